From an optimization exercise on the open Yosys and OpenROAD flow, aimed at small area, a short achievable clock period and few clock cycles; shortcuts taken in it are not production practice. At most, simulation tests tie the RTL to the original design; equivalence was not proved. Runs are listed by start time; runs that overlapped did not see each other's results, and the first one shown may already differ from the original design. Some runs may be left out. An edit can pass the tests and still lose a function that they never use. The RTL of runs 1, 2, 7, 9, 10 and 14 was laid out without a check of its function. In runs 15 to 19 the design's own scripts or RTL, not TritonCTS, make the clock network. The flow treats the clock pin as an ideal source. Dropping or thinning the clock tree relies on that and would not hold on a real chip. No activity file was given, so power comes from the tool's default toggle rates.

**config.mk**
```make
export PLATFORM = sky130hd
export DESIGN_NAME = krobots_alu
export DESIGN_NICKNAME = krobots_alu
export VERILOG_FILES = /design/flow/design.v
export SDC_FILE = /design/flow/constraint.sdc
export NUM_CORES = 4
export LEC_CHECK = 0
export CAP_MARGIN = 20
export CORE_MARGIN = 2
export CORE_UTILIZATION = 40
export SLEW_MARGIN = 20
```
**constraint.sdc**
```tcl
create_clock -name core_clock -period 42.0 [get_ports {clk}]
set_input_delay 8.4000 -clock core_clock [delete_from_list [all_inputs] [get_ports {clk}]]
set_output_delay 8.4000 -clock core_clock [all_outputs]
set_load 0.01 [all_outputs]
```
**design.v**
```verilog
module krobots_alu (
    input  wire        clk,
    input  wire        rst,
    input  wire        in_valid,
    output wire        in_ready,
    input  wire [5:0]  in_op,
    input  wire [15:0] in_a,
    input  wire [15:0] in_b,
    input  wire [15:0] in_flags,
    output reg         out_valid,
    output reg  [15:0] out_result,
    output reg  [1:0]  out_dest,
    output reg         out_taken,
    output reg         out_fault
);
    localparam OP_ADD  = 6'd1,  OP_SUB  = 6'd2,  OP_OR   = 6'd3,  OP_AND  = 6'd4;
    localparam OP_XOR  = 6'd5,  OP_NOT  = 6'd6,  OP_MPY  = 6'd7,  OP_DIV  = 6'd8;
    localparam OP_MOD  = 6'd9,  OP_JMP  = 6'd12, OP_JLS  = 6'd13, OP_JGR  = 6'd14;
    localparam OP_JNE  = 6'd15, OP_JEQ  = 6'd16, OP_DO   = 6'd18, OP_LOOP = 6'd19;
    localparam OP_CMP  = 6'd20, OP_TEST = 6'd21, OP_MOV  = 6'd22, OP_INC  = 6'd33;
    localparam OP_DEC  = 6'd34, OP_SHL  = 6'd35, OP_SHR  = 6'd36, OP_ROL  = 6'd37;
    localparam OP_ROR  = 6'd38, OP_JZ   = 6'd39, OP_JNZ  = 6'd40, OP_JAE  = 6'd41;
    localparam OP_JBE  = 6'd42, OP_SAL  = 6'd43, OP_SAR  = 6'd44, OP_NEG  = 6'd45;
    localparam DEST_NONE = 2'd0, DEST_A = 2'd1, DEST_FLAGS = 2'd2, DEST_CX = 2'd3;
    reg         rdy;
    reg         s_v;
    reg  [5:0]  s_op;
    reg  [15:0] s_a, s_b, s_f;
    reg         dv;         
    reg  [2:0]  dcnt;       
    reg         d_mod;      
    reg         d_nq;       
    reg         d_nr;       
    assign in_ready = rdy;
    wire acc      = in_valid & rdy;
    wire in_isdiv = (in_op[5:1] == 5'b00100);
    wire s_isdiv  = (s_op[5:1] == 5'b00100);
    wire setup    = s_v & s_isdiv;
    wire [15:0] absa = s_a[15] ? (16'd0 - s_a) : s_a;
    wire [15:0] absb = s_b[15] ? (16'd0 - s_b) : s_b;
    function [4:0] lzc16(input [15:0] v);
        integer i;
        begin
            lzc16 = 5'd16;
            for (i = 0; i < 16; i = i + 1)
                if (v[i]) lzc16 = 5'd15 - i[4:0];
        end
    endfunction
    wire [4:0]  lza   = lzc16(absa);
    wire [4:0]  lzb   = lzc16(absb);
    wire [5:0]  dlz   = {1'b0, lzb} - {1'b0, lza};    
    wire        bzero = (s_b == 16'd0);
    wire        qzero = dlz[5];                       
    wire [3:0]  skip  = {~dlz[3:1], 1'b0};
    wire [31:0] norm  = {16'd0, absa} << skip;
    wire [16:0] t1 = {out_result, s_a[15]};
    wire [16:0] d1 = t1 - {1'b0, s_b};
    wire        q1 = ~d1[16];
    wire [15:0] r1 = q1 ? d1[15:0] : t1[15:0];
    wire [16:0] t2 = {r1, s_a[14]};
    wire [16:0] d2 = t2 - {1'b0, s_b};
    wire        q2 = ~d2[16];
    wire [15:0] r2 = q2 ? d2[15:0] : t2[15:0];
    wire [15:0] xq = {s_a[13:0], q1, q2};
    wire [15:0] fin_v = d_mod ? r2 : xq;
    wire        fin_n = d_mod ? d_nr : d_nq;
    wire [15:0] fin   = fin_n ? (16'd0 - fin_v) : fin_v;
    wire [15:0] a = s_a;
    wire [15:0] b = s_b;
    wire signed [15:0] sa = a;
    wire signed [15:0] sb = b;
    wire [3:0]  cnt = b[3:0];
    wire [15:0] add_r = a + b;
    wire [15:0] sub_r = a - b;
    wire [15:0] inc_r = a + 16'd1;
    wire [15:0] dec_r = a - 16'd1;
    wire [15:0] neg_r = 16'd0 - a;
    wire [15:0] mpy_r = a * b;
    wire [15:0] shl_r = a << cnt;
    wire [15:0] shr_r = a >> cnt;
    wire [15:0] sar_r = sa >>> cnt;
    wire [31:0] rol_w = {a, a} << cnt;
    wire [15:0] rol_r = rol_w[31:16];
    wire [31:0] ror_w = {a, a} >> cnt;
    wire [15:0] ror_r = ror_w[15:0];
    wire        cmp_e = (a == b);
    wire        cmp_l = (sa < sb);
    wire        cmp_g = (sa > sb);
    wire        cmp_z = (a == 16'd0) && (b == 16'd0);
    wire [15:0] cmp_r = {s_f[15:4], cmp_z, cmp_g, cmp_l, cmp_e};
    wire [15:0] tst_k = a & b;
    wire [15:0] tst_r = {s_f[15:4], (tst_k == 16'd0), 1'b0, 1'b0, (tst_k == b)};
    wire        loop_t = ($signed(dec_r) > 16'sd0);
    wire fl_e = s_f[0];
    wire fl_l = s_f[1];
    wire fl_g = s_f[2];
    wire fl_z = s_f[3];
    reg  [15:0] res;
    reg  [1:0]  dest;
    reg         taken;
    always @(*) begin
        res   = 16'd0;
        dest  = DEST_NONE;
        taken = 1'b0;
        case (s_op)
            OP_ADD:  begin res = add_r;       dest = DEST_A; end
            OP_SUB:  begin res = sub_r;       dest = DEST_A; end
            OP_OR:   begin res = a | b;       dest = DEST_A; end
            OP_AND:  begin res = a & b;       dest = DEST_A; end
            OP_XOR:  begin res = a ^ b;       dest = DEST_A; end
            OP_NOT:  begin res = ~a;          dest = DEST_A; end
            OP_MPY:  begin res = mpy_r;       dest = DEST_A; end
            OP_INC:  begin res = inc_r;       dest = DEST_A; end
            OP_DEC:  begin res = dec_r;       dest = DEST_A; end
            OP_NEG:  begin res = neg_r;       dest = DEST_A; end
            OP_SHL, OP_SAL: begin res = shl_r; dest = DEST_A; end
            OP_SHR:  begin res = shr_r;       dest = DEST_A; end
            OP_SAR:  begin res = sar_r;       dest = DEST_A; end
            OP_ROL:  begin res = rol_r;       dest = DEST_A; end
            OP_ROR:  begin res = ror_r;       dest = DEST_A; end
            OP_CMP:  begin res = cmp_r;       dest = DEST_FLAGS; end
            OP_TEST: begin res = tst_r;       dest = DEST_FLAGS; end
            OP_MOV:  begin res = b;           dest = DEST_A; end
            OP_DO:   begin res = a;           dest = DEST_CX; end
            OP_LOOP: begin res = dec_r;       dest = DEST_CX; taken = loop_t; end
            OP_JMP:  taken = 1'b1;
            OP_JLS:  taken = fl_l;
            OP_JGR:  taken = fl_g;
            OP_JNE:  taken = ~fl_e;
            OP_JEQ:  taken = fl_e;
            OP_JZ:   taken = fl_z;
            OP_JNZ:  taken = ~fl_z;
            OP_JAE:  taken = fl_e | fl_g;
            OP_JBE:  taken = fl_e | fl_l;
            default: ;
        endcase
    end
    always @(posedge clk) begin
        s_op <= in_op;
        s_f  <= in_flags;
        s_a  <= rdy ? in_a : (dv ? xq : norm[15:0]);
        s_b  <= rdy ? in_b : (dv ? s_b : absb);
        if (rst) begin
            rdy       <= 1'b1;
            s_v       <= 1'b0;
            dv        <= 1'b0;
            out_valid <= 1'b0;
        end else begin
            s_v <= acc;
            if (dv) begin
                dcnt <= dcnt - 3'd1;
                if (dcnt == 3'd0) begin
                    dv         <= 1'b0;
                    out_valid  <= 1'b1;
                    out_result <= fin;
                    out_dest   <= DEST_A;
                    out_taken  <= 1'b0;
                    out_fault  <= 1'b0;
                    rdy        <= ~(acc & in_isdiv);
                end else begin
                    out_valid  <= 1'b0;
                    out_result <= r2;
                    rdy        <= (dcnt == 3'd1);
                end
            end else if (setup) begin
                d_mod     <= s_op[0];
                d_nq      <= s_a[15] ^ s_b[15];
                d_nr      <= s_a[15];
                out_taken <= 1'b0;
                if (bzero) begin
                    out_valid  <= 1'b1;
                    out_result <= 16'd0;
                    out_dest   <= DEST_NONE;
                    out_fault  <= 1'b1;
                    rdy        <= 1'b1;
                end else if (qzero) begin
                    out_valid  <= 1'b1;
                    out_result <= s_op[0] ? s_a : 16'd0;
                    out_dest   <= DEST_A;
                    out_fault  <= 1'b0;
                    rdy        <= 1'b1;
                end else begin
                    out_valid  <= 1'b0;
                    out_result <= norm[31:16];
                    dv         <= 1'b1;
                    dcnt       <= dlz[3:1];
                    rdy        <= (dlz[3:1] == 3'd0);
                end
            end else begin
                out_valid  <= s_v;
                out_result <= res;
                out_dest   <= dest;
                out_taken  <= taken;
                out_fault  <= 1'b0;
                rdy        <= ~(acc & in_isdiv);
            end
        end
    end
endmodule
```
**run.sh**
```bash
#!/bin/bash
# synth_recipe.tcl (not shown) runs the flow's synth.tcl, then flattens the netlist and writes it again
# the make line also repeats each setting of config.mk as NAME=value (left out here)
make -C /OpenROAD-flow-scripts/flow DESIGN_CONFIG=/design/flow/config.mk WORK_HOME=/design/flow/orfs CLKGATE_MAP_FILE= SYNTH_SCRIPT=/design/flow/synth_recipe.tcl finish
```
==> notes.md, run 1 <==
Die X 214 um; crit path DAT 1.52 ns; Slew @ Worst Pin 1.04 ns; met2 WL 35200 um; count leader, synth nand2_1; synth cell count leaders nand2_1 (251), nor2_1 (237), a21oi_1 (184), inv_1 (180), ha_1 (176); sequential fraction of the synthesis area 11.9%; # setup viols final 0; CP top delay family buffers and inverters; met1 wire length 35200 um; initial antenna violation count 2; via count 19000; Crit-path slowest cell clkdlybuf4s50_1; Cell Area, Placed 0.0191 mm^2; ys async rst share 0%; Slowest Stage Delay on Critical Path 0.63 ns; top cell type's share of synthesized area 12.5%; Clock Skew 0.0268 ns; power density cells 50.3 mW/mm^2; Congestion Overflow GR 0; core area 0.0439 mm^2; DR WL/cell 28.6 um; main flop type after synthesis edfxtp_1; first-pass GRT wire length 123000 um; Total Die Area 0.0459 mm^2; fin nets 2676; status finished clean; Setup Buffers After CTS 0; Die Span Y 214 um; synthesized area 0.0177 mm^2; Layout Utilization 44.3%; DRC violations left 0; Yosys cell types 107; post-route cell area 0.0195 mm^2; Mean Syn Cell Area 7.54 um^2; Final Cycle Share 23.6%; total negative slack 0 ns; H-tree lvl count 3; crit end category primary output; largest net degree at the start of global routing 60; Area Overhead vs Synth 10.0%; hold-fix buffers at CTS 0; Initial Util 40.3%; shortest period the worst path allows 9.92 ns; Max Cap Violations 0; CTS tree built; Routed WL 84500 um; slew margin rel. 28.5%; clock slew at reported path FFs 0.09 ns; CP Cell Sequence clkdlybuf4s50_1; crit-path max FO 5; RSZ-0062 raised after global routing no; maximum vdd ir drop 0.0381 mV; cell count along the critical path 1; CTS buffer count 9; post-synth top area cell ha_1; Fmax achieved 101 MHz; placed cells 2940; clock sink count 84; ANT nets after route 0; fillers 4543; post-CTS sizing 0; IO Pins 79; Post-Layout Cell Count 2958; fraction of layout cells with a size suffix above 1 7.49%; Pleak 8.22 nW; initial DRC count 2419; EDFF count, synth 42; hold depth 1; num rows 77; Yosys Warn Count 1; Worst Setup Start Kind flip-flop; DRT Pass-1 Iters 7; worst min path class reg -> reg; critical path class reg -> out; Setup WS post-layout 32.08 ns; PortBufs 78; dpl hpwl 64200 um; Final Hold Viols 0; top sig layer met5; r2r worst-path depth 24; clock root cell clkbuf_16; met3 wire length 9040 um; clk buf depth 2; CP bufs+invs 1; WP data required 33.60 ns; RD Place Congestion 1.04; Vias/cell 6.42; Post-Syn Instances 2344; Total GRT Usage 36.2%; vias in the first global route 18100; synth top area cells ha_1 (12%), fa_1 (9.5%), edfxtp_1 (7.1%); worst slack, placed 31.64 ns; register bit total from synthesis 84; clk latency of the worst-skew pair 0.41 ns; Slew Viols, Final 0
==> metrics by stage <==
| step | power (mW) | hold slack, ns |
|---|---|---|
| 2_1_floorplan | 0.626 | 0.406 |
| 3_3_place_gp | 0.864 | 0.604 |
| 3_5_place_dp | 0.870 | 0.617 |
| 4_1_cts | 0.963 | 0.627 |
| 5_1_grt | 1.05 | 0.657 |
| 6_report | 0.979 | 0.624 |
==> metal layers <==
| layer | global-route usage, % | up-vias |
|---|---|---|
| met5 | 0 | - |
| met3 | 8.82 | 275 |
| met4 | 18.7 | 2 |
| met1 | 48.4 | 9169 |
| met2 | 54.0 | 1133 |
| li1 | - | 8411 |
==> final cells by class <==
| class | instances | area [um^2] | share of cell area [%] |
|---|---|---|---|
| well taps | 592 | 741 | 3.81 |
| inverters | 189 | 709 | 3.65 |
| repair buffers | 151 | 1330 | 6.83 |
| flip-flops and latches | 84 | 2100 | 10.8 |
| diodes | 2 | 5.00 | 0.0257 |
| multi-input cells | 1924 | 14300 | 73.3 |
| clock inverters | 6 | 48.8 | 0.251 |
| clock buffers | 10 | 250 | 1.29 |
==> layout by cell type, fill, tap and decap left out, drive strengths merged, types with 23 or more instances in the layout <==
master and n:
mux2i 52, edfxtp 42, nand2 251, xnor2 125
dfxtp 42, o211ai 27, nand2b 28, buf 73
nand3 44, nor4 23, fa 84, clkdlybuf4s50 78
inv 188, a221oi 24, o21ai 140, a21o 23
xor2 25, nor3 54, ha 176, a21oi 185
mux2 35, o22ai 24, nor2 237, a31oi 25
==> report_power, final <==
group	switching (mW)	internal, mW	total (mW)	leakage (nW)
sequential	0.00552	0.0928	0.0983	0.777
clock	0.0442	0.0446	0.0888	0.151
combinational	0.499	0.292	0.792	7.30
total	0.549	0.430	0.979	8.22
==> path summary, 6_finish.rpt <==
check	end	start	slack, ns
worst max-delay path	out_result[0]	out_result[0]	32.08
worst min register to register	dcnt[0]	dcnt[0]	0.62
worst min-delay path	dcnt[0]	dcnt[0]	0.62
worst max register to register	out_result[11]	s_a[15]	33.45
==> kinds of logic (layout without fill, tap and decap cells) <==
family | Yosys count | in the layout | share of synthesized area [%]
compound gates | 662 | 662 | 25.2
mux | 92 | 92 | 5.85
simple gates | 759 | 759 | 20.1
buf+inv | 336 | 356 | 7.50
xor+xnor | 150 | 150 | 7.47
fa+ha+maj | 261 | 261 | 22.0
other cells | 0 | 2 | 0
flops | 84 | 84 | 11.9
==> flip-flops by register name, summed over array words and instances (netlist names) <==
signal	flops
s_v	1
out_dest	2
dv	1
rdy	1
d_nq	1
s_f	16
s_op	6
dcnt	3
d_mod	1
out_valid	1
d_nr	1
s_a	16
s_b	16
out_taken	1
out_fault	1
out_result	16
==> worst register-to-register path: cells and delay by family (launching register included) <==
family	cells	cell delay (ns)
compound gates	12	3.69
xor+xnor	1	0.11
fa+ha+maj	3	1.10
buf+inv	2	0.65
flops	1	0.40
mux	1	0.29
simple gates	5	2.08
==> run 2, diff against run 1 <==
==> design.v (replaced) <==
module krobots_alu (
    input  wire        clk,
    input  wire        rst,
    input  wire        in_valid,
    output wire        in_ready,
    input  wire [5:0]  in_op,
    input  wire [15:0] in_a,
    input  wire [15:0] in_b,
    input  wire [15:0] in_flags,
    output reg         out_valid,
    output reg  [15:0] out_result,
    output reg  [1:0]  out_dest,
    output reg         out_taken,
    output reg         out_fault
);
    localparam OP_ADD  = 6'd1,  OP_SUB  = 6'd2,  OP_OR   = 6'd3,  OP_AND  = 6'd4;
    localparam OP_XOR  = 6'd5,  OP_NOT  = 6'd6,  OP_MPY  = 6'd7,  OP_DIV  = 6'd8;
    localparam OP_MOD  = 6'd9,  OP_JMP  = 6'd12, OP_JLS  = 6'd13, OP_JGR  = 6'd14;
    localparam OP_JNE  = 6'd15, OP_JEQ  = 6'd16, OP_DO   = 6'd18, OP_LOOP = 6'd19;
    localparam OP_CMP  = 6'd20, OP_TEST = 6'd21, OP_MOV  = 6'd22, OP_INC  = 6'd33;
    localparam OP_DEC  = 6'd34, OP_SHL  = 6'd35, OP_SHR  = 6'd36, OP_ROL  = 6'd37;
    localparam OP_ROR  = 6'd38, OP_JZ   = 6'd39, OP_JNZ  = 6'd40, OP_JAE  = 6'd41;
    localparam OP_JBE  = 6'd42, OP_SAL  = 6'd43, OP_SAR  = 6'd44, OP_NEG  = 6'd45;
    localparam DEST_NONE = 2'd0, DEST_A = 2'd1, DEST_FLAGS = 2'd2, DEST_CX = 2'd3;
    reg         rdy;
    reg         s_v;
    reg  [5:0]  s_op;
    reg  [15:0] s_a, s_b, s_f;
    reg         dv;         
    reg  [2:0]  dcnt;       
    reg         d_mod;      
    reg         d_sa;       
    assign in_ready = rdy;
    wire acc      = in_valid & rdy;
    wire in_isdiv = (in_op[5:1] == 5'b00100);
    wire [5:0] o = s_op;
    wire op_add  = (o == OP_ADD);
    wire op_sub  = (o == OP_SUB);
    wire op_or   = (o == OP_OR);
    wire op_and  = (o == OP_AND);
    wire op_xor  = (o == OP_XOR);
    wire op_not  = (o == OP_NOT);
    wire op_mpy  = (o == OP_MPY);
    wire op_div  = (o[5:1] == 5'b00100);
    wire op_do   = (o == OP_DO);
    wire op_loop = (o == OP_LOOP);
    wire op_cmp  = (o == OP_CMP);
    wire op_test = (o == OP_TEST);
    wire op_mov  = (o == OP_MOV);
    wire op_inc  = (o == OP_INC);
    wire op_dec  = (o == OP_DEC);
    wire op_shl  = (o == OP_SHL) | (o == OP_SAL);
    wire op_shr  = (o == OP_SHR);
    wire op_sar  = (o == OP_SAR);
    wire op_rol  = (o == OP_ROL);
    wire op_ror  = (o == OP_ROR);
    wire op_neg  = (o == OP_NEG);
    wire op_sh   = op_shl | op_shr | op_sar | op_rol | op_ror;
    wire setup = ~dv & s_v & op_div;     
    wire        d_nq  = d_sa ^ s_b[15];
    wire [15:0] fin_v;                         
    wire        fin_n = d_mod ? d_sa : d_nq;   
    wire        xinv  = dv ? fin_n : (setup ? s_a[15] : (op_neg | op_not));
    wire        ybsel = ~dv & ~setup & (op_add | op_sub | op_cmp);
    wire        yinv  = ~dv & ~setup & (op_sub | op_cmp | op_dec | op_loop);
    wire        cin   = dv ? fin_n : (setup ? s_a[15] : (op_sub | op_cmp | op_inc | op_neg));
    wire [15:0] xsrc  = dv ? fin_v : s_a;
    wire [15:0] ax    = xsrc ^ {16{xinv}};
    wire [15:0] ay    = ({16{ybsel}} & s_b) ^ {16{yinv}};
    wire [15:0] sum   = ax + ay + {15'd0, cin};
    wire        sum_z = (sum == 16'd0);
    wire [15:0] a = s_a;
    wire [15:0] b = s_b;
    wire [15:0] a_or  = a | b;
    wire [15:0] a_and = a & b;
    reg  [15:0] lu;
    always @(*) begin
        if (op_or)       lu = a_or;
        else if (op_and) lu = a_and;
        else if (op_xor) lu = a ^ b;
        else if (op_mov) lu = b;
        else             lu = a;
    end
    function [4:0] lzc16(input [15:0] v);
        integer i;
        begin
            lzc16 = 5'd16;
            for (i = 0; i < 16; i = i + 1)
                if (v[i]) lzc16 = 5'd15 - i[4:0];
        end
    endfunction
    wire [4:0]  lza   = lzc16(sum);                        
    wire [4:0]  lzb   = lzc16(s_b ^ {16{s_b[15]}});        
    wire [5:0]  dlz   = {1'b0, lzb} - {1'b0, lza};
    wire        bzero = (s_b == 16'd0);
    wire        qzero = dlz[5];                            
    wire [2:0]  m     = dlz[4] ? 3'd7 : dlz[3:1];          
    wire [3:0]  c     = s_b[3:0];
    wire        sh_r  = op_shr | op_sar | op_ror;
    wire [3:0]  amt   = setup ? {~m, 1'b0} : (sh_r ? (4'd0 - c) : c);
    wire [31:0] rot_w = {sum, sum} << amt;
    wire [15:0] rot   = rot_w[31:16];
    reg  [15:0] thr;                                       
    integer k;
    always @(*)
        for (k = 0; k < 16; k = k + 1)
            thr[k] = (k[3:0] >= amt);
    wire        keep_t  = setup | op_shl | op_rol | op_ror | (c == 4'd0);
    wire        keep_n  = ~setup & ~op_shl;
    wire        fill    = op_sar & s_a[15];
    wire [15:0] sh_out;
    genvar g;
    generate
        for (g = 0; g < 16; g = g + 1) begin : g_sh
            assign sh_out[g] = (thr[g] ? keep_t : keep_n) ? rot[g] : fill;
        end
    endgenerate
    wire [15:0] norm_r = rot & ~thr;                       
    wire [16:0] yd = {1'b1, s_b ^ {16{~s_b[15]}}};
    wire        cd = ~s_b[15];
    wire [16:0] t1 = {out_result, s_a[15]};
    wire [17:0] d1 = {1'b0, t1} + {1'b0, yd} + {17'd0, cd};
    wire        q1 = d1[17];
    wire [15:0] r1 = q1 ? d1[15:0] : t1[15:0];
    wire [16:0] t2 = {r1, s_a[14]};
    wire [17:0] d2 = {1'b0, t2} + {1'b0, yd} + {17'd0, cd};
    wire        q2 = d2[17];
    wire [15:0] r2 = q2 ? d2[15:0] : t2[15:0];
    wire [15:0] xq = {s_a[13:0], q1, q2};
    assign fin_v = d_mod ? r2 : xq;
    wire [15:0] mpy_r;
    mul16lo u_mul (.a(s_a), .b(s_b), .y(mpy_r));
    wire cmp_e = sum_z;
    wire cmp_l = (a[15] ^ b[15]) ? a[15] : sum[15];
    wire cmp_g = ~cmp_l & ~cmp_e;
    wire cmp_z = (a_or == 16'd0);
    wire tst_z = (a_and == 16'd0);
    wire tst_e = ((b & ~a) == 16'd0);
    wire [3:0] flg = op_cmp ? {cmp_z, cmp_g, cmp_l, cmp_e} : {tst_z, 2'b00, tst_e};
    wire fl_e = s_f[0];
    wire fl_l = s_f[1];
    wire fl_g = s_f[2];
    wire fl_z = s_f[3];
    reg taken;
    always @(*) begin
        case (o)
            OP_LOOP: taken = ~sum[15] & ~sum_z;
            OP_JMP:  taken = 1'b1;
            OP_JLS:  taken = fl_l;
            OP_JGR:  taken = fl_g;
            OP_JNE:  taken = ~fl_e;
            OP_JEQ:  taken = fl_e;
            OP_JZ:   taken = fl_z;
            OP_JNZ:  taken = ~fl_z;
            OP_JAE:  taken = fl_e | fl_g;
            OP_JBE:  taken = fl_e | fl_l;
            default: taken = 1'b0;
        endcase
    end
    wire use_sum  = op_add | op_sub | op_inc | op_dec | op_neg | op_not | op_loop;
    wire use_lu   = op_or | op_and | op_xor | op_mov | op_do;
    wire use_flg  = op_cmp | op_test;
    wire dest_a   = use_sum & ~op_loop | op_or | op_and | op_xor | op_mov | op_mpy | op_sh;
    wire dest_cx  = op_do | op_loop;
    wire [1:0] dest = use_flg ? DEST_FLAGS : {dest_cx, dest_a | dest_cx};
    reg [15:0] res;
    always @(*) begin
        if (use_sum)      res = sum;
        else if (use_lu)  res = lu;
        else if (use_flg) res = {s_f[15:4], flg};
        else if (op_mpy)  res = mpy_r;
        else if (op_sh)   res = sh_out;
        else              res = 16'd0;
    end
    always @(posedge clk) begin
        s_op <= in_op;
        s_f  <= in_flags;
        s_a  <= rdy ? in_a : (dv ? xq : sh_out);
        if (rdy) s_b <= in_b;
        if (setup) begin
            d_mod <= o[0];
            d_sa  <= s_a[15];
            dcnt  <= m;
        end else begin
            dcnt  <= dcnt - 3'd1;
        end
        out_taken <= 1'b0;
        out_fault <= 1'b0;
        if (dv) begin
            out_result <= (dcnt == 3'd0) ? sum : r2;
            out_dest   <= DEST_A;
        end else if (setup) begin
            out_result <= bzero ? 16'd0 : (qzero ? (o[0] ? a : 16'd0) : norm_r);
            out_dest   <= bzero ? DEST_NONE : DEST_A;
            out_fault  <= bzero;
        end else begin
            out_result <= res;
            out_dest   <= dest;
            out_taken  <= taken;
        end
        if (rst) begin
            rdy       <= 1'b1;
            s_v       <= 1'b0;
            dv        <= 1'b0;
            out_valid <= 1'b0;
        end else begin
            s_v <= acc;
            if (dv) begin
                dv        <= (dcnt != 3'd0);
                out_valid <= (dcnt == 3'd0);
                rdy       <= (dcnt == 3'd1) | ((dcnt == 3'd0) & ~(acc & in_isdiv));
            end else if (setup) begin
                dv        <= ~bzero & ~qzero;
                out_valid <= bzero | qzero;
                rdy       <= bzero | qzero | (m == 3'd0);
            end else begin
                out_valid <= s_v;
                rdy       <= ~(acc & in_isdiv);
            end
        end
    end
endmodule
module mul16lo(input [15:0] a, input [15:0] b, output [15:0] y);
    wire pp0_0 = a[0] & b[0];
    wire pp0_1 = a[0] & b[1];
    wire pp0_2 = a[0] & b[2];
    wire pp0_3 = a[0] & b[3];
    wire pp0_4 = a[0] & b[4];
    wire pp0_5 = a[0] & b[5];
    wire pp0_6 = a[0] & b[6];
    wire pp0_7 = a[0] & b[7];
    wire pp0_8 = a[0] & b[8];
    wire pp0_9 = a[0] & b[9];
    wire pp0_10 = a[0] & b[10];
    wire pp0_11 = a[0] & b[11];
    wire pp0_12 = a[0] & b[12];
    wire pp0_13 = a[0] & b[13];
    wire pp0_14 = a[0] & b[14];
    wire pp0_15 = a[0] & b[15];
    wire pp1_0 = a[1] & b[0];
    wire pp1_1 = a[1] & b[1];
    wire pp1_2 = a[1] & b[2];
    wire pp1_3 = a[1] & b[3];
    wire pp1_4 = a[1] & b[4];
    wire pp1_5 = a[1] & b[5];
    wire pp1_6 = a[1] & b[6];
    wire pp1_7 = a[1] & b[7];
    wire pp1_8 = a[1] & b[8];
    wire pp1_9 = a[1] & b[9];
    wire pp1_10 = a[1] & b[10];
    wire pp1_11 = a[1] & b[11];
    wire pp1_12 = a[1] & b[12];
    wire pp1_13 = a[1] & b[13];
    wire pp1_14 = a[1] & b[14];
    wire pp2_0 = a[2] & b[0];
    wire pp2_1 = a[2] & b[1];
    wire pp2_2 = a[2] & b[2];
    wire pp2_3 = a[2] & b[3];
    wire pp2_4 = a[2] & b[4];
    wire pp2_5 = a[2] & b[5];
    wire pp2_6 = a[2] & b[6];
    wire pp2_7 = a[2] & b[7];
    wire pp2_8 = a[2] & b[8];
    wire pp2_9 = a[2] & b[9];
    wire pp2_10 = a[2] & b[10];
    wire pp2_11 = a[2] & b[11];
    wire pp2_12 = a[2] & b[12];
    wire pp2_13 = a[2] & b[13];
    wire pp3_0 = a[3] & b[0];
    wire pp3_1 = a[3] & b[1];
    wire pp3_2 = a[3] & b[2];
    wire pp3_3 = a[3] & b[3];
    wire pp3_4 = a[3] & b[4];
    wire pp3_5 = a[3] & b[5];
    wire pp3_6 = a[3] & b[6];
    wire pp3_7 = a[3] & b[7];
    wire pp3_8 = a[3] & b[8];
    wire pp3_9 = a[3] & b[9];
    wire pp3_10 = a[3] & b[10];
    wire pp3_11 = a[3] & b[11];
    wire pp3_12 = a[3] & b[12];
    wire pp4_0 = a[4] & b[0];
    wire pp4_1 = a[4] & b[1];
    wire pp4_2 = a[4] & b[2];
    wire pp4_3 = a[4] & b[3];
    wire pp4_4 = a[4] & b[4];
    wire pp4_5 = a[4] & b[5];
    wire pp4_6 = a[4] & b[6];
    wire pp4_7 = a[4] & b[7];
    wire pp4_8 = a[4] & b[8];
    wire pp4_9 = a[4] & b[9];
    wire pp4_10 = a[4] & b[10];
    wire pp4_11 = a[4] & b[11];
    wire pp5_0 = a[5] & b[0];
    wire pp5_1 = a[5] & b[1];
    wire pp5_2 = a[5] & b[2];
    wire pp5_3 = a[5] & b[3];
    wire pp5_4 = a[5] & b[4];
    wire pp5_5 = a[5] & b[5];
    wire pp5_6 = a[5] & b[6];
    wire pp5_7 = a[5] & b[7];
    wire pp5_8 = a[5] & b[8];
    wire pp5_9 = a[5] & b[9];
    wire pp5_10 = a[5] & b[10];
    wire pp6_0 = a[6] & b[0];
    wire pp6_1 = a[6] & b[1];
    wire pp6_2 = a[6] & b[2];
    wire pp6_3 = a[6] & b[3];
    wire pp6_4 = a[6] & b[4];
    wire pp6_5 = a[6] & b[5];
    wire pp6_6 = a[6] & b[6];
    wire pp6_7 = a[6] & b[7];
    wire pp6_8 = a[6] & b[8];
    wire pp6_9 = a[6] & b[9];
    wire pp7_0 = a[7] & b[0];
    wire pp7_1 = a[7] & b[1];
    wire pp7_2 = a[7] & b[2];
    wire pp7_3 = a[7] & b[3];
    wire pp7_4 = a[7] & b[4];
    wire pp7_5 = a[7] & b[5];
    wire pp7_6 = a[7] & b[6];
    wire pp7_7 = a[7] & b[7];
    wire pp7_8 = a[7] & b[8];
    wire pp8_0 = a[8] & b[0];
    wire pp8_1 = a[8] & b[1];
    wire pp8_2 = a[8] & b[2];
    wire pp8_3 = a[8] & b[3];
    wire pp8_4 = a[8] & b[4];
    wire pp8_5 = a[8] & b[5];
    wire pp8_6 = a[8] & b[6];
    wire pp8_7 = a[8] & b[7];
    wire pp9_0 = a[9] & b[0];
    wire pp9_1 = a[9] & b[1];
    wire pp9_2 = a[9] & b[2];
    wire pp9_3 = a[9] & b[3];
    wire pp9_4 = a[9] & b[4];
    wire pp9_5 = a[9] & b[5];
    wire pp9_6 = a[9] & b[6];
    wire pp10_0 = a[10] & b[0];
    wire pp10_1 = a[10] & b[1];
    wire pp10_2 = a[10] & b[2];
    wire pp10_3 = a[10] & b[3];
    wire pp10_4 = a[10] & b[4];
    wire pp10_5 = a[10] & b[5];
    wire pp11_0 = a[11] & b[0];
    wire pp11_1 = a[11] & b[1];
    wire pp11_2 = a[11] & b[2];
    wire pp11_3 = a[11] & b[3];
    wire pp11_4 = a[11] & b[4];
    wire pp12_0 = a[12] & b[0];
    wire pp12_1 = a[12] & b[1];
    wire pp12_2 = a[12] & b[2];
    wire pp12_3 = a[12] & b[3];
    wire pp13_0 = a[13] & b[0];
    wire pp13_1 = a[13] & b[1];
    wire pp13_2 = a[13] & b[2];
    wire pp14_0 = a[14] & b[0];
    wire pp14_1 = a[14] & b[1];
    wire pp15_0 = a[15] & b[0];
    wire hs0 = pp0_13 ^ pp1_12;
    wire hc0 = pp0_13 & pp1_12;
    wire fs1 = pp0_14 ^ pp1_13 ^ pp2_12;
    wire fc1 = (pp0_14 & pp1_13) | (pp0_14 & pp2_12) | (pp1_13 & pp2_12);
    wire hs2 = pp3_11 ^ pp4_10;
    wire hc2 = pp3_11 & pp4_10;
    wire fs3 = pp0_15 ^ pp1_14 ^ pp2_13;
    wire fc3 = (pp0_15 & pp1_14) | (pp0_15 & pp2_13) | (pp1_14 & pp2_13);
    wire fs4 = pp3_12 ^ pp4_11 ^ pp5_10;
    wire fc4 = (pp3_12 & pp4_11) | (pp3_12 & pp5_10) | (pp4_11 & pp5_10);
    wire hs5 = pp6_9 ^ pp7_8;
    wire hc5 = pp6_9 & pp7_8;
    wire hs6 = pp0_9 ^ pp1_8;
    wire hc6 = pp0_9 & pp1_8;
    wire fs7 = pp0_10 ^ pp1_9 ^ pp2_8;
    wire fc7 = (pp0_10 & pp1_9) | (pp0_10 & pp2_8) | (pp1_9 & pp2_8);
    wire hs8 = pp3_7 ^ pp4_6;
    wire hc8 = pp3_7 & pp4_6;
    wire fs9 = pp0_11 ^ pp1_10 ^ pp2_9;
    wire fc9 = (pp0_11 & pp1_10) | (pp0_11 & pp2_9) | (pp1_10 & pp2_9);
    wire fs10 = pp3_8 ^ pp4_7 ^ pp5_6;
    wire fc10 = (pp3_8 & pp4_7) | (pp3_8 & pp5_6) | (pp4_7 & pp5_6);
    wire hs11 = pp6_5 ^ pp7_4;
    wire hc11 = pp6_5 & pp7_4;
    wire fs12 = pp0_12 ^ pp1_11 ^ pp2_10;
    wire fc12 = (pp0_12 & pp1_11) | (pp0_12 & pp2_10) | (pp1_11 & pp2_10);
    wire fs13 = pp3_9 ^ pp4_8 ^ pp5_7;
    wire fc13 = (pp3_9 & pp4_8) | (pp3_9 & pp5_7) | (pp4_8 & pp5_7);
    wire fs14 = pp6_6 ^ pp7_5 ^ pp8_4;
    wire fc14 = (pp6_6 & pp7_5) | (pp6_6 & pp8_4) | (pp7_5 & pp8_4);
    wire hs15 = pp9_3 ^ pp10_2;
    wire hc15 = pp9_3 & pp10_2;
    wire fs16 = hs0 ^ pp2_11 ^ pp3_10;
    wire fc16 = (hs0 & pp2_11) | (hs0 & pp3_10) | (pp2_11 & pp3_10);
    wire fs17 = pp4_9 ^ pp5_8 ^ pp6_7;
    wire fc17 = (pp4_9 & pp5_8) | (pp4_9 & pp6_7) | (pp5_8 & pp6_7);
    wire fs18 = pp7_6 ^ pp8_5 ^ pp9_4;
    wire fc18 = (pp7_6 & pp8_5) | (pp7_6 & pp9_4) | (pp8_5 & pp9_4);
    wire fs19 = pp10_3 ^ pp11_2 ^ pp12_1;
    wire fc19 = (pp10_3 & pp11_2) | (pp10_3 & pp12_1) | (pp11_2 & pp12_1);
    wire fs20 = fs1 ^ hs2 ^ pp5_9;
    wire fc20 = (fs1 & hs2) | (fs1 & pp5_9) | (hs2 & pp5_9);
    wire fs21 = pp6_8 ^ pp7_7 ^ pp8_6;
    wire fc21 = (pp6_8 & pp7_7) | (pp6_8 & pp8_6) | (pp7_7 & pp8_6);
    wire fs22 = pp9_5 ^ pp10_4 ^ pp11_3;
    wire fc22 = (pp9_5 & pp10_4) | (pp9_5 & pp11_3) | (pp10_4 & pp11_3);
    wire fs23 = pp12_2 ^ pp13_1 ^ pp14_0;
    wire fc23 = (pp12_2 & pp13_1) | (pp12_2 & pp14_0) | (pp13_1 & pp14_0);
    wire fs24 = fs3 ^ fs4 ^ hs5;
    wire fc24 = (fs3 & fs4) | (fs3 & hs5) | (fs4 & hs5);
    wire fs25 = pp8_7 ^ pp9_6 ^ pp10_5;
    wire fc25 = (pp8_7 & pp9_6) | (pp8_7 & pp10_5) | (pp9_6 & pp10_5);
    wire fs26 = pp11_4 ^ pp12_3 ^ pp13_2;
    wire fc26 = (pp11_4 & pp12_3) | (pp11_4 & pp13_2) | (pp12_3 & pp13_2);
    wire fs27 = pp14_1 ^ pp15_0 ^ fc1;
    wire fc27 = (pp14_1 & pp15_0) | (pp14_1 & fc1) | (pp15_0 & fc1);
    wire hs28 = pp0_6 ^ pp1_5;
    wire hc28 = pp0_6 & pp1_5;
    wire fs29 = pp0_7 ^ pp1_6 ^ pp2_5;
    wire fc29 = (pp0_7 & pp1_6) | (pp0_7 & pp2_5) | (pp1_6 & pp2_5);
    wire hs30 = pp3_4 ^ pp4_3;
    wire hc30 = pp3_4 & pp4_3;
    wire fs31 = pp0_8 ^ pp1_7 ^ pp2_6;
    wire fc31 = (pp0_8 & pp1_7) | (pp0_8 & pp2_6) | (pp1_7 & pp2_6);
    wire fs32 = pp3_5 ^ pp4_4 ^ pp5_3;
    wire fc32 = (pp3_5 & pp4_4) | (pp3_5 & pp5_3) | (pp4_4 & pp5_3);
    wire hs33 = pp6_2 ^ pp7_1;
    wire hc33 = pp6_2 & pp7_1;
    wire fs34 = hs6 ^ pp2_7 ^ pp3_6;
    wire fc34 = (hs6 & pp2_7) | (hs6 & pp3_6) | (pp2_7 & pp3_6);
    wire fs35 = pp4_5 ^ pp5_4 ^ pp6_3;
    wire fc35 = (pp4_5 & pp5_4) | (pp4_5 & pp6_3) | (pp5_4 & pp6_3);
    wire fs36 = pp7_2 ^ pp8_1 ^ pp9_0;
    wire fc36 = (pp7_2 & pp8_1) | (pp7_2 & pp9_0) | (pp8_1 & pp9_0);
    wire fs37 = fs7 ^ hs8 ^ pp5_5;
    wire fc37 = (fs7 & hs8) | (fs7 & pp5_5) | (hs8 & pp5_5);
    wire fs38 = pp6_4 ^ pp7_3 ^ pp8_2;
    wire fc38 = (pp6_4 & pp7_3) | (pp6_4 & pp8_2) | (pp7_3 & pp8_2);
    wire fs39 = pp9_1 ^ pp10_0 ^ hc6;
    wire fc39 = (pp9_1 & pp10_0) | (pp9_1 & hc6) | (pp10_0 & hc6);
    wire fs40 = fs9 ^ fs10 ^ hs11;
    wire fc40 = (fs9 & fs10) | (fs9 & hs11) | (fs10 & hs11);
    wire fs41 = pp8_3 ^ pp9_2 ^ pp10_1;
    wire fc41 = (pp8_3 & pp9_2) | (pp8_3 & pp10_1) | (pp9_2 & pp10_1);
    wire fs42 = pp11_0 ^ fc7 ^ hc8;
    wire fc42 = (pp11_0 & fc7) | (pp11_0 & hc8) | (fc7 & hc8);
    wire fs43 = fs12 ^ fs13 ^ fs14;
    wire fc43 = (fs12 & fs13) | (fs12 & fs14) | (fs13 & fs14);
    wire fs44 = hs15 ^ pp11_1 ^ pp12_0;
    wire fc44 = (hs15 & pp11_1) | (hs15 & pp12_0) | (pp11_1 & pp12_0);
    wire fs45 = fc9 ^ fc10 ^ hc11;
    wire fc45 = (fc9 & fc10) | (fc9 & hc11) | (fc10 & hc11);
    wire fs46 = fs16 ^ fs17 ^ fs18;
    wire fc46 = (fs16 & fs17) | (fs16 & fs18) | (fs17 & fs18);
    wire fs47 = fs19 ^ pp13_0 ^ fc12;
    wire fc47 = (fs19 & pp13_0) | (fs19 & fc12) | (pp13_0 & fc12);
    wire fs48 = fc13 ^ fc14 ^ hc15;
    wire fc48 = (fc13 & fc14) | (fc13 & hc15) | (fc14 & hc15);
    wire fs49 = fs20 ^ fs21 ^ fs22;
    wire fc49 = (fs20 & fs21) | (fs20 & fs22) | (fs21 & fs22);
    wire fs50 = fs23 ^ hc0 ^ fc16;
    wire fc50 = (fs23 & hc0) | (fs23 & fc16) | (hc0 & fc16);
    wire fs51 = fc17 ^ fc18 ^ fc19;
    wire fc51 = (fc17 & fc18) | (fc17 & fc19) | (fc18 & fc19);
    wire fs52 = fs24 ^ fs25 ^ fs26;
    wire fc52 = (fs24 & fs25) | (fs24 & fs26) | (fs25 & fs26);
    wire fs53 = fs27 ^ hc2 ^ fc20;
    wire fc53 = (fs27 & hc2) | (fs27 & fc20) | (hc2 & fc20);
    wire fs54 = fc21 ^ fc22 ^ fc23;
    wire fc54 = (fc21 & fc22) | (fc21 & fc23) | (fc22 & fc23);
    wire hs55 = pp0_4 ^ pp1_3;
    wire hc55 = pp0_4 & pp1_3;
    wire fs56 = pp0_5 ^ pp1_4 ^ pp2_3;
    wire fc56 = (pp0_5 & pp1_4) | (pp0_5 & pp2_3) | (pp1_4 & pp2_3);
    wire hs57 = pp3_2 ^ pp4_1;
    wire hc57 = pp3_2 & pp4_1;
    wire fs58 = hs28 ^ pp2_4 ^ pp3_3;
    wire fc58 = (hs28 & pp2_4) | (hs28 & pp3_3) | (pp2_4 & pp3_3);
    wire fs59 = pp4_2 ^ pp5_1 ^ pp6_0;
    wire fc59 = (pp4_2 & pp5_1) | (pp4_2 & pp6_0) | (pp5_1 & pp6_0);
    wire fs60 = fs29 ^ hs30 ^ pp5_2;
    wire fc60 = (fs29 & hs30) | (fs29 & pp5_2) | (hs30 & pp5_2);
    wire fs61 = pp6_1 ^ pp7_0 ^ hc28;
    wire fc61 = (pp6_1 & pp7_0) | (pp6_1 & hc28) | (pp7_0 & hc28);
    wire fs62 = fs31 ^ fs32 ^ hs33;
    wire fc62 = (fs31 & fs32) | (fs31 & hs33) | (fs32 & hs33);
    wire fs63 = pp8_0 ^ fc29 ^ hc30;
    wire fc63 = (pp8_0 & fc29) | (pp8_0 & hc30) | (fc29 & hc30);
    wire fs64 = fs34 ^ fs35 ^ fs36;
    wire fc64 = (fs34 & fs35) | (fs34 & fs36) | (fs35 & fs36);
    wire fs65 = fc31 ^ fc32 ^ hc33;
    wire fc65 = (fc31 & fc32) | (fc31 & hc33) | (fc32 & hc33);
    wire fs66 = fs37 ^ fs38 ^ fs39;
    wire fc66 = (fs37 & fs38) | (fs37 & fs39) | (fs38 & fs39);
    wire fs67 = fc34 ^ fc35 ^ fc36;
    wire fc67 = (fc34 & fc35) | (fc34 & fc36) | (fc35 & fc36);
    wire fs68 = fs40 ^ fs41 ^ fs42;
    wire fc68 = (fs40 & fs41) | (fs40 & fs42) | (fs41 & fs42);
    wire fs69 = fc37 ^ fc38 ^ fc39;
    wire fc69 = (fc37 & fc38) | (fc37 & fc39) | (fc38 & fc39);
    wire fs70 = fs43 ^ fs44 ^ fs45;
    wire fc70 = (fs43 & fs44) | (fs43 & fs45) | (fs44 & fs45);
    wire fs71 = fc40 ^ fc41 ^ fc42;
    wire fc71 = (fc40 & fc41) | (fc40 & fc42) | (fc41 & fc42);
    wire fs72 = fs46 ^ fs47 ^ fs48;
    wire fc72 = (fs46 & fs47) | (fs46 & fs48) | (fs47 & fs48);
    wire fs73 = fc43 ^ fc44 ^ fc45;
    wire fc73 = (fc43 & fc44) | (fc43 & fc45) | (fc44 & fc45);
    wire fs74 = fs49 ^ fs50 ^ fs51;
    wire fc74 = (fs49 & fs50) | (fs49 & fs51) | (fs50 & fs51);
    wire fs75 = fc46 ^ fc47 ^ fc48;
    wire fc75 = (fc46 & fc47) | (fc46 & fc48) | (fc47 & fc48);
    wire fs76 = fs52 ^ fs53 ^ fs54;
    wire fc76 = (fs52 & fs53) | (fs52 & fs54) | (fs53 & fs54);
    wire fs77 = fc49 ^ fc50 ^ fc51;
    wire fc77 = (fc49 & fc50) | (fc49 & fc51) | (fc50 & fc51);
    wire hs78 = pp0_3 ^ pp1_2;
    wire hc78 = pp0_3 & pp1_2;
    wire fs79 = hs55 ^ pp2_2 ^ pp3_1;
    wire fc79 = (hs55 & pp2_2) | (hs55 & pp3_1) | (pp2_2 & pp3_1);
    wire fs80 = fs56 ^ hs57 ^ pp5_0;
    wire fc80 = (fs56 & hs57) | (fs56 & pp5_0) | (hs57 & pp5_0);
    wire fs81 = fs58 ^ fs59 ^ fc56;
    wire fc81 = (fs58 & fs59) | (fs58 & fc56) | (fs59 & fc56);
    wire fs82 = fs60 ^ fs61 ^ fc58;
    wire fc82 = (fs60 & fs61) | (fs60 & fc58) | (fs61 & fc58);
    wire fs83 = fs62 ^ fs63 ^ fc60;
    wire fc83 = (fs62 & fs63) | (fs62 & fc60) | (fs63 & fc60);
    wire fs84 = fs64 ^ fs65 ^ fc62;
    wire fc84 = (fs64 & fs65) | (fs64 & fc62) | (fs65 & fc62);
    wire fs85 = fs66 ^ fs67 ^ fc64;
    wire fc85 = (fs66 & fs67) | (fs66 & fc64) | (fs67 & fc64);
    wire fs86 = fs68 ^ fs69 ^ fc66;
    wire fc86 = (fs68 & fs69) | (fs68 & fc66) | (fs69 & fc66);
    wire fs87 = fs70 ^ fs71 ^ fc68;
    wire fc87 = (fs70 & fs71) | (fs70 & fc68) | (fs71 & fc68);
    wire fs88 = fs72 ^ fs73 ^ fc70;
    wire fc88 = (fs72 & fs73) | (fs72 & fc70) | (fs73 & fc70);
    wire fs89 = fs74 ^ fs75 ^ fc72;
    wire fc89 = (fs74 & fs75) | (fs74 & fc72) | (fs75 & fc72);
    wire fs90 = fs76 ^ fs77 ^ fc74;
    wire fc90 = (fs76 & fs77) | (fs76 & fc74) | (fs77 & fc74);
    wire hs91 = pp0_2 ^ pp1_1;
    wire hc91 = pp0_2 & pp1_1;
    wire fs92 = hs78 ^ pp2_1 ^ pp3_0;
    wire fc92 = (hs78 & pp2_1) | (hs78 & pp3_0) | (pp2_1 & pp3_0);
    wire fs93 = fs79 ^ pp4_0 ^ hc78;
    wire fc93 = (fs79 & pp4_0) | (fs79 & hc78) | (pp4_0 & hc78);
    wire fs94 = fs80 ^ hc55 ^ fc79;
    wire fc94 = (fs80 & hc55) | (fs80 & fc79) | (hc55 & fc79);
    wire fs95 = fs81 ^ hc57 ^ fc80;
    wire fc95 = (fs81 & hc57) | (fs81 & fc80) | (hc57 & fc80);
    wire fs96 = fs82 ^ fc59 ^ fc81;
    wire fc96 = (fs82 & fc59) | (fs82 & fc81) | (fc59 & fc81);
    wire fs97 = fs83 ^ fc61 ^ fc82;
    wire fc97 = (fs83 & fc61) | (fs83 & fc82) | (fc61 & fc82);
    wire fs98 = fs84 ^ fc63 ^ fc83;
    wire fc98 = (fs84 & fc63) | (fs84 & fc83) | (fc63 & fc83);
    wire fs99 = fs85 ^ fc65 ^ fc84;
    wire fc99 = (fs85 & fc65) | (fs85 & fc84) | (fc65 & fc84);
    wire fs100 = fs86 ^ fc67 ^ fc85;
    wire fc100 = (fs86 & fc67) | (fs86 & fc85) | (fc67 & fc85);
    wire fs101 = fs87 ^ fc69 ^ fc86;
    wire fc101 = (fs87 & fc69) | (fs87 & fc86) | (fc69 & fc86);
    wire fs102 = fs88 ^ fc71 ^ fc87;
    wire fc102 = (fs88 & fc71) | (fs88 & fc87) | (fc71 & fc87);
    wire fs103 = fs89 ^ fc73 ^ fc88;
    wire fc103 = (fs89 & fc73) | (fs89 & fc88) | (fc73 & fc88);
    wire fs104 = fs90 ^ fc75 ^ fc89;
    wire fc104 = (fs90 & fc75) | (fs90 & fc89) | (fc75 & fc89);
    wire [15:0] ra = {fs104, fs103, fs102, fs101, fs100, fs99, fs98, fs97, fs96, fs95, fs94, fs93, fs92, hs91, pp0_1, pp0_0};
    wire [15:0] rb = {fc103, fc102, fc101, fc100, fc99, fc98, fc97, fc96, fc95, fc94, fc93, fc92, hc91, pp2_0, pp1_0, 1'b0};
    assign y = ra + rb;
endmodule
==> run 2 against run 1 <==
Net effect: setup slack got worse by 4.8 ns; clock power increased by 0.7%; global-route usage decreased by 5.1 points; sequential power increased by 7%; clock skew decreased by 0.013 ns; critical path type is now reg -> reg.
==> notes.md, run 2 <==
status finished clean; Pwr Total 0.761 mW (-22%); Total GRT Usage 31.1% (-5.1 points); Final Cycle Share 35.1% (+11 points); Routed WL 59600 um (-30%); Slowest Stage Delay on Critical Path 0.88 ns (+0.25 ns); synthesized area 0.0144 mm^2 (-18%); CP top delay family compound AO/OA/AOI/OAI gates; shortest period the worst path allows 14.73 ns (+4.81 ns); PortBufs 78 (unchanged); Die X 194 um (-9.5%); Die Span Y 194 um (-9.5%); FF-to-FF End out_result[2]; clock power share 11.8% (+2.7 points); CTS tree built; Worst Setup Start Kind flip-flop; synth top area cells fa_1 (12%), ha_1 (11%), dfxtp_1 (9.0%); maximum vdd ir drop 0.0504 mV (+32%); Vias/cell 6.22 (-3.1%); initial antenna violation count 1 (-1); clock sink count 83 (-1.2%); Crit-path slowest cell o21ai_1; fraction of layout cells with a size suffix above 1 5.02% (-2.5 points); Gate power share 74.5% (-6.4 points); r2r worst-path depth 46 (+92%); IO Pins 79 (unchanged); DRC violations left 0 (unchanged); Final Hold Viols 0 (unchanged); Layout Utilization 44.6% (+0.36 points); post-synth top area cell fa_1; Slew @ Worst Pin 1.14 ns (+0.0989 ns); crit path DAT 14.95 ns (+13.43 ns); sw frac 52.2% (-3.8 points); fillers 3631 (-20%); first-pass GRT wire length 89500 um (-27%); H-tree lvl count 3 (unchanged); num rows 69 (-10%); Setup Buffers After CTS 0 (unchanged); cell internal pwr 0.363 mW (-16%); Reg power frac 13.7% (+3.7 points); most frequent cells in the layout nor2_1 (247), nand2_1 (194), a21oi_1 (178); cell count along the critical path 46 (+45); vias in the first global route 14100 (-22%); crit end category flip-flop; Clock Skew 0.0136 ns (-0.0132 ns); CP bufs+invs 2 (+1); Total Die Area 0.0376 mm^2 (-18%); P_sw 0.397 mW (-28%); sequential fraction of the synthesis area 12.8% (+0.88 points); commonest non-fill, non-tap cell in the layout nor2_1; Slew Viols, Final 0 (unchanged); largest net degree at the start of global routing 72 (+20%); post-route cell area 0.0159 mm^2 (-18%); fin nets 2219 (-17%); Congestion Overflow GR 0 (unchanged); Yosys cell types 96 (-10%); clk latency of the worst-skew pair 0.37 ns (-0.04 ns); via count 15000 (-21%); WP data required 42.23 ns (+8.63 ns); Max Cap Violations 0 (unchanged); clock slew at reported path FFs 0.07 ns (-0.02 ns); register bit total from synthesis 83 (-1.2%); crit-path max FO 30 (+25); ANT nets after route 0 (unchanged); initial DRC count 1488 (-38%); DR WL/cell 24.7 um (-14%); critical path class reg -> reg; r2r startpoint s_b[15]; Mean Syn Cell Area 7.41 um^2 (-1.8%); top cell type's share of synthesized area 11.7% (-0.80 points); Area Overhead vs Synth 10.1% (about the same); EDFF count, synth 18 (-57%); slew margin rel. 23.4% (-5.1 points); clk buf depth 2 (unchanged); synth cell count leaders nor2_1 (247), nand2_1 (194), a21oi_1 (178), ha_1 (129), inv_1 (126); power density cells 47.9 mW/mm^2 (-4.8%); main flop type after synthesis dfxtp_1; clock root cell clkbuf_16; DRT Pass-1 Iters 6 (-1); Antenna diodes 0 (-2); core area 0.0356 mm^2 (-19%); hold-fix buffers at CTS 0 (unchanged); Critical Path End out_result[2]; Pleak 6.95 nW (-16%); CTS buffer count 9 (unchanged); RD Place Congestion 1.04 (about the same); RSZ-0062 raised after global routing no; count leader, synth nor2_1; Yosys Warn Count 1 (unchanged); Post-Syn Instances 1948 (-17%); ys async rst share 0% (unchanged); post-CTS sizing 0 (unchanged); Fmax achieved 67.9 MHz (-33%); Cell Area, Placed 0.0155 mm^2 (-19%); dpl hpwl 46200 um (-28%); flop2flop setup slack 27.27 ns (-6.18 ns); Initial Util 40.6% (+0.30 points); total negative slack 0 ns (unchanged); worst min path class reg -> reg; critical path startpoint s_b[15]; # setup viols final 0 (unchanged)
==> run 2: cell count changes after synthesis, moves of 14 or more <==
| cell | before | now |
|---|---|---|
| nand2_1 | 251 | 194 |
| edfxtp_1 | 42 | 18 |
| xnor2_1 | 124 | 77 |
| nor3_1 | 50 | 30 |
| inv_1 | 180 | 126 |
| dfxtp_1 | 42 | 65 |
| mux2_2 | 32 | 18 |
| ha_1 | 176 | 129 |
| buf_1 | 31 | 10 |
| a211oi_1 | 17 | 42 |
==> run 2: cells by family after synthesis <==
family                     synth area share [%]
and+or+nand+nor                            20.5
muxes                                      4.98
xor gates and xnor gates                   6.19
AOI/OAI and AO/OA                          25.9
adders and majority gates                  22.8
DFF                                        12.8
buffers and inverters                      6.78
==> run 2: layer usage <==
metal	vias to the layer above	GRT usage, %	part of all wire [%]
met2	774	46.1	42
met1	7224	44.9	45
met3	136	5.98	9.5
met5	-	0	0
met4	0	10.7	3.6
li1	6894	-	-
==> run 2: power groups by stage <==
stage	clock network (mW)	registers [mW]	logic [mW]
floorplan	0	0.0972	0.391
global placement	0	0.106	0.550
detailed placement	0	0.106	0.553
CTS	0.0901	0.104	0.559
global route	0.0926	0.105	0.620
finish	0.0894	0.105	0.567
==> run 2: final cells by class <==
type / count / area [um^2] / area share, %
inverters: 136 / 510 / 3.22
flip-flops and latches: 83 / 1840 / 11.6
well taps: 461 / 577 / 3.63
clock buffers: 13 / 272 / 1.71
clock inverters: 3 / 45.0 / 0.284
multi-input cells: 1612 / 11600 / 73.1
repair buffers: 107 / 1020 / 6.41
==> run 2: worst register-to-register path: cells and delay by family, from the launching register on <==
| family | cells | cell delay, ns |
|---|---|---|
| buffers and inverters | 2 | 0.35 |
| flip-flops | 1 | 0.62 |
| AO/OA/AOI/OAI | 22 | 7.43 |
| adder cells (fa/ha/maj) | 4 | 1.51 |
| XOR/XNOR | 4 | 1.22 |
| multiplexers | 4 | 1.14 |
| AND/OR/NAND/NOR | 10 | 2.34 |
==> run 2: through the flow <==
step / setup slack, ns / hold WS, ns / cells
6_report: 27.27 / 0.471 / 2415
5_1_grt: 26.46 / 0.507 / 2415
4_1_cts: 27.47 / 0.477 / 2414
3_5_place_dp: 27.53 / 0.469 / 2398
3_3_place_gp: 27.68 / 0.451 / 2398
2_1_floorplan: 30.53 / 0.438 / 1948
==> run 2: worst min path at each step <==
stage / from / to / slack (ns) / cells after the start
finish: dcnt[0] / dcnt[0] / 0.47 / 1
global route: dcnt[0] / dcnt[0] / 0.51 / 1
CTS: dcnt[0] / dcnt[0] / 0.48 / 1
detailed placement: dcnt[0] / dcnt[0] / 0.47 / 1
global placement: dcnt[0] / dcnt[0] / 0.45 / 1
floorplan: dcnt[0] / dcnt[0] / 0.44 / 1
==> run 3, diff against run 2 <==
--- a/design.v
+++ b/design.v
@@ -28,7 +28,9 @@
     reg  [15:0] s_a, s_b, s_f;
     reg         dv;         
+    reg         fx;         
     reg  [2:0]  dcnt;       
     reg         d_mod;      
-    reg         d_sa;       
+    reg         d_neg;      
+    reg         d_cd;       
     assign in_ready = rdy;
     wire acc      = in_valid & rdy;
@@ -57,16 +59,16 @@
     wire op_neg  = (o == OP_NEG);
     wire op_sh   = op_shl | op_shr | op_sar | op_rol | op_ror;
-    wire setup = ~dv & s_v & op_div;     
-    wire        d_nq  = d_sa ^ s_b[15];
-    wire [15:0] fin_v;                         
-    wire        fin_n = d_mod ? d_sa : d_nq;   
-    wire        xinv  = dv ? fin_n : (setup ? s_a[15] : (op_neg | op_not));
-    wire        ybsel = ~dv & ~setup & (op_add | op_sub | op_cmp);
-    wire        yinv  = ~dv & ~setup & (op_sub | op_cmp | op_dec | op_loop);
-    wire        cin   = dv ? fin_n : (setup ? s_a[15] : (op_sub | op_cmp | op_inc | op_neg));
-    wire [15:0] xsrc  = dv ? fin_v : s_a;
-    wire [15:0] ax    = xsrc ^ {16{xinv}};
-    wire [15:0] ay    = ({16{ybsel}} & s_b) ^ {16{yinv}};
-    wire [15:0] sum   = ax + ay + {15'd0, cin};
+    wire alu   = ~dv & ~fx;                 
+    wire setup = alu & s_v & op_div;        
+    wire mpy   = alu & op_mpy;
+    wire [15:0] m_ra, m_rb;
+    mul16lo u_mul (.a(s_a), .b(s_b), .ra(m_ra), .rb(m_rb));
+    wire        xinv  = fx | (setup ? s_a[15] : (op_neg | op_not));
+    wire        ybsel = alu & ~setup & (op_add | op_sub | op_cmp);
+    wire        yinv  = alu & ~setup & (op_sub | op_cmp | op_dec | op_loop);
+    wire        cin   = fx | (setup ? s_a[15] : (op_sub | op_cmp | op_inc | op_neg));
+    wire [15:0] ax    = (mpy ? m_ra : s_a) ^ {16{xinv & ~mpy}};
+    wire [15:0] ay    = mpy ? m_rb : (({16{ybsel}} & s_b) ^ {16{yinv}});
+    wire [15:0] sum   = ax + ay + {15'd0, cin & ~mpy};
     wire        sum_z = (sum == 16'd0);
     wire [15:0] a = s_a;
@@ -90,7 +92,7 @@
         end
     endfunction
-    wire [4:0]  lza   = lzc16(sum);                        
-    wire [4:0]  lzb   = lzc16(s_b ^ {16{s_b[15]}});        
-    wire [5:0]  dlz   = {1'b0, lzb} - {1'b0, lza};
+    wire [4:0]  lza   = lzc16(s_a ^ {16{s_a[15]}});
+    wire [4:0]  lzb   = lzc16(s_b ^ {16{s_b[15]}});
+    wire [5:0]  dlz   = {1'b0, lzb} - {1'b0, lza} + {5'd0, s_a[15]};
     wire        bzero = (s_b == 16'd0);
     wire        qzero = dlz[5];                            
@@ -99,6 +101,8 @@
     wire        sh_r  = op_shr | op_sar | op_ror;
     wire [3:0]  amt   = setup ? {~m, 1'b0} : (sh_r ? (4'd0 - c) : c);
-    wire [31:0] rot_w = {sum, sum} << amt;
-    wire [15:0] rot   = rot_w[31:16];
+    wire [15:0] r1s   = amt[0] ? {sum[14:0], sum[15]}   : sum;
+    wire [15:0] r2s   = amt[1] ? {r1s[13:0], r1s[15:14]} : r1s;
+    wire [15:0] r3s   = amt[2] ? {r2s[11:0], r2s[15:12]} : r2s;
+    wire [15:0] rot   = amt[3] ? {r3s[7:0], r3s[15:8]}  : r3s;
     reg  [15:0] thr;                                       
     integer k;
@@ -117,18 +121,16 @@
     endgenerate
     wire [15:0] norm_r = rot & ~thr;                       
-    wire [16:0] yd = {1'b1, s_b ^ {16{~s_b[15]}}};
-    wire        cd = ~s_b[15];
+    wire [16:0] yd = {1'b1, s_b};
     wire [16:0] t1 = {out_result, s_a[15]};
-    wire [17:0] d1 = {1'b0, t1} + {1'b0, yd} + {17'd0, cd};
+    wire [17:0] d1 = {1'b0, t1} + {1'b0, yd} + {17'd0, d_cd};
     wire        q1 = d1[17];
     wire [15:0] r1 = q1 ? d1[15:0] : t1[15:0];
     wire [16:0] t2 = {r1, s_a[14]};
-    wire [17:0] d2 = {1'b0, t2} + {1'b0, yd} + {17'd0, cd};
+    wire [17:0] d2 = {1'b0, t2} + {1'b0, yd} + {17'd0, d_cd};
     wire        q2 = d2[17];
     wire [15:0] r2 = q2 ? d2[15:0] : t2[15:0];
     wire [15:0] xq = {s_a[13:0], q1, q2};
-    assign fin_v = d_mod ? r2 : xq;
-    wire [15:0] mpy_r;
-    mul16lo u_mul (.a(s_a), .b(s_b), .y(mpy_r));
+    wire [15:0] dres = d_mod ? r2 : xq;
+    wire        last = (dcnt == 3'd0);
     wire cmp_e = sum_z;
     wire cmp_l = (a[15] ^ b[15]) ? a[15] : sum[15];
@@ -158,68 +160,71 @@
         endcase
     end
-    wire use_sum  = op_add | op_sub | op_inc | op_dec | op_neg | op_not | op_loop;
+    wire use_sum  = op_add | op_sub | op_inc | op_dec | op_neg | op_not | op_loop | op_mpy;
     wire use_lu   = op_or | op_and | op_xor | op_mov | op_do;
     wire use_flg  = op_cmp | op_test;
-    wire dest_a   = use_sum & ~op_loop | op_or | op_and | op_xor | op_mov | op_mpy | op_sh;
+    wire dest_a   = use_sum & ~op_loop | op_or | op_and | op_xor | op_mov | op_sh;
     wire dest_cx  = op_do | op_loop;
     wire [1:0] dest = use_flg ? DEST_FLAGS : {dest_cx, dest_a | dest_cx};
-    reg [15:0] res;
+    wire sel_sum = fx | (alu & ~setup & use_sum);
+    reg [15:0] res_o;
     always @(*) begin
-        if (use_sum)      res = sum;
-        else if (use_lu)  res = lu;
-        else if (use_flg) res = {s_f[15:4], flg};
-        else if (op_mpy)  res = mpy_r;
-        else if (op_sh)   res = sh_out;
-        else              res = 16'd0;
+        if (dv)           res_o = last ? dres : r2;
+        else if (setup)   res_o = bzero ? 16'd0 : (qzero ? (o[0] ? a : 16'd0) : norm_r);
+        else if (use_lu)  res_o = lu;
+        else if (use_flg) res_o = {s_f[15:4], flg};
+        else if (op_sh)   res_o = sh_out;
+        else              res_o = 16'd0;
     end
+    wire rdy_base = dv ? (last | ((dcnt == 3'd1) & ~d_neg)) :
+                    (bzero | qzero | ((m == 3'd0) & ~(o[0] ? s_a[15] : (s_a[15] ^ s_b[15]))));
     always @(posedge clk) begin
         s_op <= in_op;
         s_f  <= in_flags;
-        s_a  <= rdy ? in_a : (dv ? xq : sh_out);
-        if (rdy) s_b <= in_b;
+        s_a  <= rdy ? in_a : (dv ? ((last & d_neg) ? dres : xq) : sh_out);
+        if (rdy)
+            s_b <= in_b;
+        else if (setup)
+            s_b <= s_b ^ {16{~s_b[15]}};
         if (setup) begin
             d_mod <= o[0];
-            d_sa  <= s_a[15];
+            d_neg <= o[0] ? s_a[15] : (s_a[15] ^ s_b[15]);
+            d_cd  <= ~s_b[15];
             dcnt  <= m;
         end else begin
             dcnt  <= dcnt - 3'd1;
         end
+        out_result <= sel_sum ? sum : res_o;
         out_taken <= 1'b0;
         out_fault <= 1'b0;
-        if (dv) begin
-            out_result <= (dcnt == 3'd0) ? sum : r2;
-            out_dest   <= DEST_A;
-        end else if (setup) begin
-            out_result <= bzero ? 16'd0 : (qzero ? (o[0] ? a : 16'd0) : norm_r);
+        out_dest  <= DEST_A;
+        if (setup) begin
             out_dest   <= bzero ? DEST_NONE : DEST_A;
             out_fault  <= bzero;
-        end else begin
-            out_result <= res;
+        end else if (alu) begin
             out_dest   <= dest;
             out_taken  <= taken;
         end
+        rdy <= rst | (rdy ? ~(in_valid & in_isdiv) : rdy_base);
         if (rst) begin
-            rdy       <= 1'b1;
             s_v       <= 1'b0;
             dv        <= 1'b0;
+            fx        <= 1'b0;
             out_valid <= 1'b0;
         end else begin
             s_v <= acc;
+            fx  <= dv & last & d_neg;
             if (dv) begin
-                dv        <= (dcnt != 3'd0);
-                out_valid <= (dcnt == 3'd0);
-                rdy       <= (dcnt == 3'd1) | ((dcnt == 3'd0) & ~(acc & in_isdiv));
+                dv        <= ~last;
+                out_valid <= last & ~d_neg;
             end else if (setup) begin
                 dv        <= ~bzero & ~qzero;
                 out_valid <= bzero | qzero;
-                rdy       <= bzero | qzero | (m == 3'd0);
             end else begin
-                out_valid <= s_v;
-                rdy       <= ~(acc & in_isdiv);
+                out_valid <= s_v | fx;
             end
         end
     end
 endmodule
-module mul16lo(input [15:0] a, input [15:0] b, output [15:0] y);
+module mul16lo(input [15:0] a, input [15:0] b, output [15:0] ra, output [15:0] rb);
     wire pp0_0 = a[0] & b[0];
     wire pp0_1 = a[0] & b[1];
@@ -568,6 +573,5 @@
     wire fs104 = fs90 ^ fc75 ^ fc89;
     wire fc104 = (fs90 & fc75) | (fs90 & fc89) | (fc75 & fc89);
-    wire [15:0] ra = {fs104, fs103, fs102, fs101, fs100, fs99, fs98, fs97, fs96, fs95, fs94, fs93, fs92, hs91, pp0_1, pp0_0};
-    wire [15:0] rb = {fc103, fc102, fc101, fc100, fc99, fc98, fc97, fc96, fc95, fc94, fc93, fc92, hc91, pp2_0, pp1_0, 1'b0};
-    assign y = ra + rb;
+    assign ra = {fs104, fs103, fs102, fs101, fs100, fs99, fs98, fs97, fs96, fs95, fs94, fs93, fs92, hs91, pp0_1, pp0_0};
+    assign rb = {fc103, fc102, fc101, fc100, fc99, fc98, fc97, fc96, fc95, fc94, fc93, fc92, hc91, pp2_0, pp1_0, 1'b0};
 endmodule
==> run 3 against run 2 <==
Net effect: setup slack improved by 5.0 ns; still clean; first-iteration DRC count increased by 38%; fmax up 51%; clock skew barely moved; total power shrank 29%; global-route usage is 1.0 points higher; highest routed layer is now met5; utilization is 0.38 points higher; routed wire length grew 3.6%; die area decreased by 0.25%; design area is 0.61% higher.
==> notes.md, run 3 <==
status finished clean; synth top area cells fa_1 (12%), ha_1 (11%), dfxtp_1 (9.2%); Clock Skew 0.0140 ns (+0.000336 ns); DRT Pass-1 Iters 8 (+2); post-synth top area cell fa_1; register bit total from synthesis 85 (+2.4%); CTS tree built; largest net degree at the start of global routing 53 (-26%); Antenna diodes 0 (unchanged); RD Place Congestion 1.02 (-1.5%); PortBufs 78 (unchanged); register area 0.00189 mm^2 (+2.6%); CP Cell Sequence clkdlybuf4s50_1; post-synthesis mux area share 4.89% (-0.092 points); critical path class reg -> out; Layout Utilization 45.0% (+0.38 points); complex-gate fraction of the synthesized area 24.7% (-1.2 points); Congestion Overflow GR 0 (unchanged); sw frac 48.1% (-4.2 points); count leader, synth nand2_1; RSZ-0062 raised after global routing no; simple-gate area share of the yosys netlist 22.4% (+1.9 points); Post-Syn Instances 1949 (+0.051%); dpl hpwl 45500 um (-1.6%); Final Cycle Share 23.2% (-12 points); fillers 3645 (+0.39%); Reg power frac 17.8% (+4.1 points); area of the multi-input gates 0.0115 mm^2 (-0.97%); clock root cell clkbuf_16; # setup viols final 0 (unchanged); crit end category primary output; Total GRT Usage 32.1% (+1.0 points); crit path DAT 1.36 ns (-13.59 ns); worst slack, placed 32.09 ns (+4.56 ns); fraction of layout cells with a size suffix above 1 6.05% (+1.0 points); slew margin rel. 17.7% (-5.8 points); clk buf depth 2 (unchanged); core area 0.0355 mm^2 (-0.24%); hold slack 0.488 ns (+0.0177 ns); total negative slack 0 ns (unchanged); synthesized area 0.0144 mm^2 (-0.25%); Initial Util 40.6% (about the same); Pwr Total 0.542 mW (-29%); Slew Viols, Final 0 (unchanged); ys async rst share 0% (unchanged); CTS buffer count 9 (unchanged); main flop type after synthesis dfxtp_1; power density cells 33.9 mW/mm^2 (-29%); P_sw 0.261 mW (-34%); Slowest Stage Delay on Critical Path 0.58 ns (-0.30 ns); vias in the first global route 14900 (+5.6%); initial DRC count 2057 (+38%); Mean Syn Cell Area 7.38 um^2 (-0.30%); IO Pins 79 (unchanged); Crit-path slowest cell clkdlybuf4s50_1; hold-fix buffers at CTS 0 (unchanged); EDFF count, synth 19 (+1); top cell type's share of synthesized area 11.8% (+0.17 points); Gate power share 65.1% (-9.4 points); Area Overhead vs Synth 11.0%; Yosys cell types 93 (-3.1%); H-tree lvl count 3 (unchanged); maximum vdd ir drop 0.0291 mV (-42%); Die X 194 um (-0.12%); Final Hold Viols 0 (unchanged); Setup WS post-layout 32.24 ns (+4.97 ns); Worst Setup Start Kind flip-flop; via count 15700 (+4.5%); crit-path max FO 4 (-87%); clock power share 17.1% (+5.3 points); clk latency of the worst-skew pair 0.37 ns (about the same); XOR/XNOR Fraction of Synth Area 5.45% (-0.74 points); first-pass GRT wire length 92400 um (+3.2%); cell internal pwr 0.281 mW (-22%); most frequent cells in the layout nand2_1 (241), nor2_1 (223), o21ai_0 (137); CP top delay family buffers and inverters; Pleak 6.78 nW (-2.3%); largest family of logic cells by synthesized area compound AO/OA/AOI/OAI gates; flop2flop setup slack 34.23 ns (+6.96 ns); shortest period the worst path allows 9.76 ns (-4.97 ns); sequential fraction of the synthesis area 13.1% (+0.38 points); worst min path class reg -> reg; commonest non-fill, non-tap cell in the layout nand2_1; fin nets 2224 (+0.23%); ANT nets after route 0 (unchanged); post-CTS sizing 0 (unchanged); WP data required 33.60 ns (-8.63 ns); Adder-Cell Fraction of Synth Area 22.3% (-0.50 points); Max Cap Violations 0 (unchanged); Total Die Area 0.0375 mm^2 (-0.25%); Yosys Warn Count 1 (unchanged); DRC violations left 0 (unchanged); num rows 69 (unchanged); Setup Buffers After CTS 0 (unchanged); Slew @ Worst Pin 1.23 ns (+0.0872 ns); DR WL/cell 25.4 um (+3.1%); clock sink count 85 (+2.4%); Fmax achieved 102 MHz (+51%); initial antenna violation count 4 (+3); Die Span Y 194 um (-0.12%); synth cell count leaders nand2_1 (241), nor2_1 (223), o21ai_0 (137), inv_1 (122), ha_1 (121); clock slew at reported path FFs 0.08 ns (about the same); Vias/cell 6.47 (+4.0%); Routed WL 61700 um (+3.6%); CP bufs+invs 1 (-1)
run 3: kinds of logic after synthesis:
logic type | Yosys count
flip-flops | 85
AND/OR/NAND/NOR | 701
XOR/XNOR | 88
buffers and inverters | 263
multiplexers | 68
adder cells (fa/ha/maj) | 206
AO/OA/AOI/OAI | 538
run 3: cell type report:
class	instances	share of cell area, %
inverters	133	3.13
multi-input cells	1601	72.0
flip-flops and latches	85	11.9
repair buffers	131	7.38
well taps	461	3.61
clock inverters	7	0.642
clock buffers	9	1.41
run 3: per-stage QoR:
stage               instances  instance area (um^2)
floorplan                1949                 14400
global placement         2411                 15600
detailed placement       2411                 15600
CTS                      2427                 16000
global route             2427                 16000
finish                   2427                 16000
run 3: worst reg2reg max path, stage by stage, from the launching register on:
cell and delay (ns):
dfxtp_1 0.31, buf_4 0.30, inv_1 0.39, nor2_1 0.29, ha_1 0.29, fa_1 0.48, inv_1 0.05, fa_1 0.47
inv_1 0.06, fa_1 0.48, fa_1 0.50, nor2_1 0.05, a211oi_1 0.26, ha_1 0.35, a21oi_1 0.22, nand2_1 0.10
or3_1 0.31, o22a_1 0.25, and3_1 0.20, or4_4 0.61, mux2i_1 0.28, o21a_2 0.20, a211oi_1 0.14, or4_1 0.43
a32oi_1 0.57
run 3: power by group through the flow:
stage | clock network (mW) | registers [mW] | logic, mW
4_1_cts | 0.0933 | 0.0963 | 0.342
2_1_floorplan | 0 | 0.0973 | 0.226
6_report | 0.0926 | 0.0966 | 0.353
3_3_place_gp | 0 | 0.0980 | 0.335
3_5_place_dp | 0 | 0.0981 | 0.338
5_1_grt | 0.0961 | 0.0973 | 0.379
run 3: worst paths after layout:
check,startpoint,to,depth (start not counted)
worst max register to register,s_a[0],out_result[2],24
worst max-delay path,out_result[0],out_result[0],1
worst min register to register,dcnt[0],dcnt[0],1
worst min-delay path,dcnt[0],dcnt[0],1
run 3: routing by layer:
layer | vias to the layer above | track usage, % | routed length, um
met5 | - | 0 | 46
met1 | 7496 | 43.4 | 25200
met2 | 1024 | 47.3 | 25600
met4 | 6 | 16.3 | 3620
met3 | 231 | 7.98 | 7210
li1 | 6946 | - | -
Testbench counts for the RTL of run 3, summed over its fixed seeds: cycles 36,227.
==> run 4, diff against run 3 <==
==> flow/run.sh (new file) <==
#!/bin/bash
# Standard layout, with repair_timing asked to leave setup slack of at least
# MARGIN ns at the design's clock period (so it sizes the critical paths),
# and small plain buffers on the ports.
set -euo pipefail
MARGIN=32.6
bash standard.sh SETUP_SLACK_MARGIN=$MARGIN \
  "BUFFER_PORTS_ARGS=-buffer_cell sky130_fd_sc_hd__buf_1" \
  GPL_TIMING_DRIVEN=0 finish > standard_make.log 2>&1
==> standard.sh (new file) <==
#!/bin/bash
# synth_recipe.tcl (not shown) runs the flow's synth.tcl, then flattens the netlist and writes it again
# the make line also repeats each setting of config.mk as NAME=value (left out here)
make -C /OpenROAD-flow-scripts/flow DESIGN_CONFIG=/design/flow/config.mk WORK_HOME=/design/flow/orfs CLKGATE_MAP_FILE= SYNTH_SCRIPT=/design/flow/synth_recipe.tcl "${@:-finish}"
removed: run.sh
==> run 4 against run 3 <==
Net effect: die area is the same; combinational power grew 4%; critical path type unchanged; register-to-register slack lost 1.3 ns; setup slack gained 0.40 ns; total power grew 2.0%; routed wire length grew 15%; clock-buffer cell count grew 1; global-route usage grew 4.8 points.
==> notes.md, run 4 <==
status finished clean; DR WL/cell 28.4 um (+12%); Total Die Area 0.0375 mm^2 (unchanged); critical path class reg -> out; CTS tree built; ANT nets after route 0 (unchanged); maximum vdd ir drop 0.0264 mV (-9.3%); WP data required 33.60 ns (about the same); core area 0.0355 mm^2 (unchanged); Congestion Overflow GR 0 (unchanged); largest family of logic cells by synthesized area compound AO/OA/AOI/OAI gates; Initial Util 40.6% (unchanged); clock root cell clkbuf_16; Fmax achieved 107 MHz (+4.2%); count leader, synth nand2_1; Worst Setup Start Kind flip-flop; synthesized area 0.0144 mm^2 (unchanged); total negative slack 0 ns (unchanged); PortBufs 78 (unchanged); Post-Syn Instances 1949 (unchanged); Die Span Y 194 um (unchanged); hold slack 0.506 ns (+0.0171 ns); Pleak 6.51 nW (-4.0%); crit path DAT 0.96 ns (-0.40 ns); Clock Skew 0.0146 ns (+0.000655 ns); Yosys cell types 93 (unchanged); clk buf depth 2 (unchanged); IO Pins 79 (unchanged); largest net degree at the start of global routing 17 (-68%); Slew @ Worst Pin 1.28 ns (+0.0470 ns); Adder-Cell Fraction of Synth Area 22.3% (unchanged); shortest period the worst path allows 9.36 ns (-0.397 ns); Slowest Stage Delay on Critical Path 0.43 ns (-0.15 ns); sequential fraction of the synthesis area 13.1% (unchanged); Final Cycle Share 22.3% (-0.95 points); Yosys Warn Count 1 (unchanged); hold depth 1 (unchanged); CP top delay family flip-flops; CTS buffer count 9 (unchanged); crit-path max FO 3 (-1); RD Place Congestion 1.00 (-2.0%); commonest non-fill, non-tap cell in the layout nand2_1; Crit-path slowest cell dfxtp_1; post-synth top area cell fa_1; Area Overhead vs Synth 8.22%; first-pass GRT wire length 102000 um (+11%); r2r worst-path depth 23 (-4.2%); ys async rst share 0% (unchanged); DRC violations left 0 (unchanged); RSZ-0062 raised after global routing no; Routed WL 71300 um (+15%); fillers 3679 (+0.93%); post-synthesis mux area share 4.89% (unchanged); most frequent cells in the layout nand2_1 (241), nor2_1 (223), o21ai_0 (137); Final Hold Viols 0 (unchanged); synth top area cells fa_1 (12%), ha_1 (11%), dfxtp_1 (9.2%); XOR/XNOR Fraction of Synth Area 5.45% (unchanged); Total GRT Usage 36.8% (+4.8 points); synth cell count leaders nand2_1 (241), nor2_1 (223), o21ai_0 (137), inv_1 (122), ha_1 (121); cell count along the critical path 1 (unchanged); Mean Syn Cell Area 7.38 um^2 (unchanged); slew margin rel. 14.5% (-3.2 points); power density cells 35.5 mW/mm^2 (+4.7%); num rows 69 (unchanged); top cell type's share of synthesized area 11.8% (unchanged); DRT Pass-1 Iters 6 (-2); H-tree lvl count 3 (unchanged); initial DRC count 2053 (-0.19%); Vias/cell 6.42 (-0.77%); vias in the first global route 14900 (-0.42%); clock sink count 85 (unchanged); complex-gate fraction of the synthesized area 24.7% (unchanged); Max Cap Violations 0 (unchanged); initial antenna violation count 2 (-2); dpl hpwl 55600 um (+22%); worst min path class reg -> reg; fin nets 2301 (+3.5%); crit end category primary output; clk latency of the worst-skew pair 0.37 ns (about the same); Setup Buffers After CTS 0 (unchanged); register bit total from synthesis 85 (unchanged); Slew Viols, Final 0 (unchanged); Die X 194 um (unchanged); via count 16100 (+2.5%); simple-gate area share of the yosys netlist 22.4% (unchanged); CP Cell Sequence buf_1; main flop type after synthesis dfxtp_1; clock slew at reported path FFs 0.07 ns (about the same); CP bufs+invs 1 (unchanged); # setup viols final 0 (unchanged); EDFF count, synth 19 (unchanged); fraction of layout cells with a size suffix above 1 3.52% (-2.5 points)
-- run 4: kinds of logic after synthesis --
group                      after synthesis
buffers and inverters                  263
muxes                                   68
and+or+nand+nor                        701
adders and majority gates              206
xor gates and xnor gates                88
DFF                                     85
AOI/OAI and AO/OA                      538
-- run 4: worst paths after layout --
kind | startpoint | to | slack [ns]
worst max-delay path | out_result[5] | out_result[5] | 32.64
worst min-delay path | dcnt[0] | dcnt[0] | 0.51
worst max register to register | s_a[4] | out_result[1] | 32.96
worst min register to register | dcnt[0] | dcnt[0] | 0.51
-- run 4: per-stage QoR --
stage	util, %	worst slack [ns]	power, mW	cell area [um^2]	std cells
finish	43.9	32.64	0.553	15600	2506
floorplan	-	32.62	0.323	14400	1949
detailed placement	43.0	32.44	0.450	15300	2488
global placement	43.0	32.45	0.450	15300	2488
global route	43.9	32.60	0.577	15600	2504
CTS	43.8	32.63	0.537	15600	2504
-- run 4: routing by layer --
layer	track usage [%]	part of all wire [%]	up-vias
met5	0	0.017	-
met4	13.6	4.4	2
met3	7.17	11	190
met2	54.9	42	1122
met1	52.5	43	7671
li1	-	-	7105
-- run 4: power by group --
part	internal, mW	switching, mW
Combinational	0.135	0.232
Clock	0.0468	0.0394
Sequential	0.0901	0.00975
-- run 4: cell type report --
class | count | area (um^2) | share of cell area (%)
Antenna cell | 2 | 5.00 | 0.0321
Buffer | 130 | 520 | 3.34
Clock buffer | 10 | 229 | 1.47
Clock inverter | 6 | 67.6 | 0.434
Inverter | 133 | 499 | 3.21
Multi-Input combinational cell | 1601 | 11500 | 73.8
Sequential cell | 85 | 1890 | 12.2
Tap cell | 461 | 577 | 3.70
Timing Repair Buffer | 78 | 293 | 1.88
-- run 4: repair_timing --
item,4_1_cts,5_1_grt
setup endpoints to repair,1,5
resized for setup,1,6
hold buffers,0,0
==> run 5, diff against run 4 <==
==> flow/run.sh (replaced) <==
#!/bin/bash
# Standard layout, with repair_timing asked to leave setup slack of at least
# MARGIN ns at the design's clock period (so it sizes the critical paths).
set -euo pipefail
MARGIN=32.6
bash standard.sh SETUP_SLACK_MARGIN=$MARGIN finish > standard_make.log 2>&1
==> run 5 against run 4 <==
Net effect: utilization rose by 1.0 points; sequential share of layout area fell by 0.21 points; critical path depth did not move; clock skew fell by 0.0010 ns; die area did not move.
==> notes.md, run 5 <==
H-tree lvl count 3 (unchanged); Area Overhead vs Synth 10.7%; Antenna diodes 0 (-2); Routed WL 61700 um (-13%); CP Cell Sequence clkdlybuf4s15_2; Max Cap Violations 0 (unchanged); post-route cell area 0.0159 mm^2 (+2.3%); DRC violations left 0 (unchanged); Slew Viols, Final 0 (unchanged); most frequent cells in the layout nand2_1 (241), nor2_1 (223), o21ai_0 (137); clock root cell clkbuf_16; Vias/cell 6.43 (+0.21%); shortest period the worst path allows 9.37 ns (+0.00150 ns); top cell type's share of synthesized area 11.8% (unchanged); core area 0.0355 mm^2 (unchanged); Final Hold Viols 0 (unchanged); synth cell count leaders nand2_1 (241), nor2_1 (223), o21ai_0 (137), inv_1 (122), ha_1 (121); clock slew at reported path FFs 0.07 ns (about the same); Post-Syn Instances 1949 (unchanged); CTS buffer count 9 (unchanged); ANT nets after route 0 (unchanged); clk buf depth 2 (unchanged); Fmax achieved 107 MHz (about the same); WP data required 33.60 ns (about the same); sequential fraction of the synthesis area 13.1% (unchanged); maximum vdd ir drop 0.0293 mV (+11%); count leader, synth nand2_1; hold-fix buffers at CTS 0 (unchanged); main flop type after synthesis dfxtp_1; PortBufs 78 (unchanged); Yosys Warn Count 1 (unchanged); Final Cycle Share 22.3% (about the same); Worst Setup Start Kind flip-flop; Cell Area, Placed 0.0156 mm^2 (+2.5%); CP top delay family flip-flops; clock sink count 85 (unchanged); clk latency of the worst-skew pair 0.37 ns (about the same); Clock Skew 0.0136 ns (-0.00100 ns); Pleak 6.82 nW (+4.8%); IO Pins 79 (unchanged); RD Place Congestion 1.02 (+2.0%); DR WL/cell 25.4 um (-11%); post-CTS sizing 45 (+44); Total Die Area 0.0375 mm^2 (unchanged); EDFF count, synth 19 (unchanged); largest net degree at the start of global routing 53 (+36); Die X 194 um (unchanged); Setup Buffers After CTS 0 (unchanged); commonest non-fill, non-tap cell in the layout nand2_1; sw frac 48.1% (-2.7 points); num rows 69 (unchanged); initial antenna violation count 4 (+2); Initial Util 40.6% (unchanged); Yosys cell types 93 (unchanged); via count 15600 (-2.9%); worst min path class reg -> reg; post-synth top area cell fa_1; # setup viols final 0 (unchanged); fraction of layout cells with a size suffix above 1 7.22% (+3.7 points); total negative slack 0 ns (unchanged); power density cells 33.9 mW/mm^2 (-4.7%); crit-path max FO 3 (unchanged); Congestion Overflow GR 0 (unchanged); Total GRT Usage 32.1% (-4.8 points); ys async rst share 0% (unchanged); crit end category primary output; fin nets 2224 (-3.3%); CTS tree built; Slowest Stage Delay on Critical Path 0.36 ns (-0.07 ns); dpl hpwl 45500 um (-18%); Die Span Y 194 um (unchanged); status finished clean; first-pass GRT wire length 92400 um (-9.8%); cell internal pwr 0.280 mW (+2.9%); register bit total from synthesis 85 (unchanged); Mean Syn Cell Area 7.38 um^2 (unchanged); synth top area cells fa_1 (12%), ha_1 (11%), dfxtp_1 (9.2%); initial DRC count 2024 (-1.4%); synthesized area 0.0144 mm^2 (unchanged); DRT Pass-1 Iters 6 (unchanged); Slew @ Worst Pin 1.19 ns (-0.0827 ns); hold slack 0.489 ns (-0.0168 ns); Gate power share 64.9% (-1.5 points); clock power share 17.1% (+1.5 points); RSZ-0062 raised after global routing no; vias in the first global route 14900 (+0.47%); crit path DAT 0.97 ns (about the same); Reg power frac 17.9% (-0.2 points); P_sw 0.260 mW (-7.6%); slew margin rel. 20.1% (+5.6 points); critical path class reg -> out; CP bufs+invs 1 (unchanged); Crit-path slowest cell dfxtp_2
## run 5: cell counts after synthesis
No cell type changed its count.
## run 5: area by class of cell
cell class | instances | area [um^2]
inverters | 133 | 499
clock inverters | 7 | 103
repair buffers | 131 | 1120
fillers | 3650 | 19500
clock buffers | 9 | 225
multi-input cells | 1601 | 11500
well taps | 461 | 577
flip-flops and latches | 85 | 1900
## run 5: worst paths after layout
| check | startpoint | end | slack, ns | cells after the start |
|---|---|---|---|---|
| max | out_result[13] | out_result[13] | 32.63 | 1 |
| min | dcnt[0] | dcnt[0] | 0.49 | 1 |
| min reg2reg | dcnt[0] | dcnt[0] | 0.49 | 1 |
| max reg2reg | s_a[0] | out_result[2] | 34.20 | 24 |
## run 5: power groups by stage
| stage | Clock [mW] | Sequential [mW] | Combinational, mW |
|---|---|---|---|
| floorplan | 0 | 0.0973 | 0.226 |
| global placement | 0 | 0.0980 | 0.335 |
| detailed placement | 0 | 0.0981 | 0.338 |
| CTS | 0.0933 | 0.0964 | 0.341 |
| global route | 0.0962 | 0.0975 | 0.377 |
| finish | 0.0925 | 0.0968 | 0.350 |
## run 5: layer usage
| metal | track usage [%] | vias up | share of wire (%) |
|---|---|---|---|
| li1 | - | 6941 | - |
| met3 | 7.98 | 205 | 11 |
| met1 | 43.4 | 7493 | 41 |
| met5 | 0 | - | 0.16 |
| met4 | 16.3 | 8 | 5.4 |
| met2 | 47.3 | 969 | 42 |
## run 5: cells by family after synthesis
kind of cell    Yosys count  share of synthesized area, %
mux                      68                          4.89
xor+xnor                 88                          5.45
compound gates          538                          24.7
simple gates            701                          22.4
flops                    85                          13.1
buf+inv                 263                          7.06
fa+ha+maj               206                          22.3
## run 5: stage by stage
| step | cells | worst slack (ns) | utilization [%] | power (mW) |
|---|---|---|---|---|
| 2_1_floorplan | 1949 | 32.62 | - | 0.323 |
| 3_3_place_gp | 2411 | 32.08 | 44.1 | 0.433 |
| 3_5_place_dp | 2411 | 32.09 | 44.1 | 0.436 |
| 4_1_cts | 2427 | 32.51 | 45.0 | 0.531 |
| 5_1_grt | 2427 | 32.60 | 44.9 | 0.571 |
| 6_report | 2427 | 32.63 | 44.9 | 0.540 |
==> run 6, diff against run 5 <==
==> flow/run.sh (replaced) <==
#!/bin/bash
# Standard layout, with repair_timing asked to leave setup slack of at least
# MARGIN ns at the design's clock period (so it sizes the critical paths),
# small plain buffers on the ports, and synthesis's buffers removed before
# placement (repair_design buffers what needs it).
set -euo pipefail
MARGIN=32.6
bash standard.sh SETUP_SLACK_MARGIN=$MARGIN \
  "BUFFER_PORTS_ARGS=-buffer_cell sky130_fd_sc_hd__buf_1" \
  GPL_TIMING_DRIVEN=0 REMOVE_ABC_BUFFERS=1 \
  "CTS_BUF_LIST=sky130_fd_sc_hd__clkbuf_4 sky130_fd_sc_hd__clkbuf_8" finish > standard_make.log 2>&1
==> run 6 against run 5 <==
Net effect: sequential power is 15% higher; first-iteration DRC count rose by 2.7%; sequential share of layout area increased by 0.49 points; design area shrank 3.3%; critical path depth grew 1.
==> notes.md, run 6 <==
crit end category primary output; Die X 194 um (unchanged); IO Pins 79 (unchanged); PortBufs 78 (unchanged); clock slew at reported path FFs 0.09 ns (+0.02 ns); Yosys Warn Count 1 (unchanged); Final Hold Viols 0 (unchanged); Clock Skew 0.0183 ns (+0.00466 ns); DRT Pass-1 Iters 7 (+1); post-synthesis mux area share 4.89% (unchanged); clock power share 13.6% (-3.5 points); vias in the first global route 14800 (-0.86%); total negative slack 0 ns (unchanged); post-synth top area cell fa_1; slew margin rel. 21.2% (+1.2 points); XOR/XNOR Fraction of Synth Area 5.45% (unchanged); sequential fraction of the synthesis area 13.1% (unchanged); CP Cell Sequence buf_12 > buf_6; Reg power frac 22.0% (+4.1 points); RSZ-0062 raised after global routing yes; complex-gate fraction of the synthesized area 24.7% (unchanged); Worst Setup Start Kind flip-flop; EDFF count, synth 19 (unchanged); critical path startpoint rdy; Congestion Overflow GR 0 (unchanged); critical path class reg -> out; Total Die Area 0.0375 mm^2 (unchanged); initial DRC count 2079 (+2.7%); DR WL/cell 26.7 um (+5.0%); count leader, synth nand2_1; Cell Area, Placed 0.0151 mm^2 (-3.8%); initial antenna violation count 1 (-3); Initial Util 40.6% (unchanged); main flop type after synthesis dfxtp_1; Gate power share 64.4% (-0.5 points); # setup viols final 0 (unchanged); clk buf depth 2 (unchanged); commonest non-fill, non-tap cell in the layout nand2_1; Yosys cell types 93 (unchanged); CTS buffer count 9 (unchanged); Area Overhead vs Synth 7.03%; clock root cell clkbuf_8; Pleak 6.50 nW (-4.7%); worst min path class reg -> reg; Vias/cell 6.49 (+0.84%); Crit-path slowest cell dfxtp_4; clock sink count 85 (unchanged); clk latency of the worst-skew pair 0.44 ns (+0.07 ns); WP data required 33.60 ns (about the same); maximum vdd ir drop 0.0277 mV (-5.5%); shortest period the worst path allows 9.43 ns (+0.0685 ns); Slew Viols, Final 0 (unchanged); Antenna diodes 0 (unchanged); DRC violations left 0 (unchanged); sw frac 49.3% (+1.1 points); power density cells 32.7 mW/mm^2 (-3.6%); Final Cycle Share 22.5% (+0.16 points); Hold Crit Start dcnt[0]; Total GRT Usage 33.7% (+1.6 points); CP top delay family flip-flops; top cell type's share of synthesized area 11.8% (unchanged); ys async rst share 0% (unchanged); RD Place Congestion 0.974 (-4.8%); register bit total from synthesis 85 (unchanged); r2r startpoint s_a[0]; Die Span Y 194 um (unchanged); core area 0.0355 mm^2 (unchanged); ANT nets after route 0 (unchanged); dpl hpwl 47200 um (+3.8%); crit-path max FO 2 (-1); synth cell count leaders nand2_1 (241), nor2_1 (223), o21ai_0 (137), inv_1 (122), ha_1 (121); crit path DAT 1.03 ns (+0.06 ns); synthesized area 0.0144 mm^2 (unchanged); Adder-Cell Fraction of Synth Area 22.3% (unchanged); hold-fix buffers at CTS 0 (unchanged); via count 15600 (-0.40%); Post-Syn Instances 1949 (unchanged); fraction of layout cells with a size suffix above 1 6.40% (-0.82 points); CP bufs+invs 2 (+1); Routed WL 64000 um (+3.7%); largest net degree at the start of global routing 40 (-25%); Slowest Stage Delay on Critical Path 0.36 ns (about the same); num rows 69 (unchanged); cell internal pwr 0.255 mW (-8.8%); post-route cell area 0.0154 mm^2 (-3.3%); CTS tree built; most frequent cells in the layout nand2_1 (241), nor2_1 (217), o21ai_0 (137); P_sw 0.248 mW (-4.6%); Slew @ Worst Pin 1.18 ns (-0.0124 ns); status finished clean; simple-gate area share of the yosys netlist 22.4% (unchanged); Mean Syn Cell Area 7.38 um^2 (unchanged); synth top area cells fa_1 (12%), ha_1 (11%), dfxtp_1 (9.2%); fin nets 2194 (-1.3%); largest family of logic cells by synthesized area compound AO/OA/AOI/OAI gates; H-tree lvl count 3 (unchanged); first-pass GRT wire length 95000 um (+2.8%); Fmax achieved 106 MHz (-0.73%); Max Cap Violations 0 (unchanged)
run 6: cell counts after synthesis:
No cell type changed its count.
run 6: power groups by stage:
| stage | Clock [mW] | Combinational (mW) | Sequential, mW |
|---|---|---|---|
| after global placement | 0 | 0.306 | 0.113 |
| after detailed placement | 0 | 0.314 | 0.112 |
| after floorplan | 0 | 0.217 | 0.102 |
| after global routing | 0.0713 | 0.352 | 0.111 |
| after CTS | 0.0687 | 0.317 | 0.110 |
| final | 0.0684 | 0.324 | 0.111 |
run 6: through the flow:
| step | cells | total power, mW | utilization (%) | setup slack (ns) | hold slack (ns) |
|---|---|---|---|---|---|
| 3_5_place_dp | 2374 | 0.426 | 42.4 | 32.50 | 0.479 |
| 2_1_floorplan | 1819 | 0.319 | - | 32.52 | 0.446 |
| 5_1_grt | 2397 | 0.534 | 43.4 | 32.56 | 0.532 |
| 3_3_place_gp | 2358 | 0.418 | 41.5 | 31.67 | 0.468 |
| 4_1_cts | 2395 | 0.495 | 43.3 | 32.55 | 0.492 |
| 6_report | 2397 | 0.503 | 43.4 | 32.57 | 0.491 |
run 6: metal layers:
| metal | routed length, um | GRT usage [%] | vias up |
|---|---|---|---|
| met2 | 26500 | 49.1 | 1011 |
| met4 | 3810 | 18.3 | 2 |
| li1 | - | - | 6878 |
| met3 | 7220 | 8.58 | 191 |
| met5 | 11 | 0 | - |
| met1 | 26500 | 45.4 | 7471 |
run 6: repair_timing:
item | in CTS | in global routing
setup buffers | 4 | 0
gates cloned | 1 | 0
pin swaps | 0 | 0
endpoints found under the setup margin | 12 | 5
resized for setup | 19 | 4
run 6: cell type report:
type	count	area [um^2]
Clock buffer	13	173
Fill cell	3648	20100
Tap cell	461	577
Inverter	133	499
Multi-Input combinational cell	1601	11600
Timing Repair Buffer	101	634
Sequential cell	85	1920
Clock inverter	3	41.3
run 6: kinds of logic after synthesis:
kind of cell / after synthesis
AND/OR/NAND/NOR: 701
flip-flops: 85
multiplexers: 68
AO/OA/AOI/OAI: 538
adder cells (fa/ha/maj): 206
buffers and inverters: 263
XOR/XNOR: 88
run 6: final timing paths:
path,endpoint,slack (ns),depth (start not counted)
setup / recovery,in_ready,32.57,2
hold / removal,dcnt[0],0.49,1
setup reg to reg,out_result[10],33.45,26
hold reg to reg,dcnt[0],0.49,1
run 6: worst register-to-register path: stages (launching register included):
cell	delay (ns)
dfxtp_1	1.02
inv_1	0.63
a21oi_1	0.25
o21ai_0	0.10
mux2_2	0.33
a21oi_1	0.13
o21ai_0	0.09
o22ai_1	0.28
o21ai_0	0.11
a21oi_1	0.18
o21ai_0	0.08
and2_1	0.21
ha_1	0.32
nor2_1	0.13
fa_1	0.52
or3_1	0.40
mux2i_1	0.30
nor3_2	0.12
nor2_2	0.77
a2111oi_0	0.19
or4_4	0.63
mux2i_1	0.22
o21ai_1	0.19
o22ai_1	0.28
nand2_1	0.11
a221oi_1	0.57
o221a_1	0.32
==> run 7, diff against run 6 <==
--- a/design.v
+++ b/design.v
@@ -64,11 +64,14 @@
     wire [15:0] m_ra, m_rb;
     mul16lo u_mul (.a(s_a), .b(s_b), .ra(m_ra), .rb(m_rb));
-    wire        xinv  = fx | (setup ? s_a[15] : (op_neg | op_not));
-    wire        ybsel = alu & ~setup & (op_add | op_sub | op_cmp);
+    wire [15:0] t1;
+    wire        xinv  = fx | (setup ? s_a[15] : (alu & (op_neg | op_not)));
+    wire        ybsel = dv | (alu & ~setup & (op_add | op_sub | op_cmp));
     wire        yinv  = alu & ~setup & (op_sub | op_cmp | op_dec | op_loop);
-    wire        cin   = fx | (setup ? s_a[15] : (op_sub | op_cmp | op_inc | op_neg));
-    wire [15:0] ax    = (mpy ? m_ra : s_a) ^ {16{xinv & ~mpy}};
+    wire        cin   = dv ? d_cd : (fx | (setup ? s_a[15] : (alu & (op_sub | op_cmp | op_inc | op_neg))));
+    wire [15:0] ax    = mpy ? m_ra : (dv ? t1 : (s_a ^ {16{xinv}}));
     wire [15:0] ay    = mpy ? m_rb : (({16{ybsel}} & s_b) ^ {16{yinv}});
-    wire [15:0] sum   = ax + ay + {15'd0, cin & ~mpy};
+    wire [15:0] sum;
+    wire        sum_c;
+    assign {sum_c, sum} = {1'b0, ax} + {1'b0, ay} + {16'd0, cin & ~mpy};
     wire        sum_z = (sum == 16'd0);
     wire [15:0] a = s_a;
@@ -121,13 +124,11 @@
     endgenerate
     wire [15:0] norm_r = rot & ~thr;                       
-    wire [16:0] yd = {1'b1, s_b};
-    wire [16:0] t1 = {out_result, s_a[15]};
-    wire [17:0] d1 = {1'b0, t1} + {1'b0, yd} + {17'd0, d_cd};
-    wire        q1 = d1[17];
-    wire [15:0] r1 = q1 ? d1[15:0] : t1[15:0];
-    wire [16:0] t2 = {r1, s_a[14]};
-    wire [17:0] d2 = {1'b0, t2} + {1'b0, yd} + {17'd0, d_cd};
-    wire        q2 = d2[17];
-    wire [15:0] r2 = q2 ? d2[15:0] : t2[15:0];
+    assign t1 = {out_result[14:0], s_a[15]};
+    wire        q1 = sum_c;
+    wire [15:0] r1 = q1 ? sum : t1;
+    wire [15:0] t2 = {r1[14:0], s_a[14]};
+    wire [16:0] d2 = {1'b0, t2} + {1'b0, s_b} + {16'd0, d_cd};
+    wire        q2 = d2[16];
+    wire [15:0] r2 = q2 ? d2[15:0] : t2;
     wire [15:0] xq = {s_a[13:0], q1, q2};
     wire [15:0] dres = d_mod ? r2 : xq;
--- a/flow/run.sh
+++ b/flow/run.sh
@@ -8,4 +8,3 @@
 bash standard.sh SETUP_SLACK_MARGIN=$MARGIN \
   "BUFFER_PORTS_ARGS=-buffer_cell sky130_fd_sc_hd__buf_1" \
-  GPL_TIMING_DRIVEN=0 REMOVE_ABC_BUFFERS=1 \
-  "CTS_BUF_LIST=sky130_fd_sc_hd__clkbuf_4 sky130_fd_sc_hd__clkbuf_8" finish > standard_make.log 2>&1
+  GPL_TIMING_DRIVEN=0 REMOVE_ABC_BUFFERS=1 finish > standard_make.log 2>&1
==> run 7 against run 6 <==
Net effect: sequential power down 4%; non-clock buffer count rose by 35; cell count grew 2.3%; clock power up 23%; largest cell class unchanged; fmax increased by 0.55%.
==> notes.md, run 7 <==
status finished clean; crit path DAT 0.98 ns (-0.05 ns); fin nets 2233 (+1.8%); PortBufs 78 (unchanged); dpl hpwl 49300 um (+4.4%); Mean Syn Cell Area 7.35 um^2 (-0.48%); fillers 3658 (+0.27%); WP data required 33.60 ns (about the same); clock root cell clkbuf_16; CP Cell Sequence buf_16 > buf_6; synth cell count leaders nand2_1 (260), nor2_1 (188), inv_1 (132), a21oi_1 (129), o21ai_0 (112); largest net degree at the start of global routing 39 (-2.5%); Slew Viols, Final 0 (unchanged); count leader, synth nand2_1; clk latency of the worst-skew pair 0.37 ns (-0.07 ns); Yosys Warn Count 1 (unchanged); most frequent cells in the layout nand2_1 (260), nor2_1 (187), inv_1 (129); commonest non-fill, non-tap cell in the layout nand2_1; total negative slack 0 ns (unchanged); maximum vdd ir drop 0.0226 mV (-18%); Vias/cell 6.56 (+1.2%); Worst Setup Start Kind flip-flop; Yosys cell types 110 (+18%); Final Hold Viols 0 (unchanged); Initial Util 40.7% (+0.13 points); Antenna diodes 0 (unchanged); Congestion Overflow GR 0 (unchanged); Crit-path slowest cell dfxtp_4; Die X 194 um (+0.39%); r2r startpoint s_b[11]; DRC violations left 0 (unchanged); worst min path class reg -> reg; slew margin rel. 18.3% (-2.9 points); flop2flop setup slack 32.92 ns (-0.53 ns); area of the multi-input gates 0.0117 mm^2 (+0.80%); FF-to-FF End out_result[5]; EDFF count, synth 19 (unchanged); Total Die Area 0.0378 mm^2 (+0.79%); clock slew at reported path FFs 0.06 ns (-0.03 ns); IO Pins 79 (unchanged); clock sink count 85 (unchanged); Slowest Stage Delay on Critical Path 0.36 ns (about the same); CTS buffer count 9 (unchanged); synthesized area 0.0145 mm^2 (+0.80%); Hold Crit Start dcnt[0]; register bit total from synthesis 85 (unchanged); Area Overhead vs Synth 9.62%; DRT Pass-1 Iters 8 (+1); register area 0.00192 mm^2 (+0.39%); via count 16100 (+3.5%); top cell type's share of synthesized area 11.5% (-0.37 points); Die Span Y 194 um (+0.39%); fraction of layout cells with a size suffix above 1 9.04% (+2.6 points); Worst Hold Endpoint dcnt[0]; synth top area cells fa_1 (11%), ha_1 (9.2%), dfxtp_1 (9.1%); ys async rst share 0% (unchanged); crit-path max FO 16 (+14); core area 0.0357 mm^2 (+0.49%); Final Cycle Share 22.3% (-0.12 points); Max Cap Violations 0 (unchanged); H-tree lvl count 3 (unchanged); hold depth 2 (+1); Total GRT Usage 34.7% (+1.0 points); first-pass GRT wire length 98100 um (+3.2%); Routed WL 67200 um (+5.0%); crit end category primary output; RD Place Congestion 1.01 (+3.9%); ANT nets after route 0 (unchanged); post-synth top area cell fa_1; power density cells 32.5 mW/mm^2 (-0.53%); critical path class reg -> out; hold-fix buffers at CTS 0 (unchanged); initial antenna violation count 1 (unchanged); Slew @ Worst Pin 1.23 ns (+0.0449 ns); DR WL/cell 27.4 um (+2.6%); sequential fraction of the synthesis area 13.0% (-0.10 points); Post-Syn Instances 1974 (+1.3%); Fmax achieved 107 MHz (+0.55%); Clock Skew 0.0140 ns (-0.00432 ns); # setup viols final 0 (unchanged); shortest period the worst path allows 9.38 ns (-0.0515 ns); num rows 69 (unchanged); r2r worst-path depth 27 (+3.8%); clk buf depth 2 (unchanged); main flop type after synthesis dfxtp_1; initial DRC count 2236 (+7.6%); Pwr Total 0.517 mW (+2.7%); Pleak 6.65 nW (+2.3%); vias in the first global route 15100 (+2.0%); RSZ-0062 raised after global routing no; CTS tree built
run 7: cell types whose count changed after synthesis, sizes merged, moves of 12 or more:
cell    change
ha         -14
a31oi      +18
o21ai      -12
nor2       -34
clkbuf     -13
buf        +18
nand2      +21
run 7: layout make-up:
cell class | instances | share of cell area, %
clock inverters | 5 | 0.244
flip-flops and latches | 85 | 12.1
multi-input cells | 1609 | 73.3
repair buffers | 136 | 5.58
inverters | 145 | 3.49
well taps | 461 | 3.63
clock buffers | 11 | 1.66
run 7: worst max path at each step:
stage                        from            end  slack [ns]  cells after the start
floorplan                     rdy       in_ready       32.51                      0
global placement          s_op[0]        s_a[13]       30.21                     20
detailed placement         s_a[1]        s_a[13]       31.50                     30
CTS                 out_result[1]  out_result[1]       32.61                      1
global route                  rdy       in_ready       32.60                      2
finish                        rdy       in_ready       32.62                      2
run 7: timing repair:
action | 4_1_cts | 5_1_grt
cloned | 1 | 0
endpoints found under the setup margin | 33 | 33
pin swaps | 1 | 3
gates resized for setup | 20 | 15
setup buffers | 14 | 27
run 7: metal layers:
metal  global-route usage [%]  vias to the layer above  wire, um
met2                     52.6                     1125     28400
li1                         -                     7054         -
met1                     46.2                     7692     26600
met3                     7.32                      221      7960
met5                        0                        -         7
met4                     18.5                        2      4200
run 7: cells by family (layout without fill, tap and decap cells):
group / after synthesis / count (layout) / synth area share, %
DFF: 85 / 85 / 13.0
adders and majority gates: 190 / 190 / 20.7
and+or+nand+nor: 707 / 707 / 22.8
muxes: 64 / 64 / 4.58
xor gates and xnor gates: 91 / 91 / 5.55
AOI/OAI and AO/OA: 557 / 557 / 25.7
buffers and inverters: 280 / 297 / 7.65
run 7: power by group:
| group | internal [mW] | leakage (nW) | switching [mW] | total [mW] |
|---|---|---|---|---|
| sequential | 0.0903 | 0.751 | 0.0172 | 0.107 |
| combinational | 0.121 | 5.75 | 0.204 | 0.325 |
| clock | 0.0458 | 0.148 | 0.0384 | 0.0842 |
run 7: per-stage QoR:
stage	instance area (um^2)	instances	setup slack (ns)	hold slack, ns	util [%]
2_1_floorplan	13900	1839	32.51	0.520	-
3_3_place_gp	14800	2378	30.21	0.554	41.5
3_5_place_dp	15100	2394	31.50	0.588	42.4
4_1_cts	15700	2425	32.61	0.603	43.9
5_1_grt	15900	2452	32.60	0.615	44.6
6_report	15900	2452	32.62	0.603	44.6
run 7: worst max-delay path, delay by kind of cell (launching register included):
family,cells,cell delay (ns)
buffers and inverters,2,0.27
DFF,1,0.36
==> run 8, diff against run 7 <==
--- a/design.v
+++ b/design.v
@@ -64,14 +64,11 @@
     wire [15:0] m_ra, m_rb;
     mul16lo u_mul (.a(s_a), .b(s_b), .ra(m_ra), .rb(m_rb));
-    wire [15:0] t1;
-    wire        xinv  = fx | (setup ? s_a[15] : (alu & (op_neg | op_not)));
-    wire        ybsel = dv | (alu & ~setup & (op_add | op_sub | op_cmp));
+    wire        xinv  = fx | (setup ? s_a[15] : (op_neg | op_not));
+    wire        ybsel = alu & ~setup & (op_add | op_sub | op_cmp);
     wire        yinv  = alu & ~setup & (op_sub | op_cmp | op_dec | op_loop);
-    wire        cin   = dv ? d_cd : (fx | (setup ? s_a[15] : (alu & (op_sub | op_cmp | op_inc | op_neg))));
-    wire [15:0] ax    = mpy ? m_ra : (dv ? t1 : (s_a ^ {16{xinv}}));
+    wire        cin   = fx | (setup ? s_a[15] : (op_sub | op_cmp | op_inc | op_neg));
+    wire [15:0] ax    = (mpy ? m_ra : s_a) ^ {16{xinv & ~mpy}};
     wire [15:0] ay    = mpy ? m_rb : (({16{ybsel}} & s_b) ^ {16{yinv}});
-    wire [15:0] sum;
-    wire        sum_c;
-    assign {sum_c, sum} = {1'b0, ax} + {1'b0, ay} + {16'd0, cin & ~mpy};
+    wire [15:0] sum   = ax + ay + {15'd0, cin & ~mpy};
     wire        sum_z = (sum == 16'd0);
     wire [15:0] a = s_a;
@@ -124,11 +121,13 @@
     endgenerate
     wire [15:0] norm_r = rot & ~thr;                       
-    assign t1 = {out_result[14:0], s_a[15]};
-    wire        q1 = sum_c;
-    wire [15:0] r1 = q1 ? sum : t1;
-    wire [15:0] t2 = {r1[14:0], s_a[14]};
-    wire [16:0] d2 = {1'b0, t2} + {1'b0, s_b} + {16'd0, d_cd};
-    wire        q2 = d2[16];
-    wire [15:0] r2 = q2 ? d2[15:0] : t2;
+    wire [16:0] yd = {1'b1, s_b};
+    wire [16:0] t1 = {out_result, s_a[15]};
+    wire [17:0] d1 = {1'b0, t1} + {1'b0, yd} + {17'd0, d_cd};
+    wire        q1 = d1[17];
+    wire [15:0] r1 = q1 ? d1[15:0] : t1[15:0];
+    wire [16:0] t2 = {r1, s_a[14]};
+    wire [17:0] d2 = {1'b0, t2} + {1'b0, yd} + {17'd0, d_cd};
+    wire        q2 = d2[17];
+    wire [15:0] r2 = q2 ? d2[15:0] : t2[15:0];
     wire [15:0] xq = {s_a[13:0], q1, q2};
     wire [15:0] dres = d_mod ? r2 : xq;
==> run 8 against run 7 <==
Net effect: still clean; clock power increased by 4.6%; critical path depth unchanged; via count decreased by 3.0%; sequential cell count unchanged; design area decreased by 2.7%; die area decreased by 0.78%; synthesized cell count decreased by 1.3%; setup slack got worse by 0.018 ns; utilization decreased by 1.0 points; cell count decreased by 2.3%; highest routed layer unchanged.
==> notes.md, run 8 <==
DR WL/cell 26.8 um (-2.2%); top cell type's share of synthesized area 11.8% (+0.37 points); crit-path max FO 3 (-13); Congestion Overflow GR 0 (unchanged); # setup viols final 0 (unchanged); r2r startpoint s_a[0]; ANT nets after route 0 (unchanged); Yosys cell types 93 (-15%); Die Span Y 194 um (-0.39%); synth cell count leaders nand2_1 (241), nor2_1 (223), o21ai_0 (137), inv_1 (122), ha_1 (121); DRT Pass-1 Iters 7 (-1); Worst Setup Start Kind flip-flop; count leader, synth nand2_1; crit end category primary output; CTS buffer count 9 (unchanged); IO Pins 79 (unchanged); vias in the first global route 14800 (-1.7%); RD Place Congestion 0.974 (-3.8%); Area Overhead vs Synth 7.46%; clock sink count 85 (unchanged); dpl hpwl 47200 um (-4.2%); Total GRT Usage 33.7% (-0.98 points); EDFF count, synth 19 (unchanged); CTS tree built; FF-to-FF End out_result[10]; fraction of layout cells with a size suffix above 1 5.48% (-3.6 points); initial antenna violation count 1 (unchanged); sequential fraction of the synthesis area 13.1% (+0.10 points); r2r worst-path depth 26 (-3.7%); Slew Viols, Final 0 (unchanged); Initial Util 40.6% (-0.13 points); clk buf depth 2 (unchanged); Routed WL 64200 um (-4.4%); total negative slack 0 ns (unchanged); flop2flop setup slack 33.48 ns (+0.56 ns); power density cells 33.7 mW/mm^2 (+3.8%); Worst Hold Endpoint dcnt[0]; Total Die Area 0.0375 mm^2 (-0.78%); initial DRC count 2072 (-7.3%); fin nets 2193 (-1.8%); clock slew at reported path FFs 0.07 ns (about the same); WP data required 33.60 ns (about the same); worst min path class reg -> reg; Mean Syn Cell Area 7.38 um^2 (+0.48%); core area 0.0355 mm^2 (-0.48%); clk latency of the worst-skew pair 0.39 ns (+0.02 ns); Fmax achieved 106 MHz (-0.19%); crit path DAT 1.00 ns (+0.02 ns); Layout Utilization 43.6% (-1.0 points); Final Hold Viols 0 (unchanged); maximum vdd ir drop 0.0281 mV (+24%); Clock Skew 0.0104 ns (-0.00357 ns); clock root cell clkbuf_16; Slew @ Worst Pin 1.14 ns (-0.0885 ns); synthesized area 0.0144 mm^2 (-0.79%); Max Cap Violations 0 (unchanged); PortBufs 78 (unchanged); status finished clean; H-tree lvl count 3 (unchanged); Final Cycle Share 22.4% (+0.042 points); RSZ-0062 raised after global routing yes; hold-fix buffers at CTS 0 (unchanged); ys async rst share 0% (unchanged); synth top area cells fa_1 (12%), ha_1 (11%), dfxtp_1 (9.2%); num rows 69 (unchanged); hold depth 1 (-1); Pleak 6.50 nW (-2.2%); most frequent cells in the layout nand2_1 (241), nor2_1 (217), o21ai_0 (137); largest net degree at the start of global routing 40 (+2.6%); first-pass GRT wire length 95200 um (-3.0%); via count 15600 (-3.0%); fillers 3639 (-0.52%); DRC violations left 0 (unchanged); Vias/cell 6.52 (-0.71%); Yosys Warn Count 1 (unchanged); shortest period the worst path allows 9.40 ns (+0.0176 ns); Die X 194 um (-0.39%); Antenna diodes 0 (unchanged); Post-Syn Instances 1949 (-1.3%); worst slack, placed 32.50 ns (+0.996 ns); commonest non-fill, non-tap cell in the layout nand2_1; Setup WS post-layout 32.60 ns (-0.0176 ns); slew margin rel. 24.1% (+5.8 points); Hold Crit Start dcnt[0]; critical path class reg -> out; post-synth top area cell fa_1; register bit total from synthesis 85 (unchanged); main flop type after synthesis dfxtp_1
==> run 8: changes by cell type in the layout (fill, tap and decap cells not counted), moves of 9 or more <==
cell     before  now
nor3_1       44   35
o21a_1        9   18
nand2_1     260  241
nor2_1      187  217
ha_1        107  121
o21ai_0     111  137
xnor2_1      63   52
a31oi_1      32   15
buf_4        42    7
a21oi_1     128  119
dfxtp_1      49   58
o21ai_1      19    9
==> run 8: kinds of logic after synthesis <==
logic type | count (synthesis) | share of synthesized area (%)
AOI/OAI and AO/OA | 538 | 24.7
xor gates and xnor gates | 88 | 5.45
adders and majority gates | 206 | 22.3
buffers and inverters | 263 | 7.06
DFF | 85 | 13.1
muxes | 68 | 4.89
and+or+nand+nor | 701 | 22.4
==> run 8: where the power goes <==
group	internal (mW)	leakage (nW)	switching [mW]
Clock	0.0509	0.156	0.0373
Sequential	0.0902	0.749	0.0205
Combinational	0.132	5.60	0.191
Total	0.273	6.50	0.249
==> run 8: routing by layer <==
metal / up-vias / global-route usage [%] / share of wire [%]
li1: 6890 / - / -
met1: 7533 / 45.3 / 41
met2: 995 / 49.4 / 41
met3: 194 / 8.68 / 11
met4: 2 / 18.0 / 5.9
met5: - / 0 / 0.019
==> run 8: layout make-up <==
class	count	area, um^2	area share [%]
clock buffers	13	270	1.75
clock inverters	3	41.3	0.267
inverters	133	499	3.23
multi-input cells	1601	11600	74.8
flip-flops and latches	85	1900	12.3
well taps	461	577	3.73
repair buffers	100	609	3.94
==> run 8: stage by stage <==
| step | total power [mW] | std cells | instance area [um^2] | hold WS [ns] |
|---|---|---|---|---|
| 2_1_floorplan | 0.319 | 1819 | 13900 | 0.446 |
| 3_3_place_gp | 0.418 | 2358 | 14700 | 0.468 |
| 3_5_place_dp | 0.426 | 2374 | 15100 | 0.479 |
| 4_1_cts | 0.515 | 2393 | 15400 | 0.489 |
| 5_1_grt | 0.554 | 2396 | 15500 | 0.527 |
| 6_report | 0.521 | 2396 | 15500 | 0.487 |
==> run 8: repair_timing <==
action	CTS	global route
endpoints found under the setup margin	2	3
gates cloned	1	0
gates resized for setup	3	2
setup buffers	2	1
==> run 8: worst max-delay path by stage <==
stage	start	end	slack (ns)	depth (start not counted)
after global placement	rdy	in_ready	31.67	1
final	rdy	in_ready	32.60	2
after CTS	rdy	in_ready	32.56	2
after detailed placement	in_op[2]	rdy	32.50	4
after global routing	rdy	in_ready	32.59	2
after floorplan	rdy	in_ready	32.52	0
==> run 8: critical path, stage by stage (launching register included) <==
cell	delay, ns
dfxtp_4	0.36
buf_12	0.13
buf_2	0.13
Testbench counts for the RTL of run 8, summed over its fixed seeds: cycles 36,227.
==> run 9, diff against run 8 <==
--- a/design.v
+++ b/design.v
@@ -24,4 +24,5 @@
     localparam DEST_NONE = 2'd0, DEST_A = 2'd1, DEST_FLAGS = 2'd2, DEST_CX = 2'd3;
     reg         rdy;
+    reg         rdy_o;      
     reg         s_v;
     reg  [5:0]  s_op;
@@ -33,5 +34,5 @@
     reg         d_neg;      
     reg         d_cd;       
-    assign in_ready = rdy;
+    assign in_ready = rdy_o;
     wire acc      = in_valid & rdy;
     wire in_isdiv = (in_op[5:1] == 5'b00100);
@@ -205,5 +206,6 @@
             out_taken  <= taken;
         end
-        rdy <= rst | (rdy ? ~(in_valid & in_isdiv) : rdy_base);
+        rdy   <= rst | (rdy ? ~(in_valid & in_isdiv) : rdy_base);
+        rdy_o <= rst | (rdy_o ? ~(in_valid & in_isdiv) : rdy_base);
         if (rst) begin
             s_v       <= 1'b0;
@@ -227,164 +229,164 @@
 endmodule
 module mul16lo(input [15:0] a, input [15:0] b, output [15:0] ra, output [15:0] rb);
-    wire pp0_0 = a[0] & b[0];
-    wire pp0_1 = a[0] & b[1];
-    wire pp0_2 = a[0] & b[2];
-    wire pp0_3 = a[0] & b[3];
-    wire pp0_4 = a[0] & b[4];
-    wire pp0_5 = a[0] & b[5];
-    wire pp0_6 = a[0] & b[6];
-    wire pp0_7 = a[0] & b[7];
-    wire pp0_8 = a[0] & b[8];
-    wire pp0_9 = a[0] & b[9];
-    wire pp0_10 = a[0] & b[10];
-    wire pp0_11 = a[0] & b[11];
-    wire pp0_12 = a[0] & b[12];
-    wire pp0_13 = a[0] & b[13];
-    wire pp0_14 = a[0] & b[14];
-    wire pp0_15 = a[0] & b[15];
-    wire pp1_0 = a[1] & b[0];
-    wire pp1_1 = a[1] & b[1];
-    wire pp1_2 = a[1] & b[2];
-    wire pp1_3 = a[1] & b[3];
-    wire pp1_4 = a[1] & b[4];
-    wire pp1_5 = a[1] & b[5];
-    wire pp1_6 = a[1] & b[6];
-    wire pp1_7 = a[1] & b[7];
-    wire pp1_8 = a[1] & b[8];
-    wire pp1_9 = a[1] & b[9];
-    wire pp1_10 = a[1] & b[10];
-    wire pp1_11 = a[1] & b[11];
-    wire pp1_12 = a[1] & b[12];
-    wire pp1_13 = a[1] & b[13];
-    wire pp1_14 = a[1] & b[14];
-    wire pp2_0 = a[2] & b[0];
-    wire pp2_1 = a[2] & b[1];
-    wire pp2_2 = a[2] & b[2];
-    wire pp2_3 = a[2] & b[3];
-    wire pp2_4 = a[2] & b[4];
-    wire pp2_5 = a[2] & b[5];
-    wire pp2_6 = a[2] & b[6];
-    wire pp2_7 = a[2] & b[7];
-    wire pp2_8 = a[2] & b[8];
-    wire pp2_9 = a[2] & b[9];
-    wire pp2_10 = a[2] & b[10];
-    wire pp2_11 = a[2] & b[11];
-    wire pp2_12 = a[2] & b[12];
-    wire pp2_13 = a[2] & b[13];
-    wire pp3_0 = a[3] & b[0];
-    wire pp3_1 = a[3] & b[1];
-    wire pp3_2 = a[3] & b[2];
-    wire pp3_3 = a[3] & b[3];
-    wire pp3_4 = a[3] & b[4];
-    wire pp3_5 = a[3] & b[5];
-    wire pp3_6 = a[3] & b[6];
-    wire pp3_7 = a[3] & b[7];
-    wire pp3_8 = a[3] & b[8];
-    wire pp3_9 = a[3] & b[9];
-    wire pp3_10 = a[3] & b[10];
-    wire pp3_11 = a[3] & b[11];
-    wire pp3_12 = a[3] & b[12];
-    wire pp4_0 = a[4] & b[0];
-    wire pp4_1 = a[4] & b[1];
-    wire pp4_2 = a[4] & b[2];
-    wire pp4_3 = a[4] & b[3];
-    wire pp4_4 = a[4] & b[4];
-    wire pp4_5 = a[4] & b[5];
-    wire pp4_6 = a[4] & b[6];
-    wire pp4_7 = a[4] & b[7];
-    wire pp4_8 = a[4] & b[8];
-    wire pp4_9 = a[4] & b[9];
-    wire pp4_10 = a[4] & b[10];
-    wire pp4_11 = a[4] & b[11];
-    wire pp5_0 = a[5] & b[0];
-    wire pp5_1 = a[5] & b[1];
-    wire pp5_2 = a[5] & b[2];
-    wire pp5_3 = a[5] & b[3];
-    wire pp5_4 = a[5] & b[4];
-    wire pp5_5 = a[5] & b[5];
-    wire pp5_6 = a[5] & b[6];
-    wire pp5_7 = a[5] & b[7];
-    wire pp5_8 = a[5] & b[8];
-    wire pp5_9 = a[5] & b[9];
-    wire pp5_10 = a[5] & b[10];
-    wire pp6_0 = a[6] & b[0];
-    wire pp6_1 = a[6] & b[1];
-    wire pp6_2 = a[6] & b[2];
-    wire pp6_3 = a[6] & b[3];
-    wire pp6_4 = a[6] & b[4];
-    wire pp6_5 = a[6] & b[5];
-    wire pp6_6 = a[6] & b[6];
-    wire pp6_7 = a[6] & b[7];
-    wire pp6_8 = a[6] & b[8];
-    wire pp6_9 = a[6] & b[9];
-    wire pp7_0 = a[7] & b[0];
-    wire pp7_1 = a[7] & b[1];
-    wire pp7_2 = a[7] & b[2];
-    wire pp7_3 = a[7] & b[3];
-    wire pp7_4 = a[7] & b[4];
-    wire pp7_5 = a[7] & b[5];
-    wire pp7_6 = a[7] & b[6];
-    wire pp7_7 = a[7] & b[7];
-    wire pp7_8 = a[7] & b[8];
-    wire pp8_0 = a[8] & b[0];
-    wire pp8_1 = a[8] & b[1];
-    wire pp8_2 = a[8] & b[2];
-    wire pp8_3 = a[8] & b[3];
-    wire pp8_4 = a[8] & b[4];
-    wire pp8_5 = a[8] & b[5];
-    wire pp8_6 = a[8] & b[6];
-    wire pp8_7 = a[8] & b[7];
-    wire pp9_0 = a[9] & b[0];
-    wire pp9_1 = a[9] & b[1];
-    wire pp9_2 = a[9] & b[2];
-    wire pp9_3 = a[9] & b[3];
-    wire pp9_4 = a[9] & b[4];
-    wire pp9_5 = a[9] & b[5];
-    wire pp9_6 = a[9] & b[6];
-    wire pp10_0 = a[10] & b[0];
-    wire pp10_1 = a[10] & b[1];
-    wire pp10_2 = a[10] & b[2];
-    wire pp10_3 = a[10] & b[3];
-    wire pp10_4 = a[10] & b[4];
-    wire pp10_5 = a[10] & b[5];
-    wire pp11_0 = a[11] & b[0];
-    wire pp11_1 = a[11] & b[1];
-    wire pp11_2 = a[11] & b[2];
-    wire pp11_3 = a[11] & b[3];
-    wire pp11_4 = a[11] & b[4];
-    wire pp12_0 = a[12] & b[0];
-    wire pp12_1 = a[12] & b[1];
-    wire pp12_2 = a[12] & b[2];
-    wire pp12_3 = a[12] & b[3];
-    wire pp13_0 = a[13] & b[0];
-    wire pp13_1 = a[13] & b[1];
-    wire pp13_2 = a[13] & b[2];
-    wire pp14_0 = a[14] & b[0];
-    wire pp14_1 = a[14] & b[1];
-    wire pp15_0 = a[15] & b[0];
-    wire hs0 = pp0_13 ^ pp1_12;
-    wire hc0 = pp0_13 & pp1_12;
+    wire pp0_0 = ~(a[0] & b[0]);
+    wire pp0_1 = ~(a[0] & b[1]);
+    wire pp0_2 = ~(a[0] & b[2]);
+    wire pp0_3 = ~(a[0] & b[3]);
+    wire pp0_4 = ~(a[0] & b[4]);
+    wire pp0_5 = ~(a[0] & b[5]);
+    wire pp0_6 = ~(a[0] & b[6]);
+    wire pp0_7 = ~(a[0] & b[7]);
+    wire pp0_8 = ~(a[0] & b[8]);
+    wire pp0_9 = ~(a[0] & b[9]);
+    wire pp0_10 = ~(a[0] & b[10]);
+    wire pp0_11 = ~(a[0] & b[11]);
+    wire pp0_12 = ~(a[0] & b[12]);
+    wire pp0_13 = ~(a[0] & b[13]);
+    wire pp0_14 = ~(a[0] & b[14]);
+    wire pp0_15 = ~(a[0] & b[15]);
+    wire pp1_0 = ~(a[1] & b[0]);
+    wire pp1_1 = ~(a[1] & b[1]);
+    wire pp1_2 = ~(a[1] & b[2]);
+    wire pp1_3 = ~(a[1] & b[3]);
+    wire pp1_4 = ~(a[1] & b[4]);
+    wire pp1_5 = ~(a[1] & b[5]);
+    wire pp1_6 = ~(a[1] & b[6]);
+    wire pp1_7 = ~(a[1] & b[7]);
+    wire pp1_8 = ~(a[1] & b[8]);
+    wire pp1_9 = ~(a[1] & b[9]);
+    wire pp1_10 = ~(a[1] & b[10]);
+    wire pp1_11 = ~(a[1] & b[11]);
+    wire pp1_12 = ~(a[1] & b[12]);
+    wire pp1_13 = ~(a[1] & b[13]);
+    wire pp1_14 = ~(a[1] & b[14]);
+    wire pp2_0 = ~(a[2] & b[0]);
+    wire pp2_1 = ~(a[2] & b[1]);
+    wire pp2_2 = ~(a[2] & b[2]);
+    wire pp2_3 = ~(a[2] & b[3]);
+    wire pp2_4 = ~(a[2] & b[4]);
+    wire pp2_5 = ~(a[2] & b[5]);
+    wire pp2_6 = ~(a[2] & b[6]);
+    wire pp2_7 = ~(a[2] & b[7]);
+    wire pp2_8 = ~(a[2] & b[8]);
+    wire pp2_9 = ~(a[2] & b[9]);
+    wire pp2_10 = ~(a[2] & b[10]);
+    wire pp2_11 = ~(a[2] & b[11]);
+    wire pp2_12 = ~(a[2] & b[12]);
+    wire pp2_13 = ~(a[2] & b[13]);
+    wire pp3_0 = ~(a[3] & b[0]);
+    wire pp3_1 = ~(a[3] & b[1]);
+    wire pp3_2 = ~(a[3] & b[2]);
+    wire pp3_3 = ~(a[3] & b[3]);
+    wire pp3_4 = ~(a[3] & b[4]);
+    wire pp3_5 = ~(a[3] & b[5]);
+    wire pp3_6 = ~(a[3] & b[6]);
+    wire pp3_7 = ~(a[3] & b[7]);
+    wire pp3_8 = ~(a[3] & b[8]);
+    wire pp3_9 = ~(a[3] & b[9]);
+    wire pp3_10 = ~(a[3] & b[10]);
+    wire pp3_11 = ~(a[3] & b[11]);
+    wire pp3_12 = ~(a[3] & b[12]);
+    wire pp4_0 = ~(a[4] & b[0]);
+    wire pp4_1 = ~(a[4] & b[1]);
+    wire pp4_2 = ~(a[4] & b[2]);
+    wire pp4_3 = ~(a[4] & b[3]);
+    wire pp4_4 = ~(a[4] & b[4]);
+    wire pp4_5 = ~(a[4] & b[5]);
+    wire pp4_6 = ~(a[4] & b[6]);
+    wire pp4_7 = ~(a[4] & b[7]);
+    wire pp4_8 = ~(a[4] & b[8]);
+    wire pp4_9 = ~(a[4] & b[9]);
+    wire pp4_10 = ~(a[4] & b[10]);
+    wire pp4_11 = ~(a[4] & b[11]);
+    wire pp5_0 = ~(a[5] & b[0]);
+    wire pp5_1 = ~(a[5] & b[1]);
+    wire pp5_2 = ~(a[5] & b[2]);
+    wire pp5_3 = ~(a[5] & b[3]);
+    wire pp5_4 = ~(a[5] & b[4]);
+    wire pp5_5 = ~(a[5] & b[5]);
+    wire pp5_6 = ~(a[5] & b[6]);
+    wire pp5_7 = ~(a[5] & b[7]);
+    wire pp5_8 = ~(a[5] & b[8]);
+    wire pp5_9 = ~(a[5] & b[9]);
+    wire pp5_10 = ~(a[5] & b[10]);
+    wire pp6_0 = ~(a[6] & b[0]);
+    wire pp6_1 = ~(a[6] & b[1]);
+    wire pp6_2 = ~(a[6] & b[2]);
+    wire pp6_3 = ~(a[6] & b[3]);
+    wire pp6_4 = ~(a[6] & b[4]);
+    wire pp6_5 = ~(a[6] & b[5]);
+    wire pp6_6 = ~(a[6] & b[6]);
+    wire pp6_7 = ~(a[6] & b[7]);
+    wire pp6_8 = ~(a[6] & b[8]);
+    wire pp6_9 = ~(a[6] & b[9]);
+    wire pp7_0 = ~(a[7] & b[0]);
+    wire pp7_1 = ~(a[7] & b[1]);
+    wire pp7_2 = ~(a[7] & b[2]);
+    wire pp7_3 = ~(a[7] & b[3]);
+    wire pp7_4 = ~(a[7] & b[4]);
+    wire pp7_5 = ~(a[7] & b[5]);
+    wire pp7_6 = ~(a[7] & b[6]);
+    wire pp7_7 = ~(a[7] & b[7]);
+    wire pp7_8 = ~(a[7] & b[8]);
+    wire pp8_0 = ~(a[8] & b[0]);
+    wire pp8_1 = ~(a[8] & b[1]);
+    wire pp8_2 = ~(a[8] & b[2]);
+    wire pp8_3 = ~(a[8] & b[3]);
+    wire pp8_4 = ~(a[8] & b[4]);
+    wire pp8_5 = ~(a[8] & b[5]);
+    wire pp8_6 = ~(a[8] & b[6]);
+    wire pp8_7 = ~(a[8] & b[7]);
+    wire pp9_0 = ~(a[9] & b[0]);
+    wire pp9_1 = ~(a[9] & b[1]);
+    wire pp9_2 = ~(a[9] & b[2]);
+    wire pp9_3 = ~(a[9] & b[3]);
+    wire pp9_4 = ~(a[9] & b[4]);
+    wire pp9_5 = ~(a[9] & b[5]);
+    wire pp9_6 = ~(a[9] & b[6]);
+    wire pp10_0 = ~(a[10] & b[0]);
+    wire pp10_1 = ~(a[10] & b[1]);
+    wire pp10_2 = ~(a[10] & b[2]);
+    wire pp10_3 = ~(a[10] & b[3]);
+    wire pp10_4 = ~(a[10] & b[4]);
+    wire pp10_5 = ~(a[10] & b[5]);
+    wire pp11_0 = ~(a[11] & b[0]);
+    wire pp11_1 = ~(a[11] & b[1]);
+    wire pp11_2 = ~(a[11] & b[2]);
+    wire pp11_3 = ~(a[11] & b[3]);
+    wire pp11_4 = ~(a[11] & b[4]);
+    wire pp12_0 = ~(a[12] & b[0]);
+    wire pp12_1 = ~(a[12] & b[1]);
+    wire pp12_2 = ~(a[12] & b[2]);
+    wire pp12_3 = ~(a[12] & b[3]);
+    wire pp13_0 = ~(a[13] & b[0]);
+    wire pp13_1 = ~(a[13] & b[1]);
+    wire pp13_2 = ~(a[13] & b[2]);
+    wire pp14_0 = ~(a[14] & b[0]);
+    wire pp14_1 = ~(a[14] & b[1]);
+    wire pp15_0 = ~(a[15] & b[0]);
+    wire hs0 = ~(pp0_13 ^ pp1_12);
+    wire hc0 = pp0_13 | pp1_12;
     wire fs1 = pp0_14 ^ pp1_13 ^ pp2_12;
     wire fc1 = (pp0_14 & pp1_13) | (pp0_14 & pp2_12) | (pp1_13 & pp2_12);
-    wire hs2 = pp3_11 ^ pp4_10;
-    wire hc2 = pp3_11 & pp4_10;
+    wire hs2 = ~(pp3_11 ^ pp4_10);
+    wire hc2 = pp3_11 | pp4_10;
     wire fs3 = pp0_15 ^ pp1_14 ^ pp2_13;
     wire fc3 = (pp0_15 & pp1_14) | (pp0_15 & pp2_13) | (pp1_14 & pp2_13);
     wire fs4 = pp3_12 ^ pp4_11 ^ pp5_10;
     wire fc4 = (pp3_12 & pp4_11) | (pp3_12 & pp5_10) | (pp4_11 & pp5_10);
-    wire hs5 = pp6_9 ^ pp7_8;
-    wire hc5 = pp6_9 & pp7_8;
-    wire hs6 = pp0_9 ^ pp1_8;
-    wire hc6 = pp0_9 & pp1_8;
+    wire hs5 = ~(pp6_9 ^ pp7_8);
+    wire hc5 = pp6_9 | pp7_8;
+    wire hs6 = ~(pp0_9 ^ pp1_8);
+    wire hc6 = pp0_9 | pp1_8;
     wire fs7 = pp0_10 ^ pp1_9 ^ pp2_8;
     wire fc7 = (pp0_10 & pp1_9) | (pp0_10 & pp2_8) | (pp1_9 & pp2_8);
-    wire hs8 = pp3_7 ^ pp4_6;
-    wire hc8 = pp3_7 & pp4_6;
+    wire hs8 = ~(pp3_7 ^ pp4_6);
+    wire hc8 = pp3_7 | pp4_6;
     wire fs9 = pp0_11 ^ pp1_10 ^ pp2_9;
     wire fc9 = (pp0_11 & pp1_10) | (pp0_11 & pp2_9) | (pp1_10 & pp2_9);
     wire fs10 = pp3_8 ^ pp4_7 ^ pp5_6;
     wire fc10 = (pp3_8 & pp4_7) | (pp3_8 & pp5_6) | (pp4_7 & pp5_6);
-    wire hs11 = pp6_5 ^ pp7_4;
-    wire hc11 = pp6_5 & pp7_4;
+    wire hs11 = ~(pp6_5 ^ pp7_4);
+    wire hc11 = pp6_5 | pp7_4;
     wire fs12 = pp0_12 ^ pp1_11 ^ pp2_10;
     wire fc12 = (pp0_12 & pp1_11) | (pp0_12 & pp2_10) | (pp1_11 & pp2_10);
@@ -393,6 +395,6 @@
     wire fs14 = pp6_6 ^ pp7_5 ^ pp8_4;
     wire fc14 = (pp6_6 & pp7_5) | (pp6_6 & pp8_4) | (pp7_5 & pp8_4);
-    wire hs15 = pp9_3 ^ pp10_2;
-    wire hc15 = pp9_3 & pp10_2;
+    wire hs15 = ~(pp9_3 ^ pp10_2);
+    wire hc15 = pp9_3 | pp10_2;
     wire fs16 = hs0 ^ pp2_11 ^ pp3_10;
     wire fc16 = (hs0 & pp2_11) | (hs0 & pp3_10) | (pp2_11 & pp3_10);
@@ -419,16 +421,16 @@
     wire fs27 = pp14_1 ^ pp15_0 ^ fc1;
     wire fc27 = (pp14_1 & pp15_0) | (pp14_1 & fc1) | (pp15_0 & fc1);
-    wire hs28 = pp0_6 ^ pp1_5;
-    wire hc28 = pp0_6 & pp1_5;
+    wire hs28 = ~(pp0_6 ^ pp1_5);
+    wire hc28 = pp0_6 | pp1_5;
     wire fs29 = pp0_7 ^ pp1_6 ^ pp2_5;
     wire fc29 = (pp0_7 & pp1_6) | (pp0_7 & pp2_5) | (pp1_6 & pp2_5);
-    wire hs30 = pp3_4 ^ pp4_3;
-    wire hc30 = pp3_4 & pp4_3;
+    wire hs30 = ~(pp3_4 ^ pp4_3);
+    wire hc30 = pp3_4 | pp4_3;
     wire fs31 = pp0_8 ^ pp1_7 ^ pp2_6;
     wire fc31 = (pp0_8 & pp1_7) | (pp0_8 & pp2_6) | (pp1_7 & pp2_6);
     wire fs32 = pp3_5 ^ pp4_4 ^ pp5_3;
     wire fc32 = (pp3_5 & pp4_4) | (pp3_5 & pp5_3) | (pp4_4 & pp5_3);
-    wire hs33 = pp6_2 ^ pp7_1;
-    wire hc33 = pp6_2 & pp7_1;
+    wire hs33 = ~(pp6_2 ^ pp7_1);
+    wire hc33 = pp6_2 | pp7_1;
     wire fs34 = hs6 ^ pp2_7 ^ pp3_6;
     wire fc34 = (hs6 & pp2_7) | (hs6 & pp3_6) | (pp2_7 & pp3_6);
@@ -473,10 +475,10 @@
     wire fs54 = fc21 ^ fc22 ^ fc23;
     wire fc54 = (fc21 & fc22) | (fc21 & fc23) | (fc22 & fc23);
-    wire hs55 = pp0_4 ^ pp1_3;
-    wire hc55 = pp0_4 & pp1_3;
+    wire hs55 = ~(pp0_4 ^ pp1_3);
+    wire hc55 = pp0_4 | pp1_3;
     wire fs56 = pp0_5 ^ pp1_4 ^ pp2_3;
     wire fc56 = (pp0_5 & pp1_4) | (pp0_5 & pp2_3) | (pp1_4 & pp2_3);
-    wire hs57 = pp3_2 ^ pp4_1;
-    wire hc57 = pp3_2 & pp4_1;
+    wire hs57 = ~(pp3_2 ^ pp4_1);
+    wire hc57 = pp3_2 | pp4_1;
     wire fs58 = hs28 ^ pp2_4 ^ pp3_3;
     wire fc58 = (hs28 & pp2_4) | (hs28 & pp3_3) | (pp2_4 & pp3_3);
@@ -519,6 +521,6 @@
     wire fs77 = fc49 ^ fc50 ^ fc51;
     wire fc77 = (fc49 & fc50) | (fc49 & fc51) | (fc50 & fc51);
-    wire hs78 = pp0_3 ^ pp1_2;
-    wire hc78 = pp0_3 & pp1_2;
+    wire hs78 = ~(pp0_3 ^ pp1_2);
+    wire hc78 = pp0_3 | pp1_2;
     wire fs79 = hs55 ^ pp2_2 ^ pp3_1;
     wire fc79 = (hs55 & pp2_2) | (hs55 & pp3_1) | (pp2_2 & pp3_1);
@@ -545,6 +547,6 @@
     wire fs90 = fs76 ^ fs77 ^ fc74;
     wire fc90 = (fs76 & fs77) | (fs76 & fc74) | (fs77 & fc74);
-    wire hs91 = pp0_2 ^ pp1_1;
-    wire hc91 = pp0_2 & pp1_1;
+    wire hs91 = ~(pp0_2 ^ pp1_1);
+    wire hc91 = pp0_2 | pp1_1;
     wire fs92 = hs78 ^ pp2_1 ^ pp3_0;
     wire fc92 = (hs78 & pp2_1) | (hs78 & pp3_0) | (pp2_1 & pp3_0);
@@ -573,5 +575,5 @@
     wire fs104 = fs90 ^ fc75 ^ fc89;
     wire fc104 = (fs90 & fc75) | (fs90 & fc89) | (fc75 & fc89);
-    assign ra = {fs104, fs103, fs102, fs101, fs100, fs99, fs98, fs97, fs96, fs95, fs94, fs93, fs92, hs91, pp0_1, pp0_0};
-    assign rb = {fc103, fc102, fc101, fc100, fc99, fc98, fc97, fc96, fc95, fc94, fc93, fc92, hc91, pp2_0, pp1_0, 1'b0};
+    assign ra = ~{fs104, fs103, fs102, fs101, fs100, fs99, fs98, fs97, fs96, fs95, fs94, fs93, fs92, hs91, pp0_1, pp0_0};
+    assign rb = ~{fc103, fc102, fc101, fc100, fc99, fc98, fc97, fc96, fc95, fc94, fc93, fc92, hc91, pp2_0, pp1_0, 1'b1};
 endmodule
==> run 9 against run 8 <==
Net effect: still clean on timing, DRC and antenna; combinational power is 2% higher; cell count is 0.33% higher; design area is 0.66% lower; utilization is 0.39 points lower; clock power is 2% lower; clock-buffer cell count is 1 lower; global-route usage is 2.2 points lower; critical path depth is 1 lower; die area is 0.29% higher.
==> notes.md, run 9 <==
status finished clean; Slew Viols, Final 0 (unchanged); # setup viols final 0 (unchanged); clock root cell clkbuf_16; count leader, synth nor2_1; main flop type after synthesis dfxtp_1; initial antenna violation count 2 (+1); Routed WL 59700 um (-6.9%); Hold Crit Start dcnt[0]; register area 0.00192 mm^2 (+0.59%); ANT nets after route 0 (unchanged); via count 15200 (-2.5%); dpl hpwl 44400 um (-5.9%); fillers 3669 (+0.82%); Area Overhead vs Synth 6.43%; IO Pins 79 (unchanged); flop2flop setup slack 33.34 ns (-0.14 ns); Final Cycle Share 22.3% (-0.076 points); fin nets 2202 (+0.41%); Die Span Y 194 um (+0.15%); FF-to-FF End out_result[2]; total negative slack 0 ns (unchanged); crit path DAT 0.97 ns (-0.03 ns); r2r startpoint s_a[2]; CTS buffer count 9 (unchanged); hold slack 0.485 ns (-0.00151 ns); Clock Skew 0.0204 ns (+0.0100 ns); hold-fix buffers at CTS 0 (unchanged); Pwr Total 0.527 mW (+1.1%); Antenna diodes 0 (unchanged); Congestion Overflow GR 0 (unchanged); Die X 194 um (+0.15%); clock sink count 86 (+1.2%); r2r worst-path depth 21 (-19%); post-synth top area cell fa_1; Crit-path slowest cell dfxtp_1; commonest non-fill, non-tap cell in the layout nor2_1; RSZ-0062 raised after global routing no; Yosys Warn Count 1 (unchanged); Max Cap Violations 0 (unchanged); core area 0.0356 mm^2 (+0.24%); sequential fraction of the synthesis area 13.2% (+0.10 points); CP bufs+invs 1 (-1); RD Place Congestion 1.04 (+7.0%); Slowest Stage Delay on Critical Path 0.43 ns (+0.07 ns); cell count along the critical path 1 (-1); first-pass GRT wire length 90700 um (-4.7%); Fmax achieved 107 MHz (+0.34%); DRC violations left 0 (unchanged); clock slew at reported path FFs 0.07 ns (about the same); hold depth 1 (unchanged); CP Cell Sequence buf_1; CTS tree built; WP data required 33.60 ns (about the same); ys async rst share 0% (unchanged); power density cells 34.3 mW/mm^2 (+1.8%); PortBufs 78 (unchanged); synth top area cells fa_1 (12%), ha_1 (10%), dfxtp_1 (9.3%); most frequent cells in the layout nor2_1 (256), nand2_1 (245), inv_1 (126), a21oi_1 (126), o21ai_0 (126); Final Hold Viols 0 (unchanged); area of the multi-input gates 0.0116 mm^2 (+0.15%); vias in the first global route 14700 (-1.1%); Worst Hold Endpoint dcnt[0]; Worst Setup Start Kind flip-flop; DR WL/cell 24.8 um (-7.2%); shortest period the worst path allows 9.37 ns (-0.0319 ns); Vias/cell 6.33 (-2.9%); post-route cell area 0.0154 mm^2 (-0.66%); Pleak 6.50 nW (about the same); Post-Syn Instances 1970 (+1.1%); crit end category primary output; Cell Area, Placed 0.0150 mm^2 (-0.14%); Mean Syn Cell Area 7.33 um^2 (-0.77%); top cell type's share of synthesized area 11.8% (-0.035 points); CP top delay family flip-flops; Yosys cell types 90 (-3.2%); slew margin rel. 20.3% (-3.8 points); synth cell count leaders nor2_1 (258), nand2_1 (245), a21oi_1 (130), inv_1 (126), o21ai_0 (126); EDFF count, synth 19 (unchanged); num rows 69 (unchanged); Total GRT Usage 31.5% (-2.2 points); DRT Pass-1 Iters 6 (-1); H-tree lvl count 3 (unchanged); fraction of layout cells with a size suffix above 1 5.04% (-0.43 points); crit-path max FO 3 (unchanged); clk latency of the worst-skew pair 0.37 ns (-0.02 ns); critical path class reg -> out; maximum vdd ir drop 0.0302 mV (+7.6%); synthesized area 0.0144 mm^2 (+0.30%); clk buf depth 2 (unchanged); Slew @ Worst Pin 1.19 ns (+0.0568 ns); Total Die Area 0.0376 mm^2 (+0.29%); worst min path class reg -> reg; register bit total from synthesis 86 (+1.2%); largest net degree at the start of global routing 40 (unchanged); Initial Util 40.6% (about the same); initial DRC count 1960 (-5.4%)
-- run 9: cell count changes after synthesis, moves of 10 or more --
cell / change
a211oi_1: +16
a31oi_1: +10
nor2_1: +35
a22oi_1: -11
a21oi_1: +10
buf_2: +12
nand3_1: -16
o21ai_0: -11
mux2i_1: -11
-- run 9: how the worst max path moves through the flow --
stage | startpoint | end
2_1_floorplan | in_op[1] | rdy_o
3_3_place_gp | in_op[1] | rdy
3_5_place_dp | in_op[1] | rdy
4_1_cts | out_result[0] | out_result[0]
5_1_grt | out_result[12] | out_result[12]
6_report | out_result[6] | out_result[6]
-- run 9: layout make-up --
class	count	area share (%)
multi-input combinational	1616	75.4
inverter	136	3.32
sequential	86	12.5
tap	461	3.76
clock buffer	12	1.68
timing repair buffer	90	3.10
clock inverter	3	0.285
-- run 9: cell families after synthesis --
| logic type | share of synthesized area (%) |
|---|---|
| simple gates | 22.4 |
| buf+inv | 7.20 |
| flops | 13.2 |
| mux | 5.14 |
| fa+ha+maj | 22.3 |
| compound gates | 24.7 |
| xor+xnor | 5.02 |
-- run 9: what timing repair did --
| action | 4_1_cts | 5_1_grt |
|---|---|---|
| resized for setup | 2 | 4 |
| endpoints found under the setup margin | 2 | 3 |
| setup buffers | 0 | 0 |
| pin swaps | 1 | 1 |
-- run 9: through the flow --
stage                     setup WS [ns]  utilization, %  std cells
final                             32.63            43.2       2404
after global routing              32.60            43.2       2404
after CTS                         32.62            43.1       2404
after detailed placement          32.06            42.3       2389
after global placement            32.07            41.5       2377
after floorplan                   32.25               -       1838
-- run 9: routing by layer --
metal  routed length, um  vias to the layer above  part of all wire, %  track usage, %
met2               25300                      853                   42            47.2
met5                  13                        -                0.022               0
met4                3240                        2                  5.4            15.7
li1                    -                     6888                    -               -
met1               25100                     7324                   42            42.9
met3                6170                      152                   10            6.38
-- run 9: power breakdown --
| group | internal, mW | switching (mW) | leakage, nW |
|---|---|---|---|
| clock network | 0.0495 | 0.0368 | 0.148 |
| registers | 0.0911 | 0.0212 | 0.756 |
| logic | 0.135 | 0.194 | 5.60 |
| total | 0.276 | 0.252 | 6.50 |
==> run 10, diff against run 9 <==
--- a/design.v
+++ b/design.v
@@ -24,5 +24,4 @@
     localparam DEST_NONE = 2'd0, DEST_A = 2'd1, DEST_FLAGS = 2'd2, DEST_CX = 2'd3;
     reg         rdy;
-    reg         rdy_o;      
     reg         s_v;
     reg  [5:0]  s_op;
@@ -34,5 +33,5 @@
     reg         d_neg;      
     reg         d_cd;       
-    assign in_ready = rdy_o;
+    assign in_ready = rdy;
     wire acc      = in_valid & rdy;
     wire in_isdiv = (in_op[5:1] == 5'b00100);
@@ -95,5 +94,6 @@
     wire [4:0]  lza   = lzc16(s_a ^ {16{s_a[15]}});
     wire [4:0]  lzb   = lzc16(s_b ^ {16{s_b[15]}});
-    wire [5:0]  dlz   = {1'b0, lzb} - {1'b0, lza} + {5'd0, s_a[15]};
+    wire        a_p2  = s_a[15] & ~|(~s_a[15:1] & s_a[14:0]);
+    wire [5:0]  dlz   = {1'b0, lzb} - {1'b0, lza} + {5'd0, a_p2};
     wire        bzero = (s_b == 16'd0);
     wire        qzero = dlz[5];                            
@@ -206,6 +206,5 @@
             out_taken  <= taken;
         end
-        rdy   <= rst | (rdy ? ~(in_valid & in_isdiv) : rdy_base);
-        rdy_o <= rst | (rdy_o ? ~(in_valid & in_isdiv) : rdy_base);
+        rdy <= rst | (rdy ? ~(in_valid & in_isdiv) : rdy_base);
         if (rst) begin
             s_v       <= 1'b0;
@@ -229,164 +228,164 @@
 endmodule
 module mul16lo(input [15:0] a, input [15:0] b, output [15:0] ra, output [15:0] rb);
-    wire pp0_0 = ~(a[0] & b[0]);
-    wire pp0_1 = ~(a[0] & b[1]);
-    wire pp0_2 = ~(a[0] & b[2]);
-    wire pp0_3 = ~(a[0] & b[3]);
-    wire pp0_4 = ~(a[0] & b[4]);
-    wire pp0_5 = ~(a[0] & b[5]);
-    wire pp0_6 = ~(a[0] & b[6]);
-    wire pp0_7 = ~(a[0] & b[7]);
-    wire pp0_8 = ~(a[0] & b[8]);
-    wire pp0_9 = ~(a[0] & b[9]);
-    wire pp0_10 = ~(a[0] & b[10]);
-    wire pp0_11 = ~(a[0] & b[11]);
-    wire pp0_12 = ~(a[0] & b[12]);
-    wire pp0_13 = ~(a[0] & b[13]);
-    wire pp0_14 = ~(a[0] & b[14]);
-    wire pp0_15 = ~(a[0] & b[15]);
-    wire pp1_0 = ~(a[1] & b[0]);
-    wire pp1_1 = ~(a[1] & b[1]);
-    wire pp1_2 = ~(a[1] & b[2]);
-    wire pp1_3 = ~(a[1] & b[3]);
-    wire pp1_4 = ~(a[1] & b[4]);
-    wire pp1_5 = ~(a[1] & b[5]);
-    wire pp1_6 = ~(a[1] & b[6]);
-    wire pp1_7 = ~(a[1] & b[7]);
-    wire pp1_8 = ~(a[1] & b[8]);
-    wire pp1_9 = ~(a[1] & b[9]);
-    wire pp1_10 = ~(a[1] & b[10]);
-    wire pp1_11 = ~(a[1] & b[11]);
-    wire pp1_12 = ~(a[1] & b[12]);
-    wire pp1_13 = ~(a[1] & b[13]);
-    wire pp1_14 = ~(a[1] & b[14]);
-    wire pp2_0 = ~(a[2] & b[0]);
-    wire pp2_1 = ~(a[2] & b[1]);
-    wire pp2_2 = ~(a[2] & b[2]);
-    wire pp2_3 = ~(a[2] & b[3]);
-    wire pp2_4 = ~(a[2] & b[4]);
-    wire pp2_5 = ~(a[2] & b[5]);
-    wire pp2_6 = ~(a[2] & b[6]);
-    wire pp2_7 = ~(a[2] & b[7]);
-    wire pp2_8 = ~(a[2] & b[8]);
-    wire pp2_9 = ~(a[2] & b[9]);
-    wire pp2_10 = ~(a[2] & b[10]);
-    wire pp2_11 = ~(a[2] & b[11]);
-    wire pp2_12 = ~(a[2] & b[12]);
-    wire pp2_13 = ~(a[2] & b[13]);
-    wire pp3_0 = ~(a[3] & b[0]);
-    wire pp3_1 = ~(a[3] & b[1]);
-    wire pp3_2 = ~(a[3] & b[2]);
-    wire pp3_3 = ~(a[3] & b[3]);
-    wire pp3_4 = ~(a[3] & b[4]);
-    wire pp3_5 = ~(a[3] & b[5]);
-    wire pp3_6 = ~(a[3] & b[6]);
-    wire pp3_7 = ~(a[3] & b[7]);
-    wire pp3_8 = ~(a[3] & b[8]);
-    wire pp3_9 = ~(a[3] & b[9]);
-    wire pp3_10 = ~(a[3] & b[10]);
-    wire pp3_11 = ~(a[3] & b[11]);
-    wire pp3_12 = ~(a[3] & b[12]);
-    wire pp4_0 = ~(a[4] & b[0]);
-    wire pp4_1 = ~(a[4] & b[1]);
-    wire pp4_2 = ~(a[4] & b[2]);
-    wire pp4_3 = ~(a[4] & b[3]);
-    wire pp4_4 = ~(a[4] & b[4]);
-    wire pp4_5 = ~(a[4] & b[5]);
-    wire pp4_6 = ~(a[4] & b[6]);
-    wire pp4_7 = ~(a[4] & b[7]);
-    wire pp4_8 = ~(a[4] & b[8]);
-    wire pp4_9 = ~(a[4] & b[9]);
-    wire pp4_10 = ~(a[4] & b[10]);
-    wire pp4_11 = ~(a[4] & b[11]);
-    wire pp5_0 = ~(a[5] & b[0]);
-    wire pp5_1 = ~(a[5] & b[1]);
-    wire pp5_2 = ~(a[5] & b[2]);
-    wire pp5_3 = ~(a[5] & b[3]);
-    wire pp5_4 = ~(a[5] & b[4]);
-    wire pp5_5 = ~(a[5] & b[5]);
-    wire pp5_6 = ~(a[5] & b[6]);
-    wire pp5_7 = ~(a[5] & b[7]);
-    wire pp5_8 = ~(a[5] & b[8]);
-    wire pp5_9 = ~(a[5] & b[9]);
-    wire pp5_10 = ~(a[5] & b[10]);
-    wire pp6_0 = ~(a[6] & b[0]);
-    wire pp6_1 = ~(a[6] & b[1]);
-    wire pp6_2 = ~(a[6] & b[2]);
-    wire pp6_3 = ~(a[6] & b[3]);
-    wire pp6_4 = ~(a[6] & b[4]);
-    wire pp6_5 = ~(a[6] & b[5]);
-    wire pp6_6 = ~(a[6] & b[6]);
-    wire pp6_7 = ~(a[6] & b[7]);
-    wire pp6_8 = ~(a[6] & b[8]);
-    wire pp6_9 = ~(a[6] & b[9]);
-    wire pp7_0 = ~(a[7] & b[0]);
-    wire pp7_1 = ~(a[7] & b[1]);
-    wire pp7_2 = ~(a[7] & b[2]);
-    wire pp7_3 = ~(a[7] & b[3]);
-    wire pp7_4 = ~(a[7] & b[4]);
-    wire pp7_5 = ~(a[7] & b[5]);
-    wire pp7_6 = ~(a[7] & b[6]);
-    wire pp7_7 = ~(a[7] & b[7]);
-    wire pp7_8 = ~(a[7] & b[8]);
-    wire pp8_0 = ~(a[8] & b[0]);
-    wire pp8_1 = ~(a[8] & b[1]);
-    wire pp8_2 = ~(a[8] & b[2]);
-    wire pp8_3 = ~(a[8] & b[3]);
-    wire pp8_4 = ~(a[8] & b[4]);
-    wire pp8_5 = ~(a[8] & b[5]);
-    wire pp8_6 = ~(a[8] & b[6]);
-    wire pp8_7 = ~(a[8] & b[7]);
-    wire pp9_0 = ~(a[9] & b[0]);
-    wire pp9_1 = ~(a[9] & b[1]);
-    wire pp9_2 = ~(a[9] & b[2]);
-    wire pp9_3 = ~(a[9] & b[3]);
-    wire pp9_4 = ~(a[9] & b[4]);
-    wire pp9_5 = ~(a[9] & b[5]);
-    wire pp9_6 = ~(a[9] & b[6]);
-    wire pp10_0 = ~(a[10] & b[0]);
-    wire pp10_1 = ~(a[10] & b[1]);
-    wire pp10_2 = ~(a[10] & b[2]);
-    wire pp10_3 = ~(a[10] & b[3]);
-    wire pp10_4 = ~(a[10] & b[4]);
-    wire pp10_5 = ~(a[10] & b[5]);
-    wire pp11_0 = ~(a[11] & b[0]);
-    wire pp11_1 = ~(a[11] & b[1]);
-    wire pp11_2 = ~(a[11] & b[2]);
-    wire pp11_3 = ~(a[11] & b[3]);
-    wire pp11_4 = ~(a[11] & b[4]);
-    wire pp12_0 = ~(a[12] & b[0]);
-    wire pp12_1 = ~(a[12] & b[1]);
-    wire pp12_2 = ~(a[12] & b[2]);
-    wire pp12_3 = ~(a[12] & b[3]);
-    wire pp13_0 = ~(a[13] & b[0]);
-    wire pp13_1 = ~(a[13] & b[1]);
-    wire pp13_2 = ~(a[13] & b[2]);
-    wire pp14_0 = ~(a[14] & b[0]);
-    wire pp14_1 = ~(a[14] & b[1]);
-    wire pp15_0 = ~(a[15] & b[0]);
-    wire hs0 = ~(pp0_13 ^ pp1_12);
-    wire hc0 = pp0_13 | pp1_12;
+    wire pp0_0 = a[0] & b[0];
+    wire pp0_1 = a[0] & b[1];
+    wire pp0_2 = a[0] & b[2];
+    wire pp0_3 = a[0] & b[3];
+    wire pp0_4 = a[0] & b[4];
+    wire pp0_5 = a[0] & b[5];
+    wire pp0_6 = a[0] & b[6];
+    wire pp0_7 = a[0] & b[7];
+    wire pp0_8 = a[0] & b[8];
+    wire pp0_9 = a[0] & b[9];
+    wire pp0_10 = a[0] & b[10];
+    wire pp0_11 = a[0] & b[11];
+    wire pp0_12 = a[0] & b[12];
+    wire pp0_13 = a[0] & b[13];
+    wire pp0_14 = a[0] & b[14];
+    wire pp0_15 = a[0] & b[15];
+    wire pp1_0 = a[1] & b[0];
+    wire pp1_1 = a[1] & b[1];
+    wire pp1_2 = a[1] & b[2];
+    wire pp1_3 = a[1] & b[3];
+    wire pp1_4 = a[1] & b[4];
+    wire pp1_5 = a[1] & b[5];
+    wire pp1_6 = a[1] & b[6];
+    wire pp1_7 = a[1] & b[7];
+    wire pp1_8 = a[1] & b[8];
+    wire pp1_9 = a[1] & b[9];
+    wire pp1_10 = a[1] & b[10];
+    wire pp1_11 = a[1] & b[11];
+    wire pp1_12 = a[1] & b[12];
+    wire pp1_13 = a[1] & b[13];
+    wire pp1_14 = a[1] & b[14];
+    wire pp2_0 = a[2] & b[0];
+    wire pp2_1 = a[2] & b[1];
+    wire pp2_2 = a[2] & b[2];
+    wire pp2_3 = a[2] & b[3];
+    wire pp2_4 = a[2] & b[4];
+    wire pp2_5 = a[2] & b[5];
+    wire pp2_6 = a[2] & b[6];
+    wire pp2_7 = a[2] & b[7];
+    wire pp2_8 = a[2] & b[8];
+    wire pp2_9 = a[2] & b[9];
+    wire pp2_10 = a[2] & b[10];
+    wire pp2_11 = a[2] & b[11];
+    wire pp2_12 = a[2] & b[12];
+    wire pp2_13 = a[2] & b[13];
+    wire pp3_0 = a[3] & b[0];
+    wire pp3_1 = a[3] & b[1];
+    wire pp3_2 = a[3] & b[2];
+    wire pp3_3 = a[3] & b[3];
+    wire pp3_4 = a[3] & b[4];
+    wire pp3_5 = a[3] & b[5];
+    wire pp3_6 = a[3] & b[6];
+    wire pp3_7 = a[3] & b[7];
+    wire pp3_8 = a[3] & b[8];
+    wire pp3_9 = a[3] & b[9];
+    wire pp3_10 = a[3] & b[10];
+    wire pp3_11 = a[3] & b[11];
+    wire pp3_12 = a[3] & b[12];
+    wire pp4_0 = a[4] & b[0];
+    wire pp4_1 = a[4] & b[1];
+    wire pp4_2 = a[4] & b[2];
+    wire pp4_3 = a[4] & b[3];
+    wire pp4_4 = a[4] & b[4];
+    wire pp4_5 = a[4] & b[5];
+    wire pp4_6 = a[4] & b[6];
+    wire pp4_7 = a[4] & b[7];
+    wire pp4_8 = a[4] & b[8];
+    wire pp4_9 = a[4] & b[9];
+    wire pp4_10 = a[4] & b[10];
+    wire pp4_11 = a[4] & b[11];
+    wire pp5_0 = a[5] & b[0];
+    wire pp5_1 = a[5] & b[1];
+    wire pp5_2 = a[5] & b[2];
+    wire pp5_3 = a[5] & b[3];
+    wire pp5_4 = a[5] & b[4];
+    wire pp5_5 = a[5] & b[5];
+    wire pp5_6 = a[5] & b[6];
+    wire pp5_7 = a[5] & b[7];
+    wire pp5_8 = a[5] & b[8];
+    wire pp5_9 = a[5] & b[9];
+    wire pp5_10 = a[5] & b[10];
+    wire pp6_0 = a[6] & b[0];
+    wire pp6_1 = a[6] & b[1];
+    wire pp6_2 = a[6] & b[2];
+    wire pp6_3 = a[6] & b[3];
+    wire pp6_4 = a[6] & b[4];
+    wire pp6_5 = a[6] & b[5];
+    wire pp6_6 = a[6] & b[6];
+    wire pp6_7 = a[6] & b[7];
+    wire pp6_8 = a[6] & b[8];
+    wire pp6_9 = a[6] & b[9];
+    wire pp7_0 = a[7] & b[0];
+    wire pp7_1 = a[7] & b[1];
+    wire pp7_2 = a[7] & b[2];
+    wire pp7_3 = a[7] & b[3];
+    wire pp7_4 = a[7] & b[4];
+    wire pp7_5 = a[7] & b[5];
+    wire pp7_6 = a[7] & b[6];
+    wire pp7_7 = a[7] & b[7];
+    wire pp7_8 = a[7] & b[8];
+    wire pp8_0 = a[8] & b[0];
+    wire pp8_1 = a[8] & b[1];
+    wire pp8_2 = a[8] & b[2];
+    wire pp8_3 = a[8] & b[3];
+    wire pp8_4 = a[8] & b[4];
+    wire pp8_5 = a[8] & b[5];
+    wire pp8_6 = a[8] & b[6];
+    wire pp8_7 = a[8] & b[7];
+    wire pp9_0 = a[9] & b[0];
+    wire pp9_1 = a[9] & b[1];
+    wire pp9_2 = a[9] & b[2];
+    wire pp9_3 = a[9] & b[3];
+    wire pp9_4 = a[9] & b[4];
+    wire pp9_5 = a[9] & b[5];
+    wire pp9_6 = a[9] & b[6];
+    wire pp10_0 = a[10] & b[0];
+    wire pp10_1 = a[10] & b[1];
+    wire pp10_2 = a[10] & b[2];
+    wire pp10_3 = a[10] & b[3];
+    wire pp10_4 = a[10] & b[4];
+    wire pp10_5 = a[10] & b[5];
+    wire pp11_0 = a[11] & b[0];
+    wire pp11_1 = a[11] & b[1];
+    wire pp11_2 = a[11] & b[2];
+    wire pp11_3 = a[11] & b[3];
+    wire pp11_4 = a[11] & b[4];
+    wire pp12_0 = a[12] & b[0];
+    wire pp12_1 = a[12] & b[1];
+    wire pp12_2 = a[12] & b[2];
+    wire pp12_3 = a[12] & b[3];
+    wire pp13_0 = a[13] & b[0];
+    wire pp13_1 = a[13] & b[1];
+    wire pp13_2 = a[13] & b[2];
+    wire pp14_0 = a[14] & b[0];
+    wire pp14_1 = a[14] & b[1];
+    wire pp15_0 = a[15] & b[0];
+    wire hs0 = pp0_13 ^ pp1_12;
+    wire hc0 = pp0_13 & pp1_12;
     wire fs1 = pp0_14 ^ pp1_13 ^ pp2_12;
     wire fc1 = (pp0_14 & pp1_13) | (pp0_14 & pp2_12) | (pp1_13 & pp2_12);
-    wire hs2 = ~(pp3_11 ^ pp4_10);
-    wire hc2 = pp3_11 | pp4_10;
+    wire hs2 = pp3_11 ^ pp4_10;
+    wire hc2 = pp3_11 & pp4_10;
     wire fs3 = pp0_15 ^ pp1_14 ^ pp2_13;
     wire fc3 = (pp0_15 & pp1_14) | (pp0_15 & pp2_13) | (pp1_14 & pp2_13);
     wire fs4 = pp3_12 ^ pp4_11 ^ pp5_10;
     wire fc4 = (pp3_12 & pp4_11) | (pp3_12 & pp5_10) | (pp4_11 & pp5_10);
-    wire hs5 = ~(pp6_9 ^ pp7_8);
-    wire hc5 = pp6_9 | pp7_8;
-    wire hs6 = ~(pp0_9 ^ pp1_8);
-    wire hc6 = pp0_9 | pp1_8;
+    wire hs5 = pp6_9 ^ pp7_8;
+    wire hc5 = pp6_9 & pp7_8;
+    wire hs6 = pp0_9 ^ pp1_8;
+    wire hc6 = pp0_9 & pp1_8;
     wire fs7 = pp0_10 ^ pp1_9 ^ pp2_8;
     wire fc7 = (pp0_10 & pp1_9) | (pp0_10 & pp2_8) | (pp1_9 & pp2_8);
-    wire hs8 = ~(pp3_7 ^ pp4_6);
-    wire hc8 = pp3_7 | pp4_6;
+    wire hs8 = pp3_7 ^ pp4_6;
+    wire hc8 = pp3_7 & pp4_6;
     wire fs9 = pp0_11 ^ pp1_10 ^ pp2_9;
     wire fc9 = (pp0_11 & pp1_10) | (pp0_11 & pp2_9) | (pp1_10 & pp2_9);
     wire fs10 = pp3_8 ^ pp4_7 ^ pp5_6;
     wire fc10 = (pp3_8 & pp4_7) | (pp3_8 & pp5_6) | (pp4_7 & pp5_6);
-    wire hs11 = ~(pp6_5 ^ pp7_4);
-    wire hc11 = pp6_5 | pp7_4;
+    wire hs11 = pp6_5 ^ pp7_4;
+    wire hc11 = pp6_5 & pp7_4;
     wire fs12 = pp0_12 ^ pp1_11 ^ pp2_10;
     wire fc12 = (pp0_12 & pp1_11) | (pp0_12 & pp2_10) | (pp1_11 & pp2_10);
@@ -395,6 +394,6 @@
     wire fs14 = pp6_6 ^ pp7_5 ^ pp8_4;
     wire fc14 = (pp6_6 & pp7_5) | (pp6_6 & pp8_4) | (pp7_5 & pp8_4);
-    wire hs15 = ~(pp9_3 ^ pp10_2);
-    wire hc15 = pp9_3 | pp10_2;
+    wire hs15 = pp9_3 ^ pp10_2;
+    wire hc15 = pp9_3 & pp10_2;
     wire fs16 = hs0 ^ pp2_11 ^ pp3_10;
     wire fc16 = (hs0 & pp2_11) | (hs0 & pp3_10) | (pp2_11 & pp3_10);
@@ -421,16 +420,16 @@
     wire fs27 = pp14_1 ^ pp15_0 ^ fc1;
     wire fc27 = (pp14_1 & pp15_0) | (pp14_1 & fc1) | (pp15_0 & fc1);
-    wire hs28 = ~(pp0_6 ^ pp1_5);
-    wire hc28 = pp0_6 | pp1_5;
+    wire hs28 = pp0_6 ^ pp1_5;
+    wire hc28 = pp0_6 & pp1_5;
     wire fs29 = pp0_7 ^ pp1_6 ^ pp2_5;
     wire fc29 = (pp0_7 & pp1_6) | (pp0_7 & pp2_5) | (pp1_6 & pp2_5);
-    wire hs30 = ~(pp3_4 ^ pp4_3);
-    wire hc30 = pp3_4 | pp4_3;
+    wire hs30 = pp3_4 ^ pp4_3;
+    wire hc30 = pp3_4 & pp4_3;
     wire fs31 = pp0_8 ^ pp1_7 ^ pp2_6;
     wire fc31 = (pp0_8 & pp1_7) | (pp0_8 & pp2_6) | (pp1_7 & pp2_6);
     wire fs32 = pp3_5 ^ pp4_4 ^ pp5_3;
     wire fc32 = (pp3_5 & pp4_4) | (pp3_5 & pp5_3) | (pp4_4 & pp5_3);
-    wire hs33 = ~(pp6_2 ^ pp7_1);
-    wire hc33 = pp6_2 | pp7_1;
+    wire hs33 = pp6_2 ^ pp7_1;
+    wire hc33 = pp6_2 & pp7_1;
     wire fs34 = hs6 ^ pp2_7 ^ pp3_6;
     wire fc34 = (hs6 & pp2_7) | (hs6 & pp3_6) | (pp2_7 & pp3_6);
@@ -475,10 +474,10 @@
     wire fs54 = fc21 ^ fc22 ^ fc23;
     wire fc54 = (fc21 & fc22) | (fc21 & fc23) | (fc22 & fc23);
-    wire hs55 = ~(pp0_4 ^ pp1_3);
-    wire hc55 = pp0_4 | pp1_3;
+    wire hs55 = pp0_4 ^ pp1_3;
+    wire hc55 = pp0_4 & pp1_3;
     wire fs56 = pp0_5 ^ pp1_4 ^ pp2_3;
     wire fc56 = (pp0_5 & pp1_4) | (pp0_5 & pp2_3) | (pp1_4 & pp2_3);
-    wire hs57 = ~(pp3_2 ^ pp4_1);
-    wire hc57 = pp3_2 | pp4_1;
+    wire hs57 = pp3_2 ^ pp4_1;
+    wire hc57 = pp3_2 & pp4_1;
     wire fs58 = hs28 ^ pp2_4 ^ pp3_3;
     wire fc58 = (hs28 & pp2_4) | (hs28 & pp3_3) | (pp2_4 & pp3_3);
@@ -521,6 +520,6 @@
     wire fs77 = fc49 ^ fc50 ^ fc51;
     wire fc77 = (fc49 & fc50) | (fc49 & fc51) | (fc50 & fc51);
-    wire hs78 = ~(pp0_3 ^ pp1_2);
-    wire hc78 = pp0_3 | pp1_2;
+    wire hs78 = pp0_3 ^ pp1_2;
+    wire hc78 = pp0_3 & pp1_2;
     wire fs79 = hs55 ^ pp2_2 ^ pp3_1;
     wire fc79 = (hs55 & pp2_2) | (hs55 & pp3_1) | (pp2_2 & pp3_1);
@@ -547,6 +546,6 @@
     wire fs90 = fs76 ^ fs77 ^ fc74;
     wire fc90 = (fs76 & fs77) | (fs76 & fc74) | (fs77 & fc74);
-    wire hs91 = ~(pp0_2 ^ pp1_1);
-    wire hc91 = pp0_2 | pp1_1;
+    wire hs91 = pp0_2 ^ pp1_1;
+    wire hc91 = pp0_2 & pp1_1;
     wire fs92 = hs78 ^ pp2_1 ^ pp3_0;
     wire fc92 = (hs78 & pp2_1) | (hs78 & pp3_0) | (pp2_1 & pp3_0);
@@ -575,5 +574,5 @@
     wire fs104 = fs90 ^ fc75 ^ fc89;
     wire fc104 = (fs90 & fc75) | (fs90 & fc89) | (fc75 & fc89);
-    assign ra = ~{fs104, fs103, fs102, fs101, fs100, fs99, fs98, fs97, fs96, fs95, fs94, fs93, fs92, hs91, pp0_1, pp0_0};
-    assign rb = ~{fc103, fc102, fc101, fc100, fc99, fc98, fc97, fc96, fc95, fc94, fc93, fc92, hc91, pp2_0, pp1_0, 1'b1};
+    assign ra = {fs104, fs103, fs102, fs101, fs100, fs99, fs98, fs97, fs96, fs95, fs94, fs93, fs92, hs91, pp0_1, pp0_0};
+    assign rb = {fc103, fc102, fc101, fc100, fc99, fc98, fc97, fc96, fc95, fc94, fc93, fc92, hc91, pp2_0, pp1_0, 1'b0};
 endmodule
--- a/flow/run.sh
+++ b/flow/run.sh
@@ -8,3 +8,3 @@
 bash standard.sh SETUP_SLACK_MARGIN=$MARGIN \
   "BUFFER_PORTS_ARGS=-buffer_cell sky130_fd_sc_hd__buf_1" \
-  GPL_TIMING_DRIVEN=0 REMOVE_ABC_BUFFERS=1 finish > standard_make.log 2>&1
+  GPL_TIMING_DRIVEN=0 REMOVE_ABC_BUFFERS=1 CORE_UTILIZATION=60 finish > standard_make.log 2>&1
==> run 10 against run 9 <==
Net effect: setup slack worse by 0.020 ns; total power rose by 5.5%; combinational power grew about 10%; synthesized cell count is 0.51% lower; critical path depth increased by 1; sequential share of layout area is 0.19 points lower; clock power shrank 4.5%; critical path type unchanged; critical endpoint is now in_ready; highest routed layer is now met4.
==> notes.md, run 10 <==
fin nets 2190 (-0.54%); slew margin rel. 17.5% (-2.8 points); fraction of layout cells with a size suffix above 1 5.44% (+0.39 points); post-synth top area cell fa_1; worst slack, placed 32.46 ns (+0.401 ns); clk latency of the worst-skew pair 0.37 ns (about the same); Total Die Area 0.0257 mm^2 (-32%); flop2flop setup slack 32.79 ns (-0.55 ns); Yosys Warn Count 1 (unchanged); met3 wire length 8530 um (+38%); met1 wire length 22200 um (-11%); DR WL/cell 26.3 um (+5.9%); critical path class reg -> out; WP data required 33.60 ns (about the same); clk buf depth 2 (unchanged); shortest period the worst path allows 9.39 ns (+0.0199 ns); synth top area cells fa_1 (12%), ha_1 (10%), dfxtp_1 (9.0%); FF-to-FF End out_result[2]; Slew @ Worst Pin 1.24 ns (+0.0434 ns); first-pass GRT wire length 88800 um (-2.1%); Worst Setup Start Kind flip-flop; crit end category primary output; Area Overhead vs Synth 5.25%; post-route cell area 0.0155 mm^2 (+0.65%); sequential fraction of the synthesis area 12.9% (-0.37 points); Final Cycle Share 22.4% (+0.047 points); maximum vdd ir drop 0.0516 mV (+71%); EDFF count, synth 19 (unchanged); power density cells 36.0 mW/mm^2 (+4.8%); register bit total from synthesis 85 (-1.2%); Initial Util 60.8% (+20 points); Routed WL 59400 um (-0.59%); initial antenna violation count 1 (-1); Vias/cell 7.12 (+12%); core area 0.0242 mm^2 (-32%); status finished clean; r2r startpoint s_a[1]; vias in the first global route 14800 (+1.0%); main flop type after synthesis dfxtp_1; Clock Skew 0.0216 ns (+0.00123 ns); # setup viols final 0 (unchanged); clock sink count 85 (-1.2%); synth cell count leaders nor2_1 (230), nand2_1 (208), a21oi_1 (135), inv_1 (129), ha_1 (122); worst min path class reg -> reg; r2r worst-path depth 25 (+19%); Max Cap Violations 0 (unchanged); CTS buffer count 9 (unchanged); hold-fix buffers at CTS 0 (unchanged); most frequent cells in the layout nor2_1 (228), nand2_1 (208), a21oi_1 (135); crit path DAT 0.99 ns (+0.02 ns); count leader, synth nor2_1; IO Pins 79 (unchanged); top cell type's share of synthesized area 11.6% (-0.21 points); placed cells 2234 (-6.5%); num rows 57 (-17%); Setup WS post-layout 32.61 ns (-0.0199 ns); crit-path max FO 2 (-1); H-tree lvl count 3 (unchanged); initial DRC count 2598 (+33%); RD Place Congestion 1.05 (+0.39%); commonest non-fill, non-tap cell in the layout nor2_1; Yosys cell types 86 (-4.4%); Total GRT Usage 45.2% (+14 points); Congestion Overflow GR 0 (unchanged); critical path startpoint rdy; DRC violations left 0 (unchanged); Fmax achieved 107 MHz (-0.21%); CTS tree built; largest net degree at the start of global routing 33 (-18%); Die X 160 um (-17%); Cell Area, Placed 0.0151 mm^2 (+0.42%); Mean Syn Cell Area 7.49 um^2 (+2.3%); dpl hpwl 43000 um (-3.1%); ANT nets after route 0 (unchanged); ys async rst share 0% (unchanged); Final Hold Viols 0 (unchanged); Post-Layout Cell Count 2256 (-6.2%); hold slack 0.480 ns (-0.00579 ns); Critical Path End in_ready; total negative slack 0 ns (unchanged); met2 WL 24800 um (-1.7%); top sig layer met4; clock root cell clkbuf_16; PortBufs 78 (unchanged); Slew Viols, Final 0 (unchanged); via count 16100 (+5.5%); Die Span Y 160 um (-17%); Post-Syn Instances 1960 (-0.51%); synthesized area 0.0147 mm^2 (+1.8%); Pleak 6.58 nW (+1.2%); DRT Pass-1 Iters 9 (+3); RSZ-0062 raised after global routing no; clock slew at reported path FFs 0.08 ns (about the same)
[run 10: logic make-up (layout without fill, tap and decap cells)]
group,count (synthesis),after routing,share of synthesized area [%]
simple gates,654,654,20.3
compound gates,574,574,26.8
buf+inv,280,251,7.38
fa+ha+maj,207,207,22.0
xor+xnor,86,86,5.22
flops,85,85,12.9
mux,74,74,5.43
other cells,0,1,0
[run 10: layer usage]
metal / up-vias / GRT usage (%)
li1: 6983 / -
met1: 7468 / 59.5
met2: 1317 / 67.8
met3: 288 / 12.5
met4: 0 / 23.5
met5: - / 0
[run 10: report_power, final]
part | total [mW] | internal (mW) | leakage, nW | switching [mW]
combinational | 0.362 | 0.141 | 5.69 | 0.220
clock | 0.0824 | 0.0422 | 0.136 | 0.0402
sequential | 0.112 | 0.0903 | 0.749 | 0.0215
total | 0.556 | 0.274 | 6.58 | 0.282
[run 10: worst min-delay path by stage]
stage	start	to	depth (start not counted)
2_1_floorplan	dcnt[0]	dcnt[0]	1
3_3_place_gp	dcnt[0]	dcnt[0]	1
3_5_place_dp	dcnt[0]	dcnt[0]	1
4_1_cts	dcnt[0]	dcnt[0]	1
5_1_grt	dcnt[0]	dcnt[0]	1
6_report	dcnt[0]	dcnt[0]	1
[run 10: critical path: stages (launching register included)]
cell     delay, ns
dfxtp_4       0.37
buf_16        0.12
buf_2         0.13
[run 10: final cells by class]
| type | count | area, um^2 |
|---|---|---|
| antenna | 1 | 2.50 |
| clock inverter | 6 | 43.8 |
| inverter | 136 | 510 |
| clock buffer | 10 | 239 |
| sequential | 85 | 1900 |
| fill | 2171 | 8720 |
| timing repair buffer | 99 | 543 |
| tap | 324 | 405 |
| multi-input combinational | 1595 | 11800 |
[run 10: what timing repair did]
| item | in CTS | in global routing |
|---|---|---|
| gates resized for setup | 3 | 0 |
| cloned | 1 | 0 |
| setup buffers | 2 | 1 |
| endpoints found under the setup margin | 2 | 1 |
[run 10: metrics by stage]
| stage | utilization (%) | total power [mW] |
|---|---|---|
| final | 63.9 | 0.556 |
| after global routing | 63.9 | 0.580 |
| after CTS | 63.8 | 0.538 |
| after detailed placement | 62.4 | 0.454 |
| after global placement | 61.3 | 0.445 |
| after floorplan | - | 0.335 |
==> run 11, diff against run 10 <==
--- a/design.v
+++ b/design.v
@@ -94,6 +94,5 @@
     wire [4:0]  lza   = lzc16(s_a ^ {16{s_a[15]}});
     wire [4:0]  lzb   = lzc16(s_b ^ {16{s_b[15]}});
-    wire        a_p2  = s_a[15] & ~|(~s_a[15:1] & s_a[14:0]);
-    wire [5:0]  dlz   = {1'b0, lzb} - {1'b0, lza} + {5'd0, a_p2};
+    wire [5:0]  dlz   = {1'b0, lzb} - {1'b0, lza} + {5'd0, s_a[15]};
     wire        bzero = (s_b == 16'd0);
     wire        qzero = dlz[5];                            
==> run 11 against run 10 <==
Net effect: still clean on timing, DRC and antenna; clock power grew 4.6%; worst hold slack better by 0.0012 ns; utilization increased by 0.22 points; first-iteration DRC count is 5.4% higher; cell count down 0.53%; register-to-register slack better by 0.37 ns; clock skew increased by 0.0019 ns; largest power group unchanged; critical path type unchanged; sequential share of layout area grew 0.29 points.
==> notes.md, run 11 <==
clk latency of the worst-skew pair 0.38 ns (about the same); Area Overhead vs Synth 4.99%; EDFF count, synth 19 (unchanged); clock sink count 85 (unchanged); CTS buffer count 9 (unchanged); Initial Util 61.1% (+0.36 points); Total Die Area 0.0252 mm^2 (-2.0%); Final Cycle Share 22.3% (-0.083 points); Max Cap Violations 0 (unchanged); Worst Setup Start Kind flip-flop; CTS tree built; critical path class reg -> out; CP Cell Sequence buf_1; CP bufs+invs 1 (-1); Mean Syn Cell Area 7.38 um^2 (-1.5%); vias in the first global route 15200 (+2.6%); fraction of layout cells with a size suffix above 1 4.68% (-0.76 points); Setup WS post-layout 32.65 ns (+0.0347 ns); Antenna diodes 0 (-1); PortBufs 78 (unchanged); CP top delay family flip-flops; num rows 56 (-1.8%); Slew Viols, Final 0 (unchanged); crit path DAT 0.95 ns (-0.04 ns); synthesized area 0.0144 mm^2 (-2.0%); synth top area cells fa_1 (12%), ha_1 (11%), dfxtp_1 (9.2%); synth cell count leaders nand2_1 (241), nor2_1 (223), o21ai_0 (137), inv_1 (122), ha_1 (121); Yosys cell types 93 (+8.1%); RSZ-0062 raised after global routing no; slew margin rel. 20.5% (+2.9 points); fin nets 2183 (-0.32%); initial antenna violation count 1 (unchanged); crit end category primary output; H-tree lvl count 3 (unchanged); hold slack 0.481 ns (+0.00117 ns); DRT Pass-1 Iters 10 (+1); Fmax achieved 107 MHz (+0.37%); Pwr Total 0.512 mW (-8.0%); shortest period the worst path allows 9.35 ns (-0.0347 ns); main flop type after synthesis dfxtp_1; register area 0.00190 mm^2 (about the same); largest net degree at the start of global routing 40 (+21%); Routed WL 60200 um (+1.4%); dpl hpwl 43800 um (+1.7%); Vias/cell 7.12 (about the same); WP data required 33.60 ns (about the same); ANT nets after route 0 (unchanged); count leader, synth nand2_1; fillers 2219 (+2.2%); worst slack, placed 32.49 ns (+0.0271 ns); clock slew at reported path FFs 0.09 ns (about the same); Yosys Warn Count 1 (unchanged); Cell Area, Placed 0.0148 mm^2 (-1.9%); Die Span Y 159 um (-1.0%); Total GRT Usage 46.4% (+1.2 points); hold-fix buffers at CTS 0 (unchanged); first-pass GRT wire length 89800 um (+1.1%); Final Hold Viols 0 (unchanged); register bit total from synthesis 85 (unchanged); initial DRC count 2737 (+5.4%); Die X 159 um (-1.0%); clk buf depth 2 (unchanged); Post-Layout Cell Count 2244 (-0.53%); IO Pins 79 (unchanged); Post-Syn Instances 1949 (-0.56%); sequential fraction of the synthesis area 13.1% (+0.27 points); post-synth top area cell fa_1; # setup viols final 0 (unchanged); Pleak 6.41 nW (-2.5%); top cell type's share of synthesized area 11.8% (+0.24 points); most frequent cells in the layout nand2_1 (241), nor2_1 (219), o21ai_0 (137); Congestion Overflow GR 0 (unchanged); area of the multi-input gates 0.0116 mm^2 (-2.2%); status finished clean; flop2flop setup slack 33.16 ns (+0.37 ns); post-route cell area 0.0151 mm^2 (-2.3%); via count 16000 (-0.45%); ys async rst share 0% (unchanged); core area 0.0235 mm^2 (-2.6%); power density cells 33.9 mW/mm^2 (-5.8%); Layout Utilization 64.2% (+0.22 points); clock root cell clkbuf_16; total negative slack 0 ns (unchanged); worst min path class reg -> reg; Crit-path slowest cell dfxtp_1; DR WL/cell 26.8 um (+2.0%); DRC violations left 0 (unchanged); Clock Skew 0.0235 ns (+0.00186 ns); placed cells 2227 (-0.31%); Slew @ Worst Pin 1.19 ns (-0.0481 ns); commonest non-fill, non-tap cell in the layout nand2_1; Slowest Stage Delay on Critical Path 0.41 ns (+0.04 ns); maximum vdd ir drop 0.0270 mV (-48%); crit-path max FO 4 (+2); RD Place Congestion 1.06 (+1.2%)
-- run 11: worst paths after layout --
kind	startpoint	endpoint	depth (start not counted)
worst max-delay path	out_result[0]	out_result[0]	1
worst min-delay path	dcnt[0]	dcnt[0]	1
worst max register to register	s_a[2]	out_result[10]	26
worst min register to register	dcnt[0]	dcnt[0]	1
-- run 11: area by class of cell --
| class | count | area share (%) |
|---|---|---|
| tap | 319 | 2.64 |
| multi-input combinational | 1601 | 76.5 |
| clock buffer | 10 | 1.58 |
| inverter | 133 | 3.30 |
| clock inverter | 6 | 0.348 |
| timing repair buffer | 90 | 3.06 |
| sequential | 85 | 12.6 |
-- run 11: kinds of logic (layout without fill, tap and decap cells) --
group | Yosys count | after routing | share of synthesized area, %
muxes | 68 | 68 | 4.89
xor gates and xnor gates | 88 | 88 | 5.45
AOI/OAI and AO/OA | 538 | 538 | 24.7
buffers and inverters | 263 | 239 | 7.06
adders and majority gates | 206 | 206 | 22.3
DFF | 85 | 85 | 13.1
and+or+nand+nor | 701 | 701 | 22.4
-- run 11: metal layers --
| layer | track usage, % | vias up | wire length [um] |
|---|---|---|---|
| met2 | 67.4 | 1400 | 24400 |
| met4 | 26.2 | 0 | 4150 |
| met5 | 0 | - | 0 |
| met1 | 59.8 | 7420 | 22200 |
| met3 | 16.2 | 310 | 9500 |
| li1 | - | 6853 | - |
-- run 11: repair_timing --
action,4_1_cts,5_1_grt
pin swaps,0,0
setup buffers,1,0
gates resized for setup,1,1
setup endpoints to repair,1,1
-- run 11: report_power, final --
group / leakage (nW) / switching, mW / internal, mW
clock network: 0.146 / 0.0431 / 0.0431
logic: 5.51 / 0.186 / 0.129
registers: 0.749 / 0.0203 / 0.0900
Testbench counts for the RTL of run 11, summed over its fixed seeds: cycles 36,227.
==> run 12, diff against run 11 <==
--- a/flow/run.sh
+++ b/flow/run.sh
@@ -5,5 +5,5 @@
 # placement (repair_design buffers what needs it).
 set -euo pipefail
-MARGIN=32.6
+MARGIN=32.8
 bash standard.sh SETUP_SLACK_MARGIN=$MARGIN \
   "BUFFER_PORTS_ARGS=-buffer_cell sky130_fd_sc_hd__buf_1" \
==> run 12 against run 11 <==
Net effect: still clean; setup slack improved by 0.11 ns; clock skew rose by 0.0012 ns; cell count rose by 0.62%; clock power rose by 0.5%; critical endpoint is now out_result[7].
==> notes.md, run 12 <==
Slew @ Worst Pin 1.22 ns (+0.0317 ns); dpl hpwl 43800 um (unchanged); Crit-path slowest cell dfxtp_4; Clock Skew 0.0247 ns (+0.00121 ns); H-tree lvl count 3 (unchanged); simple-gate area share of the yosys netlist 22.4% (unchanged); clock sink count 85 (unchanged); sequential fraction of the synthesis area 13.1% (unchanged); CP top delay family flip-flops; DRC violations left 0 (unchanged); flop2flop setup slack 33.14 ns (-0.02 ns); r2r worst-path depth 26 (unchanged); post-synthesis mux area share 4.89% (unchanged); IO Pins 79 (unchanged); Routed WL 60500 um (+0.40%); CTS buffer count 9 (unchanged); Die X 159 um (unchanged); shortest period the worst path allows 9.24 ns (-0.109 ns); Total Die Area 0.0252 mm^2 (unchanged); Pleak 6.60 nW (+2.9%); clk latency of the worst-skew pair 0.38 ns (about the same); ANT nets after route 0 (unchanged); synth cell count leaders nand2_1 (241), nor2_1 (223), o21ai_0 (137), inv_1 (122), ha_1 (121); Worst Setup Start Kind flip-flop; RD Place Congestion 1.06 (unchanged); first-pass GRT wire length 90400 um (+0.67%); register bit total from synthesis 85 (unchanged); CTS tree built; Worst Hold Endpoint dcnt[0]; Adder-Cell Fraction of Synth Area 22.3% (unchanged); clock root cell clkbuf_16; DR WL/cell 26.8 um (-0.22%); Final Hold Viols 0 (unchanged); Setup WS post-layout 32.76 ns (+0.109 ns); Max Cap Violations 0 (unchanged); Total GRT Usage 46.6% (+0.27 points); Post-Syn Instances 1949 (unchanged); initial DRC count 2640 (-3.5%); vias in the first global route 15300 (+0.63%); top cell type's share of synthesized area 11.8% (unchanged); Congestion Overflow GR 0 (unchanged); CP Cell Sequence buf_6; Hold Crit Start dcnt[0]; worst slack, placed 32.49 ns (unchanged); fraction of layout cells with a size suffix above 1 7.43% (+2.8 points); total negative slack 0 ns (unchanged); Area Overhead vs Synth 6.93%; hold depth 1 (unchanged); via count 16100 (+0.82%); slew margin rel. 18.6% (-1.8 points); Yosys cell types 93 (unchanged); RSZ-0062 raised after global routing yes; most frequent cells in the layout nand2_1 (241), nor2_1 (219), o21ai_0 (137); post-synth top area cell fa_1; PortBufs 78 (unchanged); critical path class reg -> out; area of the multi-input gates 0.0116 mm^2 (about the same); Die Span Y 159 um (unchanged); synthesized area 0.0144 mm^2 (unchanged); clock slew at reported path FFs 0.08 ns (about the same); crit end category primary output; largest family of logic cells by synthesized area compound AO/OA/AOI/OAI gates; XOR/XNOR Fraction of Synth Area 5.45% (unchanged); largest net degree at the start of global routing 40 (unchanged); power density cells 33.7 mW/mm^2 (-0.56%); ys async rst share 0% (unchanged); Yosys Warn Count 1 (unchanged); DRT Pass-1 Iters 8 (-2); CP bufs+invs 1 (unchanged); count leader, synth nand2_1; r2r startpoint s_a[2]; Vias/cell 7.14 (+0.19%); clk buf depth 2 (unchanged); Antenna diodes 0 (unchanged); Initial Util 61.1% (unchanged); hold-fix buffers at CTS 0 (unchanged); Slew Viols, Final 0 (unchanged); Final Cycle Share 22.0% (-0.26 points); num rows 56 (unchanged); maximum vdd ir drop 0.0271 mV (+0.69%); # setup viols final 0 (unchanged); initial antenna violation count 1 (unchanged); register area 0.00193 mm^2 (+1.5%); crit-path max FO 3 (-1); synth top area cells fa_1 (12%), ha_1 (11%), dfxtp_1 (9.2%); fillers 2189 (-1.4%); Fmax achieved 108 MHz (+1.2%); Slowest Stage Delay on Critical Path 0.36 ns (-0.05 ns); Mean Syn Cell Area 7.38 um^2 (unchanged); crit path DAT 0.84 ns (-0.11 ns); complex-gate fraction of the synthesized area 24.7% (unchanged); EDFF count, synth 19 (unchanged); fin nets 2197 (+0.64%); FF-to-FF End out_result[10]; commonest non-fill, non-tap cell in the layout nand2_1; worst min path class reg -> reg; WP data required 33.60 ns (about the same); main flop type after synthesis dfxtp_1; core area 0.0235 mm^2 (unchanged); status finished clean
==> run 12: stage by stage <==
stage | cells | hold WS [ns] | cell area (um^2) | power (mW) | utilization, %
2_1_floorplan | 1819 | 0.446 | 13900 | 0.319 | -
3_3_place_gp | 2216 | 0.468 | 14600 | 0.401 | 61.9
3_5_place_dp | 2227 | 0.477 | 14800 | 0.413 | 62.9
4_1_cts | 2256 | 0.488 | 15400 | 0.503 | 65.2
5_1_grt | 2258 | 0.528 | 15400 | 0.543 | 65.4
6_report | 2258 | 0.481 | 15400 | 0.518 | 65.4
==> run 12: final cells by class <==
cell class / instances / share of cell area [%]
clock buffer: 10 / 1.55
timing repair buffer: 104 / 4.59
inverter: 133 / 3.24
tap: 319 / 2.59
sequential: 85 / 12.5
multi-input combinational: 1601 / 75.1
clock inverter: 6 / 0.342
==> run 12: what timing repair did <==
action | in CTS | in global routing
setup buffers | 13 | 2
gates cloned | 0 | 0
gates resized for setup | 58 | 5
setup endpoints to repair | 22 | 21
==> run 12: per-layer routing <==
| layer | GRT usage [%] | up-vias | wire length, um |
|---|---|---|---|
| met5 | 0 | - | 0 |
| met4 | 26.2 | 0 | 4370 |
| met1 | 60.3 | 7488 | 22300 |
| met3 | 15.8 | 343 | 9400 |
| li1 | - | 6880 | - |
| met2 | 68.1 | 1403 | 24400 |
==> run 12: kinds of logic after synthesis <==
family | after synthesis
and+or+nand+nor | 701
muxes | 68
AOI/OAI and AO/OA | 538
buffers and inverters | 263
adders and majority gates | 206
DFF | 85
xor gates and xnor gates | 88
==> run 12: worst max-delay path by stage <==
stage,startpoint,end,cells past startpoint
2_1_floorplan,rdy,in_ready,0
3_3_place_gp,rdy,in_ready,1
3_5_place_dp,in_op[2],rdy,4
4_1_cts,out_result[9],out_result[9],1
5_1_grt,out_result[7],out_result[7],1
6_report,out_result[7],out_result[7],1
==> run 12: report_power, final <==
group | total, mW | internal (mW) | leakage (nW) | switching [mW]
logic | 0.321 | 0.134 | 5.69 | 0.187
clock network | 0.0866 | 0.0431 | 0.146 | 0.0435
registers | 0.111 | 0.0904 | 0.755 | 0.0201
total | 0.518 | 0.267 | 6.60 | 0.251
==> run 13, diff against run 12 <==
--- a/flow/run.sh
+++ b/flow/run.sh
@@ -5,6 +5,6 @@
 # placement (repair_design buffers what needs it).
 set -euo pipefail
-MARGIN=32.8
+MARGIN=32.6
 bash standard.sh SETUP_SLACK_MARGIN=$MARGIN \
   "BUFFER_PORTS_ARGS=-buffer_cell sky130_fd_sc_hd__buf_1" \
-  GPL_TIMING_DRIVEN=0 REMOVE_ABC_BUFFERS=1 CORE_UTILIZATION=60 finish > standard_make.log 2>&1
+  GPL_TIMING_DRIVEN=0 REMOVE_ABC_BUFFERS=1 CORE_UTILIZATION=60 CAP_MARGIN=5 SLEW_MARGIN=5 finish > standard_make.log 2>&1
==> run 13 against run 12 <==
Net effect: utilization fell by 1.4 points; area after synthesis did not move; critical path depth did not move; cell count fell by 0.80%; sequential share of layout area rose by 0.092 points; routed wire length fell by 1.6%; fmax fell by 1.3%; non-clock buffer count fell by 18; largest cell class unchanged; largest power group unchanged.
==> notes.md, run 13 <==
CTS buffer count 9 (unchanged); Yosys cell types 93 (unchanged); count leader, synth nand2_1; Final Cycle Share 22.3% (+0.29 points); ANT nets after route 0 (unchanged); Fmax achieved 107 MHz (-1.3%); complex-gate fraction of the synthesized area 24.7% (unchanged); Post-Layout Cell Count 2240 (-0.80%); CP Cell Sequence buf_1; Total GRT Usage 46.0% (-0.69 points); clk buf depth 2 (unchanged); PortBufs 78 (unchanged); Initial Util 61.1% (unchanged); Total Die Area 0.0252 mm^2 (unchanged); vias in the first global route 15000 (-1.7%); # setup viols final 0 (unchanged); post-synthesis mux area share 4.89% (unchanged); initial DRC count 2518 (-4.6%); RSZ-0062 raised after global routing no; CTS tree built; clock root cell clkbuf_16; via count 15800 (-1.8%); slew margin rel. 18.7% (+0.063 points); fraction of layout cells with a size suffix above 1 4.37% (-3.1 points); XOR/XNOR Fraction of Synth Area 5.45% (unchanged); core area 0.0235 mm^2 (unchanged); main flop type after synthesis dfxtp_1; ys async rst share 0% (unchanged); WP data required 33.60 ns (about the same); largest family of logic cells by synthesized area compound AO/OA/AOI/OAI gates; synthesized area 0.0144 mm^2 (unchanged); Area Overhead vs Synth 4.57%; IO Pins 79 (unchanged); Clock Skew 0.0224 ns (-0.00230 ns); worst min path class reg -> reg; r2r startpoint s_a[2]; synth top area cells fa_1 (12%), ha_1 (11%), dfxtp_1 (9.2%); top cell type's share of synthesized area 11.8% (unchanged); DRT Pass-1 Iters 10 (+2); simple-gate area share of the yosys netlist 22.4% (unchanged); critical path class reg -> out; Yosys Warn Count 1 (unchanged); Slowest Stage Delay on Critical Path 0.41 ns (+0.05 ns); Adder-Cell Fraction of Synth Area 22.3% (unchanged); Die Span Y 159 um (unchanged); num rows 56 (unchanged); crit end category primary output; initial antenna violation count 1 (unchanged); Routed WL 59500 um (-1.6%); fin nets 2179 (-0.82%); crit-path max FO 4 (+1); first-pass GRT wire length 88800 um (-1.8%); placed cells 2222 (-0.22%); Mean Syn Cell Area 7.38 um^2 (unchanged); Slew Viols, Final 0 (unchanged); total negative slack 0 ns (unchanged); CP bufs+invs 1 (unchanged); Max Cap Violations 0 (unchanged); commonest non-fill, non-tap cell in the layout nand2_1; Vias/cell 7.06 (-1.0%); Congestion Overflow GR 0 (unchanged); Crit-path slowest cell dfxtp_1; register bit total from synthesis 85 (unchanged); fillers 2188 (-0.046%); EDFF count, synth 19 (unchanged); sequential fraction of the synthesis area 13.1% (unchanged); dpl hpwl 43400 um (-0.97%); Worst Hold Endpoint dcnt[0]; most frequent cells in the layout nand2_1 (241), nor2_1 (220), o21ai_0 (137); shortest period the worst path allows 9.36 ns (+0.121 ns); DRC violations left 0 (unchanged); power density cells 33.9 mW/mm^2 (+0.56%); Slew @ Worst Pin 1.21 ns (-0.00543 ns); hold depth 1 (unchanged); r2r worst-path depth 26 (unchanged); Antenna diodes 0 (unchanged); maximum vdd ir drop 0.0218 mV (-20%); clk latency of the worst-skew pair 0.37 ns (about the same); Final Hold Viols 0 (unchanged); Worst Setup Start Kind flip-flop; status finished clean; clock slew at reported path FFs 0.09 ns (about the same); CP top delay family flip-flops; H-tree lvl count 3 (unchanged); FF-to-FF End out_result[10]; Hold Crit Start dcnt[0]; largest net degree at the start of global routing 40 (unchanged); flop2flop setup slack 32.99 ns (-0.15 ns); DR WL/cell 26.6 um (-0.77%); Pleak 6.37 nW (-3.4%); clock sink count 85 (unchanged); RD Place Congestion 1.06 (unchanged); Post-Syn Instances 1949 (unchanged); Die X 159 um (unchanged); post-synth top area cell fa_1; synth cell count leaders nand2_1 (241), nor2_1 (223), o21ai_0 (137), inv_1 (122), ha_1 (121); critical path startpoint out_result[0]; crit path DAT 0.96 ns (+0.12 ns)
run 13: cell types whose count changed in the layout (fill, tap and decap cells not counted), moves of 2 or more:
cell        delta
buf_1         +22
buf_2          -4
buf_4         -15
buf_6         -19
clkinvlp_4     +2
dfxtp_1       +17
dfxtp_2       -14
dfxtp_4        -3
inv_6          -2
run 13: timing repair:
item                                   4_1_cts  5_1_grt
endpoints found under the hold margin        0        0
hold buffers                                 0        0
setup buffers                                1        0
setup endpoints to repair                    1        1
gates resized for setup                      1        1
run 13: cell type report:
cell class	instances	area (um^2)	share of cell area [%]
clock buffers	10	239	1.59
clock inverters	6	55.1	0.366
inverters	133	499	3.32
multi-input cells	1601	11600	76.8
flip-flops and latches	85	1900	12.6
well taps	319	399	2.65
repair buffers	86	400	2.66
run 13: worst max-delay path by stage:
stage / to / slack, ns / cells after the start
global placement: in_ready / 31.73 / 1
detailed placement: rdy / 32.49 / 4
CTS: out_result[15] / 32.60 / 1
global route: out_result[0] / 32.62 / 1
floorplan: in_ready / 32.52 / 0
finish: out_result[0] / 32.64 / 1
run 13: logic make-up (layout without fill, tap and decap cells):
group	Yosys count	in the layout
and+or+nand+nor	701	701
DFF	85	85
xor gates and xnor gates	88	88
buffers and inverters	263	235
muxes	68	68
adders and majority gates	206	206
AOI/OAI and AO/OA	538	538
run 13: layer usage:
metal | vias up | wire length [um] | track usage, %
met5 | - | 0 | 0
met4 | 0 | 4330 | 25.1
met3 | 335 | 9410 | 17.1
met2 | 1340 | 23800 | 67.1
met1 | 7293 | 21900 | 58.8
li1 | 6852 | - | -
run 13: where the power goes:
| group | internal, mW | switching [mW] | total, mW |
|---|---|---|---|
| clock | 0.0430 | 0.0430 | 0.0859 |
| sequential | 0.0900 | 0.0205 | 0.111 |
| combinational | 0.128 | 0.186 | 0.313 |
run 13: per-stage QoR:
stage	cell area (um^2)	utilization (%)	power, mW	worst slack, ns	hold WS, ns
floorplan	13900	-	0.319	32.52	0.446
global placement	14600	61.9	0.401	31.73	0.468
detailed placement	14700	62.6	0.412	32.49	0.476
CTS	15000	63.8	0.496	32.60	0.487
global route	15000	63.9	0.535	32.62	0.515
finish	15000	63.9	0.510	32.64	0.481
==> run 14, diff against run 13 <==
--- a/design.v
+++ b/design.v
@@ -24,4 +24,5 @@
     localparam DEST_NONE = 2'd0, DEST_A = 2'd1, DEST_FLAGS = 2'd2, DEST_CX = 2'd3;
     reg         rdy;
+    reg         rdy_o;      
     reg         s_v;
     reg  [5:0]  s_op;
@@ -33,5 +34,5 @@
     reg         d_neg;      
     reg         d_cd;       
-    assign in_ready = rdy;
+    assign in_ready = rdy_o;
     wire acc      = in_valid & rdy;
     wire in_isdiv = (in_op[5:1] == 5'b00100);
@@ -122,5 +123,5 @@
     wire [15:0] norm_r = rot & ~thr;                       
     wire [16:0] yd = {1'b1, s_b};
-    wire [16:0] t1 = {out_result, s_a[15]};
+    wire [16:0] t1 = {s_f, s_a[15]};
     wire [17:0] d1 = {1'b0, t1} + {1'b0, yd} + {17'd0, d_cd};
     wire        q1 = d1[17];
@@ -169,6 +170,6 @@
     reg [15:0] res_o;
     always @(*) begin
-        if (dv)           res_o = last ? dres : r2;
-        else if (setup)   res_o = bzero ? 16'd0 : (qzero ? (o[0] ? a : 16'd0) : norm_r);
+        if (dv)           res_o = dres;
+        else if (setup)   res_o = (o[0] & ~bzero) ? a : 16'd0;
         else if (use_lu)  res_o = lu;
         else if (use_flg) res_o = {s_f[15:4], flg};
@@ -180,5 +181,5 @@
     always @(posedge clk) begin
         s_op <= in_op;
-        s_f  <= in_flags;
+        s_f  <= rdy ? in_flags : (dv ? r2 : norm_r);
         s_a  <= rdy ? in_a : (dv ? ((last & d_neg) ? dres : xq) : sh_out);
         if (rdy)
@@ -205,5 +206,6 @@
             out_taken  <= taken;
         end
-        rdy <= rst | (rdy ? ~(in_valid & in_isdiv) : rdy_base);
+        rdy   <= rst | (rdy ? ~(in_valid & in_isdiv) : rdy_base);
+        rdy_o <= rst | (rdy_o ? ~(in_valid & in_isdiv) : rdy_base);
         if (rst) begin
             s_v       <= 1'b0;
--- a/flow/run.sh
+++ b/flow/run.sh
@@ -8,3 +8,3 @@
 bash standard.sh SETUP_SLACK_MARGIN=$MARGIN \
   "BUFFER_PORTS_ARGS=-buffer_cell sky130_fd_sc_hd__buf_1" \
-  GPL_TIMING_DRIVEN=0 REMOVE_ABC_BUFFERS=1 CORE_UTILIZATION=60 CAP_MARGIN=5 SLEW_MARGIN=5 finish > standard_make.log 2>&1
+  GPL_TIMING_DRIVEN=0 REMOVE_ABC_BUFFERS=1 CORE_UTILIZATION=60 finish > standard_make.log 2>&1
==> run 14 against run 13 <==
Net effect: synthesized cell count grew 2.3%; design area grew 2.4%; critical path depth grew 4; largest cell class unchanged; still clean on timing, DRC and antenna.
==> notes.md, run 14 <==
top cell type's share of synthesized area 11.6% (-0.25 points); # setup viols final 0 (unchanged); Worst Setup Start Kind input pin; flop2flop setup slack 32.88 ns (-0.11 ns); first-pass GRT wire length 86000 um (-3.1%); power density cells 33.3 mW/mm^2 (-1.8%); Initial Util 60.8% (-0.33 points); H-tree lvl count 3 (unchanged); hold-fix buffers at CTS 0 (unchanged); synth cell count leaders nand2_1 (229), nor2_1 (223), o21ai_0 (170), a21oi_1 (139); clock sink count 86 (+1.2%); Crit-path slowest cell or4b_4; RD Place Congestion 0.986 (-6.9%); Setup Buffers After CTS 0 (-1); clock root cell clkbuf_16; synth top area cells fa_1 (12%), ha_1 (10%), dfxtp_1 (9.1%); synthesized area 0.0147 mm^2 (+2.1%); crit end category flip-flop; clk latency of the worst-skew pair 0.37 ns (about the same); Layout Utilization 63.7% (-0.18 points); CP Cell Sequence buf_1 > or4b_4 > nor3b_4 > mux2i_1 > or2_4; most frequent cells in the layout nand2_1 (229), nor2_1 (223), o21ai_0 (169); Reg power frac 21.4% (-0.3 points); crit path DAT 9.62 ns (+8.66 ns); CTS tree built; IO Pins 79 (unchanged); ys async rst share 0% (unchanged); Mean Syn Cell Area 7.37 um^2 (-0.11%); initial DRC count 2172 (-14%); DR WL/cell 24.8 um (-6.5%); CP bufs+invs 1 (unchanged); DRT Pass-1 Iters 8 (-2); slew margin rel. 24.4% (+5.7 points); commonest non-fill, non-tap cell in the layout nand2_1; clock power share 16.4% (-0.5 points); count leader, synth nand2_1; Gate power share 62.3% (+0.9 points); RSZ-0062 raised after global routing yes; maximum vdd ir drop 0.0437 mV (+100%); shortest period the worst path allows 9.36 ns (-0.00130 ns); Worst Hold Endpoint dcnt[0]; DRC violations left 0 (unchanged); Fmax achieved 107 MHz (about the same); PortBufs 78 (unchanged); Routed WL 56700 um (-4.7%); EDFF count, synth 19 (unchanged); Clock Skew 0.0105 ns (-0.0119 ns); Max Cap Violations 0 (unchanged); critical path class in -> reg; num rows 57 (+1.8%); post-synth top area cell fa_1; Vias/cell 6.81 (-3.6%); Antenna diodes 0 (unchanged); crit-path max FO 2 (-2); register bit total from synthesis 86 (+1.2%); Slew @ Worst Pin 1.13 ns (-0.0833 ns); Total Die Area 0.0258 mm^2 (+2.1%); sw frac 49.4% (+0.56 points); r2r worst-path depth 26 (unchanged); Slowest Stage Delay on Critical Path 0.58 ns (+0.17 ns); core area 0.0242 mm^2 (+2.7%); Slew Viols, Final 0 (unchanged); fraction of layout cells with a size suffix above 1 6.38% (+2.0 points); initial antenna violation count 2 (+1); main flop type after synthesis dfxtp_1; CP top delay family simple AND/OR/NAND/NOR gates; cell internal pwr 0.259 mW (-0.51%); hold depth 1 (unchanged); clk buf depth 2 (unchanged); worst min path class reg -> reg; Pleak 6.43 nW (+0.89%); clock slew at reported path FFs 0.07 ns (-0.02 ns); r2r startpoint s_a[1]; CTS buffer count 9 (unchanged); total negative slack 0 ns (unchanged); Area Overhead vs Synth 4.84%; dpl hpwl 41700 um (-3.7%); fin nets 2217 (+1.7%); sequential fraction of the synthesis area 13.0% (-0.14 points); Die X 161 um (+1.0%); Final Cycle Share 22.3% (about the same); via count 15500 (-1.8%); Yosys Warn Count 1 (unchanged); Hold Crit Start dcnt[0]; Die Span Y 161 um (+1.0%); Final Hold Viols 0 (unchanged); Post-Syn Instances 1993 (+2.3%); Congestion Overflow GR 0 (unchanged); Total GRT Usage 43.5% (-2.5 points); status finished clean; P_sw 0.253 mW (+1.8%); Yosys cell types 97 (+4.3%); FF-to-FF End out_result[9]; largest net degree at the start of global routing 79 (+98%); vias in the first global route 14700 (-2.3%); WP data required 42.26 ns (+8.66 ns); ANT nets after route 0 (unchanged)
## run 14: cell count changes after synthesis, sizes merged, moves of 11 or more
cell and change:
nand3 -11, a31oi +25, a221oi -15, a21oi +21, nand2 -12, nor2b +16, o211ai +19, o21ai +34
buf +20, mux2i -12, mux2 +18
## run 14: logic make-up after synthesis
family,after synthesis,share of synthesized area [%]
xor+xnor,88,5.52
mux,75,5.52
compound gates,594,25.9
simple gates,668,20.7
fa+ha+maj,206,21.9
flops,86,13.0
buf+inv,276,7.48
## run 14: stage by stage
stage                     total power, mW  cells  worst slack, ns  instance area [um^2]  hold slack, ns
after floorplan                     0.308   1850            32.19                 14100           0.435
final                               0.513   2283            32.64                 15400           0.533
after detailed placement            0.416   2266            31.93                 15100           0.508
after global routing                0.538   2283            32.57                 15400           0.540
after CTS                           0.501   2282            32.63                 15400           0.522
after global placement              0.407   2252            31.84                 14800           0.463
## run 14: final cells by class
type                            count  area, um^2
Multi-Input combinational cell   1631       11800
Fill cell                        2254        8770
Sequential cell                    86        1920
Timing Repair Buffer               93         532
Inverter                          133         499
Tap cell                          324         405
Clock buffer                       11         254
Clock inverter                      5        38.8
## run 14: worst max path at each step
stage | from | end | slack [ns] | cells past startpoint
final | in_op[1] | rdy_o | 32.64 | 5
after global routing | in_op[1] | rdy_o | 32.57 | 5
after CTS | in_op[4] | rdy_o | 32.63 | 5
after detailed placement | in_op[1] | rdy | 31.93 | 5
after global placement | in_op[1] | rdy | 31.84 | 5
after floorplan | in_op[1] | rdy | 32.19 | 4
## run 14: per-layer routing
layer / track usage, % / wire length (um)
met1: 55.1 / 21500
met5: 0 / 13
met4: 29.4 / 4800
met3: 9.38 / 6370
met2: 66.6 / 24000
## run 14: timing repair
action,4_1_cts,5_1_grt
setup endpoints to repair,2,2
gates cloned,0,0
resized for setup,5,0
pin swaps,2,2
## run 14: power by group through the flow
stage / registers [mW] / logic, mW / clock network [mW]
CTS: 0.108 / 0.309 / 0.0835
detailed placement: 0.110 / 0.306 / 0
global placement: 0.111 / 0.296 / 0
global route: 0.109 / 0.343 / 0.0859
finish: 0.110 / 0.319 / 0.0838
floorplan: 0.103 / 0.205 / 0
==> run 15, diff against run 14 <==
--- a/design.v
+++ b/design.v
@@ -24,5 +24,4 @@
     localparam DEST_NONE = 2'd0, DEST_A = 2'd1, DEST_FLAGS = 2'd2, DEST_CX = 2'd3;
     reg         rdy;
-    reg         rdy_o;      
     reg         s_v;
     reg  [5:0]  s_op;
@@ -34,5 +33,5 @@
     reg         d_neg;      
     reg         d_cd;       
-    assign in_ready = rdy_o;
+    assign in_ready = rdy;
     wire acc      = in_valid & rdy;
     wire in_isdiv = (in_op[5:1] == 5'b00100);
@@ -123,5 +122,5 @@
     wire [15:0] norm_r = rot & ~thr;                       
     wire [16:0] yd = {1'b1, s_b};
-    wire [16:0] t1 = {s_f, s_a[15]};
+    wire [16:0] t1 = {out_result, s_a[15]};
     wire [17:0] d1 = {1'b0, t1} + {1'b0, yd} + {17'd0, d_cd};
     wire        q1 = d1[17];
@@ -170,6 +169,6 @@
     reg [15:0] res_o;
     always @(*) begin
-        if (dv)           res_o = dres;
-        else if (setup)   res_o = (o[0] & ~bzero) ? a : 16'd0;
+        if (dv)           res_o = last ? dres : r2;
+        else if (setup)   res_o = bzero ? 16'd0 : (qzero ? (o[0] ? a : 16'd0) : norm_r);
         else if (use_lu)  res_o = lu;
         else if (use_flg) res_o = {s_f[15:4], flg};
@@ -181,5 +180,5 @@
     always @(posedge clk) begin
         s_op <= in_op;
-        s_f  <= rdy ? in_flags : (dv ? r2 : norm_r);
+        s_f  <= in_flags;
         s_a  <= rdy ? in_a : (dv ? ((last & d_neg) ? dres : xq) : sh_out);
         if (rdy)
@@ -206,6 +205,5 @@
             out_taken  <= taken;
         end
-        rdy   <= rst | (rdy ? ~(in_valid & in_isdiv) : rdy_base);
-        rdy_o <= rst | (rdy_o ? ~(in_valid & in_isdiv) : rdy_base);
+        rdy <= rst | (rdy ? ~(in_valid & in_isdiv) : rdy_base);
         if (rst) begin
             s_v       <= 1'b0;
==> flow/run.sh (replaced) <==
#!/bin/bash
# Standard layout, with repair_timing asked to leave setup slack of at least
# MARGIN ns at the design's clock period (so it sizes the critical paths),
# small plain buffers on the ports, synthesis's buffers removed before
# placement (repair_design buffers what needs it), and the clock tree that
# CTS builds replaced by one level of buffers (flow/flat_clock.tcl).
set -euo pipefail
MARGIN=32.6
export POST_CTS_TCL="$(pwd)/flow/flat_clock.tcl"
bash standard.sh SETUP_SLACK_MARGIN=$MARGIN \
  "BUFFER_PORTS_ARGS=-buffer_cell sky130_fd_sc_hd__buf_1" \
  GPL_TIMING_DRIVEN=0 REMOVE_ABC_BUFFERS=1 CORE_UTILIZATION=60 \
  CAP_MARGIN=5 SLEW_MARGIN=5 finish > standard_make.log 2>&1
==> flow/flat_clock.tcl (new file) <==
# Replace the clock tree that CTS built with one level of four clkbuf_16
# buffers driven by the clock port, each feeding the registers of one
# quarter of the core.
set block [ord::get_db_block]
set db [ord::get_db]
set master [$db findMaster sky130_fd_sc_hd__clkbuf_16]
set clknet [$block findNet clk]

# the registers' clock pins
set sinks {}
foreach inst [$block getInsts] {
  set mname [[$inst getMaster] getName]
  if { [regexp {__e?dfx?[a-z]*tp_} $mname] } {
    set it [$inst findITerm CLK]
    if { $it != "NULL" } { lappend sinks $it }
  }
}
puts "flat_clock: [llength $sinks] register clock pins"

# remove the CTS buffers and dummy loads, and their nets
set old_nets {}
foreach inst [$block getInsts] {
  set n [$inst getName]
  if { [string match "clkbuf_*_clk*" $n] || [string match "clkload*" $n] } {
    foreach it [$inst getITerms] {
      set net [$it getNet]
      if { $net != "NULL" && [$net getName] != "clk" } { lappend old_nets $net }
      $it disconnect
    }
    odb::dbInst_destroy $inst
  }
}
foreach it $sinks { $it disconnect }
foreach net [lsort -unique $old_nets] {
  if { [llength [$net getITerms]] == 0 && [llength [$net getBTerms]] == 0 } { odb::dbNet_destroy $net }
}

# split the registers into four groups (two halves by x, each split in two
# by y), then place a buffer at each group's centre
set xs {}
foreach it $sinks {
  set loc [[$it getInst] getLocation]
  lappend xs [list [lindex $loc 0] [lindex $loc 1] $it]
}
set xs [lsort -integer -index 0 $xs]
set half [expr {[llength $xs] / 2}]
set groups {}
foreach part [list [lrange $xs 0 [expr {$half - 1}]] [lrange $xs $half end]] {
  set part [lsort -integer -index 1 $part]
  set q [expr {[llength $part] / 2}]
  lappend groups [lrange $part 0 [expr {$q - 1}]] [lrange $part $q end]
}
# refine the four groups, keeping them the same size: each register joins
# the nearest centre with room, then the centres move to their groups
set cx {}
set cy {}
foreach grp $groups {
  set sx 0
  set sy 0
  foreach e $grp {
    incr sx [lindex $e 0]
    incr sy [lindex $e 1]
  }
  lappend cx [expr {$sx / double([llength $grp])}]
  lappend cy [expr {$sy / double([llength $grp])}]
}
set cap [expr {int(ceil([llength $xs] / 4.0))}]
for {set iter 0} {$iter < 10} {incr iter} {
  # balanced assignment: registers with the most to lose choose first
  set order {}
  foreach e $xs {
    set ds {}
    for {set k 0} {$k < 4} {incr k} {
      lappend ds [list [expr {abs([lindex $e 0] - [lindex $cx $k]) + abs([lindex $e 1] - [lindex $cy $k])}] $k]
    }
    set ds [lsort -real -index 0 $ds]
    lappend order [list [expr {[lindex $ds 1 0] - [lindex $ds 0 0]}] $e $ds]
  }
  set order [lsort -real -decreasing -index 0 $order]
  set groups [list {} {} {} {}]
  set fill [list 0 0 0 0]
  foreach o $order {
    foreach d [lindex $o 2] {
      set k [lindex $d 1]
      if { [lindex $fill $k] < $cap } {
        lset groups $k [concat [lindex $groups $k] [list [lindex $o 1]]]
        lset fill $k [expr {[lindex $fill $k] + 1}]
        break
      }
    }
  }
  for {set k 0} {$k < 4} {incr k} {
    set grp [lindex $groups $k]
    if { [llength $grp] == 0 } { continue }
    set sx 0
    set sy 0
    foreach e $grp {
      incr sx [lindex $e 0]
      incr sy [lindex $e 1]
    }
    lset cx $k [expr {$sx / double([llength $grp])}]
    lset cy $k [expr {$sy / double([llength $grp])}]
  }
}
set k 0
foreach grp $groups {
  if { [llength $grp] == 0 } { continue }
  puts "flat_clock: buffer $k drives [llength $grp] registers"
  set buf [odb::dbInst_create $block $master "clkbuf_flat_$k"]
  set net [odb::dbNet_create $block "clknet_flat_$k"]
  $net setSigType CLOCK
  $buf setLocation [expr {int([lindex $cx $k])}] [expr {int([lindex $cy $k])}]
  $buf setPlacementStatus PLACED
  [$buf findITerm A] connect $clknet
  [$buf findITerm X] connect $net
  foreach e $grp { [lindex $e 2] connect $net }
  incr k
}
$clknet setSigType CLOCK
detailed_placement
check_placement -verbose
estimate_parasitics -placement
report_clock_latency
==> run 15 against run 14 <==
Net effect: synthesized cell count fell by 2.2%; register-to-register slack improved by 0.19 ns; clock skew rose by 0.026 ns; sequential power barely moved; sequential cell count fell by 1; critical endpoint is now rdy; largest cell class unchanged.
==> notes.md, run 15 <==
Yosys Warn Count 1 (unchanged); ANT nets after route 0 (unchanged); Pwr Total 0.465 mW (-9.3%); Post-Syn Instances 1949 (-2.2%); status finished clean; crit-path max FO 2 (unchanged); Clock Skew 0.0365 ns (+0.0260 ns); Congestion Overflow GR 0 (unchanged); Final Cycle Share 22.0% (-0.29 points); worst slack, placed 32.49 ns (+0.560 ns); post-synth top area cell fa_1; sequential fraction of the synthesis area 13.1% (+0.14 points); most frequent cells in the layout nand2_1 (241), nor2_1 (219), o21ai_0 (137); Setup WS post-layout 32.76 ns (+0.124 ns); Die Span Y 159 um (-1.0%); RSZ-0062 raised after global routing no; Total GRT Usage 45.5% (+2.0 points); Die X 159 um (-1.0%); Slowest Stage Delay on Critical Path 0.55 ns (-0.03 ns); vias in the first global route 15000 (+2.3%); post-route cell area 0.0149 mm^2 (-3.6%); CP Cell Sequence buf_1 > or4b_4 > nor3_2 > o21bai_1; Antenna diodes 0 (unchanged); main flop type after synthesis dfxtp_1; clock slew at reported path FFs 0.08 ns (about the same); synthesized area 0.0144 mm^2 (-2.1%); num rows 56 (-1.8%); register bit total from synthesis 85 (-1.2%); EDFF count, synth 19 (unchanged); Slew @ Worst Pin 1.20 ns (+0.0677 ns); largest net degree at the start of global routing 40 (-49%); ys async rst share 0% (unchanged); via count 15800 (+2.0%); Total Die Area 0.0252 mm^2 (-2.1%); count leader, synth nand2_1; clk latency of the worst-skew pair 0.18 ns (-0.19 ns); Worst Setup Start Kind input pin; IO Pins 79 (unchanged); commonest non-fill, non-tap cell in the layout nand2_1; fin nets 2173 (-2.0%); critical path class in -> reg; # setup viols final 0 (unchanged); Max Cap Violations 0 (unchanged); core area 0.0235 mm^2 (-2.6%); hold depth 1 (unchanged); DRC violations left 0 (unchanged); Initial Util 61.1% (+0.33 points); initial antenna violation count 1 (-1); slew margin rel. 20.0% (-4.3 points); Cell Area, Placed 0.0147 mm^2 (-2.3%); WP data required 42.04 ns (-0.22 ns); clock sink count 85 (-1.2%); fraction of layout cells with a size suffix above 1 3.77% (-2.6 points); r2r worst-path depth 26 (unchanged); RD Place Congestion 1.06 (+7.4%); worst min path class reg -> reg; shortest period the worst path allows 9.24 ns (-0.124 ns); synth cell count leaders nand2_1 (241), nor2_1 (223), o21ai_0 (137), inv_1 (122), ha_1 (121); flop2flop setup slack 33.07 ns (+0.19 ns); top cell type's share of synthesized area 11.8% (+0.25 points); power density cells 31.3 mW/mm^2 (-6.0%); first-pass GRT wire length 88100 um (+2.5%); total negative slack 0 ns (unchanged); Slew Viols, Final 0 (unchanged); Fmax achieved 108 MHz (+1.3%); maximum vdd ir drop 0.0479 mV (+9.6%); DR WL/cell 26.6 um (+7.1%); Mean Syn Cell Area 7.38 um^2 (+0.11%); PortBufs 78 (unchanged); DRT Pass-1 Iters 11 (+3); Yosys cell types 93 (-4.1%); crit path DAT 9.28 ns (-0.34 ns); Crit-path slowest cell or4b_4; crit end category flip-flop; synth top area cells fa_1 (12%), ha_1 (11%), dfxtp_1 (9.2%); Routed WL 59300 um (+4.5%); Final Hold Viols 0 (unchanged); dpl hpwl 43400 um (+3.9%); Pleak 6.28 nW (-2.3%); Area Overhead vs Synth 3.23%; initial DRC count 2322 (+6.9%); Vias/cell 7.12 (+4.5%); fillers 2203 (-2.3%)
## run 15: cell count changes in the layout (fill, tap and decap cells not counted), sizes merged, moves of 15 or more
cell / change
mux2: -18
o211ai: -19
nor2b: -16
a31oi: -25
o21ai: -34
a21oi: -21
a221oi: +15
## run 15: cells by family (layout without fill, tap and decap cells)
kind of cell               Yosys count  in the layout  share of synthesized area, %
DFF                                 85             85                          13.1
AOI/OAI and AO/OA                  538            538                          24.7
buffers and inverters              263            222                          7.06
and+or+nand+nor                    701            701                          22.4
muxes                               68             68                          4.89
adders and majority gates          206            206                          22.3
xor gates and xnor gates            88             88                          5.45
## run 15: final cells by class
class                   count  area, um^2  share of cell area, %
plain buffers               4         100                  0.674
inverters                 133         499                   3.36
multi-input cells        1601       11600                   77.9
flip-flops and latches     85        1900                   12.8
well taps                 319         399                   2.69
repair buffers             85         393                   2.64
## run 15: worst paths after layout
kind | from | end
max | in_op[2] | rdy
min | dcnt[0] | dcnt[0]
max reg2reg | s_a[2] | out_result[10]
min reg2reg | dcnt[0] | dcnt[0]
## run 15: power by group
part / total (mW) / leakage, nW / switching, mW / internal [mW]
logic: 0.312 / 5.48 / 0.185 / 0.128
registers: 0.111 / 0.748 / 0.0205 / 0.0900
clock network: 0.0420 / 0.0493 / 0.0244 / 0.0176
total: 0.465 / 6.28 / 0.230 / 0.235
## run 15: per-layer routing
| metal | GRT usage [%] | vias to the layer above | routed length (um) |
|---|---|---|---|
| met1 | 57.6 | 7336 | 22000 |
| met3 | 16.6 | 342 | 8840 |
| met4 | 26.5 | 0 | 4560 |
| met5 | 0 | - | 0 |
| li1 | - | 6837 | - |
| met2 | 66.3 | 1331 | 23900 |
## run 15: critical path: cells and delay by family
kind	cells	cell delay, ns
and+or+nand+nor	2	0.72
buffers and inverters	1	0.09
AOI/OAI and AO/OA	1	0.08
## run 15: through the flow
| stage | std cells | hold slack (ns) | util (%) |
|---|---|---|---|
| 2_1_floorplan | 1819 | 0.446 | - |
| 3_3_place_gp | 2216 | 0.468 | 61.9 |
| 3_5_place_dp | 2222 | 0.476 | 62.6 |
| 5_1_grt | 2227 | 0.517 | 63.1 |
| 6_report | 2227 | 0.479 | 63.1 |
Testbench counts for the RTL of run 15, summed over its fixed seeds: cycles 36,227.
==> run 16, diff against run 15 <==
--- a/flow/run.sh
+++ b/flow/run.sh
@@ -6,5 +6,5 @@
 # CTS builds replaced by one level of buffers (flow/flat_clock.tcl).
 set -euo pipefail
-MARGIN=32.6
+MARGIN=32.85
 export POST_CTS_TCL="$(pwd)/flow/flat_clock.tcl"
 bash standard.sh SETUP_SLACK_MARGIN=$MARGIN \
==> run 16 against run 15 <==
Net effect: critical path depth unchanged; worst hold slack lost 0.0013 ns; cell count is 0.54% higher; sequential power about the same; largest power group unchanged; highest routed layer is now met5.
==> notes.md, run 16 <==
status finished clean; RSZ-0062 raised after global routing yes; top cell type's share of synthesized area 11.8% (unchanged); fillers 2166 (-1.7%); largest family of logic cells by synthesized area compound AO/OA/AOI/OAI gates; synth cell count leaders nand2_1 (241), nor2_1 (223), o21ai_0 (137), inv_1 (122), ha_1 (121); complex-gate fraction of the synthesized area 24.7% (unchanged); fraction of layout cells with a size suffix above 1 6.46% (+2.7 points); Mean Syn Cell Area 7.38 um^2 (unchanged); via count 15800 (-0.37%); crit-path max FO 2 (unchanged); most frequent cells in the layout nand2_1 (241), nor2_1 (219), o21ai_0 (137); Max Cap Violations 0 (unchanged); Yosys cell types 93 (unchanged); DR WL/cell 26.5 um (-0.37%); post-synth top area cell fa_1; worst min path class reg -> reg; EDFF count, synth 19 (unchanged); Hold Crit Start dcnt[0]; Area Overhead vs Synth 5.03%; CP Cell Sequence buf_6 > or4b_4 > nor3_2 > o21bai_1; initial antenna violation count 2 (+1); Slew @ Worst Pin 1.20 ns (-0.000145 ns); Die Span Y 159 um (unchanged); sequential fraction of the synthesis area 13.1% (unchanged); Critical Path End rdy; WP data required 42.04 ns (about the same); crit path DAT 9.27 ns (about the same); clk latency of the worst-skew pair 0.18 ns (about the same); slew margin rel. 19.8% (-0.29 points); Routed WL 59400 um (+0.17%); shortest period the worst path allows 9.23 ns (-0.0148 ns); power density cells 31.1 mW/mm^2 (-0.65%); maximum vdd ir drop 0.0480 mV (+0.12%); flop2flop setup slack 33.02 ns (-0.05 ns); Adder-Cell Fraction of Synth Area 22.3% (unchanged); Final Cycle Share 22.0% (-0.035 points); Layout Utilization 64.2% (+1.1 points); commonest non-fill, non-tap cell in the layout nand2_1; vias in the first global route 15100 (+0.54%); CP bufs+invs 1 (unchanged); DRT Pass-1 Iters 7 (-4); Cell Area, Placed 0.0147 mm^2 (unchanged); Worst Setup Start Kind input pin; main flop type after synthesis dfxtp_1; synthesized area 0.0144 mm^2 (unchanged); r2r startpoint s_a[2]; Vias/cell 7.05 (-0.91%); num rows 56 (unchanged); dpl hpwl 43400 um (unchanged); Total Die Area 0.0252 mm^2 (unchanged); ys async rst share 0% (unchanged); clock slew at reported path FFs 0.08 ns (about the same); Yosys Warn Count 1 (unchanged); r2r worst-path depth 26 (unchanged); Pleak 6.45 nW (+2.8%); Total GRT Usage 45.6% (+0.15 points); Crit-path slowest cell or4b_4; critical path class in -> reg; register bit total from synthesis 85 (unchanged); DRC violations left 0 (unchanged); FF-to-FF End out_result[10]; Slowest Stage Delay on Critical Path 0.54 ns (about the same); IO Pins 79 (unchanged); # setup viols final 0 (unchanged); largest net degree at the start of global routing 40 (unchanged); PortBufs 78 (unchanged); Initial Util 61.1% (unchanged); Post-Syn Instances 1949 (unchanged); RD Place Congestion 1.06 (unchanged); cell count along the critical path 4 (unchanged); total negative slack 0 ns (unchanged); fin nets 2184 (+0.51%); count leader, synth nand2_1; simple-gate area share of the yosys netlist 22.4% (unchanged); ANT nets after route 0 (unchanged); Die X 159 um (unchanged); crit end category flip-flop; post-synthesis mux area share 4.89% (unchanged); Final Hold Viols 0 (unchanged); CP top delay family simple AND/OR/NAND/NOR gates; clock sink count 85 (unchanged); Slew Viols, Final 0 (unchanged); Fmax achieved 108 MHz (+0.16%); core area 0.0235 mm^2 (unchanged); critical path startpoint in_op[4]; post-route cell area 0.0151 mm^2 (+1.7%); first-pass GRT wire length 88500 um (+0.38%); Congestion Overflow GR 0 (unchanged); initial DRC count 2340 (+0.78%); synth top area cells fa_1 (12%), ha_1 (11%), dfxtp_1 (9.2%); Clock Skew 0.0334 ns (-0.00308 ns); XOR/XNOR Fraction of Synth Area 5.45% (unchanged)
-- run 16: cell count changes in the layout (fill, tap and decap cells not counted), sizes merged --
cell / before / now
buf: 85 / 95
clkbuf: 4 / 5
diode: 0 / 1
-- run 16: cell families after synthesis --
group,after synthesis
buffers and inverters,263
DFF,85
muxes,68
adders and majority gates,206
AOI/OAI and AO/OA,538
xor gates and xnor gates,88
and+or+nand+nor,701
-- run 16: worst min path at each step --
stage / endpoint / slack (ns) / cells after the start
6_report: dcnt[0] / 0.48 / 1
5_1_grt: dcnt[0] / 0.52 / 1
3_5_place_dp: dcnt[0] / 0.48 / 1
3_3_place_gp: dcnt[0] / 0.47 / 1
2_1_floorplan: dcnt[0] / 0.45 / 1
-- run 16: metal layers --
| metal | global-route usage [%] | part of all wire [%] | vias to the layer above |
|---|---|---|---|
| li1 | - | - | 6859 |
| met1 | 57.5 | 37 | 7350 |
| met2 | 66.6 | 40 | 1248 |
| met3 | 17.0 | 15 | 328 |
| met4 | 26.8 | 7.5 | 2 |
| met5 | 0 | 0.030 | - |
-- run 16: worst register-to-register path, delay by kind of cell (launching register included) --
kind | cells | cell delay, ns
fa+ha+maj | 2 | 0.84
compound gates | 13 | 3.20
flops | 1 | 1.13
simple gates | 7 | 2.14
buf+inv | 1 | 0.86
mux | 3 | 0.75
-- run 16: per-stage QoR --
step	worst slack, ns	instances	hold slack [ns]	power (mW)
after global placement	31.73	2216	0.468	0.401
after global routing	32.73	2238	0.517	0.497
after floorplan	32.52	1819	0.446	0.319
after detailed placement	32.49	2222	0.476	0.412
final	32.77	2239	0.478	0.470
-- run 16: report_power, final --
part,leakage (nW),switching [mW],internal [mW]
logic,5.65,0.185,0.131
clock network,0.0493,0.0249,0.0176
registers,0.754,0.0203,0.0904
total,6.45,0.230,0.239
-- run 16: final cells by class --
cell class	count	area (um^2)	share of cell area, %
inverters	133	499	3.30
diodes	1	2.50	0.0166
plain buffers	4	100	0.662
multi-input cells	1601	11600	76.5
repair buffers	96	624	4.13
well taps	319	399	2.64
flip-flops and latches	85	1920	12.7
==> run 17, diff against run 16 <==
--- a/flow/run.sh
+++ b/flow/run.sh
@@ -6,5 +6,5 @@
 # CTS builds replaced by one level of buffers (flow/flat_clock.tcl).
 set -euo pipefail
-MARGIN=32.85
+MARGIN=32.7
 export POST_CTS_TCL="$(pwd)/flow/flat_clock.tcl"
 bash standard.sh SETUP_SLACK_MARGIN=$MARGIN \
==> run 17 against run 16 <==
Net effect: fmax fell by 0.17%; highest routed layer is now met4; sequential power barely moved; design area fell by 1.6%; largest power group unchanged; routed wire length fell by 0.29%; register-to-register slack barely moved; sequential share of layout area rose by 0.10 points; combinational power fell by 1%; via count rose by 0.11%; worst hold slack improved by 0.00096 ns; total power fell by 0.86%; still clean on timing, DRC and antenna; critical endpoint unchanged; die area did not move.
==> notes.md, run 17 <==
status finished clean; Final Cycle Share 22.0% (+0.036 points); largest net degree at the start of global routing 40 (unchanged); Congestion Overflow GR 0 (unchanged); core area 0.0235 mm^2 (unchanged); crit end category flip-flop; placed cells 2222 (unchanged); Fmax achieved 108 MHz (-0.17%); DRC violations left 0 (unchanged); synth cell count leaders nand2_1 (241), nor2_1 (223), o21ai_0 (137), inv_1 (122), ha_1 (121); PortBufs 78 (unchanged); ys async rst share 0% (unchanged); crit path DAT 9.28 ns (about the same); Initial Util 61.1% (unchanged); critical path class in -> reg; Yosys Warn Count 1 (unchanged); ANT nets after route 0 (unchanged); most frequent cells in the layout nand2_1 (241), nor2_1 (219), o21ai_0 (137); commonest non-fill, non-tap cell in the layout nand2_1; clk latency of the worst-skew pair 0.17 ns (about the same); slew margin rel. 19.2% (-0.57 points); synth top area cells fa_1 (12%), ha_1 (11%), dfxtp_1 (9.2%); Area Overhead vs Synth 3.37%; Clock Skew 0.0323 ns (-0.00118 ns); num rows 56 (unchanged); DR WL/cell 26.6 um (+0.20%); fillers 2196 (+1.4%); RD Place Congestion 1.06 (unchanged); Vias/cell 7.09 (+0.61%); total negative slack 0 ns (unchanged); dpl hpwl 43400 um (unchanged); Post-Layout Cell Count 2228 (-0.49%); Total Die Area 0.0252 mm^2 (unchanged); RSZ-0062 raised after global routing no; register bit total from synthesis 85 (unchanged); Total GRT Usage 45.5% (-0.15 points); WP data required 42.04 ns (about the same); fraction of layout cells with a size suffix above 1 4.40% (-2.1 points); Mean Syn Cell Area 7.38 um^2 (unchanged); EDFF count, synth 19 (unchanged); top cell type's share of synthesized area 11.8% (unchanged); clock slew at reported path FFs 0.08 ns (about the same); main flop type after synthesis dfxtp_1; Worst Setup Start Kind input pin; Yosys cell types 93 (unchanged); worst min path class reg -> reg; Slew Viols, Final 0 (unchanged); crit-path max FO 2 (unchanged); fin nets 2173 (-0.50%); initial antenna violation count 1 (-1); post-synth top area cell fa_1; Routed WL 59200 um (-0.29%); Die Span Y 159 um (unchanged); Post-Syn Instances 1949 (unchanged); Max Cap Violations 0 (unchanged); clock sink count 85 (unchanged); maximum vdd ir drop 0.0477 mV (-0.70%); synthesized area 0.0144 mm^2 (unchanged); count leader, synth nand2_1; Final Hold Viols 0 (unchanged); initial DRC count 2420 (+3.4%); DRT Pass-1 Iters 8 (+1); flop2flop setup slack 33.02 ns (about the same); Setup WS post-layout 32.76 ns (-0.0152 ns); power density cells 31.3 mW/mm^2 (+0.73%); sequential fraction of the synthesis area 13.1% (unchanged); Pleak 6.31 nW (-2.3%); vias in the first global route 15000 (-0.54%); first-pass GRT wire length 88100 um (-0.38%); worst slack, placed 32.49 ns (unchanged); via count 15800 (+0.11%); Slew @ Worst Pin 1.21 ns (+0.0113 ns); shortest period the worst path allows 9.24 ns (+0.0152 ns); # setup viols final 0 (unchanged); Die X 159 um (unchanged); IO Pins 79 (unchanged)
-- run 17: cell counts after synthesis --
Identical to the previous run, type by type.
-- run 17: routing by layer --
metal	global-route usage [%]	wire (um)
met5	0	0
met4	26.5	4460
met3	16.6	8750
met2	66.3	23900
met1	57.6	22100
-- run 17: per-stage QoR --
stage	hold WS [ns]	area, um^2	power (mW)	util, %
after detailed placement	0.476	14700	0.412	62.6
after global routing	0.517	14900	0.492	63.2
after floorplan	0.446	13900	0.319	-
final	0.479	14900	0.466	63.2
after global placement	0.468	14600	0.401	61.9
-- run 17: area by class of cell --
type / count / area [um^2] / area share (%)
Inverter: 133 / 499 / 3.36
Timing Repair Buffer: 85 / 402 / 2.70
Buffer: 4 / 100 / 0.673
Sequential cell: 85 / 1910 / 12.8
Multi-Input combinational cell: 1601 / 11600 / 77.8
Antenna cell: 1 / 2.50 / 0.0168
Tap cell: 319 / 399 / 2.68
-- run 17: cells by family after synthesis --
logic type,after synthesis,share of synthesized area [%]
AO/OA/AOI/OAI,538,24.7
XOR/XNOR,88,5.45
adder cells (fa/ha/maj),206,22.3
buffers and inverters,263,7.06
flip-flops,85,13.1
multiplexers,68,4.89
AND/OR/NAND/NOR,701,22.4
-- run 17: critical path, cell delays in order --
cell and delay (ns):
buf_1 0.09, or4b_4 0.54, nor3_2 0.17, o21bai_1 0.08
-- run 17: where the power goes --
group	switching, mW	leakage, nW	internal, mW	total [mW]
clock network	0.0248	0.0493	0.0176	0.0423
logic	0.185	5.51	0.128	0.313
registers	0.0205	0.750	0.0901	0.111
-- run 17: final timing paths --
check                start        endpoint  cells after the start
setup / recovery  in_op[2]             rdy                      4
hold / removal     dcnt[0]         dcnt[0]                      1
setup reg to reg    s_a[2]  out_result[10]                     26
hold reg to reg    dcnt[0]         dcnt[0]                      1
==> run 18, diff against run 17 <==
--- a/flow/run.sh
+++ b/flow/run.sh
@@ -6,8 +6,8 @@
 # CTS builds replaced by one level of buffers (flow/flat_clock.tcl).
 set -euo pipefail
-MARGIN=32.7
+MARGIN=32.6
 export POST_CTS_TCL="$(pwd)/flow/flat_clock.tcl"
 bash standard.sh SETUP_SLACK_MARGIN=$MARGIN \
   "BUFFER_PORTS_ARGS=-buffer_cell sky130_fd_sc_hd__buf_1" \
-  GPL_TIMING_DRIVEN=0 REMOVE_ABC_BUFFERS=1 CORE_UTILIZATION=60 \
+  GPL_TIMING_DRIVEN=0 REMOVE_ABC_BUFFERS=1 CORE_UTILIZATION=68 \
   CAP_MARGIN=5 SLEW_MARGIN=5 finish > standard_make.log 2>&1
==> run 18 against run 17 <==
Net effect: setup slack got worse by 0.10 ns; total power rose by 4.0%; cell count fell by 1.9%; first-iteration DRC count rose by 4.3%; sequential share of layout area barely moved; critical path depth did not move; critical endpoint unchanged; largest cell class unchanged.
==> notes.md, run 18 <==
main flop type after synthesis dfxtp_1; DRT Pass-1 Iters 12 (+4); Area Overhead vs Synth 3.07%; crit path DAT 9.39 ns (+0.11 ns); Final Cycle Share 22.2% (+0.24 points); slew margin rel. 12.3% (-6.8 points); fin nets 2176 (+0.14%); Congestion Overflow GR 0 (unchanged); flop2flop setup slack 32.90 ns (-0.12 ns); top cell type's share of synthesized area 11.8% (unchanged); Final Hold Viols 0 (unchanged); Post-Syn Instances 1949 (unchanged); shortest period the worst path allows 9.34 ns (+0.0997 ns); Total GRT Usage 52.7% (+7.3 points); PortBufs 78 (unchanged); ys async rst share 0% (unchanged); Routed WL 59200 um (about the same); Post-Layout Cell Count 2186 (-1.9%); clk latency of the worst-skew pair 0.18 ns (about the same); Die Span Y 149 um (-5.9%); fraction of layout cells with a size suffix above 1 3.72% (-0.69 points); # setup viols final 0 (unchanged); Yosys cell types 93 (unchanged); synthesized area 0.0144 mm^2 (unchanged); commonest non-fill, non-tap cell in the layout nand2_1; maximum vdd ir drop 0.0402 mV (-16%); IO Pins 79 (unchanged); Cell Area, Placed 0.0147 mm^2 (-0.11%); Fmax achieved 107 MHz (-1.1%); most frequent cells in the layout nand2_1 (241), nor2_1 (221), o21ai_0 (137); FF-to-FF End out_result[10]; sequential fraction of the synthesis area 13.1% (unchanged); ANT nets after route 0 (unchanged); first-pass GRT wire length 89000 um (+1.0%); synth top area cells fa_1 (12%), ha_1 (11%), dfxtp_1 (9.2%); r2r startpoint s_a[2]; Pleak 6.30 nW (about the same); Slew Viols, Final 0 (unchanged); Setup WS post-layout 32.66 ns (-0.0997 ns); DR WL/cell 27.1 um (+2.0%); EDFF count, synth 19 (unchanged); worst slack, placed 32.49 ns (+0.00230 ns); Vias/cell 7.47 (+5.4%); crit end category flip-flop; Hold Crit Start dcnt[0]; count leader, synth nand2_1; post-synth top area cell fa_1; clock sink count 85 (unchanged); dpl hpwl 42900 um (-1.0%); status finished clean; RD Place Congestion 1.11 (+5.1%); num rows 53 (-5.4%); clock slew at reported path FFs 0.09 ns (about the same); largest net degree at the start of global routing 40 (unchanged); Worst Setup Start Kind input pin; DRC violations left 0 (unchanged); register bit total from synthesis 85 (unchanged); post-route cell area 0.0148 mm^2 (-0.29%); Layout Utilization 71.0% (+7.8 points); Antenna diodes 0 (-1); critical path class in -> reg; total negative slack 0 ns (unchanged); RSZ-0062 raised after global routing no; Clock Skew 0.0329 ns (+0.000654 ns); Yosys Warn Count 1 (unchanged); initial antenna violation count 0 (-1); Total Die Area 0.0223 mm^2 (-11%); placed cells 2180 (-1.9%); Mean Syn Cell Area 7.38 um^2 (unchanged); initial DRC count 2523 (+4.3%); Max Cap Violations 0 (unchanged); WP data required 42.05 ns (about the same); critical path startpoint in_op[2]; power density cells 32.7 mW/mm^2 (+4.3%); Slew @ Worst Pin 1.31 ns (+0.0994 ns); synth cell count leaders nand2_1 (241), nor2_1 (223), o21ai_0 (137), inv_1 (122), ha_1 (121); core area 0.0209 mm^2 (-11%); Critical Path End rdy; worst min path class reg -> reg; crit-path max FO 2 (unchanged); vias in the first global route 15400 (+2.6%); via count 16300 (+3.4%); Die X 149 um (-5.9%); Initial Util 68.9% (+7.8 points); r2r worst-path depth 26 (unchanged)
[run 18: cell count changes in the layout (fill, tap and decap cells not counted), moves of 2 or more]
cell,change
dfxtp_2,-5
nor2_2,-2
buf_1,+7
buf_2,-7
buf_4,+2
dfxtp_1,+6
nor2_1,+2
[run 18: worst min path at each step]
stage,endpoint,slack [ns],cells past startpoint
floorplan,dcnt[0],0.45,1
global placement,dcnt[0],0.48,1
detailed placement,dcnt[0],0.48,1
global route,dcnt[0],0.54,1
finish,dcnt[0],0.50,1
[run 18: report_power, final]
part / switching [mW] / internal [mW] / leakage (nW)
Combinational: 0.200 / 0.131 / 5.50
Clock: 0.0254 / 0.0176 / 0.0493
Sequential: 0.0204 / 0.0900 / 0.748
[run 18: worst max-delay path, cell delays in order]
cell and delay (ns):
buf_1 0.08, or4b_2 0.67, nor3_1 0.15, o21bai_1 0.09
[run 18: final cells by class]
class	count	area, um^2
plain buffers	4	100
repair buffers	88	439
well taps	275	344
flip-flops and latches	85	1900
fillers	1700	6060
inverters	133	499
multi-input cells	1601	11600
[run 18: stage by stage]
| stage | power, mW | hold slack [ns] |
|---|---|---|
| after floorplan | 0.319 | 0.446 |
| after global placement | 0.401 | 0.480 |
| after detailed placement | 0.416 | 0.484 |
| after global routing | 0.510 | 0.537 |
| final | 0.484 | 0.497 |
[run 18: kinds of logic after synthesis]
| kind of cell | synth area share (%) |
|---|---|
| AO/OA/AOI/OAI | 24.7 |
| XOR/XNOR | 5.45 |
| adder cells (fa/ha/maj) | 22.3 |
| buffers and inverters | 7.06 |
| flip-flops | 13.1 |
| multiplexers | 4.89 |
| AND/OR/NAND/NOR | 22.4 |
[run 18: routing by layer]
| layer | vias to the layer above | part of all wire [%] | global-route usage, % |
|---|---|---|---|
| met5 | - | 0 | 0 |
| met1 | 7487 | 35 | 66.5 |
| li1 | 6830 | - | - |
| met3 | 467 | 18 | 22.0 |
| met2 | 1554 | 38 | 72.3 |
| met4 | 0 | 9.5 | 37.2 |
==> run 19, diff against run 18 <==
--- a/flow/run.sh
+++ b/flow/run.sh
@@ -10,4 +10,4 @@
 bash standard.sh SETUP_SLACK_MARGIN=$MARGIN \
   "BUFFER_PORTS_ARGS=-buffer_cell sky130_fd_sc_hd__buf_1" \
-  GPL_TIMING_DRIVEN=0 REMOVE_ABC_BUFFERS=1 CORE_UTILIZATION=68 \
+  GPL_TIMING_DRIVEN=0 REMOVE_ABC_BUFFERS=1 CORE_UTILIZATION=52 \
   CAP_MARGIN=5 SLEW_MARGIN=5 finish > standard_make.log 2>&1
==> run 19 against run 18 <==
Net effect: combinational power shrank 5%; clock power decreased by 0.9%; routed wire length up 3.7%; largest cell class unchanged; cell count increased by 3.0%; setup slack better by 0.081 ns; global-route usage decreased by 10 points; register-to-register slack hardly changed; critical path type unchanged; worst hold slack better by 0.0040 ns; sequential power hardly changed; area after synthesis is the same; still clean; sequential share of layout area down 0.067 points; design area grew 0.66%.
==> notes.md, run 19 <==
Yosys cell types 93 (unchanged); Die X 170 um (+14%); Initial Util 53.2% (-16 points); Vias/cell 6.95 (-7.0%); WP data required 42.04 ns (about the same); first-pass GRT wire length 91900 um (+3.3%); # setup viols final 0 (unchanged); ANT nets after route 0 (unchanged); main flop type after synthesis dfxtp_1; Yosys Warn Count 1 (unchanged); Slew @ Worst Pin 1.23 ns (-0.0788 ns); dpl hpwl 45300 um (+5.5%); fraction of layout cells with a size suffix above 1 3.93% (+0.21 points); CP Cell Sequence buf_1 > or4b_4 > nor3_4 > o21bai_1; slew margin rel. 17.9% (+5.6 points); synthesized area 0.0144 mm^2 (unchanged); Worst Setup Start Kind input pin; Post-Syn Instances 1949 (unchanged); register bit total from synthesis 85 (unchanged); largest net degree at the start of global routing 40 (unchanged); IO Pins 79 (unchanged); top cell type's share of synthesized area 11.8% (unchanged); EDFF count, synth 19 (unchanged); Total GRT Usage 42.4% (-10 points); CP bufs+invs 1 (unchanged); DRT Pass-1 Iters 7 (-5); clk latency of the worst-skew pair 0.17 ns (about the same); Pwr Total 0.467 mW (-3.5%); synth cell count leaders nand2_1 (241), nor2_1 (223), o21ai_0 (137), inv_1 (122), ha_1 (121); Routed WL 61400 um (+3.7%); r2r worst-path depth 26 (unchanged); area of the multi-input gates 0.0116 mm^2 (+0.17%); initial antenna violation count 2 (+2); fin nets 2175 (-0.046%); via count 15600 (-4.2%); power density cells 31.3 mW/mm^2 (-4.2%); critical path class in -> reg; crit path DAT 9.30 ns (-0.09 ns); hold slack 0.501 ns (+0.00398 ns); shortest period the worst path allows 9.26 ns (-0.0810 ns); count leader, synth nand2_1; maximum vdd ir drop 0.0408 mV (+1.5%); Pleak 6.30 nW (about the same); clock sink count 85 (unchanged); FF-to-FF End out_result[10]; Cell Area, Placed 0.0148 mm^2 (+0.56%); Max Cap Violations 0 (unchanged); PortBufs 78 (unchanged); commonest non-fill, non-tap cell in the layout nand2_1; core area 0.0270 mm^2 (+29%); Area Overhead vs Synth 3.75%; Crit-path slowest cell or4b_4; vias in the first global route 15000 (-2.8%); RSZ-0062 raised after global routing no; crit end category flip-flop; fillers 2644 (+56%); Mean Syn Cell Area 7.38 um^2 (unchanged); most frequent cells in the layout nand2_1 (241), nor2_1 (219), o21ai_0 (137); worst min path class reg -> reg; post-route cell area 0.0149 mm^2 (+0.66%); Final Cycle Share 22.0% (-0.19 points); Slew Viols, Final 0 (unchanged); clock slew at reported path FFs 0.08 ns (about the same); flop2flop setup slack 32.91 ns (about the same); Die Span Y 170 um (+14%); critical path startpoint in_op[2]; register area 0.00190 mm^2 (+0.13%); synth top area cells fa_1 (12%), ha_1 (11%), dfxtp_1 (9.2%); ys async rst share 0% (unchanged); Hold Crit Start dcnt[0]; r2r startpoint s_a[2]; Fmax achieved 108 MHz (+0.88%); post-synth top area cell fa_1; DRC violations left 0 (unchanged); Antenna diodes 0 (unchanged); status finished clean; DR WL/cell 27.3 um (+0.68%); Clock Skew 0.0315 ns (-0.00142 ns); RD Place Congestion 1.04 (-6.9%); CP top delay family simple AND/OR/NAND/NOR gates; Congestion Overflow GR 0 (unchanged); num rows 60 (+13%); Critical Path End rdy; crit-path max FO 2 (unchanged); Total Die Area 0.0290 mm^2 (+30%); cell count along the critical path 4 (unchanged); Slowest Stage Delay on Critical Path 0.55 ns (-0.12 ns); total negative slack 0 ns (unchanged); sequential fraction of the synthesis area 13.1% (unchanged); Final Hold Viols 0 (unchanged); initial DRC count 2270 (-10%)
==> run 19: logic make-up after synthesis <==
logic type / synth area share (%)
adder cells (fa/ha/maj): 22.3
buffers and inverters: 7.06
AO/OA/AOI/OAI: 24.7
multiplexers: 4.89
flip-flops: 13.1
XOR/XNOR: 5.45
AND/OR/NAND/NOR: 22.4
==> run 19: worst min path at each step <==
stage,to,slack (ns),depth (start not counted)
5_1_grt,dcnt[0],0.55,1
3_3_place_gp,dcnt[0],0.48,1
2_1_floorplan,dcnt[0],0.45,1
3_5_place_dp,dcnt[0],0.49,1
6_report,dcnt[0],0.50,1
==> run 19: power by group <==
| part | switching [mW] | internal (mW) |
|---|---|---|
| Combinational | 0.185 | 0.128 |
| Sequential | 0.0208 | 0.0900 |
| Clock | 0.0250 | 0.0176 |
| Total | 0.231 | 0.236 |
==> run 19: layout make-up <==
| class | count | share of cell area (%) |
|---|---|---|
| flip-flops and latches | 85 | 12.7 |
| well taps | 341 | 2.86 |
| repair buffers | 87 | 2.89 |
| inverters | 133 | 3.34 |
| plain buffers | 4 | 0.671 |
| multi-input cells | 1601 | 77.5 |
==> run 19: metrics by stage <==
stage	cells	setup slack, ns	util, %
2_1_floorplan	1819	32.52	-
3_3_place_gp	2238	31.67	54.0
3_5_place_dp	2246	32.38	54.7
5_1_grt	2251	32.68	55.2
6_report	2251	32.74	55.2
==> run 19: routing by layer <==
metal | vias to the layer above | track usage [%] | routed length (um)
met2 | 1119 | 62.5 | 25200
met3 | 238 | 10.9 | 7620
met4 | 4 | 21.7 | 3600
met5 | - | 0 | 24
met1 | 7448 | 57.2 | 25000
li1 | 6837 | - | -

==> re-timing with driven ports <==
The flow's constraints put no driver on any port. The routed layouts listed below were extracted and timed again, unchanged, in two steps. Step 1 sets driving cells, clkbuf_16 on the clock port and buf_2 on the other inputs (assumed; they add their load-dependent delay and slew). Step 2 times the ports against the registers' clock, not the clock port: input delays grow and output delays shrink by t, the midpoint of the rising clock arrivals with the driver on. Three values: ideal ports, drivers, drivers and shift; two values: the first two.
run | shift t [ns] | setup WS [ns] | worst setup path after step 2 | worst data-port slew with drivers (ns)
run 1 | 0.457 | 32.082 / 32.022 / 31.698 | input to register | 0.04
run 2 | 0.413 | 27.273 / 27.273 / 27.273 | register to register | 0.04
run 3 | 0.418 | 32.239 / 32.185 / 32.090 | input to register | 0.04
run 4 | 0.412 | 32.636 / 32.583 / 32.439 | input to register | 0.04
run 5 | 0.418 | 32.634 / 32.581 / 32.305 | input to register | 0.04
run 6 | 0.486 | 32.566 / 32.513 / 32.516 | input to register | 0.04
run 7 | 0.408 | 32.617 / 32.570 / 32.472 | input to register | 0.04
run 8 | 0.438 | 32.600 / 32.544 / 32.511 | input to register | 0.04
run 9 | 0.416 | 32.632 / 32.577 / 32.301 | input to register | 0.04
run 10 | 0.413 | 32.612 / 32.560 / 32.465 | input to register | 0.03
run 11 | 0.413 | 32.647 / 32.598 / 32.484 | input to register | 0.05
run 12 | 0.414 | 32.756 / 32.708 / 32.509 | input to register | 0.06
run 13 | 0.411 | 32.635 / 32.586 / 32.476 | input to register | 0.05
run 14 | 0.415 | 32.636 / 32.659 / 32.244 | input to register | 0.04
run 15 | 0.260 | 32.760 / 32.678 / 32.580 | input to register | 0.05
run 16 | 0.260 | 32.775 / 32.838 / 32.578 | input to register | 0.05
run 17 | 0.258 | 32.760 / 32.784 / 32.582 | input to register | 0.06
run 18 | 0.266 | 32.660 / 32.709 / 32.471 | input to register | 0.05
run 19 | 0.266 | 32.741 / 32.727 / 32.562 | input to register | 0.05
After both steps setup and hold are still met in every run listed. The setup slack of run 14, which loses most, moves by +0.023 ns with the drivers and by -0.392 ns with both steps.
